Source: an optimization exercise on an open RTL-to-GDS flow (aim: small area). Production flows keep margins and buffers that such runs may drop. In this exercise RTL edits were held to simulation tests only and were not proved equivalent to the original. Order is by start time. A run may have started before the one above it ended, and the first run may already hold edits. The series may have gaps, and a smaller design here may also do less where the tests do not look. The clock cells of runs 11 to 17 come from the design's own scripts or RTL, not from TritonCTS. No driver is modelled on the clock port, so clock power and skew are understated where the tree is cut down; a real chip needs a root buffer or a tree.

$ cat design/flow/design.v
module owc_phy #(
    parameter integer CLKS_PER_US = 8
) (
    input  wire       clk,
    input  wire       rst_n,
    input  wire       start,       
    input  wire [1:0] kind,        
    input  wire       wbit,        
    input  wire       clr_state,   
    input  wire       ow_in,       
    output reg        ow_oe,       
    output reg        done,        
    output reg        sample,      
    output reg  [2:0] bus_state    
);
    localparam [1:0] K_RESET = 2'd0, K_WRITE = 2'd1, K_READ = 2'd2;
    localparam [1:0] P_IDLE = 2'd0, P_LOW = 2'd1, P_REL = 2'd2, P_HOLD = 2'd3;
    localparam integer T_RSTL     = 480;
    localparam integer T_MSP      = 60;
    localparam integer T_RSTH_REM = 420;
    localparam integer T_W1L      = 6;
    localparam integer T_W1R      = 64;
    localparam integer T_W0L      = 60;
    localparam integer T_REC      = 10;
    localparam integer T_RL       = 6;
    localparam integer T_RDV      = 9;
    localparam integer T_RREC     = 55;
    localparam [11:0] C_RSTL     = T_RSTL * CLKS_PER_US - 1;
    localparam [11:0] C_MSP      = T_MSP * CLKS_PER_US - 1;
    localparam [11:0] C_RSTH_REM = T_RSTH_REM * CLKS_PER_US - 1;
    localparam [11:0] C_W1L      = T_W1L * CLKS_PER_US - 1;
    localparam [11:0] C_W1R      = T_W1R * CLKS_PER_US - 1;
    localparam [11:0] C_W0L      = T_W0L * CLKS_PER_US - 1;
    localparam [11:0] C_REC      = T_REC * CLKS_PER_US - 1;
    localparam [11:0] C_RL       = T_RL * CLKS_PER_US - 1;
    localparam [11:0] C_RDV      = T_RDV * CLKS_PER_US - 1;
    localparam [11:0] C_RREC     = T_RREC * CLKS_PER_US - 1;
    reg [1:0]  state;
    reg [1:0]  cur_kind;
    reg        cur_bit;
    reg [11:0] cnt;
    wire [11:0] low_len = (kind == K_RESET) ? C_RSTL :
                          (kind == K_READ)  ? C_RL   :
                          (wbit ? C_W1L : C_W0L);
    wire [11:0] rel_len = (cur_kind == K_RESET) ? C_MSP :
                          (cur_kind == K_READ)  ? C_RDV :
                          (cur_bit ? C_W1R : C_REC);
    wire [11:0] hold_len = (cur_kind == K_RESET) ? C_RSTH_REM : C_RREC;
    always @(posedge clk or negedge rst_n) begin
        if (!rst_n) begin
            state     <= P_IDLE;
            cur_kind  <= K_RESET;
            cur_bit   <= 1'b0;
            cnt       <= 12'd0;
            ow_oe     <= 1'b0;
            done      <= 1'b0;
            sample    <= 1'b0;
            bus_state <= 3'd0;
        end else begin
            done <= 1'b0;
            case (state)
                P_IDLE: begin
                    if (start) begin
                        cur_kind  <= kind;
                        cur_bit   <= wbit;
                        cnt       <= low_len;
                        ow_oe     <= 1'b1;
                        bus_state <= (kind == K_RESET) ? 3'd1 : 3'd3;
                        state     <= P_LOW;
                    end else if (clr_state) begin
                        bus_state <= 3'd0;
                    end
                end
                P_LOW: begin
                    if (cnt == 12'd0) begin
                        ow_oe <= 1'b0;
                        cnt   <= rel_len;
                        if (cur_kind == K_RESET)
                            bus_state <= 3'd2;
                        state <= P_REL;
                    end else begin
                        cnt <= cnt - 12'd1;
                    end
                end
                P_REL: begin
                    if (cnt == 12'd0) begin
                        if (cur_kind == K_WRITE) begin
                            done  <= 1'b1;
                            state <= P_IDLE;
                        end else begin
                            sample <= ow_in;
                            cnt    <= hold_len;
                            state  <= P_HOLD;
                        end
                    end else begin
                        cnt <= cnt - 12'd1;
                    end
                end
                default: begin   
                    if (cnt == 12'd0) begin
                        done  <= 1'b1;
                        state <= P_IDLE;
                    end else begin
                        cnt <= cnt - 12'd1;
                    end
                end
            endcase
        end
    end
endmodule
module owc (
    input  wire        clk,
    input  wire        rst_n,
    input  wire        host_req,
    input  wire        host_we,
    input  wire [6:0]  host_addr,
    input  wire [1:0]  host_size,
    input  wire [31:0] host_wdata,
    output reg  [31:0] host_rdata,
    output wire        host_err,
    output wire        ow_oe,
    input  wire        ow_in,
    output wire        irq
);
    localparam [7:0] OP_BUS_RESET   = 8'h01, OP_WRITE_BIT   = 8'h02,
                     OP_READ_BIT    = 8'h03, OP_WRITE_BYTE  = 8'h04,
                     OP_READ_BYTE   = 8'h05, OP_READ_PAGE   = 8'h10,
                     OP_WRITE_PAGE  = 8'h11, OP_START_VCONV = 8'h20,
                     OP_START_TCONV = 8'h21, OP_HAS_DATA_V  = 8'h22,
                     OP_HAS_DATA_T  = 8'h23, OP_READ_VOLT   = 8'h24,
                     OP_READ_TEMP   = 8'h25, OP_GET_CURRENT = 8'h26,
                     OP_GET_CAP     = 8'h27, OP_ENABLE_IAD  = 8'h30,
                     OP_DISABLE_IAD = 8'h31, OP_ENABLE_CA   = 8'h32,
                     OP_DISABLE_CA  = 8'h33, OP_SELECT_IN   = 8'h34,
                     OP_DEC_TEMP    = 8'h40, OP_DEC_VOLT    = 8'h41,
                     OP_DEC_CURR    = 8'h42, OP_DEC_CAP     = 8'h43;
    localparam [7:0] W_SKIPROM = 8'hCC, W_RECALL = 8'hB8, W_READSP = 8'hBE,
                     W_WRITESP = 8'h4E, W_COPYSP = 8'h48, W_VCONV = 8'hB4,
                     W_TCONV = 8'h44;
    localparam [2:0] RC_OK = 3'd0, RC_DNF = 3'd1, RC_BADPARAM = 3'd2,
                     RC_OPERR = 3'd3, RC_ILLEGAL = 3'd4;
    localparam [2:0] F_RST = 3'd0, F_WBIT = 3'd1, F_RBIT = 3'd2,
                     F_WBYTE = 3'd3, F_RBYTE = 3'd4, F_READ = 3'd5,
                     F_WRITE = 3'd6, F_CONV = 3'd7;
    localparam [2:0] A_RESET = 3'd0, A_WBYTE = 3'd1, A_RBYTE = 3'd2,
                     A_WBIT = 3'd3, A_RBIT = 3'd4, A_END = 3'd5;
    localparam [2:0] S_IDLE = 3'd0, S_DISPATCH = 3'd1, S_STEP = 3'd2,
                     S_WAITRST = 3'd3, S_BIT = 3'd4, S_WAITBIT = 3'd5;
    localparam [1:0] K_RESET = 2'd0, K_WRITE = 2'd1, K_READ = 2'd2;
    reg [15:0] cmd_q;           
    reg        busy;
    reg        done;
    reg [2:0]  result;
    reg        present;
    reg        ready;
    reg        ovr;
    reg        ie;
    reg [7:0]  rxdata;
    reg [7:0]  data [0:8];
    reg [15:0] temp;            
    reg [9:0]  volt;
    reg [10:0] curr;            
    reg [7:0]  cap;
    wire [7:0] op  = cmd_q[15:8];
    wire [7:0] arg = cmd_q[7:0];
    reg [2:0] st;
    reg [2:0] frame;
    reg [4:0] step;
    reg [2:0] bitn;
    reg [7:0] shreg;
    reg       phase;           
    reg       rd_mode;         
    reg        phy_start;
    reg  [1:0] phy_kind;
    reg        phy_wbit;
    reg        phy_clr;
    wire       phy_done;
    wire       phy_sample;
    wire [2:0] bus_state;
    owc_phy #(.CLKS_PER_US(8)) u_phy (
        .clk       (clk),
        .rst_n     (rst_n),
        .start     (phy_start),
        .kind      (phy_kind),
        .wbit      (phy_wbit),
        .clr_state (phy_clr),
        .ow_in     (ow_in),
        .ow_oe     (ow_oe),
        .done      (phy_done),
        .sample    (phy_sample),
        .bus_state (bus_state)
    );
    wire is_mutator = (op == OP_ENABLE_IAD) || (op == OP_DISABLE_IAD) ||
                      (op == OP_ENABLE_CA)  || (op == OP_DISABLE_CA)  ||
                      (op == OP_SELECT_IN);
    wire is_conv_read = (op == OP_READ_VOLT) || (op == OP_READ_TEMP);
    wire is_raw = (op == OP_WRITE_BIT) || (op == OP_READ_BIT) ||
                  (op == OP_WRITE_BYTE) || (op == OP_READ_BYTE);
    wire is_decode = (op == OP_DEC_TEMP) || (op == OP_DEC_VOLT) ||
                     (op == OP_DEC_CURR) || (op == OP_DEC_CAP);
    wire is_legal = (op == OP_BUS_RESET) || is_raw ||
                    (op == OP_READ_PAGE) || (op == OP_WRITE_PAGE) ||
                    (op == OP_START_VCONV) || (op == OP_START_TCONV) ||
                    (op == OP_HAS_DATA_V) || (op == OP_HAS_DATA_T) ||
                    is_conv_read || (op == OP_GET_CURRENT) ||
                    (op == OP_GET_CAP) || is_mutator || is_decode;
    wire [7:0] page_n = ((op == OP_READ_PAGE) || (op == OP_WRITE_PAGE)) ? arg :
                        (op == OP_GET_CAP) ? 8'd1 : 8'd0;
    wire busy_bit = ((op == OP_HAS_DATA_V) || (op == OP_READ_VOLT)) ?
                    data[0][6] : data[0][4];
    function [15:0] dec_temp(input [7:0] b1, input [7:0] b2);
        reg [15:0] ip32;
        reg [15:0] fp;
        begin
            ip32 = {{3{b2[7]}}, b2, 5'b00000};
            fp   = {11'd0, b1[7:3]};
            dec_temp = b2[7] ? (ip32 - fp) : (ip32 + fp);
        end
    endfunction
    function [9:0] dec_volt(input [7:0] b3, input [7:0] b4);
        dec_volt = {b4[1:0], b3};
    endfunction
    function [10:0] dec_curr(input [7:0] b5, input [7:0] b6);
        reg [10:0] m;
        begin
            m = {1'b0, b6[1:0], b5};
            dec_curr = (b6[7:2] != 6'd0) ? (11'd0 - m) : m;
        end
    endfunction
    function [7:0] mutate(input [7:0] op_in, input b, input [7:0] x);
        case (op_in)
            OP_ENABLE_IAD:  mutate = x | 8'h01;
            OP_DISABLE_IAD: mutate = x & 8'hFE;
            OP_ENABLE_CA:   mutate = x | 8'h02;
            OP_DISABLE_CA:  mutate = x & 8'hFD;
            default:        mutate = b ? (x | 8'h08) : (x & 8'hF7);
        endcase
    endfunction
    reg [2:0] act;
    reg [7:0] act_byte;
    always @(*) begin
        act      = A_END;
        act_byte = 8'h00;
        case (frame)
            F_RST:   act = (step == 5'd0) ? A_RESET : A_END;
            F_WBIT:  act = (step == 5'd0) ? A_WBIT : A_END;
            F_RBIT:  act = (step == 5'd0) ? A_RBIT : A_END;
            F_WBYTE: begin
                act      = (step == 5'd0) ? A_WBYTE : A_END;
                act_byte = arg;
            end
            F_RBYTE: act = (step == 5'd0) ? A_RBYTE : A_END;
            F_READ: begin
                case (step)
                    5'd0, 5'd4: act = A_RESET;
                    5'd1, 5'd5: begin act = A_WBYTE; act_byte = W_SKIPROM; end
                    5'd2:       begin act = A_WBYTE; act_byte = W_RECALL;  end
                    5'd6:       begin act = A_WBYTE; act_byte = W_READSP;  end
                    5'd3, 5'd7: begin act = A_WBYTE; act_byte = page_n;    end
                    default:    act = (step <= 5'd16) ? A_RBYTE : A_END;
                endcase
            end
            F_WRITE: begin
                case (step)
                    5'd0, 5'd13: act = A_RESET;
                    5'd1, 5'd14: begin act = A_WBYTE; act_byte = W_SKIPROM; end
                    5'd2:        begin act = A_WBYTE; act_byte = W_WRITESP; end
                    5'd15:       begin act = A_WBYTE; act_byte = W_COPYSP;  end
                    5'd3, 5'd16: begin act = A_WBYTE; act_byte = page_n;    end
                    default: begin
                        if (step <= 5'd12) begin
                            act      = A_WBYTE;
                            act_byte = data[step - 5'd4];
                        end else begin
                            act = A_END;
                        end
                    end
                endcase
            end
            default: begin   
                case (step)
                    5'd0: act = A_RESET;
                    5'd1: begin act = A_WBYTE; act_byte = W_SKIPROM; end
                    5'd2: begin
                        act      = A_WBYTE;
                        act_byte = (op == OP_READ_VOLT || op == OP_START_VCONV) ?
                                   W_VCONV : W_TCONV;
                    end
                    default: act = A_END;
                endcase
            end
        endcase
    end
    assign host_err = host_req && ((host_size != 2'b10) || (host_addr[1:0] != 2'b00));
    wire       acc_ok = host_req && !host_err;
    wire       wr     = acc_ok && host_we;
    wire [4:0] widx   = host_addr[6:2];
    wire wr_cmd    = wr && (widx == 5'd0);
    wire wr_status = wr && (widx == 5'd1);
    wire wr_ctrl   = wr && (widx == 5'd2);
    wire accept    = wr_cmd && !busy;
    wire [2:0]  bus_state_vis = busy ? bus_state : 3'd0;
    wire [31:0] status_word = {21'd0, bus_state_vis, ovr, ready, present, result, done, busy};
    always @(*) begin
        case (widx)
            5'd0:  host_rdata = {16'd0, cmd_q};
            5'd1:  host_rdata = status_word;
            5'd2:  host_rdata = {31'd0, ie};
            5'd3:  host_rdata = {24'd0, rxdata};
            5'd4:  host_rdata = {24'd0, data[0]};
            5'd5:  host_rdata = {24'd0, data[1]};
            5'd6:  host_rdata = {24'd0, data[2]};
            5'd7:  host_rdata = {24'd0, data[3]};
            5'd8:  host_rdata = {24'd0, data[4]};
            5'd9:  host_rdata = {24'd0, data[5]};
            5'd10: host_rdata = {24'd0, data[6]};
            5'd11: host_rdata = {24'd0, data[7]};
            5'd12: host_rdata = {24'd0, data[8]};
            5'd16: host_rdata = {{16{temp[15]}}, temp};
            5'd17: host_rdata = {22'd0, volt};
            5'd18: host_rdata = {{21{curr[10]}}, curr};
            5'd19: host_rdata = {24'd0, cap};
            default: host_rdata = 32'd0;
        endcase
    end
    assign irq = ie & done;
    reg       fin;             
    reg [2:0] fin_code;
    integer k;
    always @(posedge clk or negedge rst_n) begin
        if (!rst_n) begin
            cmd_q     <= 16'd0;
            busy      <= 1'b0;
            done      <= 1'b0;
            result    <= RC_OK;
            present   <= 1'b0;
            ready     <= 1'b0;
            ovr       <= 1'b0;
            ie        <= 1'b0;
            rxdata    <= 8'd0;
            for (k = 0; k < 9; k = k + 1)
                data[k] <= 8'd0;
            temp      <= 16'd0;
            volt      <= 10'd0;
            curr      <= 11'd0;
            cap       <= 8'd0;
            st        <= S_IDLE;
            frame     <= F_RST;
            step      <= 5'd0;
            bitn      <= 3'd0;
            shreg     <= 8'd0;
            phase     <= 1'b0;
            rd_mode   <= 1'b0;
            phy_start <= 1'b0;
            phy_kind  <= K_RESET;
            phy_wbit  <= 1'b0;
            phy_clr   <= 1'b0;
        end else begin
            phy_start <= 1'b0;
            phy_clr   <= 1'b0;
            fin       = 1'b0;
            fin_code  = RC_OK;
            if (wr_status) begin
                if (host_wdata[1]) done <= 1'b0;
                if (host_wdata[7]) ovr  <= 1'b0;
            end
            if (wr_ctrl)
                ie <= host_wdata[0];
            if (wr && !busy && (widx >= 5'd4) && (widx <= 5'd12))
                data[widx - 5'd4] <= host_wdata[7:0];
            if (wr_cmd && busy)
                ovr <= 1'b1;
            if (accept) begin
                cmd_q <= host_wdata[15:0];
                busy  <= 1'b1;
                done  <= 1'b0;
                st    <= S_DISPATCH;
            end
            case (st)
                S_DISPATCH: begin
                    step  <= 5'd0;
                    phase <= 1'b0;
                    st    <= S_STEP;
                    if (!is_legal) begin
                        fin = 1'b1; fin_code = RC_ILLEGAL;
                    end else if (is_decode) begin
                        case (op)
                            OP_DEC_TEMP: temp <= dec_temp(data[1], data[2]);
                            OP_DEC_VOLT: volt <= dec_volt(data[3], data[4]);
                            OP_DEC_CURR: curr <= dec_curr(data[5], data[6]);
                            default:     cap  <= data[4];
                        endcase
                        fin = 1'b1; fin_code = RC_OK;
                    end else if (((op == OP_READ_PAGE) || (op == OP_WRITE_PAGE)) &&
                                 (arg > 8'd7)) begin
                        fin = 1'b1; fin_code = RC_BADPARAM;
                    end else if (is_raw && !present) begin
                        fin = 1'b1; fin_code = RC_DNF;
                    end else begin
                        case (op)
                            OP_BUS_RESET:   frame <= F_RST;
                            OP_WRITE_BIT:   frame <= F_WBIT;
                            OP_READ_BIT:    frame <= F_RBIT;
                            OP_WRITE_BYTE:  frame <= F_WBYTE;
                            OP_READ_BYTE:   frame <= F_RBYTE;
                            OP_WRITE_PAGE:  frame <= F_WRITE;
                            OP_START_VCONV, OP_START_TCONV,
                            OP_READ_VOLT, OP_READ_TEMP: frame <= F_CONV;
                            default:        frame <= F_READ;
                        endcase
                    end
                end
                S_STEP: begin
                    case (act)
                        A_RESET: begin
                            phy_start <= 1'b1;
                            phy_kind  <= K_RESET;
                            st        <= S_WAITRST;
                        end
                        A_WBYTE, A_WBIT: begin
                            shreg   <= act_byte;
                            bitn    <= 3'd0;
                            rd_mode <= 1'b0;
                            st      <= S_BIT;
                            if (act == A_WBIT)
                                shreg <= {7'd0, arg[0]};
                        end
                        A_RBYTE, A_RBIT: begin
                            bitn    <= 3'd0;
                            rd_mode <= 1'b1;
                            st      <= S_BIT;
                        end
                        default: begin   
                            step <= 5'd0;
                            if (is_mutator && !phase) begin
                                data[0] <= mutate(op, arg[0], data[0]);
                                phase   <= 1'b1;
                                frame   <= F_WRITE;
                            end else if (is_conv_read && !phase) begin
                                phase <= 1'b1;
                                frame <= F_READ;
                            end else if (is_conv_read && busy_bit) begin
                                frame <= F_READ;      
                            end else begin
                                if (op == OP_HAS_DATA_V || op == OP_HAS_DATA_T)
                                    ready <= ~busy_bit;
                                if (is_conv_read)
                                    ready <= 1'b1;
                                if (op == OP_READ_VOLT)
                                    volt <= dec_volt(data[3], data[4]);
                                if (op == OP_READ_TEMP)
                                    temp <= dec_temp(data[1], data[2]);
                                if (op == OP_GET_CURRENT)
                                    curr <= dec_curr(data[5], data[6]);
                                if (op == OP_GET_CAP)
                                    cap <= data[4];
                                fin = 1'b1; fin_code = RC_OK;
                            end
                        end
                    endcase
                end
                S_WAITRST: begin
                    if (phy_done) begin
                        present <= ~phy_sample;
                        if (phy_sample && (op != OP_BUS_RESET)) begin
                            fin = 1'b1;
                            fin_code = (is_mutator && phase) ? RC_OPERR : RC_DNF;
                        end else begin
                            step <= step + 5'd1;
                            st   <= S_STEP;
                        end
                    end
                end
                S_BIT: begin
                    phy_start <= 1'b1;
                    phy_kind  <= rd_mode ? K_READ : K_WRITE;
                    phy_wbit  <= shreg[0];
                    st        <= S_WAITBIT;
                end
                S_WAITBIT: begin
                    if (phy_done) begin
                        if (rd_mode)
                            shreg <= {phy_sample, shreg[7:1]};
                        else
                            shreg <= {1'b0, shreg[7:1]};
                        if ((bitn == 3'd7) || (frame == F_WBIT) || (frame == F_RBIT)) begin
                            if (frame == F_RBIT)
                                rxdata <= {7'd0, phy_sample};
                            else if (frame == F_RBYTE)
                                rxdata <= {phy_sample, shreg[7:1]};
                            else if (frame == F_READ && rd_mode)
                                data[step - 5'd8] <= {phy_sample, shreg[7:1]};
                            step <= step + 5'd1;
                            st   <= S_STEP;
                        end else begin
                            bitn <= bitn + 3'd1;
                            st   <= S_BIT;
                        end
                    end
                end
                default: ;   
            endcase
            if (fin) begin
                result  <= fin_code;
                busy    <= 1'b0;
                done    <= 1'b1;
                st      <= S_IDLE;
                phy_clr <= 1'b1;
            end
        end
    end
endmodule
$ cat design/flow/run.sh
#!/bin/bash
# synth_recipe.tcl (not shown) runs the flow's synth.tcl, then flattens the netlist and writes it again
# the make line also repeats each setting of config.mk as NAME=value (left out here)
make -C /OpenROAD-flow-scripts/flow DESIGN_CONFIG=/design/flow/config.mk WORK_HOME=/design/flow/orfs CLKGATE_MAP_FILE= SYNTH_SCRIPT=/design/flow/synth_recipe.tcl finish
$ cat design/flow/config.mk
export PLATFORM = sky130hd
export DESIGN_NAME = owc
export DESIGN_NICKNAME = owc
export VERILOG_FILES = /design/flow/design.v
export SDC_FILE = /design/flow/constraint.sdc
export NUM_CORES = 4
export LEC_CHECK = 0
export CAP_MARGIN = 20
export CORE_MARGIN = 2
export CORE_UTILIZATION = 40
export SLEW_MARGIN = 20
$ cat design/flow/constraint.sdc
create_clock -name core_clock -period 125.0 [get_ports {clk}]
set_input_delay 25.0000 -clock core_clock [delete_from_list [all_inputs] [get_ports {clk}]]
set_output_delay 25.0000 -clock core_clock [all_outputs]
set_load 0.01 [all_outputs]
==> flow_summary.ini, run 1 <==
[outcome]
status = timing/DRC/antenna clean

[synth]
synthArstFlopShare = 1.000
synth_edf_count = 0
synth_top_area_frac = 0.3894
yosysSeqAreaShare = 0.3894
synth.avg_cell_area_um2 = 8.485
synth_cell_type_count = 77
synthTopCellsByArea = dfrtp_1, a21oi_1, nor2_1
yosysTopAreaCell = dfrtp_1
ys.flop_type = dfrtp_1
synthCells = 1507
ys_warn_count = 3
netlist_area_um2 = 12790
ys_ff_latch = 199

[hold_path]
hold_class = reg -> reg

[place]
gp_congestion = 0.9468
dpl.hpwl_um = 34480
port_buffers = 64

[cts]
root_buffer = clkbuf_16
cts_hold_buffers = 0
htreeDepth = 4
clkSinkCount = 199
cts_tree = built
clk_pin_slew_ns = 0.07
cts.path.max_buffers = 2
cts_buffers = 17
clock_latency_ns = 0.46
cts_setup_buffers = 0
cts_resized = 0

[route]
ant_nets = 0
drt_iter0_drc = 1378
routedWlPerCell_um = 25.42
wl_um = 48290
drc = 0
drtPass1Iterations = 6
viasPerCell = 6.382
dr_total_vias = 12130

[floorplan]
initial_core_util = 0.4052
rows = 65
coreArea_um2 = 31560
io_pins = 81
dieWidth_um = 182.8
dieArea_um2 = 33410
die_h_um = 182.8

[sta]
finalMaxSlewViolations = 0
tightest_slew_ns = 1.140
period_needed_ns = 53.38
hold_viol = 0
grt_setup_unrepaired = false
finalClockSkew_ns = 0.01715
max_freq_mhz = 18.73
fin_crit_sh = 0.4270
fin_setup_tns_ns = 0
relSlewSlack = 0.2374
setup_viol = 0

[grt]
track_usage = 0.2911
grt_pass1_wl_um = 72480
grt-ovfl-total = 0
grt_antenna_before_repair = 0
grt_pass1_vias = 11370
grt_max_degree = 73

[setup_path]
crit_top_cell = clkdlybuf4s50_1
path_cells = clkdlybuf4s50_1 -> nor2_1 -> and4b_1 -> a222oi_1 -> nand3_1 -> a21oi_1 -> nand4_1 -> clkdlybuf4s50_1
cp-end-kind = output port
worst_path_max_delay_cell = and4b_1
cp_data_arrival_time_ns = 28.38
critPathBufInv = 2
crit_type = in -> out
crit_family = simple AND/OR/NAND/NOR gates
required_ns = 100.00
path_max_fanout = 14
max_stage_delay_ns = 0.77
startpoint_type = input pin

[cells_and_area]
antenna_cells = 0
layout-drive-gt1-share = 0.1015
nFillCells = 3106
multiInputGateArea_um2 = 7149
layout-area-overhead-vs-synth_pct = 10.77
nets = 1541
ff_latch_area_um2 = 4980

[flow_run]
maxCapViolations = 0
[final timing paths]
kind                                      end    startpoint  slack, ns  cells past startpoint
max in group asynchronous           phy_start         rst_n      99.07                      2
min in group asynchronous        u_phy.cnt[7]         rst_n      24.50                      1
worst min register to register      rxdata[3]     rxdata[3]       0.49                      2
worst max register to register        temp[6]       step[0]     120.54                     10
worst max-delay path            host_rdata[0]  host_addr[2]      71.62                      8
worst min-delay path                rxdata[3]     rxdata[3]       0.49                      2
[area by class of cell]
cell class	instances	share of cell area
clock buffers	20	0.03153
clock inverters	12	0.008392
inverters	37	0.009805
multi-input cells	1142	0.5047
flip-flops and latches	199	0.3516
well taps	402	0.03551
repair buffers	88	0.05848
[layer usage]
| metal | track usage | share of wire | vias to the layer above | routed length [um] |
|---|---|---|---|---|
| met4 | 0.08960 | 0.028 | 2 | 1359 |
| met5 | 0.02667 | 0.0025 | - | 119 |
| met2 | 0.4300 | 0.42 | 610 | 20390 |
| met1 | 0.4127 | 0.45 | 5940 | 21730 |
| li1 | - | - | 5478 | - |
| met3 | 0.07963 | 0.097 | 96 | 4695 |
[cells in the final DEF (no fill, tap or decap), types with 23 or more instances in the layout]
master	synthesis	final
a21oi_1	155	155
a221oi_1	36	36
a22o_1	32	32
a22oi_1	23	23
buf_4	15	23
clkdlybuf4s50_1	0	63
dfrtp_1	199	199
inv_1	32	32
mux2_2	52	52
mux2i_1	43	43
nand2_1	149	149
nand3_1	41	41
nor2_1	177	177
nor3_1	38	35
o21ai_0	85	85
[synth_stat cells (all sizes together) (29+ instances only)]
cell type and instances:
clkbuf 100, a221oi 36, a22o 32, mux2i 43, a21oi 156, o21ai 85
nor3 39, nor2 177, nand2 149, buf 29, mux2 62, inv 32
dfrtp 199, nand3 41
[registers in the layout (all words and copies together) (netlist names), 2 cells and up]
signal,count
temp,14
result,3
phy_kind,2
curr,11
volt,10
bitn,3
frame,3
shreg,8
st,3
u_phy.cur_kind,2
cmd_q,16
u_phy.cnt,12
rxdata,8
u_phy.state,2
cap,8
data,72
u_phy.bus_state,2
step,5
[cells by family (layout without fill, tap and decap cells)]
kind of cell,count (synthesis),after routing,share of synthesized area
AO/OA/AOI/OAI,466,466,0.2400
XOR/XNOR,22,22,0.01507
multiplexers,105,105,0.09119
AND/OR/NAND/NOR,539,539,0.1997
adder cells (fa/ha/maj),10,10,0.009785
buffers and inverters,166,157,0.05480
flip-flops,199,199,0.3894
[worst reg2reg max path: stages, from the launching register on]
cell and delay (ns):
dfrtp_1 0.44, inv_1 0.12, ha_1 0.21, buf_4 0.24
or3_1 0.44, a2bb2oi_1 0.30, nand4_1 0.23, a32oi_1 0.76
nor2_1 0.33, or3_1 0.84, mux2_4 0.44
[metrics by stage]
stage / hold slack, ns / util / cell area, um2 / setup slack [ns] / instances
after floorplan: 0.4498 / - / 12790 / 73.51 / 1507
after global placement: 0.4628 / 0.4297 / 13560 / 71.90 / 1866
after detailed placement: 0.4802 / 0.4303 / 13580 / 71.93 / 1868
after CTS: 0.4947 / 0.4482 / 14140 / 71.90 / 1900
after global routing: 0.5217 / 0.4489 / 14160 / 71.73 / 1900
final: 0.4950 / 0.4489 / 14160 / 71.62 / 1900
Power of run 1 is not shown: the default activity estimate is doubtful for this run.
==> run 2, diff against run 1 <==
==> design/flow/design.v (replaced) <==
module owc_phy (
    input  wire       clk,
    input  wire       busy,        
    input  wire       rmode,       
    input  wire       w0,          
    input  wire       hold,        
    input  wire       oe,          
    output wire       ss,          
    output wire       rel_ev,      
    output wire       samp_ev,     
    output wire       end_ev,      
    output reg  [2:0] bitn
);
    reg [9:0] cnt;
    assign ss = ~oe & (cnt == 10'd0);
    assign rel_ev = oe & (rmode ? (&cnt[8:5] & bitn[2]) :
                          w0    ? (&cnt[8:5] & cnt[2]) :
                                  (cnt[5] & cnt[4] & cnt[2]));
    assign samp_ev = rmode ? ((cnt == 10'd541) & (bitn == 3'd0)) :
                             (cnt[7] & ~cnt[8] & (cnt[6:0] == 7'd0));
    assign end_ev = rmode ? (&cnt[9:6] & cnt[0]) : (cnt[9] & cnt[6]);
    wire run  = busy & ~hold;
    wire cinc = ~rmode | (&bitn);
    always @(posedge clk) begin
        if (!busy) begin
            cnt  <= 10'd0;
            bitn <= 3'd0;
        end else if (run) begin
            if (end_ev)
                cnt <= 10'd0;
            else if (cinc)
                cnt <= cnt + 10'd1;
            if (rmode ^ end_ev)
                bitn <= bitn + 3'd1;
        end
    end
endmodule
module owc (
    input  wire        clk,
    input  wire        rst_n,
    input  wire        host_req,
    input  wire        host_we,
    input  wire [6:0]  host_addr,
    input  wire [1:0]  host_size,
    input  wire [31:0] host_wdata,
    output reg  [31:0] host_rdata,
    output wire        host_err,
    output reg         ow_oe,
    input  wire        ow_in,
    output wire        irq
);
    localparam [2:0] RC_OK = 3'd0, RC_DNF = 3'd1, RC_BADPARAM = 3'd2,
                     RC_OPERR = 3'd3, RC_ILLEGAL = 3'd4;
    reg [15:0] cmd_q;
    reg        busy;
    reg        done;
    reg [2:0]  result;
    reg        present;
    reg        ready;
    reg        ovr;
    reg        ie;
    reg [7:0]  rxdata;
    reg [71:0] dsr;             
    reg [12:0] traw;            
    reg [9:0]  volt;
    reg [10:0] curr;
    reg [7:0]  cap;
    reg [4:0]  step;
    reg        phase;           
    reg [1:0]  bs;              
    wire [7:0] op  = cmd_q[15:8];
    wire [7:0] arg = cmd_q[7:0];
    wire op01 = (op == 8'h01);
    wire raw  = (op[7:3] == 5'd0) && (op[2:0] >= 3'd2) && (op[2:0] <= 3'd5);
    wire rawr = raw && op[0];                      
    wire rbit = (op == 8'h02) || (op == 8'h03);    
    wire pgop = (op[7:1] == 7'h08);                
    wire op2x = (op[7:3] == 5'h04);                
    wire cvr  = op2x && (op[2:1] == 2'b10);        
    wire mut  = (op[7:3] == 5'h06) && (op[2:0] <= 3'd4);
    wire dec  = (op[7:2] == 6'h10);                
    wire legal = op01 || raw || pgop || op2x || mut || dec;
    wire f_read  = (op == 8'h10) || (op2x && (op[2:1] != 2'b00) && !(cvr && !phase)) ||
                   (mut && !phase);
    wire f_write = (op == 8'h11) || (mut && phase);
    wire f_conv  = (op2x && (op[2:1] == 2'b00)) || (cvr && !phase);
    wire [2:0] bitn;
    wire arg_bit = arg[bitn];
    wire pg_bit  = pgop ? arg_bit : ((op == 8'h27) && (bitn == 3'd0));
    function cb(input [7:0] b, input [2:0] i);
        cb = b[i];
    endfunction
    reg a_rst, a_w, a_r, wb;
    always @(*) begin
        a_rst = 1'b0;
        a_w   = 1'b0;
        a_r   = 1'b0;
        wb    = 1'b0;
        if (op01) begin
            a_rst = (step == 5'd0);
        end else if (raw) begin
            a_w = (step == 5'd0) && !op[0];
            a_r = (step == 5'd0) && op[0];
            wb  = arg_bit;
        end else if (f_read) begin
            case (step)
                5'd0, 5'd4: a_rst = 1'b1;
                5'd1, 5'd5: begin a_w = 1'b1; wb = cb(8'hCC, bitn); end
                5'd2:       begin a_w = 1'b1; wb = cb(8'hB8, bitn); end
                5'd6:       begin a_w = 1'b1; wb = cb(8'hBE, bitn); end
                5'd3, 5'd7: begin a_w = 1'b1; wb = pg_bit; end
                default:    a_r = (step <= 5'd16);
            endcase
        end else if (f_write) begin
            case (step)
                5'd0, 5'd13: a_rst = 1'b1;
                5'd1, 5'd14: begin a_w = 1'b1; wb = cb(8'hCC, bitn); end
                5'd2:        begin a_w = 1'b1; wb = cb(8'h4E, bitn); end
                5'd15:       begin a_w = 1'b1; wb = cb(8'h48, bitn); end
                5'd3, 5'd16: begin a_w = 1'b1; wb = pg_bit; end
                default: begin
                    a_w = (step <= 5'd12);
                    wb  = dsr[0];
                end
            endcase
        end else if (f_conv) begin
            case (step)
                5'd0: a_rst = 1'b1;
                5'd1: begin a_w = 1'b1; wb = cb(8'hCC, bitn); end
                5'd2: begin a_w = 1'b1; wb = op[0] ? cb(8'h44, bitn) : cb(8'hB4, bitn); end
                default: ;
            endcase
        end
    end
    wire a_end = !(a_rst || a_w || a_r);
    wire ss, rel_ev, samp_ev, end_ev;
    wire hold = ss && a_end;
    owc_phy u_phy (
        .clk     (clk),
        .busy    (busy),
        .rmode   (a_rst),
        .w0      (a_w && !wb),
        .hold    (hold),
        .oe      (ow_oe),
        .ss      (ss),
        .rel_ev  (rel_ev),
        .samp_ev (samp_ev),
        .end_ev  (end_ev),
        .bitn    (bitn)
    );
    assign host_err = host_req && ((host_size != 2'b10) || (host_addr[1:0] != 2'b00));
    wire       wr   = host_req && host_we && !host_err;
    wire [4:0] widx = host_addr[6:2];
    wire wr_cmd    = wr && (widx == 5'd0);
    wire wr_status = wr && (widx == 5'd1);
    wire wr_ctrl   = wr && (widx == 5'd2);
    wire accept    = wr_cmd && !busy;
    wire [7:0]  tb2 = traw[12:5];
    wire [4:0]  tf  = traw[4:0];
    wire [12:0] tval = tb2[7] ? ({tb2, 5'd0} - {8'd0, tf}) : traw;
    always @(*) begin
        case (widx)
            5'd0:  host_rdata = {16'd0, cmd_q};
            5'd1:  host_rdata = {22'd0, bs & {2{busy}}, ovr, ready, present, result, done, busy};
            5'd2:  host_rdata = {31'd0, ie};
            5'd3:  host_rdata = {24'd0, rxdata};
            5'd4:  host_rdata = {24'd0, dsr[7:0]};
            5'd5:  host_rdata = {24'd0, dsr[15:8]};
            5'd6:  host_rdata = {24'd0, dsr[23:16]};
            5'd7:  host_rdata = {24'd0, dsr[31:24]};
            5'd8:  host_rdata = {24'd0, dsr[39:32]};
            5'd9:  host_rdata = {24'd0, dsr[47:40]};
            5'd10: host_rdata = {24'd0, dsr[55:48]};
            5'd11: host_rdata = {24'd0, dsr[63:56]};
            5'd12: host_rdata = {24'd0, dsr[71:64]};
            5'd16: host_rdata = {{19{tb2[7]}}, tval};
            5'd17: host_rdata = {22'd0, volt};
            5'd18: host_rdata = {{21{curr[10]}}, curr};
            5'd19: host_rdata = {24'd0, cap};
            default: host_rdata = 32'd0;
        endcase
    end
    assign irq = ie & done;
    wire busy_bit = op[0] ? dsr[4] : dsr[6];
    wire bad_op   = !legal || dec || (pgop && (arg[7:3] != 5'd0)) || (raw && !present);
    wire [2:0] bad_code = !legal ? RC_ILLEGAL : dec ? RC_OK :
                          (pgop && (arg[7:3] != 5'd0)) ? RC_BADPARAM : RC_DNF;
    wire at_ss  = busy && ss;
    wire ss_end = at_ss && a_end && !bad_op;
    wire to_wr  = ss_end && mut && !phase;
    wire to_rd  = ss_end && cvr && !phase;
    wire repoll = ss_end && cvr && phase && busy_bit;
    wire fin_ok = ss_end && !to_wr && !to_rd && !repoll;
    wire fin_bad = at_ss && bad_op;
    wire rst_fail = busy && end_ev && a_rst && !present && !op01;
    wire fin = fin_ok || fin_bad || rst_fail;
    wire [2:0] fin_code = fin_bad ? bad_code :
                          rst_fail ? ((mut && phase) ? RC_OPERR : RC_DNF) : RC_OK;
    wire start  = at_ss && !a_end && !bad_op;
    wire byte_end = busy && end_ev && !a_rst && ((bitn == 3'd7) || rbit);
    wire step_inc = (busy && end_ev && a_rst && !rst_fail) || byte_end;
    wire wr_temp = (fin_ok && (op == 8'h25)) || (fin_bad && (op == 8'h40));
    wire wr_volt = (fin_ok && (op == 8'h24)) || (fin_bad && (op == 8'h41));
    wire wr_curr = (fin_ok && (op == 8'h26)) || (fin_bad && (op == 8'h42));
    wire wr_cap  = (fin_ok && (op == 8'h27)) || (fin_bad && (op == 8'h43));
    wire [9:0]  cm = {dsr[49:48], dsr[47:40]};
    wire        cneg = (dsr[55:50] != 6'd0);
    wire sh_rd = busy && samp_ev && a_r && f_read;
    wire sh_wr = busy && end_ev && a_w && f_write && (step >= 5'd4) && (step <= 5'd12);
    wire [1:0] mpos = op[2:1];
    wire       mval = op[2] ? arg[0] : ~op[0];
    integer k;
    always @(posedge clk or negedge rst_n) begin
        if (!rst_n) begin
            cmd_q   <= 16'd0;
            busy    <= 1'b0;
            done    <= 1'b0;
            result  <= RC_OK;
            present <= 1'b0;
            ready   <= 1'b0;
            ovr     <= 1'b0;
            ie      <= 1'b0;
            rxdata  <= 8'd0;
            dsr     <= 72'd0;
            traw    <= 13'd0;
            volt    <= 10'd0;
            curr    <= 11'd0;
            cap     <= 8'd0;
            ow_oe   <= 1'b0;
        end else begin
            if (wr_status) begin
                if (host_wdata[1]) done <= 1'b0;
                if (host_wdata[7]) ovr  <= 1'b0;
            end
            if (wr_ctrl)
                ie <= host_wdata[0];
            if (wr_cmd && busy)
                ovr <= 1'b1;
            if (accept) begin
                cmd_q <= host_wdata[15:0];
                busy  <= 1'b1;
                done  <= 1'b0;
            end
            for (k = 0; k < 9; k = k + 1)
                if (wr && !busy && (widx == 5'd4 + k))
                    dsr[8*k +: 8] <= host_wdata[7:0];
            if (start)
                ow_oe <= 1'b1;
            if (busy && rel_ev)
                ow_oe <= 1'b0;
            if (busy && samp_ev && a_rst)
                present <= ~ow_in;
            if (busy && samp_ev && a_r && raw) begin
                if (rbit)
                    rxdata <= {7'd0, ow_in};
                else
                    rxdata <= {ow_in, rxdata[7:1]};
            end
            if (sh_rd)
                dsr <= {ow_in, dsr[71:1]};
            if (sh_wr)
                dsr <= {dsr[0], dsr[71:1]};
            if (to_wr) begin
                case (mpos)
                    2'd0: dsr[0] <= mval;
                    2'd1: dsr[1] <= mval;
                    default: dsr[3] <= mval;
                endcase
            end
            if (fin_ok && (op2x && (op[2:1] == 2'b01 || op[2:1] == 2'b10)))
                ready <= ~busy_bit;
            if (wr_temp) traw <= {dsr[23:16], dsr[15:11]};
            if (wr_volt) volt <= {dsr[33:32], dsr[31:24]};
            if (wr_curr) curr <= cneg ? (11'd0 - {1'b0, cm}) : {1'b0, cm};
            if (wr_cap)  cap  <= dsr[39:32];
            if (fin) begin
                result <= fin_code;
                busy   <= 1'b0;
                done   <= 1'b1;
            end
        end
    end
    always @(posedge clk) begin
        if (!busy) begin
            step  <= 5'd0;
            phase <= 1'b0;
            bs    <= 2'd0;
        end else begin
            if (step_inc)
                step <= step + 5'd1;
            if (to_wr || to_rd || repoll)
                step <= 5'd0;
            if (to_wr || to_rd)
                phase <= 1'b1;
            if (start)
                bs <= a_rst ? 2'd1 : 2'd3;
            if (rel_ev && a_rst)
                bs <= 2'd2;
        end
    end
endmodule
==> run 2 against run 1 <==
  * Largest cell class unchanged
  * Core utilization is 0.66 points higher
  * Critical path type unchanged
  * Register-to-register slack improved by 0.06 ns
  * Die area shrank 20%
  * Still clean
  * Non-clock buffer count shrank 17
  * Cell area down 19%
==> flow_summary.ini, run 2 <==
[cts]
cts_resized = 0
cts_tree = built
cts_buffers = 17
cts.path.max_buffers = 2
root_buffer = clkbuf_16
cts_hold_buffers = 0
clk_pin_slew_ns = 0.07
clkSinkCount = 169
clock_latency_ns = 0.45
htreeDepth = 4
cts_setup_buffers = 0

[hold_path]
hp-start = u_phy.cnt[9]
whs_path_depth = 2
hold_class = reg -> reg
holdPathEnd = u_phy.cnt[9]

[setup_path]
required_ns = 100.00
cp-end-kind = output port
r2r_end = dsr[1]
crit_type = in -> out
cp_data_arrival_time_ns = 28.18
ff2ff_setup_slack_ns = 120.60
rr_worst_depth = 9
r2r-start = cmd_q[10]
startpoint_type = input pin
path_max_fanout = 12

[cells_and_area]
nets = 1133
layout_commonest_cell = dfrtp_1
final_cell_mix = dfrtp_1, nor2_1, a21oi_1, mux2i_1, nand2_1
layout-area-overhead-vs-synth_pct = 11.94
largestRegisters = dsr (72), cmd_q (16), traw (13)
largest_reg_flops = 72
regMostFlops = dsr
nFillCells = 2441
layout-drive-gt1-share = 0.1213
antenna_cells = 0

[grt]
track_usage = 0.2387
grt_pass1_vias = 7821
grt_antenna_before_repair = 0
grt-ovfl-total = 0
grt_pass1_wl_um = 48050
grt_max_degree = 87

[route]
drtPass1Iterations = 6
met2_length_um = 14390
ant_nets = 0
wl_met1_um = 14520
drc = 0
viasPerCell = 6.018
routedWlPerCell_um = 22.41
dr_total_vias = 8485
route.met3.wl_um = 2030
drt_iter0_drc = 1042
wl_um = 31600
highest_layer = met4

[synth]
synthMuxAreaShare = 0.1632
synth_compound_area_frac = 0.1674
synthArstFlopShare = 0.8757
synthCells = 1054
yosysTopAreaCell = dfrtp_1
ys_warn_count = 2
synth-adder-area-share = 0.02449
synth.avg_cell_area_um2 = 9.694
synth_edf_count = 0
synth-xor-area-share = 0.02486
ys_ff_latch = 169
synth_comb_area_leader = compound AO/OA/AOI/OAI gates
synth.most_common_cell = dfrtp_1
synth_cell_type_count = 87
netlist_area_um2 = 10220
ys_top_cells_by_count = dfrtp_1, nor2_1, a21oi_1, mux2i_1, nand2_1
ys.flop_type = dfrtp_1
synth_top_area_frac = 0.3625
synth_simple_gate_area_share = 0.1645
yosysSeqAreaShare = 0.4036
synthTopCellsByArea = dfrtp_1, mux2i_1, mux2_2

[sta]
holdWs_ns = 0.5014
tightest_slew_ns = 1.134
grt_setup_unrepaired = false
fin_setup_tns_ns = 0
setup_viol = 0
finalMaxSlewViolations = 0
hold_viol = 0
relSlewSlack = 0.2409
finalClockSkew_ns = 0.01184
period_needed_ns = 53.18
fin_crit_sh = 0.4254
max_freq_mhz = 18.80

[place]
port_buffers = 64
gp_congestion = 0.9234
dpl.hpwl_um = 22620

[outcome]
status = timing/DRC/antenna clean

[floorplan]
io_pins = 81
dieWidth_um = 163.8
dieArea_um2 = 26840
rows = 58
coreArea_um2 = 25110
die_h_um = 163.8
initial_core_util = 0.4069

[flow_run]
maxCapViolations = 0
==> run 2: cell count changes after synthesis, sizes merged, moves of 16 or more <==
cell    change
mux2i      +40
a21oi      -67
clkbuf     -62
a221oi     -22
dfrtp      -51
dfxtp      +21
o21ai      -54
nand2      -78
nor2       -55
a22o       -18
nor3       -16
==> run 2: cell families after synthesis <==
| kind of cell | count (synthesis) |
|---|---|
| XOR/XNOR | 29 |
| AO/OA/AOI/OAI | 243 |
| buffers and inverters | 98 |
| AND/OR/NAND/NOR | 343 |
| adder cells (fa/ha/maj) | 20 |
| multiplexers | 152 |
| flip-flops | 169 |
==> run 2: per-layer routing <==
| metal | global-route usage | vias up |
|---|---|---|
| li1 | - | 3900 |
| met1 | 0.3439 | 4204 |
| met2 | 0.3715 | 334 |
| met3 | 0.03434 | 47 |
| met4 | 0.07217 | 0 |
| met5 | 0 | - |
==> run 2: area by class of cell <==
class	instances	area (um2)	area share
Clock inverter	14	115.1	0.01006
Tap cell	330	412.9	0.03610
Clock buffer	18	439.2	0.03840
Inverter	21	78.83	0.006892
Timing Repair Buffer	71	694.4	0.06072
Sequential cell	169	4124	0.3606
Multi-Input combinational cell	787	5573	0.4873
==> run 2: worst max path at each step <==
| stage | from | end | slack (ns) | depth (start not counted) |
|---|---|---|---|---|
| 2_1_floorplan | host_addr[6] | host_rdata[7] | 73.39 | 8 |
| 3_3_place_gp | host_addr[6] | host_rdata[0] | 71.91 | 7 |
| 3_5_place_dp | host_addr[6] | host_rdata[0] | 71.90 | 7 |
| 4_1_cts | host_addr[6] | host_rdata[0] | 71.92 | 7 |
| 5_1_grt | host_addr[3] | host_rdata[15] | 71.73 | 7 |
| 6_report | host_addr[6] | host_rdata[0] | 71.82 | 7 |
==> run 2: critical path, stage by stage <==
cell and delay [ns]:
clkdlybuf4s50_1 0.51, or3_1 0.50, nor2_1 0.90, a222oi_1 0.30
and4_1 0.27, nand3_1 0.13, clkdlybuf4s50_1 0.56
==> run 2: metrics by stage <==
| step | setup WS (ns) | area, um2 | instances | util |
|---|---|---|---|---|
| 6_report | 71.82 | 11440 | 1410 | 0.4555 |
| 5_1_grt | 71.73 | 11440 | 1410 | 0.4555 |
| 4_1_cts | 71.92 | 11440 | 1410 | 0.4555 |
| 3_5_place_dp | 71.90 | 10880 | 1378 | 0.4334 |
| 3_3_place_gp | 71.91 | 10880 | 1378 | 0.4332 |
| 2_1_floorplan | 73.39 | 10220 | 1054 | - |
Power of run 2 is not shown: the default activity estimate is doubtful for this run.
==> run 3, diff against run 2 <==
==> design/flow/flow/run.sh (new file) <==
#!/bin/bash
# Own layout flow: the standard ORFS flow with three changes.
#  1. Synthesis maps the logic with an area-oriented ABC script (abc_area.script
#     here), through a copy of the ORFS scripts folder; everything else about
#     synthesis (synth_recipe.tcl, flatten, renaming) is the standard one.
#  2. Port buffers use the smallest buffer cell.
#  3. Clock tree synthesis uses small clock buffers and no dummy loads.
# Each step's full output goes to a log file in this folder.
set -euo pipefail
W=$PWD
rm -rf "$W/scripts_area"
cp -r "$FLOW_HOME/scripts" "$W/scripts_area"
cp "$W/flow/abc_area.script" "$W/scripts_area/abc_area.script"

bash standard.sh synth SCRIPTS_DIR="$W/scripts_area" ABC_AREA=1 > "$W/synth.log" 2>&1

bash standard.sh finish \
  BUFFER_PORTS_ARGS="-buffer_cell sky130_fd_sc_hd__buf_1" \
  CTS_ARGS="-sink_clustering_enable -repair_clock_nets -dont_use_dummy_load -buf_list {sky130_fd_sc_hd__clkbuf_4 sky130_fd_sc_hd__clkbuf_8}" \
  > "$W/layout.log" 2>&1
==> design/flow/flow/abc_area.script (new file) <==
strash
balance -l
resub -K 6 -l
rewrite -l
resub -K 6 -N 2 -l
refactor -l
resub -K 8 -l
balance -l
resub -K 8 -N 2 -l
rewrite -l
resub -K 10 -l
rewrite -z -l
resub -K 10 -N 2 -l
balance -l
resub -K 12 -l
refactor -z -l
resub -K 12 -N 2 -l
rewrite -z -l
balance -l
balance -l
resub -K 6 -l
rewrite -l
resub -K 6 -N 2 -l
refactor -l
resub -K 8 -l
balance -l
resub -K 8 -N 2 -l
rewrite -l
resub -K 10 -l
rewrite -z -l
resub -K 10 -N 2 -l
balance -l
resub -K 12 -l
refactor -z -l
resub -K 12 -N 2 -l
rewrite -z -l
balance -l
dch -f
amap
topo
==> design/flow/standard.sh (new file) <==
#!/bin/bash
# synth_recipe.tcl (not shown) runs the flow's synth.tcl, then flattens the netlist and writes it again
# the make line also repeats each setting of config.mk as NAME=value (left out here)
make -C /OpenROAD-flow-scripts/flow DESIGN_CONFIG=/design/flow/config.mk WORK_HOME=/design/flow/orfs CLKGATE_MAP_FILE= SYNTH_SCRIPT=/design/flow/synth_recipe.tcl "${@:-finish}"
removed: design/flow/run.sh
==> run 3 against run 2 <==
  * Core utilization shrank 0.78 points
  * Setup slack gained 0.43 ns
  * Largest cell class unchanged
  * Cell count grew 5.7%
  * Non-clock buffer count grew 14
  * Critical path depth grew 1
  * Die area shrank 9.2%
  * Cell area shrank 11%
  * Count of clock-buffer cells in the layout shrank 1
  * Maximum frequency grew 0.81%
  * Global-route usage grew 2.9 points
  * First-iteration DRC count grew 2.5%
==> flow_summary.ini, run 3 <==
[floorplan]
die_h_um = 156.1
dieWidth_um = 156.1
initial_core_util = 0.4087
rows = 55
io_pins = 81
coreArea_um2 = 22640
dieArea_um2 = 24360

[setup_path]
ff2ff_setup_slack_ns = 119.64
cp_data_arrival_time_ns = 27.75
startpoint_type = input pin
max_stage_delay_ns = 0.75
worst_path_max_delay_cell = a2111oi_0
required_ns = 100.00
path_max_fanout = 18
r2r_end = dsr[6]
path_cells = buf_1 -> or3_1 -> or3_1 -> o21ai_0 -> a221o_1 -> a2111oi_0 -> nand4_1 -> buf_1
rr_worst_depth = 23
r2r-start = cmd_q[10]
crit_type = in -> out
cp-end-kind = output port

[cts]
clkSinkCount = 169
cts_tree = built
cts_setup_buffers = 0
cts_hold_buffers = 0
root_buffer = clkbuf_8
clock_latency_ns = 0.47
clk_pin_slew_ns = 0.08
cts.path.max_buffers = 2
cts_buffers = 17
htreeDepth = 4
cts_resized = 0

[synth]
synth_cell_type_count = 45
synth_comb_area_leader = compound AO/OA/AOI/OAI gates
synthCells = 1119
synth_simple_gate_area_share = 0.1744
ys_ff_latch = 169
synth_edf_count = 0
synth.avg_cell_area_um2 = 8.269
synthTopCellsByArea = dfrtp_1, clkinv_1, nor2_1
synth_compound_area_frac = 0.2638
synthArstFlopShare = 0.8757
netlist_area_um2 = 9253
synthMuxAreaShare = 0
synth_top_area_frac = 0.4003
synth-adder-area-share = 0.02705
synth-xor-area-share = 0.0009466
yosysSeqAreaShare = 0.4457
yosysTopAreaCell = dfrtp_1
synth.most_common_cell = clkinv_1
ys.flop_type = dfrtp_1
ys_top_cells_by_count = clkinv_1, nor2_1, dfrtp_1, a21oi_1, nand2_1
ys_warn_count = 2

[cells_and_area]
largest_reg_flops = 72
nets = 1274
nFillCells = 2295
regMostFlops = dsr
layout-area-overhead-vs-synth_pct = 9.560
final_cells = 1491
final_cell_mix = clkinv_1, nor2_1, dfrtp_1, a21oi_1, nand2_1
layout_commonest_cell = clkinv_1
largestRegisters = dsr (72), cmd_q (16), traw (13)
layout-drive-gt1-share = 0.03400
antenna_cells = 0

[outcome]
status = timing/DRC/antenna clean

[hold_path]
holdPathEnd = u_phy.cnt[3]
whs_path_depth = 2
hp-start = u_phy.cnt[3]
hold_class = reg -> reg

[sta]
max_freq_mhz = 18.96
setup_viol = 0
grt_setup_unrepaired = false
relSlewSlack = 0.3539
finalClockSkew_ns = 0.03666
finalMaxSlewViolations = 0
period_needed_ns = 52.75
fin_crit_sh = 0.4220
fin_setup_tns_ns = 0
tightest_slew_ns = 0.9447
hold_viol = 0

[route]
viasPerCell = 5.999
drc = 0
drtPass1Iterations = 8
ant_nets = 0
drt_iter0_drc = 1068
wl_um = 31770
routedWlPerCell_um = 21.31
dr_total_vias = 8944

[grt]
track_usage = 0.2675
grt-ovfl-total = 0
grt_antenna_before_repair = 1
grt_max_degree = 64
grt_pass1_vias = 8175
grt_pass1_wl_um = 48920

[place]
dp.cells = 1474
port_buffers = 64
gp_congestion = 0.9372
dpl.hpwl_um = 23840

[flow_run]
maxCapViolations = 0
-- run 3: changes by cell type in the layout (fill, tap and decap cells not counted), sizes merged, moves of 29 or more --
| cell | delta |
|---|---|
| nor2 | +52 |
| mux2i | -83 |
| clkdlybuf4s50 | -63 |
| o22ai | +49 |
| mux2 | -67 |
| clkinv | +181 |
| o21ai | +29 |
| buf | +76 |
-- run 3: worst max path at each step --
stage	start	end	slack, ns	cells after the start
3_5_place_dp	host_addr[6]	host_rdata[5]	72.50	11
3_3_place_gp	host_addr[6]	host_rdata[5]	72.44	11
4_1_cts	host_addr[6]	host_rdata[5]	72.49	11
2_1_floorplan	host_addr[3]	host_rdata[13]	73.39	6
5_1_grt	host_addr[2]	host_rdata[5]	72.24	11
6_report	host_addr[6]	host_rdata[0]	72.25	8
-- run 3: final cells by class --
cell class / instances / area, um2 / share of cell area
flip-flops and latches: 169 / 4124 / 0.4068
repair buffers: 85 / 401.6 / 0.03962
multi-input cells: 748 / 4319 / 0.4261
inverters: 187 / 701.9 / 0.06924
well taps: 285 / 356.6 / 0.03518
clock buffers: 17 / 234.0 / 0.02308
-- run 3: logic make-up after synthesis --
kind of cell / Yosys count
AO/OA/AOI/OAI: 358
AND/OR/NAND/NOR: 369
flip-flops: 169
adder cells (fa/ha/maj): 20
XOR/XNOR: 1
buffers and inverters: 202
-- run 3: per-stage QoR --
| stage | area (um2) | hold slack [ns] | utilization | setup WS, ns |
|---|---|---|---|---|
| global route | 10140 | 0.5298 | 0.4477 | 72.24 |
| detailed placement | 9903 | 0.4859 | 0.4374 | 72.50 |
| floorplan | 9253 | 0.4500 | - | 73.39 |
| CTS | 10140 | 0.4986 | 0.4477 | 72.49 |
| global placement | 9901 | 0.4798 | 0.4373 | 72.44 |
| finish | 10140 | 0.4925 | 0.4477 | 72.25 |
-- run 3: critical path: cells and delay by family --
kind / cells / cell delay (ns)
simple gates: 3 / 1.12
buf+inv: 2 / 0.35
compound gates: 3 / 1.29
-- run 3: routing by layer --
layer / GRT usage / routed length (um) / vias to the layer above
li1: - / - / 4257
met1: 0.3780 / 13860 / 4218
met2: 0.4128 / 14400 / 397
met3: 0.04972 / 2409 / 72
met4: 0.09218 / 1100 / 0
met5: 0 / 0 / -
Power of run 3 is not shown: the default activity estimate is doubtful for this run.
==> run 4, diff against run 3 <==
==> design/flow/flow/run.sh (replaced) <==
#!/bin/bash
# Own layout flow: the standard ORFS flow (standard.sh) with these changes.
#  1. Synthesis maps the logic with an area-oriented ABC script (abc_area.script
#     here, used through a copy of the ORFS scripts folder) and buffers
#     pass-through outputs with the smallest buffer; everything else about
#     synthesis (synth_recipe.tcl, flatten, renaming) is the standard one.
#  2. Port buffers use the smallest buffer cell.
#  3. Clock tree synthesis uses clkbuf_8 and no dummy loads.
# Each step's full output goes to a log file in this folder.
set -euo pipefail
W=$PWD
rm -rf "$W/scripts_area"
cp -r "$FLOW_HOME/scripts" "$W/scripts_area"
cp "$W/flow/abc_area.script" "$W/scripts_area/abc_area.script"

bash standard.sh synth SCRIPTS_DIR="$W/scripts_area" ABC_AREA=1 \
  MIN_BUF_CELL_AND_PORTS="sky130_fd_sc_hd__buf_1 A X" > "$W/synth.log" 2>&1

bash standard.sh finish \
  BUFFER_PORTS_ARGS="-buffer_cell sky130_fd_sc_hd__buf_1" \
  CTS_ARGS="-sink_clustering_enable -repair_clock_nets -dont_use_dummy_load -buf_list sky130_fd_sc_hd__clkbuf_8" \
  > "$W/layout.log" 2>&1
--- a/design/flow/flow/abc_area.script
+++ b/design/flow/flow/abc_area.script
@@ -36,5 +36,6 @@
 rewrite -z -l
 balance -l
-dch -f
-amap
-topo
+&get -n
+&dch -f
+&nf -p -F 8 -R 1000 -E 50
+&put
==> run 4 against run 3 <==
  * Via count decreased by 8.5%
  * Critical path depth increased by 1
  * Hold slack better by 0.0078 ns
  * Critical endpoint is now host_rdata[4]
  * Die area fell by 2.7%
  * Cell area fell by 2.7%
==> flow_summary.ini, run 4 <==
[outcome]
status = timing/DRC/antenna clean

[cts]
clock_latency_ns = 0.47
cts_tree = built
root_buffer = clkbuf_8
cts_hold_buffers = 0
cts_setup_buffers = 0
htreeDepth = 4
cts_buffers = 17
cts.path.max_buffers = 2
clk_pin_slew_ns = 0.09
cts_resized = 0
clkSinkCount = 169

[grt]
grt_pass1_vias = 7615
grt_antenna_before_repair = 0
grt_max_degree = 89
grt_pass1_wl_um = 45370
track_usage = 0.2497
grt-ovfl-total = 0

[cells_and_area]
layout_commonest_cell = dfrtp_1
final_cell_mix = dfrtp_1, o21ai_0, nand2_1, nor2_1, a22oi_1
largest_reg_flops = 72
layout-drive-gt1-share = 0.03307
regMostFlops = dsr
final_cells = 1308
nets = 1096
nFillCells = 2138
antenna_cells = 0
largestRegisters = dsr (72), cmd_q (16), traw (13)
postLayoutCellArea_um2 = 9868
layout-area-overhead-vs-synth_pct = 9.679

[sta]
max_freq_mhz = 19.11
fin_setup_tns_ns = 0
relSlewSlack = 0.2794
period_needed_ns = 52.33
setup_viol = 0
fin_crit_sh = 0.4186
tightest_slew_ns = 1.077
grt_setup_unrepaired = false
finalMaxSlewViolations = 0
hold_viol = 0
finalClockSkew_ns = 0.02359

[route]
ant_nets = 0
routedWlPerCell_um = 22.81
viasPerCell = 6.257
dr_total_vias = 8184
drtPass1Iterations = 7
wl_um = 29830
drt_iter0_drc = 977
drc = 0

[synth]
yosysTopAreaCell = dfrtp_1
synth.most_common_cell = dfrtp_1
synthArstFlopShare = 0.8757
synthCells = 950
synth_cell_type_count = 61
synth_top_area_frac = 0.4116
ys_ff_latch = 169
ys.flop_type = dfrtp_1
yosysSeqAreaShare = 0.4584
ys_warn_count = 2
synth_edf_count = 0
netlist_area_um2 = 8997
ys_top_cells_by_count = dfrtp_1, o21ai_0, nand2_1, nor2_1, a22oi_1
synth.avg_cell_area_um2 = 9.471
synthTopCellsByArea = dfrtp_1, a22oi_1, o21ai_0

[place]
port_buffers = 64
gp_congestion = 0.9458
dp.cells = 1291
placed_area_um2 = 9630
dpl.hpwl_um = 21390

[floorplan]
dieArea_um2 = 23710
die_h_um = 154.0
io_pins = 81
rows = 54
initial_core_util = 0.4097
coreArea_um2 = 21960
dieWidth_um = 154.0

[setup_path]
critPathCapture = host_rdata[4]
r2r_end = dsr[71]
r2r-start = cmd_q[9]
ff2ff_setup_slack_ns = 118.98
cp-end-kind = output port
cp-startpoint = host_addr[6]
rr_worst_depth = 18
required_ns = 100.00
cp_data_arrival_time_ns = 27.33
path_max_fanout = 11
crit_type = in -> out
startpoint_type = input pin

[hold_path]
hold_class = reg -> reg

[flow_run]
maxCapViolations = 0
[run 4: final cells by class]
type	instances	area (um2)	area share
sequential	169	4124	0.4179
multi-input combinational	733	4698	0.4761
inverter	33	123.9	0.01255
timing repair buffer	76	337.8	0.03423
clock buffer	17	234.0	0.02371
tap	280	350.3	0.03550
[run 4: kinds of logic (layout without fill, tap and decap cells)]
family / after synthesis / count (layout) / synth area share
AO/OA/AOI/OAI: 342 / 342 / 0.2495
XOR/XNOR: 20 / 20 / 0.01947
adder cells (fa/ha/maj): 20 / 20 / 0.02781
buffers and inverters: 48 / 126 / 0.02002
flip-flops: 169 / 169 / 0.4584
multiplexers: 53 / 53 / 0.06800
AND/OR/NAND/NOR: 298 / 298 / 0.1569
[run 4: worst min path at each step]
| stage | start | end | slack (ns) | cells past startpoint |
|---|---|---|---|---|
| after floorplan | rxdata[0] | rxdata[0] | 0.45 | 2 |
| after global placement | volt[8] | volt[8] | 0.47 | 1 |
| after detailed placement | volt[7] | volt[7] | 0.48 | 1 |
| after CTS | cap[2] | cap[2] | 0.50 | 1 |
| after global routing | volt[4] | volt[4] | 0.51 | 1 |
| final | cap[5] | cap[5] | 0.50 | 1 |
[run 4: metal layers]
metal / up-vias / wire length, um / GRT usage
met5: - / 0 / 0
met2: 389 / 13800 / 0.3927
met3: 71 / 2193 / 0.04453
met4: 0 / 1047 / 0.09479
li1: 3770 / - / -
met1: 3954 / 12790 / 0.3447
[run 4: critical path: stages]
cell and delay (ns):
buf_1 0.14, or3_1 0.52, nor3_2 0.54, buf_4 0.32
a22o_1 0.17, a221oi_1 0.08, o311a_1 0.24, nand4_1 0.15
buf_1 0.17
[run 4: stage by stage]
step	setup slack, ns	hold slack [ns]	util
2_1_floorplan	73.02	0.4500	-
3_3_place_gp	72.73	0.4675	0.4386
3_5_place_dp	72.75	0.4767	0.4386
4_1_cts	72.74	0.5005	0.4492
5_1_grt	72.55	0.5119	0.4494
6_report	72.67	0.5003	0.4494
Power of run 4 is not shown: the default activity estimate is doubtful for this run.
==> run 5, diff against run 4 <==
--- a/design/flow/design.v
+++ b/design/flow/design.v
@@ -52,5 +52,6 @@
     localparam [2:0] RC_OK = 3'd0, RC_DNF = 3'd1, RC_BADPARAM = 3'd2,
                      RC_OPERR = 3'd3, RC_ILLEGAL = 3'd4;
-    reg [15:0] cmd_q;
+    reg [15:0] cmd_q;           
+    reg        cmd_v;
     reg        busy;
     reg        done;
@@ -60,5 +61,6 @@
     reg        ovr;
     reg        ie;
-    reg [7:0]  rxdata;
+    reg [7:0]  rxdata;          
+    reg        rx_v;
     reg [71:0] dsr;             
     reg [12:0] traw;            
@@ -66,7 +68,7 @@
     reg [10:0] curr;
     reg [7:0]  cap;
+    reg        temp_v, volt_v, curr_v, cap_v;
     reg [4:0]  step;
     reg        phase;           
-    reg [1:0]  bs;              
     wire [7:0] op  = cmd_q[15:8];
     wire [7:0] arg = cmd_q[7:0];
@@ -156,4 +158,11 @@
     wire wr_ctrl   = wr && (widx == 5'd2);
     wire accept    = wr_cmd && !busy;
+    wire first   = (step == 5'd0) && !phase && (bitn == 3'd0);
+    wire prev_rst = !raw && (bitn == 3'd0) && ((step == 5'd1) || (f_read && (step == 5'd5)) ||
+                             (f_write && (step == 5'd14)));
+    wire [1:0] bs = !busy ? 2'd0 :
+                    ow_oe ? (a_rst ? 2'd1 : 2'd3) :
+                    ss    ? (first ? 2'd0 : prev_rst ? 2'd2 : 2'd3) :
+                            (a_rst ? 2'd2 : 2'd3);
     wire [7:0]  tb2 = traw[12:5];
     wire [4:0]  tf  = traw[4:0];
@@ -161,8 +170,8 @@
     always @(*) begin
         case (widx)
-            5'd0:  host_rdata = {16'd0, cmd_q};
-            5'd1:  host_rdata = {22'd0, bs & {2{busy}}, ovr, ready, present, result, done, busy};
+            5'd0:  host_rdata = {16'd0, cmd_q & {16{cmd_v}}};
+            5'd1:  host_rdata = {22'd0, bs, ovr, ready, present, result, done, busy};
             5'd2:  host_rdata = {31'd0, ie};
-            5'd3:  host_rdata = {24'd0, rxdata};
+            5'd3:  host_rdata = {24'd0, rxdata & {8{rx_v}}};
             5'd4:  host_rdata = {24'd0, dsr[7:0]};
             5'd5:  host_rdata = {24'd0, dsr[15:8]};
@@ -174,8 +183,8 @@
             5'd11: host_rdata = {24'd0, dsr[63:56]};
             5'd12: host_rdata = {24'd0, dsr[71:64]};
-            5'd16: host_rdata = {{19{tb2[7]}}, tval};
-            5'd17: host_rdata = {22'd0, volt};
-            5'd18: host_rdata = {{21{curr[10]}}, curr};
-            5'd19: host_rdata = {24'd0, cap};
+            5'd16: host_rdata = {{19{tb2[7] & temp_v}}, tval & {13{temp_v}}};
+            5'd17: host_rdata = {22'd0, volt & {10{volt_v}}};
+            5'd18: host_rdata = {{21{curr[10] & curr_v}}, curr & {11{curr_v}}};
+            5'd19: host_rdata = {24'd0, cap & {8{cap_v}}};
             default: host_rdata = 32'd0;
         endcase
@@ -213,5 +222,5 @@
     always @(posedge clk or negedge rst_n) begin
         if (!rst_n) begin
-            cmd_q   <= 16'd0;
+            cmd_v   <= 1'b0;
             busy    <= 1'b0;
             done    <= 1'b0;
@@ -221,10 +230,10 @@
             ovr     <= 1'b0;
             ie      <= 1'b0;
-            rxdata  <= 8'd0;
+            rx_v    <= 1'b0;
             dsr     <= 72'd0;
-            traw    <= 13'd0;
-            volt    <= 10'd0;
-            curr    <= 11'd0;
-            cap     <= 8'd0;
+            temp_v  <= 1'b0;
+            volt_v  <= 1'b0;
+            curr_v  <= 1'b0;
+            cap_v   <= 1'b0;
             ow_oe   <= 1'b0;
         end else begin
@@ -238,5 +247,5 @@
                 ovr <= 1'b1;
             if (accept) begin
-                cmd_q <= host_wdata[15:0];
+                cmd_v <= 1'b1;
                 busy  <= 1'b1;
                 done  <= 1'b0;
@@ -251,10 +260,6 @@
             if (busy && samp_ev && a_rst)
                 present <= ~ow_in;
-            if (busy && samp_ev && a_r && raw) begin
-                if (rbit)
-                    rxdata <= {7'd0, ow_in};
-                else
-                    rxdata <= {ow_in, rxdata[7:1]};
-            end
+            if (busy && samp_ev && a_r && raw)
+                rx_v <= 1'b1;
             if (sh_rd)
                 dsr <= {ow_in, dsr[71:1]};
@@ -270,8 +275,8 @@
             if (fin_ok && (op2x && (op[2:1] == 2'b01 || op[2:1] == 2'b10)))
                 ready <= ~busy_bit;
-            if (wr_temp) traw <= {dsr[23:16], dsr[15:11]};
-            if (wr_volt) volt <= {dsr[33:32], dsr[31:24]};
-            if (wr_curr) curr <= cneg ? (11'd0 - {1'b0, cm}) : {1'b0, cm};
-            if (wr_cap)  cap  <= dsr[39:32];
+            if (wr_temp) temp_v <= 1'b1;
+            if (wr_volt) volt_v <= 1'b1;
+            if (wr_curr) curr_v <= 1'b1;
+            if (wr_cap)  cap_v  <= 1'b1;
             if (fin) begin
                 result <= fin_code;
@@ -282,8 +287,19 @@
     end
     always @(posedge clk) begin
+        if (accept)
+            cmd_q <= host_wdata[15:0];
+        if (busy && samp_ev && a_r && raw) begin
+            if (rbit)
+                rxdata <= {7'd0, ow_in};
+            else
+                rxdata <= {ow_in, rxdata[7:1]};
+        end
+        if (wr_temp) traw <= {dsr[23:16], dsr[15:11]};
+        if (wr_volt) volt <= {dsr[33:32], dsr[31:24]};
+        if (wr_curr) curr <= cneg ? (11'd0 - {1'b0, cm}) : {1'b0, cm};
+        if (wr_cap)  cap  <= dsr[39:32];
         if (!busy) begin
             step  <= 5'd0;
             phase <= 1'b0;
-            bs    <= 2'd0;
         end else begin
             if (step_inc)
@@ -293,8 +309,4 @@
             if (to_wr || to_rd)
                 phase <= 1'b1;
-            if (start)
-                bs <= a_rst ? 2'd1 : 2'd3;
-            if (rel_ev && a_rst)
-                bs <= 2'd2;
         end
     end
==> run 5 against run 4 <==
  * Synthesized cell count down 9.4%
  * Highest routed layer unchanged
  * Register-to-register slack better by 0.03 ns
  * Clock skew grew 0.035 ns
  * Global-route usage up 0.42 points
  * Cell area shrank 1.6%
  * Count of clock-buffer cells in the layout is the same
  * Maximum frequency decreased by 0.50%
  * Sequential share of layout area up 5.2 points
  * Die area shrank 2.0%
  * Still clean
  * Hold slack worse by 0.022 ns
  * First-iteration DRC count is 4.4% lower
==> flow_summary.ini, run 5 <==
[grt]
grt_antenna_before_repair = 0
grt_pass1_vias = 7144
grt_pass1_wl_um = 44820
grt_max_degree = 90
track_usage = 0.2539
grt-ovfl-total = 0

[cts]
root_buffer = clkbuf_8
cts.path.max_buffers = 2
clkSinkCount = 173
cts_hold_buffers = 0
cts_buffers = 17
htreeDepth = 4
clk_pin_slew_ns = 0.07
clock_latency_ns = 0.49
cts_resized = 0
cts_setup_buffers = 0
cts_tree = built

[floorplan]
rows = 54
io_pins = 81
die_h_um = 152.5
dieArea_um2 = 23240
initial_core_util = 0.4052
dieWidth_um = 152.5
coreArea_um2 = 21760

[cells_and_area]
layout-drive-gt1-share = 0.04047
nets = 1006
regMostFlops = dsr
ff_latch_area_um2 = 4564
antenna_cells = 0
largest_reg_flops = 72
nFillCells = 2090
largestRegisters = dsr (72), cmd_q (16), traw (13)
layout-area-overhead-vs-synth_pct = 10.13
multiInputGateArea_um2 = 4121
final_cell_mix = o21ai_0, dfrtp_1, a22oi_1, nor2_1, nand2_1
layout_commonest_cell = o21ai_0
final_cells = 1219

[hold_path]
hold_class = reg -> reg

[setup_path]
required_ns = 100.00
crit_type = in -> out
cp-end-kind = output port
ff2ff_setup_slack_ns = 119.01
startpoint_type = input pin
path_max_fanout = 16
cp_data_arrival_time_ns = 27.59

[route]
drt_iter0_drc = 934
ant_nets = 0
drtPass1Iterations = 6
routedWlPerCell_um = 24.11
viasPerCell = 6.364
dr_total_vias = 7758
drc = 0
wl_um = 29380

[place]
dp.cells = 1202
gp_congestion = 0.9680
pre_cts_ws_ns = 72.45
dpl.hpwl_um = 21060
port_buffers = 64

[sta]
grt_setup_unrepaired = false
relSlewSlack = 0.2617
setup_viol = 0
max_freq_mhz = 19.01
fin_setup_tns_ns = 0
fin_crit_sh = 0.4207
hold_viol = 0
finalClockSkew_ns = 0.05896
setup_ws_ns = 72.41
period_needed_ns = 52.59
tightest_slew_ns = 1.107
finalMaxSlewViolations = 0

[synth]
ys_warn_count = 2
synth_edf_count = 66
synth.avg_cell_area_um2 = 10.24
yosysSeqAreaShare = 0.5177
ys_ff_latch = 173
netlist_area_um2 = 8816
synthTopCellsByArea = dfrtp_1, edfxtp_1, a22oi_1
yosysTopAreaCell = dfrtp_1
synthArstFlopShare = 0.5087
synthCells = 861
ys.flop_type = dfrtp_1
synth_top_area_frac = 0.2498
synth_cell_type_count = 61
ys_top_cells_by_count = o21ai_0, dfrtp_1, a22oi_1, nor2_1, nand2_1
synth.most_common_cell = o21ai_0

[outcome]
status = timing/DRC/antenna clean

[flow_run]
maxCapViolations = 0
[run 5: cell types whose count changed after synthesis, sizes merged, moves of 6 or more]
cell	previous run	this run
nor2	84	71
o21ai	104	91
mux2	45	4
xor2	12	4
xnor2	8	15
nand2	89	67
a21oi	65	44
dfrtp	148	88
edfxtp	0	66
or2	2	8
a221o	3	9
[run 5: routing by layer]
metal  vias to the layer above  track usage  share of wire
li1                       3529            -              -
met1                      3789       0.3733           0.45
met2                       391       0.3807           0.44
met3                        49      0.04778          0.085
met4                         0      0.08113          0.026
met5                         -            0              0
[run 5: kinds of logic after synthesis]
family | count (synthesis) | synth area share
AO/OA/AOI/OAI | 306 | 0.2369
AND/OR/NAND/NOR | 289 | 0.1642
flip-flops | 173 | 0.5177
buffers and inverters | 43 | 0.01831
XOR/XNOR | 19 | 0.01888
adder cells (fa/ha/maj) | 19 | 0.02697
multiplexers | 12 | 0.01703
[run 5: path summary, 6_finish.rpt]
kind	endpoint	cells past startpoint	start
min in group asynchronous	dsr[20]	1	rst_n
max	host_rdata[3]	9	host_addr[5]
max in group asynchronous	dsr[70]	2	rst_n
max reg2reg	cap[2]	17	cmd_q[9]
min	cmd_v	1	cmd_v
min reg2reg	cmd_v	1	cmd_v
[run 5: per-stage QoR]
step | util | area [um2] | hold WS (ns)
4_1_cts | 0.4456 | 9694 | 0.4715
6_report | 0.4463 | 9709 | 0.4785
3_3_place_gp | 0.4348 | 9460 | 0.4469
5_1_grt | 0.4463 | 9709 | 0.5007
2_1_floorplan | - | 8816 | 0.4268
3_5_place_dp | 0.4348 | 9460 | 0.4553
[run 5: area by class of cell]
cell class              instances  share of cell area
inverters                      28             0.01082
well taps                     280             0.03608
repair buffers                 76             0.03441
clock buffers                  17             0.02410
flip-flops and latches        173              0.4701
multi-input cells             645              0.4245
[run 5: critical path, stage by stage]
cell and delay [ns]:
buf_1 0.17, nor2_1 0.31, nand2_1 0.10, nor2_1 0.26
and2_0 0.91, a221oi_1 0.28, and4_1 0.28, nand4_1 0.10
buf_1 0.17
Power of run 5 is not shown: the default activity estimate is doubtful for this run.
==> run 6, diff against run 5 <==
--- a/design/flow/flow/run.sh
+++ b/design/flow/flow/run.sh
@@ -3,5 +3,6 @@
 #  1. Synthesis maps the logic with an area-oriented ABC script (abc_area.script
 #     here, used through a copy of the ORFS scripts folder) and buffers
-#     pass-through outputs with the smallest buffer; everything else about
+#     pass-through outputs with the smallest buffer, without the adder cell
+#     mapping (ADDER_MAP_FILE empty); everything else about
 #     synthesis (synth_recipe.tcl, flatten, renaming) is the standard one.
 #  2. Port buffers use the smallest buffer cell.
@@ -15,5 +16,5 @@
 
 bash standard.sh synth SCRIPTS_DIR="$W/scripts_area" ABC_AREA=1 \
-  MIN_BUF_CELL_AND_PORTS="sky130_fd_sc_hd__buf_1 A X" > "$W/synth.log" 2>&1
+  MIN_BUF_CELL_AND_PORTS="sky130_fd_sc_hd__buf_1 A X" ADDER_MAP_FILE= > "$W/synth.log" 2>&1
 
 bash standard.sh finish \
==> run 6 against run 5 <==
  * Still clean
  * Cell area decreased by 3.3%
  * Critical path type unchanged
  * Setup slack better by 0.10 ns
  * Clock skew fell by 0.023 ns
  * Highest routed layer unchanged
  * Synthesized cell count down 4.2%
  * Maximum frequency rose by 0.20%
  * Count of clock-buffer cells in the layout unchanged
  * Register-to-register slack better by 0.28 ns
  * Non-clock buffer count down 1
  * Global-route usage down 0.072 points
==> flow_summary.ini, run 6 <==
[outcome]
status = timing/DRC/antenna clean

[cts]
cts.path.max_buffers = 2
clock_latency_ns = 0.47
cts_hold_buffers = 0
root_buffer = clkbuf_8
htreeDepth = 4
cts_tree = built
cts_buffers = 17
clk_pin_slew_ns = 0.06
cts_setup_buffers = 0
clkSinkCount = 173
cts_resized = 0

[setup_path]
cp-end-kind = output port
startpoint_type = input pin
r2r-start = cmd_q[14]
crit_type = in -> out
path_max_fanout = 16
cp-startpoint = host_addr[3]
cp_data_arrival_time_ns = 27.49
required_ns = 100.00

[sta]
fin_setup_tns_ns = 0
setup_viol = 0
grt_setup_unrepaired = false
period_needed_ns = 52.49
finalMaxSlewViolations = 0
max_freq_mhz = 19.05
fin_crit_sh = 0.4199
hold_viol = 0
finalClockSkew_ns = 0.03591
relSlewSlack = 0.2311
tightest_slew_ns = 1.148

[synth]
synth-adder-area-share = 0
ys_ff_latch = 173
synth_edf_count = 66
synthTopCellsByArea = dfrtp_1, edfxtp_1, a22oi_1
synth_simple_gate_area_share = 0.1686
synth.most_common_cell = o21ai_0
netlist_area_um2 = 8506
synth_comb_area_leader = compound AO/OA/AOI/OAI gates
ys.flop_type = dfrtp_1
synth-xor-area-share = 0.01853
synthMuxAreaShare = 0.01177
yosysTopAreaCell = dfrtp_1
yosysSeqAreaShare = 0.5366
synthArstFlopShare = 0.5087
synth_top_area_frac = 0.2589
synthCells = 825
synth.avg_cell_area_um2 = 10.31
synth_cell_type_count = 60
ys_top_cells_by_count = o21ai_0, dfrtp_1, a22oi_1, nand2_1, edfxtp_1
synth_compound_area_frac = 0.2526
ys_warn_count = 2

[cells_and_area]
largestRegisters = dsr (72), cmd_q (16), traw (13)
regMostFlops = dsr
antenna_cells = 0
layout-drive-gt1-share = 0.04102
layout-area-overhead-vs-synth_pct = 10.39
final_cells = 1177
largest_reg_flops = 72
layout_commonest_cell = o21ai_0
nets = 950
final_cell_mix = o21ai_0, dfrtp_1, a22oi_1, nand2_1, edfxtp_1

[floorplan]
die_h_um = 149.8
rows = 53
io_pins = 81
initial_core_util = 0.4059
dieWidth_um = 149.8
coreArea_um2 = 20960
dieArea_um2 = 22450

[route]
drt_iter0_drc = 929
ant_nets = 0
wl_um = 27850
viasPerCell = 6.363
dr_total_vias = 7489
drtPass1Iterations = 8
routedWlPerCell_um = 23.66
drc = 0

[place]
gp_congestion = 1.008
dp.cells = 1160
port_buffers = 64
dpl.hpwl_um = 19930

[grt]
track_usage = 0.2532
grt_pass1_vias = 6782
grt_max_degree = 89
grt_antenna_before_repair = 0
grt_pass1_wl_um = 41850
grt-ovfl-total = 0

[flow_run]
maxCapViolations = 0

[hold_path]
hold_class = reg -> reg
hp-start = rx_v
-- run 6: cell count changes after synthesis, sizes merged, moves of 7 or more --
cell,change
o21ai,+13
ha,-19
a21oi,-12
nand3,-7
a221o,-7
clkinv,-16
nor2,-16
-- run 6: worst paths after layout --
kind	end	slack (ns)	cells after the start
setup / recovery	host_rdata[5]	72.51	10
hold / removal	rx_v	0.47	1
setup reg to reg	dsr[1]	119.29	17
hold reg to reg	rx_v	0.47	1
max in group asynchronous	dsr[2]	99.38	2
min in group asynchronous	dsr[59]	24.56	1
-- run 6: per-stage QoR --
stage	hold slack (ns)	utilization	instance area (um2)	setup slack, ns
after floorplan	0.4347	-	8506	73.46
after global placement	0.4554	0.4365	9148	72.58
after detailed placement	0.4637	0.4369	9155	72.60
after CTS	0.4744	0.4481	9389	72.60
after global routing	0.5079	0.4481	9389	72.42
final	0.4713	0.4481	9389	72.51
-- run 6: final cells by class --
cell class,count,area [um2]
Tap cell,275,344.1
Timing Repair Buffer,75,326.6
Inverter,12,45.04
Sequential cell,173,4564
Multi-Input combinational cell,625,3875
Clock buffer,17,234.0
Fill cell,2059,11570
-- run 6: metal layers --
layer  wire length, um  GRT usage  part of all wire  vias to the layer above
met3              2226    0.04573             0.080                       40
met2             13040     0.3959              0.47                      349
met5                 0          0                 0                        -
li1                  -          -                 -                     3412
met1             11810     0.3541              0.42                     3688
met4               769    0.09009             0.028                        0
-- run 6: critical path: stages --
cell and delay [ns]:
buf_1 0.23, nor2_1 0.16, nand2_1 0.14, nor2_1 0.07, and2_0 0.51, a222oi_1 0.56, nand3_1 0.13, a211oi_1 0.30
o211ai_1 0.21, buf_1 0.18
-- run 6: cells by family after synthesis --
kind of cell    count (synthesis)
flops                         173
compound gates                318
simple gates                  282
buf+inv                        27
xor+xnor                       18
mux                             7
Power of run 6 is not shown: the default activity estimate is doubtful for this run.
==> run 7, diff against run 6 <==
--- a/design/flow/config.mk
+++ b/design/flow/config.mk
@@ -8,4 +8,5 @@
 export CAP_MARGIN = 20
 export CORE_MARGIN = 2
-export CORE_UTILIZATION = 40
+export CORE_UTILIZATION = 65
+export PLACE_DENSITY = 0.75
 export SLEW_MARGIN = 20
==> run 7 against run 6 <==
  * Still clean on timing, DRC and antenna
  * Count of clock-buffer cells in the layout is the same
  * First-iteration DRC count grew 57%
  * Register-to-register slack gained 0.23 ns
  * Area after synthesis is the same
  * Maximum frequency shrank 0.16%
  * Cell count shrank 8.9%
  * Sequential share of layout area grew 0.71 points
  * Critical path type unchanged
  * Critical endpoint is now host_rdata[6]
  * Largest cell class unchanged
==> flow_summary.ini, run 7 <==
[outcome]
status = timing/DRC/antenna clean

[cells_and_area]
nets = 948
layout_commonest_cell = o21ai_0
nFillCells = 928
antenna_cells = 0
largestRegisters = dsr (72), cmd_q (16), traw (13)
regMostFlops = dsr
final_cell_mix = o21ai_0, dfrtp_1, a22oi_1, nand2_1, edfxtp_1
final_cells = 1072
largest_reg_flops = 72
layout-area-overhead-vs-synth_pct = 8.797
layout-drive-gt1-share = 0.03778

[cts]
cts_setup_buffers = 0
cts_resized = 0
clock_latency_ns = 0.46
clk_pin_slew_ns = 0.08
cts.path.max_buffers = 2
htreeDepth = 4
root_buffer = clkbuf_8
cts_buffers = 17
cts_hold_buffers = 0
cts_tree = built
clkSinkCount = 173

[synth]
synthMuxAreaShare = 0.01177
ys_top_cells_by_count = o21ai_0, dfrtp_1, a22oi_1, nand2_1, edfxtp_1
synthTopCellsByArea = dfrtp_1, edfxtp_1, a22oi_1
ys.flop_type = dfrtp_1
synthArstFlopShare = 0.5087
yosysTopAreaCell = dfrtp_1
synthCells = 825
synth_compound_area_frac = 0.2526
synth_top_area_frac = 0.2589
synth.most_common_cell = o21ai_0
synth.avg_cell_area_um2 = 10.31
synth-xor-area-share = 0.01853
netlist_area_um2 = 8506
ys_warn_count = 2
synth_edf_count = 66
synth-adder-area-share = 0
synth_cell_type_count = 60
synth_comb_area_leader = compound AO/OA/AOI/OAI gates
synth_simple_gate_area_share = 0.1686
yosysSeqAreaShare = 0.5366
ys_ff_latch = 173

[setup_path]
required_ns = 100.00
r2r_end = cap[5]
ff2ff_setup_slack_ns = 119.52
cp-end-kind = output port
cp-startpoint = host_addr[6]
rr_worst_depth = 14
startpoint_type = input pin
crit_type = in -> out
cp_data_arrival_time_ns = 27.57
path_max_fanout = 16
r2r-start = cmd_q[14]

[floorplan]
coreArea_um2 = 12720
dieWidth_um = 118.4
io_pins = 81
die_h_um = 118.4
rows = 41
initial_core_util = 0.6686
dieArea_um2 = 14020

[route]
drt_iter0_drc = 1463
routedWlPerCell_um = 25.57
drtPass1Iterations = 12
dr_total_vias = 7997
drc = 0
wl_um = 27410
ant_nets = 0
viasPerCell = 7.460

[grt]
grt_max_degree = 89
met1_usage = 0.5794
grt_pass1_vias = 7223
met2_usage = 0.5715
busiest_layer = met1
grt-ovfl-total = 0
track_usage = 0.3971
grt_antenna_before_repair = 0
grt_pass1_wl_um = 42020
use_met3 = 0.1028

[sta]
finalClockSkew_ns = 0.03041
period_needed_ns = 52.57
fin_setup_tns_ns = 0
hold_viol = 0
fin_crit_sh = 0.4206
tightest_slew_ns = 1.104
finalMaxSlewViolations = 0
max_freq_mhz = 19.02
setup_viol = 0
relSlewSlack = 0.2643
grt_setup_unrepaired = false

[place]
gp_congestion = 1.001
dpl.hpwl_um = 19510
dp.cells = 1055
port_buffers = 64

[hold_path]
whs_path_depth = 1
holdPathEnd = rx_v
hold_class = reg -> reg
hp-start = rx_v

[flow_run]
maxCapViolations = 0
[run 7: cell counts after synthesis]
Identical to the previous run, type by type.
[run 7: stage by stage]
| stage | area [um2] | hold WS, ns | worst slack, ns | util |
|---|---|---|---|---|
| floorplan | 8506 | 0.4347 | 73.46 | - |
| global placement | 9000 | 0.4530 | 72.60 | 0.7074 |
| detailed placement | 9005 | 0.4605 | 72.59 | 0.7078 |
| CTS | 9239 | 0.4870 | 72.59 | 0.7262 |
| global route | 9254 | 0.5216 | 72.29 | 0.7274 |
| finish | 9254 | 0.4901 | 72.43 | 0.7274 |
[run 7: how the worst max path moves through the flow]
stage	to	slack (ns)	cells after the start
after floorplan	host_rdata[17]	73.46	6
after global placement	host_rdata[5]	72.60	8
after detailed placement	host_rdata[6]	72.59	8
after CTS	host_rdata[6]	72.59	8
after global routing	host_rdata[6]	72.29	8
final	host_rdata[6]	72.43	8
[run 7: area by class of cell]
| cell class | count | area (um2) | area share |
|---|---|---|---|
| multi-input combinational | 625 | 3880 | 0.4193 |
| sequential | 173 | 4564 | 0.4932 |
| inverter | 12 | 45.04 | 0.004867 |
| timing repair buffer | 73 | 315.3 | 0.03407 |
| tap | 172 | 215.2 | 0.02326 |
| clock buffer | 17 | 234.0 | 0.02528 |
[run 7: cells by family after synthesis]
kind of cell,Yosys count
AO/OA/AOI/OAI,318
AND/OR/NAND/NOR,282
buffers and inverters,27
XOR/XNOR,18
multiplexers,7
flip-flops,173
[run 7: worst max-delay path: stages]
cell and delay [ns]:
buf_1 0.54, nor2_1 0.16, and2_0 0.52, a222oi_1 0.54, nand3_1 0.19, a211oi_1 0.26, nand3_1 0.16, buf_1 0.19
[run 7: metal layers]
| metal | wire length, um | part of all wire |
|---|---|---|
| met5 | 0 | 0 |
| met4 | 1230 | 0.045 |
| met3 | 3856 | 0.14 |
| met2 | 11930 | 0.44 |
| met1 | 10400 | 0.38 |
Power of run 7 is not shown: the default activity estimate is doubtful for this run.
==> run 8, diff against run 7 <==
--- a/design/flow/design.v
+++ b/design/flow/design.v
@@ -209,8 +209,9 @@
     wire byte_end = busy && end_ev && !a_rst && ((bitn == 3'd7) || rbit);
     wire step_inc = (busy && end_ev && a_rst && !rst_fail) || byte_end;
-    wire wr_temp = (fin_ok && (op == 8'h25)) || (fin_bad && (op == 8'h40));
-    wire wr_volt = (fin_ok && (op == 8'h24)) || (fin_bad && (op == 8'h41));
-    wire wr_curr = (fin_ok && (op == 8'h26)) || (fin_bad && (op == 8'h42));
-    wire wr_cap  = (fin_ok && (op == 8'h27)) || (fin_bad && (op == 8'h43));
+    wire wr_temp = busy && ((op == 8'h25) || (op == 8'h40));
+    wire wr_volt = busy && ((op == 8'h24) || (op == 8'h41));
+    wire wr_curr = busy && ((op == 8'h26) || (op == 8'h42));
+    wire wr_cap  = busy && ((op == 8'h27) || (op == 8'h43));
+    wire wr_rdy  = busy && (op >= 8'h22) && (op <= 8'h25);
     wire [9:0]  cm = {dsr[49:48], dsr[47:40]};
     wire        cneg = (dsr[55:50] != 6'd0);
@@ -273,5 +274,5 @@
                 endcase
             end
-            if (fin_ok && (op2x && (op[2:1] == 2'b01 || op[2:1] == 2'b10)))
+            if (wr_rdy)
                 ready <= ~busy_bit;
             if (wr_temp) temp_v <= 1'b1;
==> run 8 against run 7 <==
  * Cell area decreased by 0.27%
  * Cell count increased by 2.1%
  * Critical path depth increased by 2
  * Register-to-register slack improved by 0.07 ns
  * Flip-flop and latch count unchanged
  * Die area decreased by 0.25%
  * Synthesized cell count increased by 2.5%
  * First-iteration DRC count decreased by 6.2%
  * Via count decreased by 0.78%
  * Largest cell class unchanged
==> flow_summary.ini, run 8 <==
[cells_and_area]
final_cell_mix = nand2_1, o21ai_0, dfrtp_1, a21oi_1, edfxtp_1
regMostFlops = dsr
largest_reg_flops = 72
utilization = 0.7284
layout-drive-gt1-share = 0.03792
final_cells = 1095
antenna_cells = 0
nets = 971
layout_commonest_cell = nand2_1
layout-area-overhead-vs-synth_pct = 8.791
largestRegisters = dsr (72), cmd_q (16), traw (13)

[hold_path]
hold_class = reg -> reg
holdPathEnd = cmd_v
hp-start = cmd_v
whs_path_depth = 1

[route]
drc = 0
wl_um = 27290
routedWlPerCell_um = 24.92
drtPass1Iterations = 8
ant_nets = 0
viasPerCell = 7.247
drt_iter0_drc = 1372
dr_total_vias = 7935

[setup_path]
cp-end-kind = output port
path_max_fanout = 16
required_ns = 100.00
ff2ff_setup_slack_ns = 119.59
rr_worst_depth = 19
r2r_end = dsr[1]
r2r-start = cmd_q[8]
crit_type = in -> out
cp_data_arrival_time_ns = 27.87
startpoint_type = input pin

[synth]
yosysSeqAreaShare = 0.5381
synth.avg_cell_area_um2 = 10.03
synthArstFlopShare = 0.5087
ys.flop_type = dfrtp_1
netlist_area_um2 = 8483
synthTopCellsByArea = dfrtp_1, edfxtp_1, o21ai_0
synth_top_area_frac = 0.2596
synth.most_common_cell = nand2_1
yosysTopAreaCell = dfrtp_1
synth_edf_count = 66
ys_ff_latch = 173
synth_cell_type_count = 59
synthCells = 846
ys_top_cells_by_count = nand2_1, dfrtp_1, o21ai_0, a21oi_1, edfxtp_1
ys_warn_count = 2

[cts]
clkSinkCount = 173
cts_hold_buffers = 0
clock_latency_ns = 0.47
clk_pin_slew_ns = 0.09
cts.path.max_buffers = 2
htreeDepth = 4
cts_buffers = 17
cts_resized = 0
cts_setup_buffers = 0
cts_tree = built
root_buffer = clkbuf_8

[sta]
finalClockSkew_ns = 0.02391
max_freq_mhz = 18.91
holdWs_ns = 0.4817
finalMaxSlewViolations = 0
period_needed_ns = 52.87
setup_viol = 0
relSlewSlack = 0.1584
grt_setup_unrepaired = false
hold_viol = 0
fin_setup_tns_ns = 0
tightest_slew_ns = 1.260
fin_crit_sh = 0.4230

[place]
dpl.hpwl_um = 19460
dp.cells = 1078
gp_congestion = 0.9901
port_buffers = 64

[outcome]
status = timing/DRC/antenna clean

[grt]
grt-ovfl-total = 0
track_usage = 0.3970
grt_max_degree = 91
grt_pass1_wl_um = 41820
grt_pass1_vias = 7347
grt_antenna_before_repair = 0

[flow_run]
maxCapViolations = 0

[floorplan]
dieWidth_um = 118.2
dieArea_um2 = 13980
rows = 41
coreArea_um2 = 12670
initial_core_util = 0.6695
io_pins = 81
die_h_um = 118.2
## run 8: through the flow
stage                     cell area (um2)  worst slack (ns)
final                                9229             72.13
after floorplan                      8483             73.36
after CTS                            9214             72.01
after detailed placement             8980             72.03
after global placement               8980             72.08
after global routing                 9229             71.99
## run 8: critical path, cell delays in order
cell,delay [ns]
buf_1,0.16
nor4_1,0.74
nor2b_1,0.33
and2_1,0.72
a222oi_1,0.16
nand4_1,0.24
a21oi_1,0.08
nand3_1,0.12
a221o_1,0.15
buf_1,0.16
## run 8: area by class of cell
type                    instances  area (um2)
flip-flops and latches        173        4564
clock buffers                  17       234.0
well taps                     172       215.2
fillers                       936        3442
repair buffers                 75       330.3
inverters                      18       67.56
multi-input cells             640        3817
## run 8: metal layers
layer / global-route usage / part of all wire
met1: 0.5522 / 0.38
met5: 0 / 0
met2: 0.5762 / 0.43
met4: 0.1845 / 0.052
met3: 0.1178 / 0.14
## run 8: worst max path at each step
stage | cells past startpoint | from | endpoint
after floorplan | 6 | host_addr[3] | host_rdata[6]
after global placement | 10 | host_addr[3] | host_rdata[3]
after detailed placement | 10 | host_addr[3] | host_rdata[3]
after CTS | 10 | host_addr[3] | host_rdata[3]
after global routing | 10 | host_addr[3] | host_rdata[3]
final | 10 | host_addr[3] | host_rdata[3]
## run 8: logic make-up after synthesis
| logic type | after synthesis | share of synthesized area |
|---|---|---|
| AND/OR/NAND/NOR | 313 | 0.1810 |
| AO/OA/AOI/OAI | 302 | 0.2363 |
| flip-flops | 173 | 0.5381 |
| buffers and inverters | 33 | 0.01460 |
| XOR/XNOR | 19 | 0.01962 |
| multiplexers | 6 | 0.01047 |
Power of run 8 is not shown: the default activity estimate is doubtful for this run.
==> run 9, diff against run 8 <==
==> design/flow/flow/run.sh (replaced) <==
#!/bin/bash
# Own layout flow: the standard ORFS flow (standard.sh) with these changes.
#  1. Synthesis maps the logic with area-oriented ABC scripts (abc_*.script
#     here, used through copies of the ORFS scripts folder). Each script is
#     tried in a scratch synthesis, and the one giving the smallest cell area
#     is used for the real synthesis. Pass-through outputs are buffered with
#     the smallest buffer and the adder cell mapping is off (ADDER_MAP_FILE
#     empty); everything else about synthesis (synth_recipe.tcl, flatten,
#     renaming) is the standard one.
#  2. Port buffers use the smallest buffer cell.
#  3. Clock tree synthesis uses clkbuf_8 and no dummy loads.
# Each step's full output goes to a log file in this folder.
set -euo pipefail
W=$PWD
SYN=(ABC_AREA=1 MIN_BUF_CELL_AND_PORTS="sky130_fd_sc_hd__buf_1 A X" ADDER_MAP_FILE=)

mkdir -p "$W/tries"
for s in "$W"/flow/abc_*.script; do
  n=$(basename "$s" .script)
  rm -rf "$W/tries/$n"; mkdir -p "$W/tries/$n"
  cp -r "$FLOW_HOME/scripts" "$W/tries/$n/scripts"
  cp "$s" "$W/tries/$n/scripts/abc_area.script"
done
for s in "$W"/flow/abc_*.script; do
  n=$(basename "$s" .script)
  ( bash standard.sh synth SCRIPTS_DIR="$W/tries/$n/scripts" WORK_HOME="$W/tries/$n/orfs" \
      "${SYN[@]}" > "$W/tries/$n/synth.log" 2>&1 || true ) &
  while [ "$(jobs -r | wc -l)" -ge 4 ]; do sleep 1; done
done
wait
best=""; best_a=""
for s in "$W"/flow/abc_*.script; do
  n=$(basename "$s" .script)
  f="$W/tries/$n/orfs/reports/sky130hd/owc/base/synth_stat.txt"
  [ -f "$f" ] || continue
  a=$(awk '/Chip area for module/ {print $NF}' "$f")
  echo "$n $a" >> "$W/tries/areas.txt"
  if [ -z "$best" ] || awk -v a="$a" -v b="$best_a" 'BEGIN {exit !(a < b)}'; then best=$n; best_a=$a; fi
done
echo "best: $best $best_a" >> "$W/tries/areas.txt"

rm -rf "$W/scripts_area"
cp -r "$FLOW_HOME/scripts" "$W/scripts_area"
cp "$W/flow/$best.script" "$W/scripts_area/abc_area.script"

bash standard.sh synth SCRIPTS_DIR="$W/scripts_area" "${SYN[@]}" > "$W/synth.log" 2>&1

bash standard.sh finish \
  BUFFER_PORTS_ARGS="-buffer_cell sky130_fd_sc_hd__buf_1" \
  CTS_ARGS="-sink_clustering_enable -repair_clock_nets -dont_use_dummy_load -buf_list sky130_fd_sc_hd__clkbuf_8" \
  > "$W/layout.log" 2>&1
==> design/flow/flow/abc_m5.script (new file) <==
strash
dc2
balance -l
resub -K 6 -l
rewrite -l
resub -K 6 -N 2 -l
refactor -l
resub -K 8 -l
balance -l
resub -K 8 -N 2 -l
rewrite -l
resub -K 10 -l
rewrite -z -l
resub -K 10 -N 2 -l
balance -l
resub -K 12 -l
refactor -z -l
resub -K 12 -N 2 -l
rewrite -z -l
balance -l
balance -l
resub -K 6 -l
rewrite -l
resub -K 6 -N 2 -l
refactor -l
resub -K 8 -l
balance -l
resub -K 8 -N 2 -l
rewrite -l
resub -K 10 -l
rewrite -z -l
resub -K 10 -N 2 -l
balance -l
resub -K 12 -l
refactor -z -l
resub -K 12 -N 2 -l
rewrite -z -l
balance -l
&get -n
&dch -f
&nf -p -F 16 -A 8 -R 1000 -C 32 -E 50
&put
==> design/flow/flow/abc_m6.script (new file) <==
strash
balance -l
resub -K 6 -l
rewrite -l
resub -K 6 -N 2 -l
refactor -l
resub -K 8 -l
balance -l
resub -K 8 -N 2 -l
rewrite -l
resub -K 10 -l
rewrite -z -l
resub -K 10 -N 2 -l
balance -l
resub -K 12 -l
refactor -z -l
resub -K 12 -N 2 -l
rewrite -z -l
balance -l
balance -l
resub -K 6 -l
rewrite -l
resub -K 6 -N 2 -l
refactor -l
resub -K 8 -l
balance -l
resub -K 8 -N 2 -l
rewrite -l
resub -K 10 -l
rewrite -z -l
resub -K 10 -N 2 -l
balance -l
resub -K 12 -l
refactor -z -l
resub -K 12 -N 2 -l
rewrite -z -l
balance -l
&get -n
&dch
&nf -p -F 16 -A 8 -R 1000 -C 32
&put
==> design/flow/flow/abc_n3.script (new file) <==
strash
balance -l
resub -K 6 -l
rewrite -l
resub -K 6 -N 2 -l
refactor -l
resub -K 8 -l
balance -l
resub -K 8 -N 2 -l
rewrite -l
resub -K 10 -l
rewrite -z -l
resub -K 10 -N 2 -l
balance -l
resub -K 12 -l
refactor -z -l
resub -K 12 -N 2 -l
rewrite -z -l
balance -l
balance -l
resub -K 6 -l
rewrite -l
resub -K 6 -N 2 -l
refactor -l
resub -K 8 -l
balance -l
resub -K 8 -N 2 -l
rewrite -l
resub -K 10 -l
rewrite -z -l
resub -K 10 -N 2 -l
balance -l
resub -K 12 -l
refactor -z -l
resub -K 12 -N 2 -l
rewrite -z -l
balance -l
&get -n
&dch -f
&nf -p -F 16 -A 8 -R 1000 -C 32
&put
==> design/flow/flow/abc_n4.script (new file) <==
strash
balance -l
resub -K 6 -l
rewrite -l
resub -K 6 -N 2 -l
refactor -l
resub -K 8 -l
balance -l
resub -K 8 -N 2 -l
rewrite -l
resub -K 10 -l
rewrite -z -l
resub -K 10 -N 2 -l
balance -l
resub -K 12 -l
refactor -z -l
resub -K 12 -N 2 -l
rewrite -z -l
balance -l
balance -l
resub -K 6 -l
rewrite -l
resub -K 6 -N 2 -l
refactor -l
resub -K 8 -l
balance -l
resub -K 8 -N 2 -l
rewrite -l
resub -K 10 -l
rewrite -z -l
resub -K 10 -N 2 -l
balance -l
resub -K 12 -l
refactor -z -l
resub -K 12 -N 2 -l
rewrite -z -l
balance -l
&get -n
&dch -f
&nf -p -F 8 -R 1000 -E 50
&put
==> design/flow/flow/abc_n7.script (new file) <==
strash
dc2
balance -l
resub -K 6 -l
rewrite -l
resub -K 6 -N 2 -l
refactor -l
resub -K 8 -l
balance -l
resub -K 8 -N 2 -l
rewrite -l
resub -K 10 -l
rewrite -z -l
resub -K 10 -N 2 -l
balance -l
resub -K 12 -l
refactor -z -l
resub -K 12 -N 2 -l
rewrite -z -l
balance -l
balance -l
resub -K 6 -l
rewrite -l
resub -K 6 -N 2 -l
refactor -l
resub -K 8 -l
balance -l
resub -K 8 -N 2 -l
rewrite -l
resub -K 10 -l
rewrite -z -l
resub -K 10 -N 2 -l
balance -l
resub -K 12 -l
refactor -z -l
resub -K 12 -N 2 -l
rewrite -z -l
balance -l
&get -n
&dch -f
&nf -p -F 8 -R 1000 -L 8
&put
==> design/flow/flow/abc_n8.script (new file) <==
strash
balance -l
resub -K 6 -l
rewrite -l
resub -K 6 -N 2 -l
refactor -l
resub -K 8 -l
balance -l
resub -K 8 -N 2 -l
rewrite -l
resub -K 10 -l
rewrite -z -l
resub -K 10 -N 2 -l
balance -l
resub -K 12 -l
refactor -z -l
resub -K 12 -N 2 -l
rewrite -z -l
balance -l
balance -l
resub -K 6 -l
rewrite -l
resub -K 6 -N 2 -l
refactor -l
resub -K 8 -l
balance -l
resub -K 8 -N 2 -l
rewrite -l
resub -K 10 -l
rewrite -z -l
resub -K 10 -N 2 -l
balance -l
resub -K 12 -l
refactor -z -l
resub -K 12 -N 2 -l
rewrite -z -l
balance -l
&get -n
&dch -f
&nf -p -F 8 -R 1000 -k
&put
removed: design/flow/flow/abc_area.script
==> run 9 against run 8 <==
  * Global-route usage up 1.1 points
  * Flip-flop and latch count unchanged
  * Clock skew increased by 0.0083 ns
  * Synthesized cell count decreased by 4.4%
  * Wire length grew 0.93%
  * Non-clock buffer count unchanged
  * Highest routed layer unchanged
==> flow_summary.ini, run 9 <==
[cts]
clock_latency_ns = 0.48
cts_setup_buffers = 0
htreeDepth = 4
clkSinkCount = 173
cts_hold_buffers = 0
cts.path.max_buffers = 2
cts_tree = built
cts_resized = 0
root_buffer = clkbuf_8
clk_pin_slew_ns = 0.08
cts_buffers = 17

[sta]
period_needed_ns = 53.01
grt_setup_unrepaired = false
finalClockSkew_ns = 0.03222
fin_crit_sh = 0.4241
hold_viol = 0
finalMaxSlewViolations = 0
setup_viol = 0
tightest_slew_ns = 1.115
max_freq_mhz = 18.86
relSlewSlack = 0.2500
fin_setup_tns_ns = 0

[cells_and_area]
layout-drive-gt1-share = 0.04176
regMostFlops = dsr
layout-area-overhead-vs-synth_pct = 9.080
multiInputGateArea_um2 = 3750
nets = 934
nFillCells = 903
ff_latch_area_um2 = 4564
antenna_cells = 0
largest_reg_flops = 72
postLayoutCellArea_um2 = 9124
final_cell_mix = o21ai_0, dfrtp_1, a22oi_1, nand2_1, edfxtp_1
layout_commonest_cell = o21ai_0
largestRegisters = dsr (72), cmd_q (16), traw (13)

[route]
drc = 0
drtPass1Iterations = 10
routedWlPerCell_um = 26.03
ant_nets = 0
wl_um = 27540
drt_iter0_drc = 1410
viasPerCell = 7.405
dr_total_vias = 7835

[setup_path]
crit_top_cell = buf_1
cp-end-kind = output port
required_ns = 100.00
crit_family = simple AND/OR/NAND/NOR gates
path_max_fanout = 16
r2r-start = cmd_q[9]
worstSetupPathDepth = 8
r2r_end = dsr[71]
cp_data_arrival_time_ns = 28.01
startpoint_type = input pin
cp-startpoint = host_addr[5]
path_cells = buf_1 -> nor4_1 -> nor2b_1 -> and2_1 -> a222oi_1 -> and4_1 -> o2111ai_1 -> buf_1
max_stage_delay_ns = 0.94
critPathBufInv = 2
rr_worst_depth = 14
ff2ff_setup_slack_ns = 119.56
critPathCapture = host_rdata[7]
crit_type = in -> out
worst_path_max_delay_cell = nor4_1

[floorplan]
dieArea_um2 = 13790
dieWidth_um = 117.4
io_pins = 81
die_h_um = 117.4
coreArea_um2 = 12570
initial_core_util = 0.6655
rows = 41

[grt]
track_usage = 0.4085
grt_pass1_wl_um = 42710
grt_pass1_vias = 7445
grt-ovfl-total = 0
grt_max_degree = 82
grt_antenna_before_repair = 0

[synth]
ys.flop_type = dfrtp_1
ys_top_cells_by_count = o21ai_0, dfrtp_1, a22oi_1, nand2_1, edfxtp_1
synth-xor-area-share = 0.02094
synth_simple_gate_area_share = 0.1635
synth.most_common_cell = o21ai_0
yosysSeqAreaShare = 0.5457
synthTopCellsByArea = dfrtp_1, edfxtp_1, a22oi_1
synthArstFlopShare = 0.5087
synth-adder-area-share = 0
synthCells = 809
synth.avg_cell_area_um2 = 10.34
synth_compound_area_frac = 0.2447
ys_warn_count = 2
netlist_area_um2 = 8364
synth_top_area_frac = 0.2633
synth_edf_count = 66
ys_ff_latch = 173
synth_comb_area_leader = compound AO/OA/AOI/OAI gates
yosysTopAreaCell = dfrtp_1
synth_cell_type_count = 58
synthMuxAreaShare = 0.01436

[place]
placed_area_um2 = 8877
port_buffers = 64
dpl.hpwl_um = 19920
gp_congestion = 0.9712

[hold_path]
hp-start = cmd_v
whs_path_depth = 1
hold_class = reg -> reg

[flow_run]
maxCapViolations = 0

[outcome]
status = timing/DRC/antenna clean
==> run 9: worst min path at each step <==
stage	slack [ns]	endpoint
after global routing	0.49	cmd_v
after floorplan	0.43	cmd_v
after global placement	0.44	cmd_v
after CTS	0.47	cmd_v
final	0.47	cmd_v
after detailed placement	0.45	cmd_v
==> run 9: kinds of logic (layout without fill, tap and decap cells) <==
group | Yosys count | count (layout)
mux | 9 | 9
buf+inv | 24 | 101
xor+xnor | 20 | 20
flops | 173 | 173
compound gates | 302 | 302
simple gates | 281 | 281
==> run 9: metal layers <==
metal  vias up  global-route usage  routed length (um)
met1      3709              0.5218                9550
met3       144             0.08463                3232
met4         0              0.2267                1806
met5         -                   0                   0
met2       643              0.6561               12950
li1       3339                   -                   -
==> run 9: final cells by class <==
cell class,count,share of cell area
Tap cell,172,0.02359
Clock buffer,17,0.02564
Multi-Input combinational cell,612,0.4110
Sequential cell,173,0.5003
Inverter,9,0.003703
Timing Repair Buffer,75,0.03579
==> run 9: through the flow <==
stage | std cells | setup slack (ns) | hold WS [ns] | utilization
3_5_place_dp | 1041 | 71.91 | 0.4520 | 0.7063
2_1_floorplan | 809 | 73.09 | 0.4268 | -
3_3_place_gp | 1041 | 71.94 | 0.4421 | 0.7063
5_1_grt | 1058 | 71.95 | 0.4917 | 0.7259
4_1_cts | 1058 | 71.90 | 0.4721 | 0.7249
6_report | 1058 | 71.99 | 0.4677 | 0.7259
Power of run 9 is not shown: the default activity estimate is doubtful for this run.
==> run 10, diff against run 9 <==
--- a/design/flow/flow/run.sh
+++ b/design/flow/flow/run.sh
@@ -9,5 +9,9 @@
 #     renaming) is the standard one.
 #  2. Port buffers use the smallest buffer cell.
-#  3. Clock tree synthesis uses clkbuf_8 and no dummy loads.
+#  3. Clock tree synthesis is a simple two-level tree (cts.tcl here, a copy of
+#     the ORFS step with clock_tree_synthesis replaced): the clock port drives
+#     two clkbuf_8, which drive one clkbuf_8 per balanced region of at most 17
+#     flip-flops. The rest of the CTS step (legalisation, timing repair) is
+#     unchanged.
 # Each step's full output goes to a log file in this folder.
 set -euo pipefail
@@ -43,9 +47,11 @@
 cp -r "$FLOW_HOME/scripts" "$W/scripts_area"
 cp "$W/flow/$best.script" "$W/scripts_area/abc_area.script"
+cp "$W/flow/cts.tcl" "$W/scripts_area/cts.tcl"
 
 bash standard.sh synth SCRIPTS_DIR="$W/scripts_area" "${SYN[@]}" > "$W/synth.log" 2>&1
 
-bash standard.sh finish \
+bash standard.sh finish SCRIPTS_DIR="$W/scripts_area" \
   BUFFER_PORTS_ARGS="-buffer_cell sky130_fd_sc_hd__buf_1" \
-  CTS_ARGS="-sink_clustering_enable -repair_clock_nets -dont_use_dummy_load -buf_list sky130_fd_sc_hd__clkbuf_8" \
+  MYCTS_ROOTS=2 MYCTS_ROOT_BUF=sky130_fd_sc_hd__clkbuf_8 \
+  MYCTS_LEAF_BUF=sky130_fd_sc_hd__clkbuf_8 MYCTS_SINKS_PER_LEAF=17 \
   > "$W/layout.log" 2>&1
==> design/flow/flow/cts.tcl (new file) <==
utl::set_metrics_stage "cts__{}"
source $::env(SCRIPTS_DIR)/load.tcl
source $::env(SCRIPTS_DIR)/lec_check.tcl
erase_non_stage_variables cts
load_design 3_place.odb 3_place.sdc
source_step_tcl PRE CTS

# Clone clock tree inverters next to register loads
# so cts does not try to buffer the inverted clocks.
repair_clock_inverters

proc save_progress { stage } {
  puts "Run 'make gui_$stage.odb' to load progress snapshot"
  orfs_write_db $::env(RESULTS_DIR)/$stage.odb
  orfs_write_sdc $::env(RESULTS_DIR)/$stage.sdc
}

# Run CTS
set cts_args [list \
  -sink_clustering_enable \
  -repair_clock_nets]

append_env_var cts_args CTS_BUF_DISTANCE -distance_between_buffers 1
append_env_var cts_args CTS_CLUSTER_SIZE -sink_clustering_size 1
append_env_var cts_args CTS_CLUSTER_DIAMETER -sink_clustering_max_diameter 1
append_env_var cts_args CTS_BUF_LIST -buf_list 1
append_env_var cts_args CTS_LIB_NAME -library 1


if { [env_var_exists_and_non_empty CTS_ARGS] } {
  set cts_args $::env(CTS_ARGS)
}

set_dont_use $::env(DONT_USE_CELLS)

# Simple clock tree: the clock port drives a few clock buffers directly, each
# buffer drives the flip-flops of one region. Regions are balanced: the sinks
# are split at the median x, then each half at the median y (recursively).
proc mycts_split {sinks n} {
  # sinks: list of {iterm x y}; returns list of groups
  if {$n <= 1 || [llength $sinks] < 2} { return [list $sinks] }
  set xs [lmap s $sinks {lindex $s 1}]; set ys [lmap s $sinks {lindex $s 2}]
  set dx [expr {[tcl::mathfunc::max {*}$xs] - [tcl::mathfunc::min {*}$xs]}]
  set dy [expr {[tcl::mathfunc::max {*}$ys] - [tcl::mathfunc::min {*}$ys]}]
  set k [expr {$dx >= $dy ? 1 : 2}]
  set sorted [lsort -integer -index $k $sinks]
  set n1 [expr {$n / 2}]
  set cut [expr {([llength $sorted] * $n1) / $n}]
  set a [lrange $sorted 0 [expr {$cut - 1}]]
  set b [lrange $sorted $cut end]
  return [concat [mycts_split $a $n1] [mycts_split $b [expr {$n - $n1}]]]
}

proc mycts {clk_port nleaf bufname} {
  set db [ord::get_db]
  set block [ord::get_db_block]
  set master [$db findMaster $bufname]
  set bterm [$block findBTerm $clk_port]
  set clknet [$bterm getNet]
  set sinks {}
  foreach it [$clknet getITerms] {
    set inst [$it getInst]
    set bb [$inst getBBox]
    set x [expr {([$bb xMin] + [$bb xMax]) / 2}]
    set y [expr {([$bb yMin] + [$bb yMax]) / 2}]
    lappend sinks [list $it $x $y]
  }
  puts "mycts: [llength $sinks] sinks, $nleaf leaf buffers $bufname"
  set i 0
  foreach g [mycts_split $sinks $nleaf] {
    set inst [odb::dbInst_create $block $master "clkbuf_leaf_$i"]
    set net [odb::dbNet_create $block "clknet_leaf_$i"]
    $net setSigType CLOCK
    set sx 0; set sy 0
    foreach s $g {
      set it [lindex $s 0]
      $it disconnect
      $it connect $net
      set sx [expr {$sx + [lindex $s 1]}]; set sy [expr {$sy + [lindex $s 2]}]
    }
    [$inst findITerm A] connect $clknet
    [$inst findITerm X] connect $net
    set cx [expr {$sx / [llength $g]}]; set cy [expr {$sy / [llength $g]}]
    $inst setLocation $cx $cy
    $inst setPlacementStatus PLACED
    puts "mycts: leaf $i drives [llength $g] sinks at ($cx, $cy)"
    incr i
  }
}

# Two levels: nroot buffers driven by the clock port, each driving some of the
# nleaf leaf buffers (leaf groups are split the same balanced way).
proc mycts2 {clk_port nroot rootbuf nleaf leafbuf} {
  set db [ord::get_db]
  set block [ord::get_db_block]
  set bterm [$block findBTerm $clk_port]
  set clknet [$bterm getNet]
  mycts $clk_port $nleaf $leafbuf
  # leaf buffers now hang on clknet; split them among root buffers
  set leaves {}
  foreach it [$clknet getITerms] {
    set inst [$it getInst]
    set bb [$inst getBBox]
    lappend leaves [list $it [expr {([$bb xMin] + [$bb xMax]) / 2}] [expr {([$bb yMin] + [$bb yMax]) / 2}]]
  }
  set master [$db findMaster $rootbuf]
  set i 0
  foreach g [mycts_split $leaves $nroot] {
    set inst [odb::dbInst_create $block $master "clkbuf_root_$i"]
    set net [odb::dbNet_create $block "clknet_root_$i"]
    $net setSigType CLOCK
    set sx 0; set sy 0
    foreach s $g {
      set it [lindex $s 0]
      $it disconnect
      $it connect $net
      set sx [expr {$sx + [lindex $s 1]}]; set sy [expr {$sy + [lindex $s 2]}]
    }
    [$inst findITerm A] connect $clknet
    [$inst findITerm X] connect $net
    $inst setLocation [expr {$sx / [llength $g]}] [expr {$sy / [llength $g]}]
    $inst setPlacementStatus PLACED
    puts "mycts: root $i drives [llength $g] leaf buffers"
    incr i
  }
}

# Clock tree: the clock port drives MYCTS_ROOTS clock buffers, which drive
# leaf clock buffers, each driving one balanced region of at most
# MYCTS_SINKS_PER_LEAF sinks.
set nsinks [llength [[[ord::get_db_block] findBTerm clk] getNet] getITerms]]
set nleaf [expr {($nsinks + $::env(MYCTS_SINKS_PER_LEAF) - 1) / $::env(MYCTS_SINKS_PER_LEAF)}]
mycts2 clk $::env(MYCTS_ROOTS) $::env(MYCTS_ROOT_BUF) $nleaf $::env(MYCTS_LEAF_BUF)
set_propagated_clock [all_clocks]


utl::push_metrics_stage "cts__{}__pre_repair_timing"
log_cmd estimate_parasitics -placement
if { $::env(DETAILED_METRICS) } {
  report_metrics 4 "cts pre-repair-timing"
}
utl::pop_metrics_stage

set_placement_padding -global \
  -left $::env(CELL_PAD_IN_SITES_DETAIL_PLACEMENT) \
  -right $::env(CELL_PAD_IN_SITES_DETAIL_PLACEMENT)

set result [catch { detailed_placement } msg]
if { $result != 0 } {
  save_progress 4_1_error
  error "Detailed placement failed in CTS: $msg"
}

log_cmd estimate_parasitics -placement

if { $::env(CTS_SNAPSHOTS) } {
  save_progress 4_1_pre_repair_hold_setup
}

if { !$::env(SKIP_CTS_REPAIR_TIMING) } {
  if { $::env(EQUIVALENCE_CHECK) } {
    write_eqy_verilog 4_before_rsz.v
  }
  if { $::env(LEC_CHECK) } {
    write_lec_verilog 4_before_rsz_lec.v
  }

  repair_timing_helper

  if { $::env(EQUIVALENCE_CHECK) } {
    run_equivalence_test
  }
  if { $::env(LEC_CHECK) } {
    write_lec_verilog 4_after_rsz_lec.v
    run_lec_test 4_rsz 4_before_rsz_lec.v 4_after_rsz_lec.v
  }

  set result [catch { detailed_placement } msg]
  if { $result != 0 } {
    save_progress 4_1_error
    error "Detailed placement failed in CTS: $msg"
  }

  check_placement -verbose
}

report_metrics 4 "cts final"

source_step_tcl POST CTS

orfs_write_db $::env(RESULTS_DIR)/4_1_cts.odb
orfs_write_sdc $::env(RESULTS_DIR)/4_cts.sdc
==> run 10 against run 9 <==
  * The flow now stops in clock tree synthesis
  * Area after synthesis did not move
  * Synthesized cell count did not move
==> flow_summary.ini, run 10 <==
[floorplan]
rows = 41
io_pins = 81
dieWidth_um = 117.4
initial_core_util = 0.6655
die_h_um = 117.4

[outcome]
haltStage = clock tree synthesis
status = stopped before the end
tool.error = Error: cts.tcl, 131 wrong # args: should be "llength list"

[synth]
synth.avg_cell_area_um2 = 10.34
synth_comb_area_leader = compound AO/OA/AOI/OAI gates
yosysSeqAreaShare = 0.5457
yosysTopAreaCell = dfrtp_1
ys_warn_count = 2
ys_top_cells_by_count = o21ai_0, dfrtp_1, a22oi_1, nand2_1, edfxtp_1
synth_compound_area_frac = 0.2447
synth_cell_type_count = 58
synthTopCellsByArea = dfrtp_1, edfxtp_1, a22oi_1
synthArstFlopShare = 0.5087
synth-xor-area-share = 0.02094
synth-adder-area-share = 0
synthMuxAreaShare = 0.01436
synth_top_area_frac = 0.2633
ys_ff_latch = 173
synth.most_common_cell = o21ai_0
synth_edf_count = 66
ys.flop_type = dfrtp_1
synthCells = 809
synth_simple_gate_area_share = 0.1635
netlist_area_um2 = 8364

[place]
placed_area_um2 = 8877
gp_congestion = 0.9712
dpl.hpwl_um = 19920
port_buffers = 64
[run 10: cell counts after synthesis]
No cell type changed its count.
[run 10: cell families after synthesis]
group,Yosys count
compound gates,302
simple gates,281
flops,173
buf+inv,24
xor+xnor,20
mux,9
[run 10: worst max-delay path by stage]
| stage | slack [ns] | to | cells past startpoint | startpoint |
|---|---|---|---|---|
| 2_1_floorplan | 73.09 | host_rdata[17] | 5 | host_addr[2] |
| 3_3_place_gp | 71.94 | host_rdata[7] | 8 | host_addr[5] |
| 3_5_place_dp | 71.91 | host_rdata[7] | 8 | host_addr[5] |
[run 10: per-stage QoR]
| stage | util | worst slack [ns] | cells |
|---|---|---|---|
| 2_1_floorplan | - | 73.09 | 809 |
| 3_3_place_gp | 0.7063 | 71.94 | 1041 |
| 3_5_place_dp | 0.7063 | 71.91 | 1041 |
==> run 11, diff against run 10 <==
--- a/design/flow/flow/cts.tcl
+++ b/design/flow/flow/cts.tcl
@@ -129,5 +129,5 @@
 # leaf clock buffers, each driving one balanced region of at most
 # MYCTS_SINKS_PER_LEAF sinks.
-set nsinks [llength [[[ord::get_db_block] findBTerm clk] getNet] getITerms]]
+set nsinks [llength [[[[ord::get_db_block] findBTerm clk] getNet] getITerms]]
 set nleaf [expr {($nsinks + $::env(MYCTS_SINKS_PER_LEAF) - 1) / $::env(MYCTS_SINKS_PER_LEAF)}]
 mycts2 clk $::env(MYCTS_ROOTS) $::env(MYCTS_ROOT_BUF) $nleaf $::env(MYCTS_LEAF_BUF)
==> run 11 against run 10 <==
  * The run now finishes clean
  * Area after synthesis did not move
  * Synthesized cell count is the same
==> flow_summary.ini, run 11 <==
[place]
gp_congestion = 0.9712
port_buffers = 64
dp.cells = 1041
dpl.hpwl_um = 19920
placed_area_um2 = 8877
pre_cts_ws_ns = 71.91

[cts]
clk_pin_slew_ns = 0.09
cts_hold_buffers = 0
clock_latency_ns = 0.37
cts_setup_buffers = 0
cts_resized = 0

[grt]
busiest_layer = met2
met1_usage = 0.5181
grt_antenna_before_repair = 0
use_met3 = 0.04669
grt_pass1_wl_um = 42660
grt-ovfl-total = 0
met2_usage = 0.6561
grt_max_degree = 82
track_usage = 0.3947
grt_pass1_vias = 7452

[synth]
synthTopCellsByArea = dfrtp_1, edfxtp_1, a22oi_1
synth.avg_cell_area_um2 = 10.34
ys.flop_type = dfrtp_1
synth_top_area_frac = 0.2633
synth.most_common_cell = o21ai_0
yosysSeqAreaShare = 0.5457
ys_top_cells_by_count = o21ai_0, dfrtp_1, a22oi_1, nand2_1, edfxtp_1
synth_edf_count = 66
netlist_area_um2 = 8364
synth_cell_type_count = 58
ys_ff_latch = 173
synthCells = 809
synthArstFlopShare = 0.5087
ys_warn_count = 2
yosysTopAreaCell = dfrtp_1

[cells_and_area]
postLayoutCellArea_um2 = 9069
layout_commonest_cell = o21ai_0
largestRegisters = dsr (72), cmd_q (16), traw (13)
antenna_cells = 0
largest_reg_flops = 72
final_cells = 1054
regMostFlops = dsr
layout-area-overhead-vs-synth_pct = 8.422
nets = 930
final_cell_mix = o21ai_0, dfrtp_1, a22oi_1, nand2_1, edfxtp_1
layout-drive-gt1-share = 0.03741

[hold_path]
hold_class = reg -> reg

[sta]
tightest_slew_ns = 1.159
fin_setup_tns_ns = 0
setup_ws_ns = 71.98
finalMaxSlewViolations = 0
setup_viol = 0
relSlewSlack = 0.2200
grt_setup_unrepaired = false
finalClockSkew_ns = 0.03820
max_freq_mhz = 18.86
fin_crit_sh = 0.4242
hold_viol = 0
period_needed_ns = 53.02

[route]
routedWlPerCell_um = 26.28
drtPass1Iterations = 11
ant_nets = 0
wl_um = 27700
viasPerCell = 7.523
drc = 0
drt_iter0_drc = 1364
dr_total_vias = 7929

[floorplan]
dieWidth_um = 117.4
coreArea_um2 = 12570
dieArea_um2 = 13790
initial_core_util = 0.6655
rows = 41
io_pins = 81
die_h_um = 117.4

[setup_path]
required_ns = 100.00
cp_data_arrival_time_ns = 28.02
ff2ff_setup_slack_ns = 119.63
path_max_fanout = 16
cp-end-kind = output port
crit_type = in -> out
startpoint_type = input pin

[flow_run]
maxCapViolations = 0

[outcome]
status = timing/DRC/antenna clean
run 11: final cells by class:
type	count	area [um2]
sequential	173	4564
multi-input combinational	612	3750
fill	904	3500
timing repair buffer	75	326.6
tap	172	215.2
buffer	13	178.9
inverter	9	33.78
run 11: kinds of logic after synthesis:
| family | synth area share |
|---|---|
| muxes | 0.01436 |
| AOI/OAI and AO/OA | 0.2447 |
| buffers and inverters | 0.01077 |
| DFF | 0.5457 |
| and+or+nand+nor | 0.1635 |
| xor gates and xnor gates | 0.02094 |
run 11: worst max-delay path, cell delays in order:
cell and delay (ns):
buf_1 0.18, nor4_1 0.98, nor2b_1 0.28, and2_1 0.72, a222oi_1 0.19, and4_1 0.30
o2111ai_1 0.17, buf_1 0.19
run 11: routing by layer:
metal  share of wire  up-vias
met3            0.12      128
met4           0.061        0
li1                -     3336
met5               0        -
met2            0.48      686
met1            0.34     3779
run 11: worst paths after layout:
kind                              startpoint             to  depth (start not counted)
min in group asynchronous              rst_n        dsr[32]                          1
worst min register to register         cmd_v          cmd_v                          1
worst max register to register      cmd_q[9]        dsr[34]                         14
worst min-delay path                   cmd_v          cmd_v                          1
worst max-delay path            host_addr[5]  host_rdata[7]                          8
max in group asynchronous              rst_n        dsr[17]                          2
run 11: metrics by stage:
step | hold WS (ns) | util
3_3_place_gp | 0.4421 | 0.7063
4_1_cts | 0.4762 | 0.7206
6_report | 0.4698 | 0.7216
2_1_floorplan | 0.4268 | -
5_1_grt | 0.5115 | 0.7216
3_5_place_dp | 0.4520 | 0.7063
Power of run 11 is not shown: the default activity estimate is doubtful for this run.
==> run 12, diff against run 11 <==
--- a/design/flow/flow/run.sh
+++ b/design/flow/flow/run.sh
@@ -11,5 +11,5 @@
 #  3. Clock tree synthesis is a simple two-level tree (cts.tcl here, a copy of
 #     the ORFS step with clock_tree_synthesis replaced): the clock port drives
-#     two clkbuf_8, which drive one clkbuf_8 per balanced region of at most 17
+#     two clkbuf_8, which drive one clkbuf_8 per balanced region of at most 18
 #     flip-flops. The rest of the CTS step (legalisation, timing repair) is
 #     unchanged.
@@ -54,4 +54,4 @@
   BUFFER_PORTS_ARGS="-buffer_cell sky130_fd_sc_hd__buf_1" \
   MYCTS_ROOTS=2 MYCTS_ROOT_BUF=sky130_fd_sc_hd__clkbuf_8 \
-  MYCTS_LEAF_BUF=sky130_fd_sc_hd__clkbuf_8 MYCTS_SINKS_PER_LEAF=17 \
+  MYCTS_LEAF_BUF=sky130_fd_sc_hd__clkbuf_8 MYCTS_SINKS_PER_LEAF=18 \
   > "$W/layout.log" 2>&1
--- a/design/flow/config.mk
+++ b/design/flow/config.mk
@@ -6,7 +6,7 @@
 export NUM_CORES = 4
 export LEC_CHECK = 0
-export CAP_MARGIN = 20
+export CAP_MARGIN = 5
 export CORE_MARGIN = 2
 export CORE_UTILIZATION = 65
 export PLACE_DENSITY = 0.75
-export SLEW_MARGIN = 20
+export SLEW_MARGIN = 5
==> run 12 against run 11 <==
  * Setup slack worse by 0.25 ns
  * Clock skew is 0.014 ns lower
  * Synthesized cell count stayed put
  * Largest cell class unchanged
  * Area after synthesis stayed put
  * Register-to-register slack better by 0.03 ns
  * Maximum frequency is 0.46% lower
  * Highest routed layer unchanged
  * Die area stayed put
  * Via count is 0.63% lower
  * Cell count hardly changed
  * Flip-flop and latch count stayed put
  * Cell area is 0.29% lower
  * Critical path depth stayed put
==> flow_summary.ini, run 12 <==
[outcome]
status = timing/DRC/antenna clean

[floorplan]
die_h_um = 117.4
rows = 41
initial_core_util = 0.6655
dieArea_um2 = 13790
dieWidth_um = 117.4
coreArea_um2 = 12570
io_pins = 81

[cells_and_area]
layout-drive-gt1-share = 0.03632
layout_commonest_cell = o21ai_0
antenna_cells = 0
final_cell_mix = o21ai_0, dfrtp_1, a22oi_1, nand2_1, edfxtp_1
regMostFlops = dsr
nets = 929
layout-area-overhead-vs-synth_pct = 8.108
largest_reg_flops = 72
largestRegisters = dsr (72), cmd_q (16), traw (13)
nFillCells = 891

[setup_path]
ff2ff_setup_slack_ns = 119.66
crit_top_cell = buf_1
cp_data_arrival_time_ns = 28.27
cp-end-kind = output port
path_cells = buf_1 -> nor4_1 -> nor2b_1 -> and2_0 -> a222oi_1 -> and4_1 -> o2111ai_1 -> buf_1
worst_path_max_delay_cell = nor4_1
path_max_fanout = 16
startpoint_type = input pin
max_stage_delay_ns = 0.96
required_ns = 100.00
crit_type = in -> out

[sta]
period_needed_ns = 53.27
finalMaxSlewViolations = 0
setup_viol = 0
setup_ws_ns = 71.73
fin_setup_tns_ns = 0
tightest_slew_ns = 1.254
grt_setup_unrepaired = false
fin_crit_sh = 0.4262
finalClockSkew_ns = 0.02429
hold_viol = 0
max_freq_mhz = 18.77
relSlewSlack = 0.1602

[cts]
cts_hold_buffers = 0
cts_setup_buffers = 0
cts_resized = 0
clk_pin_slew_ns = 0.11
clock_latency_ns = 0.35

[route]
drc = 0
dr_total_vias = 7879
routedWlPerCell_um = 26.02
wl_um = 27400
ant_nets = 0
drtPass1Iterations = 10
drt_iter0_drc = 1312
viasPerCell = 7.482

[synth]
synth-adder-area-share = 0
ys_warn_count = 2
ys_top_cells_by_count = o21ai_0, dfrtp_1, a22oi_1, nand2_1, edfxtp_1
synth_compound_area_frac = 0.2447
ys_ff_latch = 173
synth.avg_cell_area_um2 = 10.34
synth_cell_type_count = 58
netlist_area_um2 = 8364
synthCells = 809
yosysTopAreaCell = dfrtp_1
synth_top_area_frac = 0.2633
synthMuxAreaShare = 0.01436
synth_simple_gate_area_share = 0.1635
synth.most_common_cell = o21ai_0
synthArstFlopShare = 0.5087
synth_comb_area_leader = compound AO/OA/AOI/OAI gates
ys.flop_type = dfrtp_1
yosysSeqAreaShare = 0.5457
synth-xor-area-share = 0.02094
synth_edf_count = 66
synthTopCellsByArea = dfrtp_1, edfxtp_1, a22oi_1

[grt]
grt_pass1_vias = 7484
met1_usage = 0.5204
grt_max_degree = 82
grt_antenna_before_repair = 0
grt-ovfl-total = 0
track_usage = 0.3958
grt_pass1_wl_um = 42760
met2_usage = 0.6480
busiest_layer = met2
use_met3 = 0.05447

[place]
port_buffers = 64
dpl.hpwl_um = 19920
gp_congestion = 0.9712
pre_cts_ws_ns = 71.91

[flow_run]
maxCapViolations = 0

[hold_path]
hold_class = reg -> reg
## run 12: cell counts after synthesis
Identical to the previous run, type by type.
## run 12: path summary, 6_finish.rpt
kind,startpoint,end,cells past startpoint
setup / recovery,host_addr[5],host_rdata[7],8
hold / removal,cmd_v,cmd_v,1
setup reg to reg,cmd_q[9],dsr[71],14
hold reg to reg,cmd_v,cmd_v,1
max in group asynchronous,rst_n,dsr[66],2
min in group asynchronous,rst_n,result[0],1
## run 12: cells by family (layout without fill, tap and decap cells)
family / count (synthesis) / in the layout
buffers and inverters: 24 / 96
XOR/XNOR: 20 / 20
flip-flops: 173 / 173
AND/OR/NAND/NOR: 281 / 281
multiplexers: 9 / 9
AO/OA/AOI/OAI: 302 / 302
## run 12: per-layer routing
layer	share of wire	up-vias
met5	0	-
met4	0.067	0
met3	0.12	153
met2	0.47	666
met1	0.34	3738
li1	-	3322
## run 12: critical path, delay by kind of cell
kind                   cells  cell delay (ns)
AO/OA/AOI/OAI              2             0.37
buffers and inverters      2             0.37
AND/OR/NAND/NOR            4             2.50
## run 12: cell type report
type	count	area, um2	area share
inverter	9	33.78	0.003736
buffer	12	165.2	0.01826
multi-input combinational	612	3737	0.4133
tap	172	215.2	0.02380
sequential	173	4564	0.5048
timing repair buffer	75	326.6	0.03611
## run 12: per-stage QoR
stage | util | cells | cell area, um2 | hold slack [ns]
floorplan | - | 809 | 8364 | 0.4268
global placement | 0.7063 | 1041 | 8877 | 0.4421
detailed placement | 0.7063 | 1041 | 8877 | 0.4520
CTS | 0.7195 | 1053 | 9042 | 0.4795
global route | 0.7195 | 1053 | 9042 | 0.5162
finish | 0.7195 | 1053 | 9042 | 0.4765
Power of run 12 is not shown: the default activity estimate is doubtful for this run.
==> run 13, diff against run 12 <==
--- a/design/flow/flow/run.sh
+++ b/design/flow/flow/run.sh
@@ -11,5 +11,5 @@
 #  3. Clock tree synthesis is a simple two-level tree (cts.tcl here, a copy of
 #     the ORFS step with clock_tree_synthesis replaced): the clock port drives
-#     two clkbuf_8, which drive one clkbuf_8 per balanced region of at most 18
+#     two clkbuf_8, which drive one clkbuf_8 per balanced region of at most 17
 #     flip-flops. The rest of the CTS step (legalisation, timing repair) is
 #     unchanged.
@@ -54,4 +54,4 @@
   BUFFER_PORTS_ARGS="-buffer_cell sky130_fd_sc_hd__buf_1" \
   MYCTS_ROOTS=2 MYCTS_ROOT_BUF=sky130_fd_sc_hd__clkbuf_8 \
-  MYCTS_LEAF_BUF=sky130_fd_sc_hd__clkbuf_8 MYCTS_SINKS_PER_LEAF=18 \
+  MYCTS_LEAF_BUF=sky130_fd_sc_hd__clkbuf_8 MYCTS_SINKS_PER_LEAF=17 \
   > "$W/layout.log" 2>&1
==> run 13 against run 12 <==
  * First-iteration DRC count down 1.6%
  * Die area unchanged
  * Via count up 0.74%
  * Flip-flop and latch count unchanged
  * Sequential share of layout area down 0.077 points
  * Area after synthesis unchanged
  * Register-to-register slack better by 0.06 ns
  * Global-route usage down 0.12 points
  * Setup slack better by 0.0087 ns
  * Maximum frequency about the same
  * Cell count about the same
  * Core utilization up 0.11 points
  * Critical endpoint unchanged
==> flow_summary.ini, run 13 <==
[outcome]
status = timing/DRC/antenna clean

[cts]
cts_setup_buffers = 0
clk_pin_slew_ns = 0.09
cts_hold_buffers = 0
clock_latency_ns = 0.36
cts_resized = 0

[synth]
yosysSeqAreaShare = 0.5457
synth_simple_gate_area_share = 0.1635
synthMuxAreaShare = 0.01436
synth.most_common_cell = o21ai_0
synth_comb_area_leader = compound AO/OA/AOI/OAI gates
synth_top_area_frac = 0.2633
synthTopCellsByArea = dfrtp_1, edfxtp_1, a22oi_1
synth_cell_type_count = 58
ys_warn_count = 2
synth_edf_count = 66
synthArstFlopShare = 0.5087
netlist_area_um2 = 8364
ys.flop_type = dfrtp_1
synth.avg_cell_area_um2 = 10.34
ys_ff_latch = 173
synth_compound_area_frac = 0.2447
synthCells = 809
yosysTopAreaCell = dfrtp_1
synth-adder-area-share = 0
synth-xor-area-share = 0.02094
ys_top_cells_by_count = o21ai_0, dfrtp_1, a22oi_1, nand2_1, edfxtp_1

[place]
port_buffers = 64
gp_congestion = 0.9712
dpl.hpwl_um = 19920
pre_cts_ws_ns = 71.91

[cells_and_area]
largest_reg_flops = 72
largestRegisters = dsr (72), cmd_q (16), traw (13)
layout-area-overhead-vs-synth_pct = 8.272
regMostFlops = dsr
final_cell_mix = o21ai_0, dfrtp_1, a22oi_1, nand2_1, edfxtp_1
utilization = 0.7206
layout_commonest_cell = o21ai_0
antenna_cells = 0
layout-drive-gt1-share = 0.03741
nets = 930

[hold_path]
whs_path_depth = 1
hold_class = reg -> reg

[floorplan]
dieWidth_um = 117.4
die_h_um = 117.4
io_pins = 81
dieArea_um2 = 13790
rows = 41
initial_core_util = 0.6655
coreArea_um2 = 12570

[setup_path]
required_ns = 100.00
rr_worst_depth = 14
path_max_fanout = 16
cp-end-kind = output port
startpoint_type = input pin
cp_data_arrival_time_ns = 28.26
crit_type = in -> out

[grt]
grt_max_degree = 82
grt_pass1_vias = 7452
grt_antenna_before_repair = 0
grt_pass1_wl_um = 42660
grt-ovfl-total = 0
track_usage = 0.3947

[sta]
fin_setup_tns_ns = 0
hold_viol = 0
setup_ws_ns = 71.74
tightest_slew_ns = 1.316
fin_crit_sh = 0.4261
grt_setup_unrepaired = false
period_needed_ns = 53.26
finalClockSkew_ns = 0.03383
finalMaxSlewViolations = 0
holdWs_ns = 0.4738
relSlewSlack = 0.1189
max_freq_mhz = 18.78
setup_viol = 0

[route]
drtPass1Iterations = 10
drt_iter0_drc = 1291
viasPerCell = 7.530
wl_um = 27640
drc = 0
routedWlPerCell_um = 26.22
ant_nets = 0
dr_total_vias = 7937

[flow_run]
maxCapViolations = 0
[run 13: through the flow]
step / area [um2] / std cells
final: 9056 / 1054
after global routing: 9056 / 1054
after CTS: 9056 / 1054
after detailed placement: 8877 / 1041
after global placement: 8877 / 1041
after floorplan: 8364 / 809
[run 13: layout make-up]
class | instances | area [um2]
timing repair buffer | 75 | 326.6
sequential | 173 | 4564
inverter | 9 | 33.78
buffer | 13 | 178.9
fill | 906 | 3512
multi-input combinational | 612 | 3737
tap | 172 | 215.2
[run 13: logic make-up after synthesis]
kind of cell              count (synthesis)
muxes                                     9
xor gates and xnor gates                 20
and+or+nand+nor                         281
buffers and inverters                    24
AOI/OAI and AO/OA                       302
DFF                                     173
[run 13: worst max-delay path, stage by stage]
cell	delay [ns]
buf_1	0.19
nor4_1	0.92
nor2b_1	0.28
and2_0	0.98
a222oi_1	0.21
and4_1	0.31
o2111ai_1	0.17
buf_1	0.19
[run 13: path summary, 6_finish.rpt]
| path | slack (ns) | startpoint | to |
|---|---|---|---|
| max reg2reg | 119.72 | cmd_q[9] | dsr[71] |
| max in group asynchronous | 99.27 | rst_n | dsr[16] |
| min reg2reg | 0.47 | cmd_v | cmd_v |
| min in group asynchronous | 24.62 | rst_n | dsr[32] |
| max | 71.74 | host_addr[5] | host_rdata[7] |
| min | 0.47 | cmd_v | cmd_v |
[run 13: routing by layer]
layer	up-vias	routed length (um)	GRT usage
met4	0	1775	0.1958
met2	725	13080	0.6561
met1	3726	9643	0.5181
met5	-	0	0
li1	3330	-	-
met3	156	3140	0.04669
Power of run 13 is not shown: the default activity estimate is doubtful for this run.
==> run 14, diff against run 13 <==
--- a/design/flow/config.mk
+++ b/design/flow/config.mk
@@ -8,5 +8,5 @@
 export CAP_MARGIN = 5
 export CORE_MARGIN = 2
-export CORE_UTILIZATION = 65
-export PLACE_DENSITY = 0.75
+export CORE_UTILIZATION = 72
+export PLACE_DENSITY = 0.82
 export SLEW_MARGIN = 5
==> run 14 against run 13 <==
  * Still clean on timing, DRC and antenna
  * Core utilization rose by 7.3 points
  * Maximum frequency rose by 0.22%
  * Wire length fell by 0.73%
  * First-iteration DRC count rose by 20%
  * Flip-flop and latch count did not move
  * Clock skew rose by 0.0065 ns
  * Setup slack improved by 0.12 ns
  * Synthesized cell count did not move
  * Via count barely moved
==> flow_summary.ini, run 14 <==
[synth]
synth_top_area_frac = 0.2633
yosysSeqAreaShare = 0.5457
synthMuxAreaShare = 0.01436
synthArstFlopShare = 0.5087
ys_top_cells_by_count = o21ai_0, dfrtp_1, a22oi_1, nand2_1, edfxtp_1
netlist_area_um2 = 8364
ys.flop_type = dfrtp_1
synth_compound_area_frac = 0.2447
yosysTopAreaCell = dfrtp_1
synth_comb_area_leader = compound AO/OA/AOI/OAI gates
synthCells = 809
synth_cell_type_count = 58
synth_edf_count = 66
synth-xor-area-share = 0.02094
synth-adder-area-share = 0
synthTopCellsByArea = dfrtp_1, edfxtp_1, a22oi_1
ys_ff_latch = 173
synth_simple_gate_area_share = 0.1635
synth.avg_cell_area_um2 = 10.34
ys_warn_count = 2
synth.most_common_cell = o21ai_0

[floorplan]
dieWidth_um = 111.8
coreArea_um2 = 11370
die_h_um = 111.8
initial_core_util = 0.7357
dieArea_um2 = 12490
io_pins = 81
rows = 39

[route]
wl_um = 27440
drtPass1Iterations = 10
routedWlPerCell_um = 26.80
dr_total_vias = 7941
drt_iter0_drc = 1548
drc = 0
ant_nets = 0
viasPerCell = 7.755

[cells_and_area]
regMostFlops = dsr
largest_reg_flops = 72
largestRegisters = dsr (72), cmd_q (16), traw (13)
layout-drive-gt1-share = 0.03746
nets = 929
final_cells = 1024
postLayoutCellArea_um2 = 9017
layout-area-overhead-vs-synth_pct = 7.809
antenna_cells = 0
layout_commonest_cell = o21ai_0
final_cell_mix = o21ai_0, dfrtp_1, a22oi_1, nand2_1, edfxtp_1

[place]
dp.cells = 1011
placed_area_um2 = 8838
dpl.hpwl_um = 19450
gp_congestion = 1.100
port_buffers = 64

[sta]
grt_setup_unrepaired = false
fin_setup_tns_ns = 0
max_freq_mhz = 18.82
fin_crit_sh = 0.4252
relSlewSlack = 0.1217
setup_viol = 0
hold_viol = 0
period_needed_ns = 53.15
finalClockSkew_ns = 0.04031
tightest_slew_ns = 1.312
finalMaxSlewViolations = 0

[setup_path]
required_ns = 100.00
worst_path_max_delay_cell = and2_0
critPathBufInv = 2
cp-end-kind = output port
crit_family = simple AND/OR/NAND/NOR gates
path_max_fanout = 16
crit_type = in -> out
max_stage_delay_ns = 0.92
crit_top_cell = buf_1
cp_data_arrival_time_ns = 28.15
path_cells = buf_1 -> nor4_1 -> nor2b_1 -> and2_0 -> a222oi_1 -> and4_1 -> o2111ai_1 -> buf_1
startpoint_type = input pin

[grt]
grt_max_degree = 82
grt-ovfl-total = 0
grt_pass1_wl_um = 42310
grt_antenna_before_repair = 0
grt_pass1_vias = 7530
track_usage = 0.4367

[hold_path]
hold_class = reg -> reg

[cts]
clk_pin_slew_ns = 0.10
cts_resized = 0
cts_hold_buffers = 0
cts_setup_buffers = 0
clock_latency_ns = 0.36

[flow_run]
maxCapViolations = 0

[outcome]
status = timing/DRC/antenna clean
==> run 14: changes by cell type in the layout (fill, tap and decap cells not counted), sizes merged <==
cell  delta
buf      -1
==> run 14: cell families (layout without fill, tap and decap cells) <==
kind of cell | after synthesis | after routing
AOI/OAI and AO/OA | 302 | 302
xor gates and xnor gates | 20 | 20
buffers and inverters | 24 | 96
muxes | 9 | 9
DFF | 173 | 173
and+or+nand+nor | 281 | 281
==> run 14: layout make-up <==
type	instances	area, um2
Buffer	13	178.9
Fill cell	730	2352
Inverter	9	33.78
Multi-Input combinational cell	612	3742
Sequential cell	173	4564
Tap cell	143	178.9
Timing Repair Buffer	74	319.1
==> run 14: path summary, 6_finish.rpt <==
path                            depth (start not counted)    startpoint             to  slack [ns]
worst max-delay path                                    8  host_addr[5]  host_rdata[7]       71.85
worst min-delay path                                    1         cmd_v          cmd_v        0.47
worst max register to register                         14      cmd_q[8]        dsr[31]      119.69
worst min register to register                          1         cmd_v          cmd_v        0.47
max in group asynchronous                               2         rst_n        dsr[19]       99.25
min in group asynchronous                               1         rst_n        dsr[71]       24.55
==> run 14: per-layer routing <==
metal / track usage / up-vias / wire length [um]
met1: 0.5747 / 3724 / 9147
met2: 0.7051 / 727 / 12720
met3: 0.07512 / 164 / 3529
met5: 0 / - / 0
met4: 0.2280 / 0 / 2047
li1: - / 3326 / -
==> run 14: per-stage QoR <==
stage	worst slack, ns	utilization	hold slack, ns
after floorplan	73.09	-	0.4268
after global placement	72.06	0.7774	0.4439
after detailed placement	71.98	0.7774	0.4492
after CTS	71.97	0.7931	0.4719
after global routing	71.77	0.7931	0.4909
final	71.85	0.7931	0.4699
Power of run 14 is not shown: the default activity estimate is doubtful for this run.
==> run 15, diff against run 14 <==
--- a/design/flow/design.v
+++ b/design/flow/design.v
@@ -218,6 +218,7 @@
     wire sh_rd = busy && samp_ev && a_r && f_read;
     wire sh_wr = busy && end_ev && a_w && f_write && (step >= 5'd4) && (step <= 5'd12);
-    wire [1:0] mpos = op[2:1];
+    wire [2:0] mbit = op[2] ? 3'd3 : {2'd0, op[1]};
     wire       mval = op[2] ? arg[0] : ~op[0];
+    wire       rd_in = (mut && !phase && (step == 5'd8) && (bitn == mbit)) ? mval : ow_in;
     integer k;
     always @(posedge clk or negedge rst_n) begin
@@ -264,14 +265,7 @@
                 rx_v <= 1'b1;
             if (sh_rd)
-                dsr <= {ow_in, dsr[71:1]};
+                dsr <= {rd_in, dsr[71:1]};
             if (sh_wr)
                 dsr <= {dsr[0], dsr[71:1]};
-            if (to_wr) begin
-                case (mpos)
-                    2'd0: dsr[0] <= mval;
-                    2'd1: dsr[1] <= mval;
-                    default: dsr[3] <= mval;
-                endcase
-            end
             if (wr_rdy)
                 ready <= ~busy_bit;
==> design/flow/flow/abc_p3.script (new file) <==
strash
balance -l
resub -K 6 -l
rewrite -l
resub -K 6 -N 2 -l
refactor -l
resub -K 8 -l
balance -l
resub -K 8 -N 2 -l
rewrite -l
resub -K 10 -l
rewrite -z -l
resub -K 10 -N 2 -l
balance -l
resub -K 12 -l
refactor -z -l
resub -K 12 -N 2 -l
rewrite -z -l
balance -l
balance -l
resub -K 6 -l
rewrite -l
resub -K 6 -N 2 -l
refactor -l
resub -K 8 -l
balance -l
resub -K 8 -N 2 -l
rewrite -l
resub -K 10 -l
rewrite -z -l
resub -K 10 -N 2 -l
balance -l
resub -K 12 -l
refactor -z -l
resub -K 12 -N 2 -l
rewrite -z -l
balance -l
&get -n
&dch
&nf -p -F 8 -R 1000
&put
==> design/flow/flow/abc_p6.script (new file) <==
strash
balance -l
resub -K 6 -l
rewrite -l
resub -K 6 -N 2 -l
refactor -l
resub -K 8 -l
balance -l
resub -K 8 -N 2 -l
rewrite -l
resub -K 10 -l
rewrite -z -l
resub -K 10 -N 2 -l
balance -l
resub -K 12 -l
refactor -z -l
resub -K 12 -N 2 -l
rewrite -z -l
balance -l
balance -l
resub -K 6 -l
rewrite -l
resub -K 6 -N 2 -l
refactor -l
resub -K 8 -l
balance -l
resub -K 8 -N 2 -l
rewrite -l
resub -K 10 -l
rewrite -z -l
resub -K 10 -N 2 -l
balance -l
resub -K 12 -l
refactor -z -l
resub -K 12 -N 2 -l
rewrite -z -l
balance -l
&get -n
&dch
&nf -p -F 16 -A 8 -R 1000 -C 32 -E 50
&put
--- a/design/flow/config.mk
+++ b/design/flow/config.mk
@@ -8,5 +8,5 @@
 export CAP_MARGIN = 5
 export CORE_MARGIN = 2
-export CORE_UTILIZATION = 72
-export PLACE_DENSITY = 0.82
+export CORE_UTILIZATION = 65
+export PLACE_DENSITY = 0.75
 export SLEW_MARGIN = 5
removed: design/flow/flow/abc_n7.script
removed: design/flow/flow/abc_n8.script
==> run 15 against run 14 <==
  * Via count down 3.1%
  * Register-to-register slack worse by 0.28 ns
  * Hold slack better by 0.0074 ns
  * Maximum frequency up 1.2%
  * Flip-flop and latch count unchanged
  * Cell area about the same
  * Still clean on timing, DRC and antenna
  * Setup slack better by 0.63 ns
  * Global-route usage down 3.9 points
==> flow_summary.ini, run 15 <==
[synth]
synth.most_common_cell = a22oi_1
synth_compound_area_frac = 0.2491
synth_edf_count = 66
synth-xor-area-share = 0.02205
ys.flop_type = dfrtp_1
ys_warn_count = 2
synthArstFlopShare = 0.5087
synth.avg_cell_area_um2 = 10.38
synth_top_area_frac = 0.2640
synth-adder-area-share = 0
ys_top_cells_by_count = a22oi_1, o21ai_0, dfrtp_1, nand2_1, edfxtp_1
synth_cell_type_count = 57
ys_ff_latch = 173
synth_simple_gate_area_share = 0.1608
synthMuxAreaShare = 0.009150
yosysSeqAreaShare = 0.5472
synthCells = 804
netlist_area_um2 = 8342
synth_comb_area_leader = compound AO/OA/AOI/OAI gates
yosysTopAreaCell = dfrtp_1
synthTopCellsByArea = dfrtp_1, edfxtp_1, a22oi_1

[setup_path]
cp-end-kind = output port
required_ns = 100.00
startpoint_type = input pin
crit_type = in -> out
ff2ff_setup_slack_ns = 119.41
cp_data_arrival_time_ns = 27.51
path_max_fanout = 16

[cts]
cts_hold_buffers = 0
clk_pin_slew_ns = 0.10
clock_latency_ns = 0.36
cts_setup_buffers = 0
cts_resized = 0

[place]
dpl.hpwl_um = 19430
port_buffers = 64
gp_congestion = 0.9895

[grt]
grt-ovfl-total = 0
grt_pass1_vias = 7174
grt_max_degree = 89
grt_pass1_wl_um = 40810
track_usage = 0.3977
grt_antenna_before_repair = 0

[route]
viasPerCell = 7.348
routedWlPerCell_um = 25.83
ant_nets = 0
dr_total_vias = 7693
drt_iter0_drc = 1272
wl_um = 27040
drc = 0
drtPass1Iterations = 10

[cells_and_area]
largest_reg_flops = 72
regMostFlops = dsr
nets = 923
final_cell_mix = a22oi_1, o21ai_0, dfrtp_1, nand2_1, edfxtp_1
layout-area-overhead-vs-synth_pct = 7.995
layout-drive-gt1-share = 0.02971
layout_commonest_cell = a22oi_1
antenna_cells = 0
largestRegisters = dsr (72), cmd_q (16), traw (13)

[sta]
finalClockSkew_ns = 0.03544
finalMaxSlewViolations = 0
max_freq_mhz = 19.04
fin_crit_sh = 0.4201
setup_viol = 0
relSlewSlack = 0.1384
tightest_slew_ns = 1.290
period_needed_ns = 52.51
grt_setup_unrepaired = false
hold_viol = 0
fin_setup_tns_ns = 0

[hold_path]
hold_class = reg -> reg

[floorplan]
dieArea_um2 = 13760
coreArea_um2 = 12570
rows = 41
die_h_um = 117.3
io_pins = 81
initial_core_util = 0.6637
dieWidth_um = 117.3

[outcome]
status = timing/DRC/antenna clean

[flow_run]
maxCapViolations = 0
-- run 15: cell types whose count changed after synthesis, sizes merged, moves of 5 or more --
| cell | before | now |
|---|---|---|
| a221oi | 7 | 1 |
| and2 | 6 | 13 |
| nor2b | 16 | 9 |
| nor4 | 15 | 6 |
| nor2 | 57 | 49 |
| a31oi | 4 | 10 |
| a22oi | 87 | 97 |
| nand2b | 9 | 14 |
| nand2 | 85 | 71 |
| or3 | 7 | 13 |
| a21o | 7 | 2 |
-- run 15: worst max-delay path: stages --
cell and delay (ns):
buf_1 0.16, nor4_1 0.38, nor2b_1 0.28, and2_0 0.83, a222oi_1 0.30, nand3_1 0.28
a211o_1 0.13, buf_1 0.15
-- run 15: kinds of logic (layout without fill, tap and decap cells) --
group	after synthesis	after routing
xor+xnor	21	21
buf+inv	26	97
flops	173	173
compound gates	311	311
simple gates	267	267
mux	6	6
-- run 15: final timing paths --
kind	from	endpoint	cells past startpoint
max	host_addr[3]	host_rdata[6]	8
min	cmd_v	cmd_v	1
max reg2reg	cmd_q[8]	dsr[71]	18
min reg2reg	cmd_v	cmd_v	1
max in group asynchronous	rst_n	dsr[0]	2
min in group asynchronous	rst_n	dsr[27]	2
-- run 15: per-layer routing --
| metal | track usage | up-vias | part of all wire |
|---|---|---|---|
| li1 | - | 3312 | - |
| met1 | 0.4984 | 3684 | 0.34 |
| met2 | 0.6529 | 567 | 0.48 |
| met3 | 0.07930 | 130 | 0.12 |
| met4 | 0.2180 | 0 | 0.066 |
| met5 | 0 | - | 0 |
-- run 15: per-stage QoR --
| step | hold slack, ns | area (um2) | instances | setup slack (ns) | utilization |
|---|---|---|---|---|---|
| after CTS | 0.4764 | 9009 | 1047 | 72.62 | 0.7168 |
| final | 0.4773 | 9009 | 1047 | 72.49 | 0.7168 |
| after global placement | 0.4441 | 8830 | 1034 | 72.69 | 0.7025 |
| after global routing | 0.4920 | 9009 | 1047 | 72.31 | 0.7168 |
| after detailed placement | 0.4496 | 8830 | 1034 | 72.61 | 0.7025 |
| after floorplan | 0.4268 | 8342 | 804 | 73.40 | - |
-- run 15: area by class of cell --
cell class / instances / area [um2]
plain buffers: 13 / 178.9
fillers: 906 / 3560
inverters: 11 / 41.29
multi-input cells: 605 / 3697
flip-flops and latches: 173 / 4564
well taps: 172 / 215.2
repair buffers: 73 / 311.5
Power of run 15 is not shown: the default activity estimate is doubtful for this run.
==> run 16, diff against run 15 <==
--- a/design/flow/flow/run.sh
+++ b/design/flow/flow/run.sh
@@ -8,5 +8,7 @@
 #     empty); everything else about synthesis (synth_recipe.tcl, flatten,
 #     renaming) is the standard one.
-#  2. Port buffers use the smallest buffer cell.
+#  2. Port buffers use the smallest buffer cell. The floorplan removes the
+#     buffers synthesis put between outputs that carry the same signal
+#     (REMOVE_ABC_BUFFERS), since each output port gets its own buffer anyway.
 #  3. Clock tree synthesis is a simple two-level tree (cts.tcl here, a copy of
 #     the ORFS step with clock_tree_synthesis replaced): the clock port drives
@@ -51,5 +53,5 @@
 bash standard.sh synth SCRIPTS_DIR="$W/scripts_area" "${SYN[@]}" > "$W/synth.log" 2>&1
 
-bash standard.sh finish SCRIPTS_DIR="$W/scripts_area" \
+bash standard.sh finish SCRIPTS_DIR="$W/scripts_area" REMOVE_ABC_BUFFERS=1 \
   BUFFER_PORTS_ARGS="-buffer_cell sky130_fd_sc_hd__buf_1" \
   MYCTS_ROOTS=2 MYCTS_ROOT_BUF=sky130_fd_sc_hd__clkbuf_8 \
--- a/design/flow/config.mk
+++ b/design/flow/config.mk
@@ -9,4 +9,5 @@
 export CORE_MARGIN = 2
 export CORE_UTILIZATION = 65
+export GPL_TIMING_DRIVEN = 0
 export PLACE_DENSITY = 0.75
 export SLEW_MARGIN = 5
==> run 16 against run 15 <==
  * Critical path depth unchanged
  * Cell area increased by 0.50%
  * Clock skew increased by 0.00078 ns
  * Global-route usage down 0.71 points
  * First-iteration DRC count decreased by 1.9%
  * Die area stayed put
  * Core utilization is 0.36 points higher
  * Area after synthesis is the same
  * Hold slack better by 0.018 ns
  * Via count fell by 0.23%
  * Register-to-register slack got worse by 0.95 ns
  * Cell count is 0.29% lower
==> flow_summary.ini, run 16 <==
[synth]
synth.avg_cell_area_um2 = 10.38
ys_ff_latch = 173
yosysTopAreaCell = dfrtp_1
synth_cell_type_count = 57
synth_top_area_frac = 0.2640
ys_warn_count = 2
synthTopCellsByArea = dfrtp_1, edfxtp_1, a22oi_1
ys_top_cells_by_count = a22oi_1, o21ai_0, dfrtp_1, nand2_1, edfxtp_1
synthArstFlopShare = 0.5087
ys.flop_type = dfrtp_1
netlist_area_um2 = 8342
yosysSeqAreaShare = 0.5472
synth_edf_count = 66
synthCells = 804
synth.most_common_cell = a22oi_1

[cells_and_area]
layout_commonest_cell = a22oi_1
antenna_cells = 0
largest_reg_flops = 72
largestRegisters = dsr (72), cmd_q (16), traw (13)
nFillCells = 914
nets = 920
regMostFlops = dsr
layout-drive-gt1-share = 0.02982
layout-area-overhead-vs-synth_pct = 8.535
final_cell_mix = a22oi_1, o21ai_0, dfrtp_1, nand2_1, edfxtp_1

[place]
port_buffers = 64
dpl.hpwl_um = 19410
gp_congestion = 0.9730

[sta]
hold_viol = 0
max_freq_mhz = 18.99
fin_crit_sh = 0.4212
finalClockSkew_ns = 0.03622
finalMaxSlewViolations = 0
fin_setup_tns_ns = 0
period_needed_ns = 52.65
setup_viol = 0
grt_setup_unrepaired = false
tightest_slew_ns = 1.366
relSlewSlack = 0.08200

[route]
ant_nets = 0
dr_total_vias = 7675
drt_iter0_drc = 1248
wl_um = 26620
drtPass1Iterations = 10
viasPerCell = 7.352
drc = 0
routedWlPerCell_um = 25.50

[grt]
grt_pass1_wl_um = 40370
grt_pass1_vias = 7104
grt-ovfl-total = 0
grt_antenna_before_repair = 0
grt_max_degree = 42
track_usage = 0.3906

[setup_path]
cp-end-kind = output port
critPathCapture = host_rdata[4]
ff2ff_setup_slack_ns = 118.46
cp-startpoint = host_addr[6]
crit_type = in -> out
startpoint_type = input pin
rr_worst_depth = 17
r2r_end = dsr[71]
cp_data_arrival_time_ns = 27.65
required_ns = 100.00
path_max_fanout = 11
r2r-start = cmd_q[8]

[cts]
clk_pin_slew_ns = 0.10
cts_resized = 0
cts_hold_buffers = 0
cts_setup_buffers = 0
clock_latency_ns = 0.36

[floorplan]
dieArea_um2 = 13760
initial_core_util = 0.6637
die_h_um = 117.3
coreArea_um2 = 12570
io_pins = 81
rows = 41
dieWidth_um = 117.3

[hold_path]
hold_class = reg -> reg

[outcome]
status = timing/DRC/antenna clean

[flow_run]
maxCapViolations = 0
==> run 16: how the worst min path moves through the flow <==
stage | slack (ns) | depth (start not counted) | endpoint | start
floorplan | 0.43 | 1 | cmd_v | cmd_v
global placement | 0.45 | 1 | cmd_v | cmd_v
detailed placement | 0.47 | 1 | cmd_v | cmd_v
CTS | 0.49 | 1 | cmd_v | cmd_v
global route | 0.51 | 1 | temp_v | temp_v
finish | 0.50 | 1 | cmd_v | cmd_v
==> run 16: metrics by stage <==
step | utilization | area (um2) | std cells | setup slack (ns) | hold slack (ns)
after floorplan | - | 8285 | 789 | 73.13 | 0.4268
after global placement | 0.6955 | 8741 | 1025 | 72.14 | 0.4460
after detailed placement | 0.7061 | 8875 | 1031 | 72.45 | 0.4655
after CTS | 0.7204 | 9054 | 1044 | 72.45 | 0.4918
after global routing | 0.7204 | 9054 | 1044 | 72.29 | 0.5108
final | 0.7204 | 9054 | 1044 | 72.35 | 0.4954
==> run 16: per-layer routing <==
layer  vias up  GRT usage  part of all wire
met2       575     0.6502              0.49
met4         0     0.1976             0.060
met5         -          0                 0
li1       3300          -                 -
met3        98    0.05716              0.10
met1      3702     0.5021              0.35
==> run 16: logic make-up after synthesis <==
logic type,Yosys count,share of synthesized area
and+or+nand+nor,267,0.1608
xor gates and xnor gates,21,0.02205
AOI/OAI and AO/OA,311,0.2491
muxes,6,0.009149
DFF,173,0.5472
buffers and inverters,26,0.01170
==> run 16: cell type report <==
type / count / area (um2) / area share
flip-flops and latches: 173 / 4564 / 0.5041
multi-input cells: 605 / 3712 / 0.4100
repair buffers: 70 / 341.6 / 0.03773
well taps: 172 / 215.2 / 0.02377
plain buffers: 13 / 178.9 / 0.01976
inverters: 11 / 41.29 / 0.004561
==> run 16: worst max-delay path: stages <==
cell     delay (ns)
buf_1          0.23
or3b_1         0.51
nor3_1         1.04
a22oi_1        0.20
nand4_1        0.19
a31oi_1        0.10
nand4_1        0.21
buf_1          0.17
Power of run 16 is not shown: the default activity estimate is doubtful for this run.
==> run 17, diff against run 16 <==
--- a/design/flow/flow/run.sh
+++ b/design/flow/flow/run.sh
@@ -8,7 +8,5 @@
 #     empty); everything else about synthesis (synth_recipe.tcl, flatten,
 #     renaming) is the standard one.
-#  2. Port buffers use the smallest buffer cell. The floorplan removes the
-#     buffers synthesis put between outputs that carry the same signal
-#     (REMOVE_ABC_BUFFERS), since each output port gets its own buffer anyway.
+#  2. Port buffers use the smallest buffer cell.
 #  3. Clock tree synthesis is a simple two-level tree (cts.tcl here, a copy of
 #     the ORFS step with clock_tree_synthesis replaced): the clock port drives
@@ -53,5 +51,5 @@
 bash standard.sh synth SCRIPTS_DIR="$W/scripts_area" "${SYN[@]}" > "$W/synth.log" 2>&1
 
-bash standard.sh finish SCRIPTS_DIR="$W/scripts_area" REMOVE_ABC_BUFFERS=1 \
+bash standard.sh finish SCRIPTS_DIR="$W/scripts_area" \
   BUFFER_PORTS_ARGS="-buffer_cell sky130_fd_sc_hd__buf_1" \
   MYCTS_ROOTS=2 MYCTS_ROOT_BUF=sky130_fd_sc_hd__clkbuf_8 \
--- a/design/flow/config.mk
+++ b/design/flow/config.mk
@@ -6,8 +6,7 @@
 export NUM_CORES = 4
 export LEC_CHECK = 0
-export CAP_MARGIN = 5
+export CAP_MARGIN = 0
 export CORE_MARGIN = 2
 export CORE_UTILIZATION = 65
-export GPL_TIMING_DRIVEN = 0
 export PLACE_DENSITY = 0.75
-export SLEW_MARGIN = 5
+export SLEW_MARGIN = 0
==> run 17 against run 16 <==
  * Area after synthesis stayed put
  * Register-to-register slack better by 0.95 ns
  * Sequential share of layout area is 0.25 points higher
  * Hold slack got worse by 0.018 ns
  * First-iteration DRC count increased by 1.9%
==> flow_summary.ini, run 17 <==
[cells_and_area]
largest_reg_flops = 72
layout_commonest_cell = a22oi_1
nets = 923
layout-area-overhead-vs-synth_pct = 7.995
layout-drive-gt1-share = 0.02971
largestRegisters = dsr (72), cmd_q (16), traw (13)
antenna_cells = 0
final_cell_mix = a22oi_1, o21ai_0, dfrtp_1, nand2_1, edfxtp_1
nFillCells = 906
regMostFlops = dsr

[sta]
max_freq_mhz = 19.04
period_needed_ns = 52.51
setup_viol = 0
grt_setup_unrepaired = false
finalMaxSlewViolations = 0
finalClockSkew_ns = 0.03544
holdWs_ns = 0.4773
fin_crit_sh = 0.4201
hold_viol = 0
tightest_slew_ns = 1.290
relSlewSlack = 0.1384
fin_setup_tns_ns = 0
setup_ws_ns = 72.49

[synth]
synthArstFlopShare = 0.5087
synth_edf_count = 66
ys_top_cells_by_count = a22oi_1, o21ai_0, dfrtp_1, nand2_1, edfxtp_1
yosysTopAreaCell = dfrtp_1
synthTopCellsByArea = dfrtp_1, edfxtp_1, a22oi_1
ys_warn_count = 2
synthCells = 804
ys.flop_type = dfrtp_1
synth_top_area_frac = 0.2640
netlist_area_um2 = 8342
ys_ff_latch = 173
synth.avg_cell_area_um2 = 10.38
synth.most_common_cell = a22oi_1
yosysSeqAreaShare = 0.5472
synth_cell_type_count = 57

[route]
drt_iter0_drc = 1272
wl_um = 27040
drtPass1Iterations = 10
viasPerCell = 7.348
drc = 0
routedWlPerCell_um = 25.83
ant_nets = 0
dr_total_vias = 7693

[grt]
grt_max_degree = 89
grt_antenna_before_repair = 0
grt_pass1_vias = 7174
track_usage = 0.3977
grt_pass1_wl_um = 40810
grt-ovfl-total = 0

[place]
gp_congestion = 0.9895
pre_cts_ws_ns = 72.61
dpl.hpwl_um = 19430
port_buffers = 64

[floorplan]
die_h_um = 117.3
initial_core_util = 0.6637
dieArea_um2 = 13760
dieWidth_um = 117.3
rows = 41
io_pins = 81
coreArea_um2 = 12570

[outcome]
status = timing/DRC/antenna clean

[setup_path]
crit_type = in -> out
path_cells = buf_1 -> nor4_1 -> nor2b_1 -> and2_0 -> a222oi_1 -> nand3_1 -> a211o_1 -> buf_1
path_max_fanout = 16
startpoint_type = input pin
cp_data_arrival_time_ns = 27.51
max_stage_delay_ns = 0.83
cp-end-kind = output port
worst_path_max_delay_cell = and2_0
required_ns = 100.00
crit_top_cell = buf_1

[flow_run]
maxCapViolations = 0

[hold_path]
hold_class = reg -> reg

[cts]
cts_setup_buffers = 0
clk_pin_slew_ns = 0.10
cts_hold_buffers = 0
cts_resized = 0
clock_latency_ns = 0.36
run 17: layout make-up:
cell class / instances / area [um2] / area share
multi-input cells: 605 / 3697 / 0.4104
flip-flops and latches: 173 / 4564 / 0.5067
plain buffers: 13 / 178.9 / 0.01986
inverters: 11 / 41.29 / 0.004583
repair buffers: 73 / 311.5 / 0.03458
well taps: 172 / 215.2 / 0.02389
run 17: cells by family after synthesis:
logic type | after synthesis | share of synthesized area
AO/OA/AOI/OAI | 311 | 0.2491
XOR/XNOR | 21 | 0.02205
buffers and inverters | 26 | 0.01170
flip-flops | 173 | 0.5472
multiplexers | 6 | 0.009149
AND/OR/NAND/NOR | 267 | 0.1608
run 17: metrics by stage:
stage	area [um2]	cells	utilization
finish	9009	1047	0.7168
global route	9009	1047	0.7168
CTS	9009	1047	0.7168
detailed placement	8830	1034	0.7025
global placement	8830	1034	0.7025
floorplan	8342	804	-
run 17: worst max-delay path, delay by kind of cell:
family                 cells  cell delay [ns]
and+or+nand+nor            4             1.77
buffers and inverters      2             0.31
AOI/OAI and AO/OA          2             0.43
run 17: worst paths after layout:
check / slack [ns] / cells after the start / to / start
hold / removal: 0.48 / 1 / cmd_v / cmd_v
hold reg to reg: 0.48 / 1 / cmd_v / cmd_v
setup / recovery: 72.49 / 8 / host_rdata[6] / host_addr[3]
max in group asynchronous: 99.33 / 2 / dsr[0] / rst_n
min in group asynchronous: 24.98 / 2 / dsr[27] / rst_n
setup reg to reg: 119.41 / 18 / dsr[71] / cmd_q[8]
run 17: per-layer routing:
metal	GRT usage	vias to the layer above	wire (um)
li1	-	3312	-
met1	0.4984	3684	9155
met2	0.6529	567	12970
met3	0.07930	130	3135
met4	0.2180	0	1783
met5	0	-	0
Power of run 17 is not shown: the default activity estimate is doubtful for this run.

## what the ideal ports hide
In the flow no input, the clock included, has a driving cell. The finished layouts below were timed again as built, in two steps. Step 1, drivers: a clkbuf_16 drives clk and a buf_2 each remaining input, both assumed. Step 2, shift: input delay + t, output delay - t, t = (earliest + latest rising clock arrival at the registers) / 2. This alone moves slack from input paths to output paths. Three values: ideal, step 1, step 2; two values: the first two.
run	t, ns	setup slack, ns	hold slack, ns	latest minus earliest clock arrival (ns)	cell pins on the clock port's net
run 1	0.504	71.620 / 71.594 / 71.594	0.495 / 0.495 / 0.495	0.017 / 0.017	1
run 2	0.490	71.821 / 71.791 / 71.791	0.501 / 0.501 / 0.501	0.014 / 0.014	1
run 3	0.494	72.247 / 72.225 / 72.225	0.492 / 0.492 / 0.492	0.037 / 0.037	1
run 4	0.499	72.673 / 72.644 / 72.644	0.500 / 0.500 / 0.500	0.023 / 0.024	1
run 5	0.502	72.408 / 72.383 / 72.383	0.479 / 0.479 / 0.479	0.059 / 0.059	1
run 6	0.499	72.511 / 72.486 / 72.486	0.471 / 0.471 / 0.471	0.036 / 0.036	1
run 7	0.488	72.429 / 72.382 / 72.382	0.490 / 0.490 / 0.490	0.031 / 0.030	1
run 8	0.497	72.131 / 72.101 / 72.101	0.482 / 0.482 / 0.482	0.030 / 0.030	1
run 9	0.504	71.990 / 71.966 / 71.966	0.468 / 0.468 / 0.468	0.032 / 0.032	1
run 11	0.395	71.976 / 71.950 / 71.950	0.470 / 0.470 / 0.470	0.038 / 0.038	2
run 12	0.398	71.730 / 71.705 / 71.705	0.477 / 0.477 / 0.477	0.025 / 0.025	2
run 13	0.396	71.738 / 71.711 / 71.711	0.474 / 0.474 / 0.474	0.034 / 0.034	2
run 14	0.393	71.854 / 71.831 / 71.831	0.470 / 0.470 / 0.470	0.040 / 0.040	2
run 15	0.394	72.487 / 72.466 / 72.466	0.477 / 0.477 / 0.477	0.036 / 0.035	2
run 16	0.391	72.345 / 72.324 / 72.324	0.495 / 0.495 / 0.495	0.037 / 0.036	2
run 17	0.394	72.487 / 72.466 / 72.466	0.477 / 0.477 / 0.477	0.036 / 0.035	2
After both steps setup and hold are still met in every run listed. For run 7, which loses most, drivers alone change the setup slack by -0.047 ns; drivers and shift together by -0.047 ns.
